What follows belongs to an exercise in optimizing a design on an open flow for small area, a short achievable clock period and few clock cycles; a production flow would make more cautious choices.
Where RTL was checked, it was by simulation tests only, not by an equivalence proof against the original.
The runs stand in the order in which they began. Some may have run side by side, so a run need not build on the results above it, and the first need not be the original design.
Not every run is shown, and edits may drop behaviour that the tests do not exercise.
The RTL of runs 1, 3, 4, 9 to 13 and 15 was laid out without a check of its function.
No activity file was given, so power comes from the tool's default toggle rates.

--- design/flow/run.sh ---
#!/bin/bash
# synth_recipe.tcl (not shown) runs the flow's synth.tcl, then flattens the netlist and writes it again
# the make line also repeats each setting of config.mk as NAME=value (left out here)
make -C /OpenROAD-flow-scripts/flow DESIGN_CONFIG=/design/flow/config.mk WORK_HOME=/design/flow/orfs CLKGATE_MAP_FILE= SYNTH_SCRIPT=/design/flow/synth_recipe.tcl finish
--- design/flow/config.mk ---
export PLATFORM = sky130hd
export DESIGN_NAME = itmp_codec
export DESIGN_NICKNAME = itmp_codec
export VERILOG_FILES = /design/flow/design.v
export SDC_FILE = /design/flow/constraint.sdc
export NUM_CORES = 4
export LEC_CHECK = 0
export CAP_MARGIN = 20
export CORE_MARGIN = 2
export CORE_UTILIZATION = 40
export SLEW_MARGIN = 20
--- design/flow/constraint.sdc ---
create_clock -name core_clock -period 6.0 [get_ports {clk}]
set_input_delay 1.2000 -clock core_clock [delete_from_list [all_inputs] [get_ports {clk}]]
set_output_delay 1.2000 -clock core_clock [all_outputs]
set_load 0.01 [all_outputs]
--- design/flow/design.v ---
module itmp_crc8_step (
    input  wire [7:0] crc_in,
    input  wire [7:0] data_in,
    output reg  [7:0] crc_out
);
    wire [7:0] idx = crc_in ^ data_in;
    always @(*) begin
        case (idx)
            8'h00: crc_out = 8'h00;
            8'h01: crc_out = 8'h5E;
            8'h02: crc_out = 8'hBC;
            8'h03: crc_out = 8'hE2;
            8'h04: crc_out = 8'h61;
            8'h05: crc_out = 8'h3F;
            8'h06: crc_out = 8'hDD;
            8'h07: crc_out = 8'h83;
            8'h08: crc_out = 8'hC2;
            8'h09: crc_out = 8'h9C;
            8'h0A: crc_out = 8'h7E;
            8'h0B: crc_out = 8'h20;
            8'h0C: crc_out = 8'hA3;
            8'h0D: crc_out = 8'hFD;
            8'h0E: crc_out = 8'h1F;
            8'h0F: crc_out = 8'h41;
            8'h10: crc_out = 8'h9D;
            8'h11: crc_out = 8'hC3;
            8'h12: crc_out = 8'h21;
            8'h13: crc_out = 8'h7F;
            8'h14: crc_out = 8'hFC;
            8'h15: crc_out = 8'hA2;
            8'h16: crc_out = 8'h40;
            8'h17: crc_out = 8'h1E;
            8'h18: crc_out = 8'h5F;
            8'h19: crc_out = 8'h01;
            8'h1A: crc_out = 8'hE3;
            8'h1B: crc_out = 8'hBD;
            8'h1C: crc_out = 8'h3E;
            8'h1D: crc_out = 8'h60;
            8'h1E: crc_out = 8'h82;
            8'h1F: crc_out = 8'hDC;
            8'h20: crc_out = 8'h23;
            8'h21: crc_out = 8'h7D;
            8'h22: crc_out = 8'h9F;
            8'h23: crc_out = 8'hC1;
            8'h24: crc_out = 8'h42;
            8'h25: crc_out = 8'h1C;
            8'h26: crc_out = 8'hFE;
            8'h27: crc_out = 8'hA0;
            8'h28: crc_out = 8'hE1;
            8'h29: crc_out = 8'hBF;
            8'h2A: crc_out = 8'h5D;
            8'h2B: crc_out = 8'h03;
            8'h2C: crc_out = 8'h80;
            8'h2D: crc_out = 8'hDE;
            8'h2E: crc_out = 8'h3C;
            8'h2F: crc_out = 8'h62;
            8'h30: crc_out = 8'hBE;
            8'h31: crc_out = 8'hE0;
            8'h32: crc_out = 8'h02;
            8'h33: crc_out = 8'h5C;
            8'h34: crc_out = 8'hDF;
            8'h35: crc_out = 8'h81;
            8'h36: crc_out = 8'h63;
            8'h37: crc_out = 8'h3D;
            8'h38: crc_out = 8'h7C;
            8'h39: crc_out = 8'h22;
            8'h3A: crc_out = 8'hC0;
            8'h3B: crc_out = 8'h9E;
            8'h3C: crc_out = 8'h1D;
            8'h3D: crc_out = 8'h43;
            8'h3E: crc_out = 8'hA1;
            8'h3F: crc_out = 8'hFF;
            8'h40: crc_out = 8'h46;
            8'h41: crc_out = 8'h18;
            8'h42: crc_out = 8'hFA;
            8'h43: crc_out = 8'hA4;
            8'h44: crc_out = 8'h27;
            8'h45: crc_out = 8'h79;
            8'h46: crc_out = 8'h9B;
            8'h47: crc_out = 8'hC5;
            8'h48: crc_out = 8'h84;
            8'h49: crc_out = 8'hDA;
            8'h4A: crc_out = 8'h38;
            8'h4B: crc_out = 8'h66;
            8'h4C: crc_out = 8'hE5;
            8'h4D: crc_out = 8'hBB;
            8'h4E: crc_out = 8'h59;
            8'h4F: crc_out = 8'h07;
            8'h50: crc_out = 8'hDB;
            8'h51: crc_out = 8'h85;
            8'h52: crc_out = 8'h67;
            8'h53: crc_out = 8'h39;
            8'h54: crc_out = 8'hBA;
            8'h55: crc_out = 8'hE4;
            8'h56: crc_out = 8'h06;
            8'h57: crc_out = 8'h58;
            8'h58: crc_out = 8'h19;
            8'h59: crc_out = 8'h47;
            8'h5A: crc_out = 8'hA5;
            8'h5B: crc_out = 8'hFB;
            8'h5C: crc_out = 8'h78;
            8'h5D: crc_out = 8'h26;
            8'h5E: crc_out = 8'hC4;
            8'h5F: crc_out = 8'h9A;
            8'h60: crc_out = 8'h65;
            8'h61: crc_out = 8'h3B;
            8'h62: crc_out = 8'hD9;
            8'h63: crc_out = 8'h87;
            8'h64: crc_out = 8'h04;
            8'h65: crc_out = 8'h5A;
            8'h66: crc_out = 8'hB8;
            8'h67: crc_out = 8'hE6;
            8'h68: crc_out = 8'hA7;
            8'h69: crc_out = 8'hF9;
            8'h6A: crc_out = 8'h1B;
            8'h6B: crc_out = 8'h45;
            8'h6C: crc_out = 8'hC6;
            8'h6D: crc_out = 8'h98;
            8'h6E: crc_out = 8'h7A;
            8'h6F: crc_out = 8'h24;
            8'h70: crc_out = 8'hF8;
            8'h71: crc_out = 8'hA6;
            8'h72: crc_out = 8'h44;
            8'h73: crc_out = 8'h1A;
            8'h74: crc_out = 8'h99;
            8'h75: crc_out = 8'hC7;
            8'h76: crc_out = 8'h25;
            8'h77: crc_out = 8'h7B;
            8'h78: crc_out = 8'h3A;
            8'h79: crc_out = 8'h64;
            8'h7A: crc_out = 8'h86;
            8'h7B: crc_out = 8'hD8;
            8'h7C: crc_out = 8'h5B;
            8'h7D: crc_out = 8'h05;
            8'h7E: crc_out = 8'hE7;
            8'h7F: crc_out = 8'hB9;
            8'h80: crc_out = 8'h8C;
            8'h81: crc_out = 8'hD2;
            8'h82: crc_out = 8'h30;
            8'h83: crc_out = 8'h6E;
            8'h84: crc_out = 8'hED;
            8'h85: crc_out = 8'hB3;
            8'h86: crc_out = 8'h51;
            8'h87: crc_out = 8'h0F;
            8'h88: crc_out = 8'h4E;
            8'h89: crc_out = 8'h10;
            8'h8A: crc_out = 8'hF2;
            8'h8B: crc_out = 8'hAC;
            8'h8C: crc_out = 8'h2F;
            8'h8D: crc_out = 8'h71;
            8'h8E: crc_out = 8'h93;
            8'h8F: crc_out = 8'hCD;
            8'h90: crc_out = 8'h11;
            8'h91: crc_out = 8'h4F;
            8'h92: crc_out = 8'hAD;
            8'h93: crc_out = 8'hF3;
            8'h94: crc_out = 8'h70;
            8'h95: crc_out = 8'h2E;
            8'h96: crc_out = 8'hCC;
            8'h97: crc_out = 8'h92;
            8'h98: crc_out = 8'hD3;
            8'h99: crc_out = 8'h8D;
            8'h9A: crc_out = 8'h6F;
            8'h9B: crc_out = 8'h31;
            8'h9C: crc_out = 8'hB2;
            8'h9D: crc_out = 8'hEC;
            8'h9E: crc_out = 8'h0E;
            8'h9F: crc_out = 8'h50;
            8'hA0: crc_out = 8'hAF;
            8'hA1: crc_out = 8'hF1;
            8'hA2: crc_out = 8'h13;
            8'hA3: crc_out = 8'h4D;
            8'hA4: crc_out = 8'hCE;
            8'hA5: crc_out = 8'h90;
            8'hA6: crc_out = 8'h72;
            8'hA7: crc_out = 8'h2C;
            8'hA8: crc_out = 8'h6D;
            8'hA9: crc_out = 8'h33;
            8'hAA: crc_out = 8'hD1;
            8'hAB: crc_out = 8'h8F;
            8'hAC: crc_out = 8'h0C;
            8'hAD: crc_out = 8'h52;
            8'hAE: crc_out = 8'hB0;
            8'hAF: crc_out = 8'hEE;
            8'hB0: crc_out = 8'h32;
            8'hB1: crc_out = 8'h6C;
            8'hB2: crc_out = 8'h8E;
            8'hB3: crc_out = 8'hD0;
            8'hB4: crc_out = 8'h53;
            8'hB5: crc_out = 8'h0D;
            8'hB6: crc_out = 8'hEF;
            8'hB7: crc_out = 8'hB1;
            8'hB8: crc_out = 8'hF0;
            8'hB9: crc_out = 8'hAE;
            8'hBA: crc_out = 8'h4C;
            8'hBB: crc_out = 8'h12;
            8'hBC: crc_out = 8'h91;
            8'hBD: crc_out = 8'hCF;
            8'hBE: crc_out = 8'h2D;
            8'hBF: crc_out = 8'h73;
            8'hC0: crc_out = 8'hCA;
            8'hC1: crc_out = 8'h94;
            8'hC2: crc_out = 8'h76;
            8'hC3: crc_out = 8'h28;
            8'hC4: crc_out = 8'hAB;
            8'hC5: crc_out = 8'hF5;
            8'hC6: crc_out = 8'h17;
            8'hC7: crc_out = 8'h49;
            8'hC8: crc_out = 8'h08;
            8'hC9: crc_out = 8'h56;
            8'hCA: crc_out = 8'hB4;
            8'hCB: crc_out = 8'hEA;
            8'hCC: crc_out = 8'h69;
            8'hCD: crc_out = 8'h37;
            8'hCE: crc_out = 8'hD5;
            8'hCF: crc_out = 8'h8B;
            8'hD0: crc_out = 8'h57;
            8'hD1: crc_out = 8'h09;
            8'hD2: crc_out = 8'hEB;
            8'hD3: crc_out = 8'hB5;
            8'hD4: crc_out = 8'h36;
            8'hD5: crc_out = 8'h68;
            8'hD6: crc_out = 8'h8A;
            8'hD7: crc_out = 8'hD4;
            8'hD8: crc_out = 8'h95;
            8'hD9: crc_out = 8'hCB;
            8'hDA: crc_out = 8'h29;
            8'hDB: crc_out = 8'h77;
            8'hDC: crc_out = 8'hF4;
            8'hDD: crc_out = 8'hAA;
            8'hDE: crc_out = 8'h48;
            8'hDF: crc_out = 8'h16;
            8'hE0: crc_out = 8'hE9;
            8'hE1: crc_out = 8'hB7;
            8'hE2: crc_out = 8'h55;
            8'hE3: crc_out = 8'h0B;
            8'hE4: crc_out = 8'h88;
            8'hE5: crc_out = 8'hD6;
            8'hE6: crc_out = 8'h34;
            8'hE7: crc_out = 8'h6A;
            8'hE8: crc_out = 8'h2B;
            8'hE9: crc_out = 8'h75;
            8'hEA: crc_out = 8'h97;
            8'hEB: crc_out = 8'hC9;
            8'hEC: crc_out = 8'h4A;
            8'hED: crc_out = 8'h14;
            8'hEE: crc_out = 8'hF6;
            8'hEF: crc_out = 8'hA8;
            8'hF0: crc_out = 8'h74;
            8'hF1: crc_out = 8'h2A;
            8'hF2: crc_out = 8'hC8;
            8'hF3: crc_out = 8'h96;
            8'hF4: crc_out = 8'h15;
            8'hF5: crc_out = 8'h4B;
            8'hF6: crc_out = 8'hA9;
            8'hF7: crc_out = 8'hF7;
            8'hF8: crc_out = 8'hB6;
            8'hF9: crc_out = 8'hE8;
            8'hFA: crc_out = 8'h0A;
            8'hFB: crc_out = 8'h54;
            8'hFC: crc_out = 8'hD7;
            8'hFD: crc_out = 8'h89;
            8'hFE: crc_out = 8'h6B;
            8'hFF: crc_out = 8'h35;
            default: crc_out = 8'h00;
        endcase
    end
endmodule
module itmp_encoder (
    input  wire       clk,
    input  wire       rst,
    input  wire       s_valid,
    output wire       s_ready,
    input  wire [7:0] s_data,
    input  wire       s_last,
    output reg        tx_valid,
    input  wire       tx_ready,
    output reg  [7:0] tx_data
);
    localparam [7:0] FLAG = 8'h7E;
    localparam [7:0] ESC  = 8'h7D;
    localparam [1:0] E_OPEN  = 2'd0;    
    localparam [1:0] E_BYTE  = 2'd1;    
    localparam [1:0] E_CRC   = 2'd2;    
    localparam [1:0] E_CLOSE = 2'd3;    
    reg  [1:0] state;
    reg  [7:0] crc;
    reg        esc_sent;    
    wire [7:0] crc_next;
    itmp_crc8_step u_crc (.crc_in(crc), .data_in(s_data), .crc_out(crc_next));
    wire [7:0] field     = (state == E_CRC) ? crc : s_data;
    wire       need_esc  = (field == FLAG) || (field == ESC);
    wire       send_esc  = need_esc && !esc_sent;
    always @(*) begin
        tx_valid = 1'b0;
        tx_data  = FLAG;
        case (state)
            E_OPEN: begin
                tx_valid = s_valid;
                tx_data  = FLAG;
            end
            E_BYTE: begin
                tx_valid = s_valid;
                tx_data  = send_esc ? ESC : (esc_sent ? (field ^ 8'h20) : field);
            end
            E_CRC: begin
                tx_valid = 1'b1;
                tx_data  = send_esc ? ESC : (esc_sent ? (field ^ 8'h20) : field);
            end
            E_CLOSE: begin
                tx_valid = 1'b1;
                tx_data  = FLAG;
            end
        endcase
    end
    assign s_ready = (state == E_BYTE) && tx_ready && !send_esc;
    always @(posedge clk) begin
        if (rst) begin
            state    <= E_OPEN;
            crc      <= 8'hFF;
            esc_sent <= 1'b0;
        end else if (tx_valid && tx_ready) begin
            case (state)
                E_OPEN: begin
                    state    <= E_BYTE;
                    crc      <= 8'hFF;
                    esc_sent <= 1'b0;
                end
                E_BYTE: begin
                    if (send_esc) begin
                        esc_sent <= 1'b1;
                    end else begin
                        esc_sent <= 1'b0;
                        crc      <= crc_next;
                        if (s_last)
                            state <= E_CRC;
                    end
                end
                E_CRC: begin
                    if (send_esc) begin
                        esc_sent <= 1'b1;
                    end else begin
                        esc_sent <= 1'b0;
                        state    <= E_CLOSE;
                    end
                end
                E_CLOSE: begin
                    state <= E_OPEN;
                end
            endcase
        end
    end
endmodule
module itmp_decoder #(
    parameter RXBUF_MAX = 64
) (
    input  wire       clk,
    input  wire       rst,
    input  wire       rx_valid,
    output wire       rx_ready,
    input  wire [7:0] rx_data,
    output wire       f_valid,
    input  wire       f_ready,
    output wire [7:0] f_data,
    output wire       f_first,
    output wire       f_last
);
    localparam [7:0] FLAG = 8'h7E;
    localparam [7:0] ESC  = 8'h7D;
    localparam       PW   = $clog2(RXBUF_MAX + 1);    
    localparam       AW   = $clog2(RXBUF_MAX);        
    localparam D_RECV  = 1'b0;
    localparam D_DELIV = 1'b1;
    reg          state;
    reg  [7:0]   rx_buf [0:RXBUF_MAX-1];
    reg  [PW-1:0] rx_pos;
    reg  [7:0]   rx_crc;
    reg          rx_esc;
    reg          rx_ovf;
    reg  [PW-1:0] rd_idx;      
    reg  [PW-1:0] rd_last;     
    wire       take    = rx_valid && rx_ready;
    wire       is_esc  = !rx_esc && (rx_data == ESC);
    wire       is_flag = !rx_esc && (rx_data == FLAG);
    wire [7:0] ubyte   = rx_esc ? (rx_data ^ 8'h20) : rx_data;
    wire       append  = take && !is_esc && !is_flag;
    wire       valid_frame = (rx_pos > 2) && (rx_crc == 8'h00) && !rx_ovf;
    wire [7:0] crc_next;
    itmp_crc8_step u_crc (.crc_in(rx_crc), .data_in(ubyte), .crc_out(crc_next));
    assign rx_ready = (state == D_RECV);
    assign f_valid  = (state == D_DELIV);
    assign f_data   = rx_buf[rd_idx[AW-1:0]];
    assign f_first  = (rd_idx == 0);
    assign f_last   = (rd_idx == rd_last);
    always @(posedge clk) begin
        if (append && rx_pos < RXBUF_MAX)
            rx_buf[rx_pos[AW-1:0]] <= ubyte;
    end
    always @(posedge clk) begin
        if (rst) begin
            state   <= D_RECV;
            rx_pos  <= 0;
            rx_crc  <= 8'hFF;
            rx_esc  <= 1'b0;
            rx_ovf  <= 1'b0;
            rd_idx  <= 0;
            rd_last <= 0;
        end else begin
            case (state)
                D_RECV: begin
                    if (take) begin
                        if (rx_esc) begin
                            rx_esc <= 1'b0;
                        end else if (is_esc) begin
                            rx_esc <= 1'b1;
                        end
                        if (is_flag) begin
                            if (valid_frame) begin
                                state   <= D_DELIV;
                                rd_idx  <= 0;
                                rd_last <= rx_pos - 2;
                            end
                            rx_pos <= 0;
                            rx_crc <= 8'hFF;
                            rx_ovf <= 1'b0;
                        end else if (append) begin
                            if (rx_pos < RXBUF_MAX) begin
                                rx_pos <= rx_pos + 1'b1;
                                rx_crc <= crc_next;
                            end else begin
                                rx_ovf <= 1'b1;
                            end
                        end
                    end
                end
                D_DELIV: begin
                    if (f_ready) begin
                        rd_idx <= rd_idx + 1'b1;
                        if (rd_idx == rd_last)
                            state <= D_RECV;
                    end
                end
            endcase
        end
    end
endmodule
module itmp_codec (
    input  wire       clk,
    input  wire       rst,
    input  wire       s_valid,
    output wire       s_ready,
    input  wire [7:0] s_data,
    input  wire       s_last,
    output wire       tx_valid,
    input  wire       tx_ready,
    output wire [7:0] tx_data,
    input  wire       rx_valid,
    output wire       rx_ready,
    input  wire [7:0] rx_data,
    output wire       f_valid,
    input  wire       f_ready,
    output wire [7:0] f_data,
    output wire       f_first,
    output wire       f_last
);
    itmp_encoder u_enc (
        .clk(clk), .rst(rst),
        .s_valid(s_valid), .s_ready(s_ready), .s_data(s_data), .s_last(s_last),
        .tx_valid(tx_valid), .tx_ready(tx_ready), .tx_data(tx_data)
    );
    itmp_decoder #(.RXBUF_MAX(64)) u_dec (
        .clk(clk), .rst(rst),
        .rx_valid(rx_valid), .rx_ready(rx_ready), .rx_data(rx_data),
        .f_valid(f_valid), .f_ready(f_ready), .f_data(f_data),
        .f_first(f_first), .f_last(f_last)
    );
endmodule
==> results of run 1 <==
-- area by class of cell --
cell class	instances	share of cell area
clock buffer	72	0.0592
clock inverter	36	0.0176
inverter	16	0.00231
multi-input combinational	607	0.230
sequential	561	0.631
tap	756	0.0364
timing repair buffer	66	0.0234
-- through the flow --
step / instances / utilization / setup WS, ps / total power [mW]
2_1_floorplan: 1241 / - / 2010 / 4.70
3_3_place_gp: 2006 / 0.427 / 1520 / 4.87
3_5_place_dp: 2006 / 0.427 / 1510 / 4.88
4_1_cts: 2114 / 0.462 / 964 / 8.64
5_1_grt: 2114 / 0.462 / 906 / 8.82
6_report: 2114 / 0.462 / 969 / 8.57
-- layer usage --
layer / global-route usage / vias to the layer above / wire, microns
li1: - / 5125 / -
met1: 0.272 / 6233 / 24500
met2: 0.292 / 420 / 25400
met3: 0.0265 / 81 / 2920
met4: 0.0525 / 0 / 1210
met5: 0 / - / 0
-- path summary, 6_finish.rpt --
path,start,slack [ps],depth (start not counted),to
hold reg to reg,u_dec.rx_ovf,500,2,u_dec.rx_ovf
setup / recovery,flip-flop,970,6,f_data[6]
hold / removal,u_dec.rx_ovf,500,2,u_dec.rx_ovf
setup reg to reg,u_dec.state,2920,5,u_dec.rx_buf[48][4]
-- synthesized netlist by cell type (4+ instances only) --
library cell    n  area (sq um)
a211oi_2        4          50.1
a21oi_1        22           110
a22oi_1        30           225
a31oi_1         6          37.5
and2_1          9          56.3
and4_1          5          43.8
buf_1           4          15.0
buf_2          11          55.1
buf_4           4          30.0
clkbuf_1       36           135
dfxtp_1        49           981
edfxtp_1      512         15400
ha_1           14           175
inv_1          13          48.8
mux2i_1        18           180
mux4_2        127          2860
nand2_1        53           199
nand2b_1        4          25.0
nand3_1        29           145
nand3b_1        6          45.0
nand4_1         8          50.1
nor2_1         98           368
nor2b_1         7          43.8
nor3_1          9          45.0
o21ai_0        16          80.1
o22ai_1        13          81.3
o32a_1         10           100
or3_1           4          25.0
xnor2_1        41           359
xor2_1         25           219
-- registers in the layout, summed over array words and instances (netlist names), named ones only --
| register | cells |
|---|---|
| u_dec.rd_idx | 7 |
| u_dec.rd_last | 7 |
| u_dec.rx_buf | 512 |
| u_dec.rx_crc | 8 |
| u_dec.rx_esc | 1 |
| u_dec.rx_ovf | 1 |
| u_dec.rx_pos | 7 |
| u_dec.state | 1 |
| u_enc.crc | 8 |
| u_enc.esc_sent | 1 |
| u_enc.state | 2 |
-- critical path: stages (launching register included) --
cell             delay (ps)
dfxtp_4                 980
mux4_2                  430
a221oi_1                180
a21o_1                  240
a222oi_1                520
and3_1                  280
clkdlybuf4s50_1         550
-- cells by family (layout without fill, tap and decap cells) --
family / count (synthesis) / in the layout / synth area share
compound gates: 126 / 126 / 0.0396
buf+inv: 73 / 190 / 0.0140
xor+xnor: 68 / 68 / 0.0276
fa+ha+maj: 14 / 14 / 0.00774
flops: 561 / 561 / 0.723
simple gates: 252 / 252 / 0.0531
mux: 147 / 147 / 0.135
-- power breakdown --
group	switching [mW]	internal (mW)	leakage (nW)
Combinational	0.261	0.201	1.97
Sequential	0.0328	4.30	5.01
Clock	1.50	2.28	0.968
==> results_dict.tcl, run 1 <==
set metrics [dict create \
    status "finished clean" \
    fin_crit_sh 0.838 \
    syn2layout_area_growth_pct 14.7 \
    grt.total_usage 0.186 \
    hold_path_class "flip-flop to flip-flop" \
    place_congestion 0.805 \
    ys_ff_latch 561 \
    worstPathRequired_ps 4800 \
    fin_skew_ps 13.4 \
    cts_resized 0 \
    layout_commonest_cell "edfxtp_1" \
    yosysSeqAreaShare 0.723 \
    placed_area_sq_um 24000 \
    finalHoldViolations 0 \
    final_cell_mix "512 x edfxtp_1, 127 x mux4_2, 98 x nor2_1" \
    whs_ps 500 \
    ir_drop_v 0.000228 \
    ys.flop_type "edfxtp_1" \
    nets 1347 \
    drc 0 \
    route.detailed.wl_per_inst_microns 25.6 \
    synth_area_sq_um 22600 \
    cp-start-kind "flip-flop" \
    tns_ps 0 \
    syn_nets 1278 \
    grt_start_max_net_pins 69 \
    ant_nets 0 \
    final_area_sq_um 26000 \
    finalWirelength_microns 54000 \
    finalSetupViolations 0 \
    leakage_nw 7.94 \
    core_sq_um 56200 \
    synth-edff-count 512 \
    ctsRootBufferMaster "clkbuf_16" \
    slew_viol_final 0 \
    die_width_microns 242 \
    drive_gt1_frac 0.191 \
    vias 11900 \
    dp_hpwl_microns 34100 \
    clkTransAtPathRegs_ps 60 \
    post_cts_buffers 0 \
    synth.avg_cell_area_sq_um 18.2 \
    grt_pass1_vias 12200 \
    ys_types 63 \
    synthArstFlopShare 0 \
    worstSetupPathType "flip-flop to output port" \
    critPathMaxFanout 67 \
    start_util 0.403 \
    cts.htree.levels 2 \
    antenna_found_initial 1 \
    seq_area_sq_um 16400 \
    clk_path_buf_depth 3 \
    fmax_ghz 0.199 \
    antenna_cells 0 \
    row_count 87 \
    drt_iter0_markers 1253 \
    multi_input_area_sq_um 5980 \
    cts.sinks 561 \
    ys_warn_count 3 \
    numCtsBuffers 58 \
    drv_cap 0 \
    n_fill_cell 4843 \
    dieArea_sq_um 58500 \
    io_pins 45 \
    max_slew_margin 0.295 \
    grt_pass1_wl_microns 81100 \
    rsz0062_at_grt "false" \
    clock_latency_ps 620 \
    end_kind "output port" \
    die_h_microns 242 \
    arrival_ps 3830 \
    postSynthCellCount 1241 \
    worst_pin_slew_ps 1050 \
    fin_crit_ps 5030 \
    vias_per_cell 5.61 \
    power_density_nw_per_um2 330 \
    cts_tree "built" \
    overflow 0 \
    dr.pass1.iters 7 \
    hold_buffers 0 \
    io_buffers 44 \
]
==> inputs of run 2 (changes only) <==
==> design/flow/design.v (replaced) <==
module itmp_crc8_step (
    input  wire [7:0] crc_in,
    input  wire [7:0] data_in,
    output wire [7:0] crc_out
);
    wire [7:0] x = crc_in ^ data_in;
    assign crc_out[0] = x[2] ^ x[4] ^ x[5];
    assign crc_out[1] = x[0] ^ x[3] ^ x[5] ^ x[6];
    assign crc_out[2] = x[0] ^ x[1] ^ x[4] ^ x[6] ^ x[7];
    assign crc_out[3] = x[0] ^ x[1] ^ x[4] ^ x[7];
    assign crc_out[4] = x[0] ^ x[1] ^ x[4];
    assign crc_out[5] = x[1] ^ x[2] ^ x[5];
    assign crc_out[6] = x[0] ^ x[2] ^ x[3] ^ x[6];
    assign crc_out[7] = x[1] ^ x[3] ^ x[4] ^ x[7];
endmodule
module itmp_encoder (
    input  wire       clk,
    input  wire       rst,
    input  wire       s_valid,
    output wire       s_ready,
    input  wire [7:0] s_data,
    input  wire       s_last,
    output reg        tx_valid,
    input  wire       tx_ready,
    output reg  [7:0] tx_data
);
    localparam [7:0] FLAG = 8'h7E;
    localparam [7:0] ESC  = 8'h7D;
    localparam [1:0] E_OPEN  = 2'd0;    
    localparam [1:0] E_BYTE  = 2'd1;    
    localparam [1:0] E_CRC   = 2'd2;    
    localparam [1:0] E_CLOSE = 2'd3;    
    reg        a_v, b_v;
    reg  [7:0] a_d, b_d;
    reg        a_l, b_l;
    reg        a_x, b_x;      
    reg  [1:0] state;
    reg  [7:0] crc;
    reg        esc_sent;      
    assign s_ready = !b_v;
    wire       s_take = s_valid && !b_v;
    wire       s_x    = (s_data[7:2] == 6'b011111) && (s_data[1] ^ s_data[0]);
    wire       adv    = !tx_valid || tx_ready;    
    wire       crc_x  = (crc == FLAG) || (crc == ESC);
    wire [7:0] crc_next;
    itmp_crc8_step u_crc (.crc_in(crc), .data_in(a_d), .crc_out(crc_next));
    wire       pop    = adv && (state == E_BYTE) && a_v && !(a_x && !esc_sent);
    always @(posedge clk) begin
        if (rst) begin
            a_v <= 1'b0;
            b_v <= 1'b0;
        end else begin
            if (!a_v || pop) begin
                if (b_v) begin
                    a_v <= 1'b1;
                    b_v <= 1'b0;
                end else begin
                    a_v <= s_take;
                end
            end else if (s_take) begin
                b_v <= 1'b1;
            end
        end
    end
    always @(posedge clk) begin
        if (!a_v || pop) begin
            if (b_v) begin
                a_d <= b_d; a_l <= b_l; a_x <= b_x;
            end else begin
                a_d <= s_data; a_l <= s_last; a_x <= s_x;
            end
        end
        if (!b_v) begin
            b_d <= s_data; b_l <= s_last; b_x <= s_x;
        end
    end
    always @(posedge clk) begin
        if (rst) begin
            state    <= E_OPEN;
            esc_sent <= 1'b0;
            tx_valid <= 1'b0;
            crc      <= 8'hFF;
        end else if (adv) begin
            case (state)
                E_OPEN: begin
                    tx_valid <= a_v || s_valid;
                    tx_data  <= FLAG;
                    crc      <= 8'hFF;
                    esc_sent <= 1'b0;
                    if (a_v || s_valid)
                        state <= E_BYTE;
                end
                E_BYTE: begin
                    tx_valid <= a_v;
                    if (a_x && !esc_sent) begin
                        tx_data <= ESC;
                        if (a_v)
                            esc_sent <= 1'b1;
                    end else begin
                        tx_data <= {a_d[7:6], a_d[5] ^ esc_sent, a_d[4:0]};
                        if (a_v) begin
                            esc_sent <= 1'b0;
                            crc      <= crc_next;
                            if (a_l)
                                state <= E_CRC;
                        end
                    end
                end
                E_CRC: begin
                    tx_valid <= 1'b1;
                    if (crc_x && !esc_sent) begin
                        tx_data  <= ESC;
                        esc_sent <= 1'b1;
                    end else begin
                        tx_data  <= {crc[7:6], crc[5] ^ esc_sent, crc[4:0]};
                        esc_sent <= 1'b0;
                        state    <= E_CLOSE;
                    end
                end
                E_CLOSE: begin
                    tx_valid <= 1'b1;
                    tx_data  <= FLAG;
                    state    <= E_OPEN;
                end
            endcase
        end
    end
endmodule
module itmp_decoder #(
    parameter RXBUF_MAX = 64,
    parameter QD        = 4         
) (
    input  wire       clk,
    input  wire       rst,
    input  wire       rx_valid,
    output reg        rx_ready,
    input  wire [7:0] rx_data,
    output reg        f_valid,
    input  wire       f_ready,
    output reg  [7:0] f_data,
    output reg        f_first,
    output reg        f_last
);
    localparam       AW = $clog2(RXBUF_MAX);        
    localparam       PW = AW + 1;                   
    localparam       QW = $clog2(QD);
    reg  [7:0]    ring [0:RXBUF_MAX-1];
    reg           r1_v;
    reg  [7:0]    r1_d;
    reg           r1_fl;         
    reg           r1_es;         
    reg           esc;
    reg  [7:0]    crc;
    reg  [PW-1:0] cnt;           
    reg           ovf;
    reg  [PW-1:0] wptr;          
    reg  [PW-1:0] fstart;        
    reg  [AW-1:0] q_end [0:QD-1];
    reg  [QW-1:0] q_rd, q_wr;
    reg  [QW:0]   q_cnt;
    reg  [PW-1:0] rptr;          
    reg           first_pend;    
    wire          eff_flag = !esc && r1_fl;
    wire          eff_esc  = !esc && r1_es;
    wire          is_data  = !eff_flag && !eff_esc;
    wire          room     = !cnt[PW-1];                      
    wire [PW-1:0] occ      = wptr - rptr;
    wire          q_full   = (q_cnt == QD);
    wire          stall    = r1_v && (eff_flag ? q_full
                                              : (is_data && room && occ[PW-1]));
    wire          proc     = r1_v && !stall;
    wire [7:0]    ubyte    = {r1_d[7:6], r1_d[5] ^ esc, r1_d[4:0]};
    wire          store    = proc && is_data && room;
    wire          good     = (cnt > 2) && (crc == 8'h00) && !ovf;
    wire          push     = proc && eff_flag && good;
    wire [7:0]    crc_step;
    itmp_crc8_step u_crc (.crc_in(crc), .data_in(ubyte), .crc_out(crc_step));
    wire          can_rd   = (q_cnt != 0);
    wire          load     = can_rd && (!f_valid || f_ready);
    wire          rd_last  = (rptr[AW-1:0] == q_end[q_rd]);
    wire          pop      = load && rd_last;
    wire          esc_n    = proc ? eff_esc : esc;
    wire [PW-1:0] wptr_n   = !proc    ? wptr :
                             eff_flag ? (good ? wptr - 1'b1 : fstart) :
                             store    ? wptr + 1'b1 : wptr;
    wire [PW-1:0] cnt_n    = (proc && eff_flag) ? {PW{1'b0}} : store ? cnt + 1'b1 : cnt;
    wire [QW:0]   q_cnt_n  = q_cnt + push - pop;
    wire          take     = rx_valid && rx_ready;
    wire          in_fl    = (rx_data == 8'h7E);
    wire          in_es    = (rx_data == 8'h7D);
    wire          r1_v_n   = take || stall;
    wire          fl_n     = take ? in_fl : r1_fl;
    wire          es_n     = take ? in_es : r1_es;
    wire          eflag_n  = !esc_n && fl_n;
    wire          data_n   = esc_n || (!fl_n && !es_n);
    wire [PW-1:0] occ_n    = wptr_n - rptr;               
    wire          stall_n  = r1_v_n && (eflag_n ? (q_cnt_n == QD)
                                                : (data_n && !cnt_n[PW-1] && occ_n[PW-1]));
    always @(posedge clk) begin
        if (store)
            ring[wptr[AW-1:0]] <= ubyte;
        if (push)
            q_end[q_wr] <= wptr[AW-1:0] - 2'd2;
        if (take) begin
            r1_d  <= rx_data;
            r1_fl <= in_fl;
            r1_es <= in_es;
        end
        if (load) begin
            f_data  <= ring[rptr[AW-1:0]];
            f_first <= first_pend;
            f_last  <= rd_last;
        end
    end
    always @(posedge clk) begin
        if (rst) begin
            rx_ready   <= 1'b1;
            r1_v       <= 1'b0;
            esc        <= 1'b0;
            crc        <= 8'hFF;
            cnt        <= {PW{1'b0}};
            ovf        <= 1'b0;
            wptr       <= {PW{1'b0}};
            fstart     <= {PW{1'b0}};
            q_rd       <= {QW{1'b0}};
            q_wr       <= {QW{1'b0}};
            q_cnt      <= {(QW+1){1'b0}};
            rptr       <= {PW{1'b0}};
            first_pend <= 1'b1;
            f_valid    <= 1'b0;
        end else begin
            rx_ready <= !stall_n;
            r1_v     <= r1_v_n;
            esc      <= esc_n;
            wptr     <= wptr_n;
            cnt      <= cnt_n;
            q_cnt    <= q_cnt_n;
            if (proc && eff_flag) begin
                crc <= 8'hFF;
                ovf <= 1'b0;
                if (good)
                    fstart <= wptr - 1'b1;
            end else if (store) begin
                crc <= crc_step;
            end else if (proc && is_data) begin
                ovf <= 1'b1;
            end
            if (push)
                q_wr <= q_wr + 1'b1;
            if (pop)
                q_rd <= q_rd + 1'b1;
            if (load) begin
                f_valid    <= 1'b1;
                rptr       <= rptr + 1'b1;
                first_pend <= rd_last;
            end else if (f_ready) begin
                f_valid    <= 1'b0;
            end
        end
    end
endmodule
module itmp_codec (
    input  wire       clk,
    input  wire       rst,
    input  wire       s_valid,
    output wire       s_ready,
    input  wire [7:0] s_data,
    input  wire       s_last,
    output wire       tx_valid,
    input  wire       tx_ready,
    output wire [7:0] tx_data,
    input  wire       rx_valid,
    output wire       rx_ready,
    input  wire [7:0] rx_data,
    output wire       f_valid,
    input  wire       f_ready,
    output wire [7:0] f_data,
    output wire       f_first,
    output wire       f_last
);
    itmp_encoder u_enc (
        .clk(clk), .rst(rst),
        .s_valid(s_valid), .s_ready(s_ready), .s_data(s_data), .s_last(s_last),
        .tx_valid(tx_valid), .tx_ready(tx_ready), .tx_data(tx_data)
    );
    itmp_decoder #(.RXBUF_MAX(64)) u_dec (
        .clk(clk), .rst(rst),
        .rx_valid(rx_valid), .rx_ready(rx_ready), .rx_data(rx_data),
        .f_valid(f_valid), .f_ready(f_ready), .f_data(f_data),
        .f_first(f_first), .f_last(f_last)
    );
endmodule
==> results_dict.tcl, run 2 <==
set metrics [dict create \
    status "finished clean" \
    crit_buf_inv 2 \
    dp_hpwl_microns 35400 \
    ctsRootBufferMaster "clkbuf_16" \
    crit_path_top_delay_cell "nor2_1" \
    fin_crit_sh 0.733 \
    drc 0 \
    ir_drop_v 0.000248 \
    worst_pin_slew_ps 1000 \
    n_fill_cell 5569 \
    ys.flop_type "edfxtp_1" \
    vias 13000 \
    cts_resized 0 \
    power_density_nw_per_um2 334 \
    synthTopCellsByCount "572 x edfxtp_1, 174 x mux4_2, 123 x nor2_1, 77 x dfxtp_1, 46 x xnor2_1" \
    vias_per_cell 5.43 \
    crit_family "simple AND/OR/NAND/NOR gates" \
    numCtsBuffers 69 \
    rsz0062_at_grt "false" \
    layout_commonest_cell "edfxtp_1" \
    ant_nets 0 \
    p_int_mw 7.65 \
    power_frac_comb 0.078 \
    worstSetupPathType "flip-flop to flip-flop" \
    die_width_microns 260 \
    grt.total_usage 0.176 \
    grt_start_max_net_pins 104 \
    nets 1541 \
    ys_types 60 \
    finalHoldViolations 0 \
    clkTransAtPathRegs_ps 60 \
    clock_latency_ps 610 \
    place_congestion 0.841 \
    overflow 0 \
    synthArstFlopShare 0 \
    arrival_ps 4630 \
    whs_ps 453 \
    worstPathRequired_ps 6230 \
    die_h_microns 260 \
    yosys.area.top_type "edfxtp_1" \
    finalWirelength_microns 58500 \
    antenna_found_initial 0 \
    dr.pass1.iters 7 \
    yosysSeqAreaShare 0.713 \
    postSynthCellCount 1419 \
    syn_nets 1473 \
    drive_gt1_frac 0.206 \
    tns_ps 0 \
    row_count 93 \
    cts.sinks 649 \
    core_sq_um 64700 \
    cp-start-kind "flip-flop" \
    fin_skew_ps 15.3 \
    leakage_nw 9.27 \
    synth.most_common_cell "edfxtp_1" \
    largest_reg_flops 512 \
    drv_cap 0 \
    synth.top_cell.area_share 0.654 \
    syn2layout_area_growth_pct 13.5 \
    ys_warn_count 2 \
    max_slew_margin 0.332 \
    end_kind "flip-flop" \
    hold_buffers 0 \
    cts_tree "built" \
    ys_ff_latch 649 \
    synth_area_sq_um 26200 \
    cts.htree.levels 3 \
    fmax_ghz 0.227 \
    crit_chain "inv_1 > ha_1 > a21oi_1 > o211ai_1 > xnor2_1 > buf_4 > and2_1 > nand3_1 > nor2_1" \
    io_pins 45 \
    slew_viol_final 0 \
    finalSetupViolations 0 \
    power_frac_seq 0.513 \
    post_cts_buffers 0 \
    critical-path-max-stage-delay_ps 890 \
    synth.avg_cell_area_sq_um 18.5 \
    synth-edff-count 572 \
    finalPower_mw 9.94 \
    fin_crit_ps 4400 \
    route.detailed.wl_per_inst_microns 24.4 \
    dieArea_sq_um 67700 \
    critPathMaxFanout 12 \
    power_frac_clock 0.409 \
    drt_iter0_markers 1172 \
    grt_pass1_wl_microns 87600 \
    io_buffers 44 \
    yosys-top-cells-area "edfxtp_1 65%, mux4_2 15%, dfxtp_1 5.9%" \
    hold_path_class "flip-flop to flip-flop" \
    start_util 0.406 \
    swShare 0.230 \
    clk_path_buf_depth 3 \
    antenna_cells 0 \
    final_cell_mix "572 x edfxtp_1, 174 x mux4_2, 123 x nor2_1" \
    power_switching_mw 2.29 \
    grt_pass1_vias 13500 \
]
## run 2: cell families (layout without fill, tap and decap cells)
logic type / Yosys count / in the layout / share of synthesized area
buffers and inverters: 97 / 219 / 0.0165
flip-flops: 649 / 649 / 0.713
AND/OR/NAND/NOR: 273 / 273 / 0.0490
XOR/XNOR: 78 / 78 / 0.0260
AO/OA/AOI/OAI: 105 / 105 / 0.0260
adder cells (fa/ha/maj): 31 / 31 / 0.0151
multiplexers: 186 / 186 / 0.154
## run 2: layout make-up
class                      instances  area (sq um)  area share
clock inverter                    47           384      0.0129
inverter                          31           116     0.00391
sequential                       649         18700       0.628
tap                              855          1070      0.0359
timing repair buffer              63           591      0.0198
multi-input combinational        673          7120       0.239
clock buffer                      78          1790      0.0601
## run 2: routing by layer
layer / vias to the layer above / global-route usage / wire [microns]
li1: 5785 / - / -
met1: 6838 / 0.232 / 24600
met2: 302 / 0.300 / 30000
met3: 90 / 0.0337 / 2600
met4: 0 / 0.0468 / 1290
met5: - / 0 / 0
## run 2: worst paths after layout
path | endpoint | slack, ps | cells after the start | from
max | u_dec.ring[57][1] | 1600 | 9 | u_dec.rptr[5]
min | u_dec.f_first | 450 | 0 | u_dec.first_pend
max reg2reg | u_dec.ring[57][1] | 1600 | 9 | u_dec.rptr[5]
min reg2reg | u_dec.f_first | 450 | 0 | u_dec.first_pend
## run 2: power by group through the flow
stage               combinational [mW]  sequential (mW)  clock (mW)
detailed placement               0.769             5.20           0
global placement                 0.760             5.20           0
CTS                              0.776             5.10        4.15
finish                           0.771             5.10        4.07
global route                     0.857             5.11        4.34
floorplan                        0.488             5.22           0
## run 2: per-stage QoR
stage	setup WS (ps)	instance area, sq um	util	cells
after global placement	1680	27600	0.427	2271
after floorplan	1900	26200	-	1419
after CTS	1590	29800	0.461	2396
final	1600	29800	0.461	2396
after global routing	1300	29800	0.461	2396
after detailed placement	1600	27600	0.427	2271
Testbench counts for the RTL of run 2, summed over its fixed seeds: cycles 12,556.
==> inputs of run 3 (changes only) <==
--- a/design/flow/design.v
+++ b/design/flow/design.v
@@ -165,10 +165,7 @@
     wire          is_data  = !eff_flag && !eff_esc;
     wire          room     = !cnt[PW-1];                      
     wire [PW-1:0] occ      = wptr - rptr;
-    wire          q_full   = (q_cnt == QD);
-    wire          stall    = r1_v && (eff_flag ? q_full
-                                              : (is_data && room && occ[PW-1]));
-    wire          proc     = r1_v && !stall;
+    wire          proc     = r1_v && rx_ready;
     wire [7:0]    ubyte    = {r1_d[7:6], r1_d[5] ^ esc, r1_d[4:0]};
     wire          store    = proc && is_data && room;
     wire          good     = (cnt > 2) && (crc == 8'h00) && !ovf;
@@ -188,14 +185,14 @@
     wire          take     = rx_valid && rx_ready;
     wire          in_fl    = (rx_data == 8'h7E);
     wire          in_es    = (rx_data == 8'h7D);
-    wire          r1_v_n   = take || stall;
+    wire          r1_v_n   = take || (r1_v && !rx_ready);
     wire          fl_n     = take ? in_fl : r1_fl;
     wire          es_n     = take ? in_es : r1_es;
     wire          eflag_n  = !esc_n && fl_n;
     wire          data_n   = esc_n || (!fl_n && !es_n);
-    wire [PW-1:0] occ_n    = wptr_n - rptr;               
-    wire          stall_n  = r1_v_n && (eflag_n ? (q_cnt_n == QD)
-                                                : (data_n && !cnt_n[PW-1] && occ_n[PW-1]));
+    wire          q_full_n = (q_cnt == QD) || ((q_cnt == QD - 1) && push);
+    wire          ring_full_n = (q_cnt != 0) && (occ[PW-1] || (&occ[AW-1:0]));
+    wire          stall_n  = r1_v_n && (eflag_n ? q_full_n : (data_n && ring_full_n));
     always @(posedge clk) begin
         if (store)
             ring[wptr[AW-1:0]] <= ubyte;
--- a/design/flow/config.mk
+++ b/design/flow/config.mk
@@ -8,4 +8,5 @@
 export CAP_MARGIN = 20
 export CORE_MARGIN = 2
 export CORE_UTILIZATION = 40
+export SETUP_SLACK_MARGIN = 3.7
 export SLEW_MARGIN = 20
==> results_dict.tcl, run 3 <==
set metrics [dict create \
    status "finished clean" \
    fmax_ghz 0.375 \
    rsz0062_at_grt "true" \
    critPathMaxFanout 6 \
    die_width_microns 261 \
    numCtsBuffers 69 \
    cts_tree "built" \
    synthTopCellsByCount "572 x edfxtp_1, 146 x mux4_2, 134 x nor2_1, 77 x dfxtp_1, 53 x nand2_1" \
    drive_gt1_frac 0.315 \
    tns_ps 0 \
    finalHoldViolations 0 \
    route.detailed.wl_per_inst_microns 24.4 \
    yosysSeqAreaShare 0.711 \
    ys_ff_latch 649 \
    ys.flop_type "edfxtp_1" \
    final_cell_mix "572 x edfxtp_1, 146 x mux4_2, 75 x nor2_1, 75 x clkbuf_16, 62 x dfxtp_1" \
    grt.total_usage 0.184 \
    postLayoutCoreUtil 0.488 \
    clk_path_buf_depth 3 \
    swShare 0.221 \
    dp_hpwl_microns 36500 \
    max_slew_margin 0.449 \
    vias 14100 \
    ant_nets 0 \
    overflow 0 \
    synth.avg_cell_area_sq_um 17.8 \
    fin_skew_ps 37.1 \
    timing.rr.end "u_dec.q_cnt[1]" \
    synth-edff-count 572 \
    vias_per_cell 5.53 \
    power_switching_mw 2.19 \
    hold_start "u_dec.first_pend" \
    finalSetupViolations 0 \
    postSynthCellCount 1475 \
    placed_cells 2335 \
    layout.cells.non_filler 2550 \
    cts.sinks 649 \
    ys_warn_count 2 \
    synth.most_common_cell "edfxtp_1" \
    yosys-top-cells-area "edfxtp_1 65%, mux4_2 12%, dfxtp_1 5.9%" \
    cts.htree.levels 3 \
    arrival_ps 3130 \
    hold_path_class "flip-flop to flip-flop" \
    leakage_nw 10.1 \
    clock_latency_ps 610 \
    ys_types 70 \
    nets 1682 \
    ff2ff_setup_slack_ps 3330 \
    antenna_found_initial 0 \
    row_count 94 \
    power_frac_comb 0.068 \
    io_buffers 44 \
    power_density_nw_per_um2 311 \
    min_to "u_dec.f_first" \
    power_frac_clock 0.422 \
    ctsRootBufferMaster "clkbuf_16" \
    synth_area_sq_um 26300 \
    synth.top_cell.area_share 0.652 \
    grt_pass1_wl_microns 91500 \
    yosys.area.top_type "edfxtp_1" \
    worst_pin_slew_ps 826 \
    drv_cap 0 \
    die_h_microns 261 \
    drc 0 \
    grt_pass1_vias 14200 \
    antenna_cells 0 \
    fin_crit_sh 0.444 \
    grt_start_max_net_pins 67 \
    final_area_sq_um 32000 \
    syn_nets 1526 \
    drt_iter0_markers 1300 \
    fin_crit_ps 2670 \
    synthArstFlopShare 0 \
    n_fill_cell 5278 \
    cp-start-kind "flip-flop" \
    p_int_mw 7.74 \
    io_pins 45 \
    dr.pass1.iters 5 \
    ir_drop_v 0.000265 \
    finalWirelength_microns 62100 \
    layout_commonest_cell "edfxtp_1" \
    worstSetupPathType "flip-flop to flip-flop" \
    place_congestion 0.818 \
    slew_viol_final 0 \
    clkTransAtPathRegs_ps 60 \
    hold_depth 0 \
    start_util 0.402 \
    largest_reg_flops 512 \
    core_sq_um 65500 \
    placed_area_sq_um 27800 \
    dieArea_sq_um 67900 \
    syn2layout_area_growth_pct 21.4 \
    power_frac_seq 0.510 \
    rr_worst_depth 9 \
    worstPathRequired_ps 6470 \
    end_kind "flip-flop" \
]
run 3: cell types whose count changed after synthesis, sizes merged, moves of 8 or more:
cell,change
o21ai,+13
clkbuf,-14
nand2b,-8
mux4,-28
mux2i,+23
nor3,+10
nor2,+12
buf,+14
run 3: cell families after synthesis:
logic type,Yosys count,share of synthesized area
muxes,181,0.139
buffers and inverters,95,0.0182
AOI/OAI and AO/OA,140,0.0354
and+or+nand+nor,303,0.0540
xor gates and xnor gates,79,0.0289
DFF,649,0.711
adders and majority gates,28,0.0139
run 3: how the worst max path moves through the flow:
stage / cells past startpoint / endpoint / slack, ps / startpoint
after floorplan: 8 / u_dec.q_cnt[1] / 3370 / f_ready
after global placement: 8 / u_dec.rptr[6] / 2530 / f_ready
after detailed placement: 8 / u_dec.rptr[6] / 2510 / f_ready
after CTS: 9 / u_dec.q_cnt[1] / 3290 / flip-flop
after global routing: 9 / u_dec.q_cnt[1] / 3220 / flip-flop
final: 9 / u_dec.q_cnt[1] / 3330 / flip-flop
run 3: cell type report:
type	count	area, sq um	share of cell area
inverter	29	158	0.00493
multi-input combinational	731	7930	0.248
clock inverter	30	320	0.0100
tap	864	1080	0.0338
sequential	649	18800	0.587
timing repair buffer	151	1810	0.0565
clock buffer	96	1910	0.0598
run 3: worst max-delay path, stage by stage (launching register included):
cell,delay (ps)
dfxtp_4,410
mux4_2,560
xnor2_2,200
nand4_4,160
nor3_4,200
ha_1,260
inv_2,70
ha_4,120
fa_2,410
nor2b_1,130
run 3: through the flow:
step                      hold WS (ps)  total power, mW  worst slack, ps
after floorplan                    409             5.62             3370
after global placement             422             5.82             2530
after detailed placement           433             5.83             2510
after CTS                          435             10.0             3290
after global routing               468             10.3             3220
final                              437             9.94             3330
run 3: what timing repair did:
item	4_1_cts	5_1_grt
setup buffers	34	43
pin swaps	15	23
cloned	7	5
setup endpoints to repair	607	498
hold buffers	0	0
gates resized for setup	264	55
run 3: power groups by stage:
| stage | Combinational, mW | Clock, mW | Sequential, mW |
|---|---|---|---|
| floorplan | 0.428 | 0 | 5.19 |
| detailed placement | 0.667 | 0 | 5.17 |
| finish | 0.672 | 4.20 | 5.07 |
| CTS | 0.656 | 4.28 | 5.07 |
| global placement | 0.655 | 0 | 5.16 |
| global route | 0.750 | 4.46 | 5.07 |
run 3: layer usage:
layer | global-route usage | up-vias | wire (microns)
li1 | - | 6192 | -
met1 | 0.258 | 7311 | 26500
met2 | 0.289 | 481 | 29800
met3 | 0.0314 | 105 | 3990
met4 | 0.0673 | 0 | 1830
met5 | 0 | - | 0
==> inputs of run 4 (changes only) <==
--- a/design/flow/config.mk
+++ b/design/flow/config.mk
@@ -8,5 +8,4 @@
 export CAP_MARGIN = 20
 export CORE_MARGIN = 2
 export CORE_UTILIZATION = 40
-export SETUP_SLACK_MARGIN = 3.7
 export SLEW_MARGIN = 20
==> results_dict.tcl, run 4 <==
set metrics [dict create \
    status "finished clean" \
    cts.htree.levels 3 \
    drive_gt1_frac 0.190 \
    dieArea_sq_um 67900 \
    postSynthCellCount 1475 \
    hold_buffers 0 \
    synth_area_sq_um 26300 \
    grt_start_max_net_pins 67 \
    vias 13600 \
    dp_hpwl_microns 37600 \
    yosysSeqAreaShare 0.711 \
    synth-edff-count 572 \
    fin_crit_ps 3310 \
    max_slew_margin 0.272 \
    drc 0 \
    grt.total_usage 0.181 \
    core_sq_um 65500 \
    antenna_found_initial 1 \
    n_fill_cell 5483 \
    synth.avg_cell_area_sq_um 17.8 \
    ctsRootBufferMaster "clkbuf_16" \
    end_kind "flip-flop" \
    ir_drop_v 0.000246 \
    vias_per_cell 5.51 \
    synth.top_cell.area_share 0.652 \
    final_area_sq_um 30100 \
    worst_pin_slew_ps 1090 \
    cp-start-kind "flip-flop" \
    overflow 0 \
    cts_tree "built" \
    pre_cts_slack_ps 2600 \
    drt_iter0_markers 1180 \
    synthArstFlopShare 0 \
    ys_ff_latch 649 \
    drv_cap 0 \
    row_count 94 \
    ys.flop_type "edfxtp_1" \
    synth.most_common_cell "edfxtp_1" \
    setup_ws_ps 2690 \
    arrival_ps 3840 \
    finalHoldViolations 0 \
    cts_resized 0 \
    slew_viol_final 0 \
    ant_nets 0 \
    place_congestion 0.828 \
    yosys-top-cells-area "edfxtp_1 65%, mux4_2 12%, dfxtp_1 5.9%" \
    power_density_nw_per_um2 337 \
    antenna_cells 0 \
    layout.cells.non_filler 2469 \
    finalSetupViolations 0 \
    ys_warn_count 2 \
    grt_pass1_vias 13800 \
    yosys.area.top_type "edfxtp_1" \
    route.detailed.wl_per_inst_microns 24.3 \
    fmax_ghz 0.302 \
    placed_cells 2344 \
    leakage_nw 9.49 \
    syn2layout_area_growth_pct 14.3 \
    placed_area_sq_um 27800 \
    clkTransAtPathRegs_ps 60 \
    tns_ps 0 \
    clk_path_buf_depth 3 \
    largest_reg_flops 512 \
    hold_path_class "flip-flop to flip-flop" \
    grt_pass1_wl_microns 90000 \
    synthTopCellsByCount "572 x edfxtp_1, 146 x mux4_2, 134 x nor2_1, 77 x dfxtp_1, 53 x nand2_1" \
    worstPathRequired_ps 6530 \
    clock_latency_ps 610 \
    dr.pass1.iters 8 \
    post_cts_buffers 0 \
    io_pins 45 \
    io_buffers 44 \
    whs_ps 460 \
    layout_commonest_cell "edfxtp_1" \
    rsz0062_at_grt "false" \
    worstSetupPathType "flip-flop to flip-flop" \
    numCtsBuffers 70 \
    nets 1603 \
    die_width_microns 261 \
    start_util 0.402 \
    fin_skew_ps 24.1 \
    cts.sinks 649 \
    fin_crit_sh 0.552 \
    finalWirelength_microns 59900 \
    final_cell_mix "572 x edfxtp_1, 146 x mux4_2, 134 x nor2_1" \
    syn_nets 1526 \
    ys_types 70 \
    critPathMaxFanout 25 \
    die_h_microns 261 \
]
[run 4: cell counts after synthesis]
No cell type changed its count.
[run 4: cells by family (layout without fill, tap and decap cells)]
| group | after synthesis | count (layout) | synth area share |
|---|---|---|---|
| AO/OA/AOI/OAI | 140 | 140 | 0.0354 |
| buffers and inverters | 95 | 225 | 0.0182 |
| XOR/XNOR | 79 | 79 | 0.0289 |
| adder cells (fa/ha/maj) | 28 | 28 | 0.0139 |
| AND/OR/NAND/NOR | 303 | 303 | 0.0540 |
| multiplexers | 181 | 181 | 0.139 |
| flip-flops | 649 | 649 | 0.711 |
[run 4: report_power, final]
part           internal, mW  switching (mW)
clock                  2.66            1.73
sequential             5.01          0.0565
combinational         0.283           0.395
total                  7.96            2.18
[run 4: routing by layer]
metal,part of all wire,up-vias,global-route usage
met2,0.47,522,0.285
met5,0,-,0
met4,0.023,0,0.0505
li1,-,5999,-
met3,0.078,89,0.0445
met1,0.43,6985,0.250
[run 4: through the flow]
stage                     total power, mW  utilization
after floorplan                      5.61            -
after global placement               5.83        0.423
after detailed placement             5.85        0.424
after CTS                            10.2        0.459
after global routing                 10.5        0.459
final                                10.1        0.459
[run 4: area by class of cell]
type / instances / area [sq um] / share of cell area
inverter: 29 / 109 / 0.00362
sequential: 649 / 18700 / 0.622
clock buffer: 87 / 1920 / 0.0638
clock inverter: 38 / 424 / 0.0141
tap: 864 / 1080 / 0.0359
timing repair buffer: 71 / 671 / 0.0223
multi-input combinational: 731 / 7160 / 0.238
[run 4: worst max-delay path, stage by stage, from the launching register on]
cell and delay [ps]:
dfxtp_2 880, inv_1 570, ha_1 480, a21o_1 190, a311o_1 340, a21oi_1 170, xnor2_1 80, a41oi_1 330
o22a_1 210
[run 4: path summary, 6_finish.rpt]
| check | from | end | slack, ps | cells after the start |
|---|---|---|---|---|
| setup / recovery | u_dec.rptr[2] | u_dec.rx_ready | 2690 | 8 |
| hold / removal | u_enc.b_d[6] | u_enc.b_d[6] | 460 | 2 |
| setup reg to reg | u_dec.rptr[2] | u_dec.rx_ready | 2690 | 8 |
| hold reg to reg | u_enc.b_d[6] | u_enc.b_d[6] | 460 | 2 |
==> inputs of run 5 (changes only) <==
--- a/design/flow/design.v
+++ b/design/flow/design.v
@@ -143,7 +143,6 @@
 );
     localparam       AW = $clog2(RXBUF_MAX);        
     localparam       PW = AW + 1;                   
-    localparam       QW = $clog2(QD);
     reg  [7:0]    ring [0:RXBUF_MAX-1];
     reg           r1_v;
     reg  [7:0]    r1_d;
@@ -151,53 +150,61 @@
     reg           r1_es;         
     reg           esc;
     reg  [7:0]    crc;
-    reg  [PW-1:0] cnt;           
+    reg  [PW-1:0] k;             
     reg           ovf;
     reg  [PW-1:0] wptr;          
     reg  [PW-1:0] fstart;        
-    reg  [AW-1:0] q_end [0:QD-1];
-    reg  [QW-1:0] q_rd, q_wr;
-    reg  [QW:0]   q_cnt;
+    reg  [QD-1:0] qv;
+    reg  [AW-1:0] ql [0:QD-1];
     reg  [PW-1:0] rptr;          
     reg           first_pend;    
+    reg  [AW-1:0] left;          
+    wire          proc     = r1_v && rx_ready;
     wire          eff_flag = !esc && r1_fl;
     wire          eff_esc  = !esc && r1_es;
     wire          is_data  = !eff_flag && !eff_esc;
-    wire          room     = !cnt[PW-1];                      
-    wire [PW-1:0] occ      = wptr - rptr;
-    wire          proc     = r1_v && rx_ready;
+    wire          room     = (k != RXBUF_MAX - 3);
     wire [7:0]    ubyte    = {r1_d[7:6], r1_d[5] ^ esc, r1_d[4:0]};
     wire          store    = proc && is_data && room;
-    wire          good     = (cnt > 2) && (crc == 8'h00) && !ovf;
-    wire          push     = proc && eff_flag && good;
+    wire          good     = !k[PW-1] && (crc == 8'h00) && !ovf;
+    wire          fin      = proc && eff_flag;
+    wire          push     = fin && good;
     wire [7:0]    crc_step;
     itmp_crc8_step u_crc (.crc_in(crc), .data_in(ubyte), .crc_out(crc_step));
-    wire          can_rd   = (q_cnt != 0);
-    wire          load     = can_rd && (!f_valid || f_ready);
-    wire          rd_last  = (rptr[AW-1:0] == q_end[q_rd]);
+    wire          load     = qv[0] && (!f_valid || f_ready);
+    wire          rd_last  = !first_pend && (left == 0);
     wire          pop      = load && rd_last;
-    wire          esc_n    = proc ? eff_esc : esc;
-    wire [PW-1:0] wptr_n   = !proc    ? wptr :
-                             eff_flag ? (good ? wptr - 1'b1 : fstart) :
-                             store    ? wptr + 1'b1 : wptr;
-    wire [PW-1:0] cnt_n    = (proc && eff_flag) ? {PW{1'b0}} : store ? cnt + 1'b1 : cnt;
-    wire [QW:0]   q_cnt_n  = q_cnt + push - pop;
+    wire [PW-1:0] occ      = wptr - rptr;
     wire          take     = rx_valid && rx_ready;
     wire          in_fl    = (rx_data == 8'h7E);
     wire          in_es    = (rx_data == 8'h7D);
+    wire          esc_n    = proc ? eff_esc : esc;
     wire          r1_v_n   = take || (r1_v && !rx_ready);
     wire          fl_n     = take ? in_fl : r1_fl;
     wire          es_n     = take ? in_es : r1_es;
     wire          eflag_n  = !esc_n && fl_n;
     wire          data_n   = esc_n || (!fl_n && !es_n);
-    wire          q_full_n = (q_cnt == QD) || ((q_cnt == QD - 1) && push);
-    wire          ring_full_n = (q_cnt != 0) && (occ[PW-1] || (&occ[AW-1:0]));
+    wire          q_full_n = qv[QD-1] || (qv[QD-2] && push);
+    wire          ring_full_n = qv[0] && (occ[PW-1] || (&occ[AW-1:0]));
     wire          stall_n  = r1_v_n && (eflag_n ? q_full_n : (data_n && ring_full_n));
+    reg  [QD-1:0] qv_p;
+    reg  [AW-1:0] ql_p [0:QD-1];
+    reg  [QD-1:0] qv_n;
+    integer i;
+    always @(*) begin
+        for (i = 0; i < QD; i = i + 1) begin
+            qv_p[i] = pop ? ((i + 1 < QD) ? qv[(i + 1) % QD] : 1'b0) : qv[i];
+            ql_p[i] = pop ? ql[(i + 1) % QD] : ql[i];
+        end
+        for (i = 0; i < QD; i = i + 1)
+            qv_n[i] = qv_p[i] || (push && (i == 0 || qv_p[(i + QD - 1) % QD]));
+    end
     always @(posedge clk) begin
         if (store)
             ring[wptr[AW-1:0]] <= ubyte;
-        if (push)
-            q_end[q_wr] <= wptr[AW-1:0] - 2'd2;
+        for (i = 0; i < QD; i = i + 1)
+            if (pop || (push && !qv_p[i]))
+                ql[i] <= qv_p[i] ? ql_p[i] : k[AW-1:0];
         if (take) begin
             r1_d  <= rx_data;
             r1_fl <= in_fl;
@@ -207,6 +214,7 @@
             f_data  <= ring[rptr[AW-1:0]];
             f_first <= first_pend;
             f_last  <= rd_last;
+            left    <= first_pend ? ql[0] : left - 1'b1;
         end
     end
     always @(posedge clk) begin
@@ -215,13 +223,11 @@
             r1_v       <= 1'b0;
             esc        <= 1'b0;
             crc        <= 8'hFF;
-            cnt        <= {PW{1'b0}};
+            k          <= {PW{1'b1}} - 2'd2;
             ovf        <= 1'b0;
             wptr       <= {PW{1'b0}};
             fstart     <= {PW{1'b0}};
-            q_rd       <= {QW{1'b0}};
-            q_wr       <= {QW{1'b0}};
-            q_cnt      <= {(QW+1){1'b0}};
+            qv         <= {QD{1'b0}};
             rptr       <= {PW{1'b0}};
             first_pend <= 1'b1;
             f_valid    <= 1'b0;
@@ -229,23 +235,24 @@
             rx_ready <= !stall_n;
             r1_v     <= r1_v_n;
             esc      <= esc_n;
-            wptr     <= wptr_n;
-            cnt      <= cnt_n;
-            q_cnt    <= q_cnt_n;
-            if (proc && eff_flag) begin
+            qv       <= qv_n;
+            if (fin) begin
                 crc <= 8'hFF;
                 ovf <= 1'b0;
-                if (good)
+                k   <= {PW{1'b1}} - 2'd2;
+                if (good) begin
+                    wptr   <= wptr - 1'b1;
                     fstart <= wptr - 1'b1;
+                end else begin
+                    wptr   <= fstart;
+                end
             end else if (store) begin
-                crc <= crc_step;
+                crc  <= crc_step;
+                k    <= k + 1'b1;
+                wptr <= wptr + 1'b1;
             end else if (proc && is_data) begin
-                ovf <= 1'b1;
-            end
-            if (push)
-                q_wr <= q_wr + 1'b1;
-            if (pop)
-                q_rd <= q_rd + 1'b1;
+                ovf  <= 1'b1;
+            end
             if (load) begin
                 f_valid    <= 1'b1;
                 rptr       <= rptr + 1'b1;
--- a/design/flow/config.mk
+++ b/design/flow/config.mk
@@ -8,4 +8,5 @@
 export CAP_MARGIN = 20
 export CORE_MARGIN = 2
 export CORE_UTILIZATION = 40
+export SETUP_SLACK_MARGIN = 3.55
 export SLEW_MARGIN = 20
==> results_dict.tcl, run 5 <==
set metrics [dict create \
    status "finished clean" \
    synth_area_sq_um 26400 \
    pre_cts_slack_ps 2220 \
    route.detailed.wl_per_inst_microns 24.6 \
    die_width_microns 261 \
    final_cell_mix "578 x edfxtp_1, 127 x mux4_2, 88 x nor2_1" \
    critical-path-max-stage-delay_ps 440 \
    grt_pass1_wl_microns 95200 \
    power_density_nw_per_um2 316 \
    clk_path_buf_depth 3 \
    fin_skew_ps 30.0 \
    leakage_nw 9.82 \
    yosys.area.top_type "edfxtp_1" \
    place_congestion 0.825 \
    antenna_cells 0 \
    crit_chain "buf_2" \
    ctsRootBufferMaster "clkbuf_16" \
    postSynthCellCount 1544 \
    finalSetupViolations 0 \
    placed_cells 2400 \
    syn2layout_area_growth_pct 18.7 \
    ys.flop_type "edfxtp_1" \
    crit_path_top_delay_cell "edfxtp_1" \
    fin_crit_ps 2430 \
    finalPower_mw 9.89 \
    grt.total_usage 0.191 \
    crit_buf_inv 1 \
    start_util 0.403 \
    synth.top_cell.area_share 0.658 \
    cp-start-kind "flip-flop" \
    grt_pass1_vias 14500 \
    drv_cap 0 \
    fin_crit_sh 0.406 \
    finalWirelength_microns 64000 \
    row_count 94 \
    rsz0062_at_grt "true" \
    tns_ps 0 \
    layout.cells.non_filler 2598 \
    placed_area_sq_um 27700 \
    worst_pin_slew_ps 1010 \
    drc 0 \
    setup_ws_ps 3570 \
    syn_nets 1584 \
    ant_nets 0 \
    synth.avg_cell_area_sq_um 17.1 \
    io_pins 45 \
    grt_start_max_net_pins 67 \
    largest_reg_flops 512 \
    yosys-top-cells-area "edfxtp_1 66%, mux4_2 11%, dfxtp_1 5.5%" \
    dp_hpwl_microns 37400 \
    overflow 0 \
    ys_types 64 \
    cts_tree "built" \
    cts.sinks 650 \
    die_h_microns 261 \
    yosysSeqAreaShare 0.713 \
    vias_per_cell 5.54 \
    final_area_sq_um 31300 \
    drive_gt1_frac 0.287 \
    core_sq_um 65500 \
    synthArstFlopShare 0 \
    synth-edff-count 578 \
    clock_latency_ps 620 \
    nets 1719 \
    end_kind "output port" \
    whs_ps 452 \
    hold_buffers 0 \
    vias 14400 \
    synthTopCellsByCount "578 x edfxtp_1, 158 x nor2_1, 127 x mux4_2, 90 x nand2_1, 72 x dfxtp_1" \
    ir_drop_v 0.000194 \
    crit_family "flip-flops" \
    dr.pass1.iters 7 \
    ys_ff_latch 650 \
    critPathMaxFanout 1 \
    drt_iter0_markers 1417 \
    max_slew_margin 0.319 \
    clkTransAtPathRegs_ps 60 \
    fmax_ghz 0.411 \
    numCtsBuffers 69 \
    synth.most_common_cell "edfxtp_1" \
    worstSetupPathType "flip-flop to output port" \
    dieArea_sq_um 68000 \
    slew_viol_final 0 \
    cts.htree.levels 3 \
    finalHoldViolations 0 \
    layout_commonest_cell "edfxtp_1" \
    worstPathRequired_ps 4800 \
    postLayoutCoreUtil 0.478 \
    io_buffers 44 \
    antenna_found_initial 0 \
    hold_path_class "flip-flop to flip-flop" \
    arrival_ps 1230 \
    ys_warn_count 4 \
]
## run 5: power by group
group	internal (mW)	switching, mW	leakage, nW
combinational	0.294	0.414	2.95
clock	2.34	1.76	1.05
sequential	5.03	0.0613	5.82
total	7.66	2.23	9.82
## run 5: logic make-up (layout without fill, tap and decap cells)
group / count (synthesis) / in the layout / synth area share
AO/OA/AOI/OAI: 155 / 155 / 0.0360
XOR/XNOR: 75 / 75 / 0.0257
adder cells (fa/ha/maj): 17 / 17 / 0.00835
buffers and inverters: 96 / 285 / 0.0185
flip-flops: 650 / 650 / 0.713
multiplexers: 200 / 200 / 0.139
AND/OR/NAND/NOR: 351 / 352 / 0.0601
## run 5: final timing paths
kind,to,cells past startpoint,from,slack [ps]
max,f_data[2],1,u_dec.f_data[2],3570
min,u_enc.b_x,2,u_enc.b_x,450
max reg2reg,u_dec.f_data[5],7,u_dec.rptr[0],3580
min reg2reg,u_enc.b_x,2,u_enc.b_x,450
## run 5: final cells by class
| type | instances | area (sq um) |
|---|---|---|
| Fill cell | 5389 | 34200 |
| Sequential cell | 650 | 18800 |
| Multi-Input combinational cell | 799 | 7720 |
| Clock buffer | 88 | 1860 |
| Timing Repair Buffer | 135 | 1420 |
| Tap cell | 864 | 1080 |
| Clock inverter | 38 | 293 |
| Inverter | 23 | 105 |
| Timing Repair inverter | 1 | 8.76 |
## run 5: timing repair
action / 4_1_cts / 5_1_grt
gates resized for setup: 223 / 46
endpoints found under the setup margin: 590 / 495
setup buffers: 44 / 24
pin swaps: 16 / 8
cloned: 1 / 3
## run 5: per-layer routing
metal  vias up  part of all wire  track usage
li1       6319                 -            -
met1      7430              0.43        0.268
met2       551              0.47        0.297
met3       101             0.071       0.0398
met5         -                 0            0
met4         0             0.026       0.0624
Testbench counts for the RTL of run 5, summed over its fixed seeds: cycles 12,558.
==> inputs of run 6 (changes only) <==
--- a/design/flow/config.mk
+++ b/design/flow/config.mk
@@ -8,5 +8,6 @@
 export CAP_MARGIN = 20
 export CORE_MARGIN = 2
 export CORE_UTILIZATION = 40
+export CTS_BUF_LIST = sky130_fd_sc_hd__clkbuf_8
 export SETUP_SLACK_MARGIN = 3.55
 export SLEW_MARGIN = 20
==> results_dict.tcl, run 6 <==
set metrics [dict create \
    ys.flop_type "edfxtp_1" \
    numCtsBuffers 103 \
    slew_viol_final 0 \
    synthArstFlopShare 0 \
    power_frac_comb 0.075 \
    ir_drop_v 0.000212 \
    drive_gt1_frac 0.295 \
    drv_cap 0 \
    ys_ff_latch 650 \
    whs_ps 450 \
    hold_path_class "flip-flop to flip-flop" \
    crit_family "flip-flops" \
    arrival_ps 1330 \
    finalWirelength_microns 64400 \
    syn_nets 1584 \
    drt_iter0_markers 1396 \
    rsz0062_at_grt "true" \
    final_area_sq_um 30900 \
    power_frac_clock 0.385 \
    synthTopCellsByCount "578 x edfxtp_1, 158 x nor2_1, 127 x mux4_2, 90 x nand2_1, 72 x dfxtp_1" \
    placed_area_sq_um 27700 \
    final_cell_mix "578 x edfxtp_1, 127 x mux4_2, 110 x clkbuf_8" \
    synth.most_common_cell "edfxtp_1" \
    crit_chain "buf_6" \
    io_buffers 44 \
    dieArea_sq_um 68000 \
    dr.pass1.iters 5 \
    largest_reg_flops 512 \
    fin_skew_ps 28.1 \
    power_density_nw_per_um2 304 \
    swShare 0.236 \
    leakage_nw 9.80 \
    synth.top_cell.area_share 0.658 \
    synth-edff-count 578 \
    ctsRootBufferMaster "clkbuf_8" \
    yosys-top-cells-area "edfxtp_1 66%, mux4_2 11%, dfxtp_1 5.5%" \
    die_width_microns 261 \
    postSynthCellCount 1544 \
    grt_start_max_net_pins 67 \
    crit_buf_inv 1 \
    core_sq_um 65500 \
    row_count 94 \
    vias 14500 \
    finalSetupViolations 0 \
    worstPathRequired_ps 4800 \
    place_congestion 0.825 \
    vias_per_cell 5.47 \
    p_int_mw 7.19 \
    cts.sinks 650 \
    finalHoldViolations 0 \
    fin_crit_sh 0.422 \
    ant_nets 0 \
    status "finished clean" \
    critPathMaxFanout 1 \
    layout.cells.non_filler 2653 \
    setup_ws_ps 3470 \
    syn2layout_area_growth_pct 17.3 \
    grt_pass1_wl_microns 95300 \
    nets 1741 \
    power_switching_mw 2.23 \
    grt.total_usage 0.191 \
    drc 0 \
    finalPower_mw 9.42 \
    fmax_ghz 0.395 \
    worst_pin_slew_ps 1110 \
    critical-path-max-stage-delay_ps 450 \
    clk_path_buf_depth 3 \
    io_pins 45 \
    grt_pass1_vias 14900 \
    ys_warn_count 4 \
    dp_hpwl_microns 37400 \
    worstSetupPathType "flip-flop to output port" \
    crit_cells 1 \
    postLayoutCoreUtil 0.472 \
    placed_cells 2400 \
    cts_tree "built" \
    cts.htree.levels 3 \
    start_util 0.403 \
    end_kind "output port" \
    hold_depth 2 \
    synth.avg_cell_area_sq_um 17.1 \
    clock_latency_ps 720 \
    ys_types 64 \
    rr_worst_depth 9 \
    tns_ps 0 \
    die_h_microns 261 \
    crit_path_top_delay_cell "edfxtp_1" \
    layout_commonest_cell "edfxtp_1" \
    yosys.area.top_type "edfxtp_1" \
    max_slew_margin 0.252 \
    power_frac_seq 0.541 \
    overflow 0 \
    yosysSeqAreaShare 0.713 \
    route.detailed.wl_per_inst_microns 24.3 \
    cp-start-kind "flip-flop" \
    synth_area_sq_um 26400 \
    clkTransAtPathRegs_ps 60 \
    fin_crit_ps 2530 \
    pre_cts_slack_ps 2220 \
    antenna_found_initial 2 \
]
## run 6: routing by layer
| layer | global-route usage | share of wire | up-vias |
|---|---|---|---|
| met1 | 0.262 | 0.43 | 7441 |
| met3 | 0.0440 | 0.073 | 115 |
| li1 | - | - | 6372 |
| met5 | 0 | 0 | - |
| met2 | 0.299 | 0.47 | 593 |
| met4 | 0.0702 | 0.027 | 0 |
## run 6: power groups by stage
stage	clock (mW)	combinational (mW)	sequential, mW
2_1_floorplan	0	0.463	5.21
3_3_place_gp	0	0.708	5.19
3_5_place_dp	0	0.712	5.18
4_1_cts	3.71	0.704	5.09
5_1_grt	3.89	0.779	5.10
6_report	3.62	0.703	5.09
## run 6: repair_timing
action / 4_1_cts / 5_1_grt
hold buffers: 0 / 0
setup endpoints to repair: 590 / 496
setup buffers: 42 / 14
gates resized for setup: 238 / 43
pin swaps: 12 / 6
cloned: 0 / 4
## run 6: layout make-up
cell class              instances  area (sq um)
repair buffers                123          1260
multi-input cells             799          7680
clock inverters                80           460
well taps                     864          1080
fillers                      5465         34600
flip-flops and latches        650         18800
clock buffers                 110          1510
inverters                      23           109
repair inverters                1          8.76
diodes                          3          7.51
## run 6: path summary, 6_finish.rpt
check / from / to / slack, ps
setup / recovery: u_dec.f_data[6] / f_data[6] / 3470
hold / removal: u_enc.b_x / u_enc.b_x / 450
hold reg to reg: u_enc.b_x / u_enc.b_x / 450
setup reg to reg: u_dec.left[0] / u_dec.ql[2][5] / 3580
## run 6: kinds of logic (layout without fill, tap and decap cells)
kind of cell,count (synthesis),count (layout),share of synthesized area
AO/OA/AOI/OAI,155,155,0.0360
XOR/XNOR,75,75,0.0257
adder cells (fa/ha/maj),17,17,0.00835
buffers and inverters,96,337,0.0185
flip-flops,650,650,0.713
multiplexers,200,200,0.139
other,0,3,0
AND/OR/NAND/NOR,351,352,0.0601
==> inputs of run 7 (changes only) <==
--- a/design/flow/config.mk
+++ b/design/flow/config.mk
@@ -8,6 +8,5 @@
 export CAP_MARGIN = 20
 export CORE_MARGIN = 2
 export CORE_UTILIZATION = 40
-export CTS_BUF_LIST = sky130_fd_sc_hd__clkbuf_8
-export SETUP_SLACK_MARGIN = 3.55
+export SETUP_SLACK_MARGIN = 3.7
 export SLEW_MARGIN = 20
==> results_dict.tcl, run 7 <==
set metrics [dict create \
    status "finished clean" \
    cp-start-kind "flip-flop" \
    clk_path_buf_depth 3 \
    crit_chain "buf_2" \
    ctsRootBufferMaster "clkbuf_16" \
    dr.max_layer_used "met4" \
    pre_cts_slack_ps 2180 \
    worst_pin_slew_ps 885 \
    cts_tree "built" \
    dr.pass1.iters 5 \
    dieArea_sq_um 68000 \
    ff2ff_setup_slack_ps 3630 \
    overflow 0 \
    synth-edff-count 578 \
    fin_crit_ps 2480 \
    end_kind "output port" \
    vias 14600 \
    synthArstFlopShare 0 \
    fmax_ghz 0.403 \
    timing.rr.end "u_dec.ql[1][1]" \
    nets 1746 \
    grt_start_max_net_pins 67 \
    rr_worst_depth 9 \
    vias_per_cell 5.57 \
    yosysSeqAreaShare 0.713 \
    hold_buffers 0 \
    clock_latency_ps 610 \
    ys_types 64 \
    synth.avg_cell_area_sq_um 17.1 \
    synth.top_cell.area_share 0.658 \
    yosys.area.top_type "edfxtp_1" \
    route.detailed.wl_per_inst_microns 25.2 \
    drive_gt1_frac 0.313 \
    critical-path-max-stage-delay_ps 480 \
    grt_pass1_wl_microns 98100 \
    crit_cells 1 \
    n_fill_cell 5317 \
    row_count 94 \
    grt.total_usage 0.195 \
    final_cell_mix "578 x edfxtp_1, 127 x mux4_2, 87 x nor2_1" \
    ys_warn_count 4 \
    postSynthCellCount 1544 \
    tns_ps 0 \
    die_h_microns 261 \
    ant_nets 0 \
    yosys-top-cells-area "edfxtp_1 66%, mux4_2 11%, dfxtp_1 5.5%" \
    cts.sinks 650 \
    start_util 0.403 \
    ir_drop_v 0.000246 \
    core_sq_um 65500 \
    layout_commonest_cell "edfxtp_1" \
    crit_family "flip-flops" \
    crit_end "f_data[6]" \
    finalWirelength_microns 66100 \
    arrival_ps 1280 \
    synthTopCellsByCount "578 x edfxtp_1, 158 x nor2_1, 127 x mux4_2, 90 x nand2_1, 72 x dfxtp_1" \
    multi_input_area_sq_um 7990 \
    max_slew_margin 0.410 \
    crit_buf_inv 1 \
    drc 0 \
    place_congestion 0.805 \
    leakage_nw 10.1 \
    slew_viol_final 0 \
    synth_area_sq_um 26400 \
    fin_crit_sh 0.414 \
    ys_ff_latch 650 \
    placed_area_sq_um 27800 \
    dp_hpwl_microns 37600 \
    io_pins 45 \
    die_width_microns 261 \
    antenna_found_initial 0 \
    rsz0062_at_grt "true" \
    setup_ws_ps 3520 \
    ys.flop_type "edfxtp_1" \
    antenna_cells 0 \
    wl_met3_microns 4150 \
    largest_reg_flops 512 \
    power_density_nw_per_um2 311 \
    crit_path_top_delay_cell "edfxtp_1" \
    synth.most_common_cell "edfxtp_1" \
    whs_ps 452 \
    hold_path_class "flip-flop to flip-flop" \
    grt_pass1_vias 14900 \
    worstSetupPathType "flip-flop to output port" \
    fin_skew_ps 37.7 \
    syn2layout_area_growth_pct 21.0 \
    crit-reg2reg-launch "u_dec.left[0]" \
    numCtsBuffers 69 \
    final_area_sq_um 31900 \
    m1WireLength_microns 27700 \
    clkTransAtPathRegs_ps 60 \
    critPathMaxFanout 1 \
    finalSetupViolations 0 \
    finalHoldViolations 0 \
    io_buffers 44 \
    drv_cap 0 \
    dr_wl_met2_microns 32700 \
    worstPathRequired_ps 4800 \
    seq_area_sq_um 18800 \
    syn_nets 1584 \
    drt_iter0_markers 1434 \
    startpoint "u_dec.f_data[6]" \
    cts.htree.levels 3 \
]
==> run 7: routing by layer <==
| layer | global-route usage | vias to the layer above |
|---|---|---|
| met5 | 0 | - |
| met3 | 0.0295 | 88 |
| met4 | 0.0603 | 0 |
| met1 | 0.267 | 7613 |
| met2 | 0.323 | 520 |
| li1 | - | 6385 |
==> run 7: cell type report <==
type,count,share of cell area
Clock buffer,84,0.0578
Clock inverter,40,0.00992
Inverter,23,0.00365
Multi-Input combinational cell,800,0.250
Sequential cell,650,0.590
Tap cell,864,0.0339
Timing Repair Buffer,161,0.0541
Timing Repair inverter,1,0.000274
==> run 7: timing repair <==
action                     4_1_cts  5_1_grt
gates resized for setup        307       50
pin swaps                       17       14
hold endpoints to repair         0        0
setup buffers                   68       23
cloned                           9        1
setup endpoints to repair      615      501
==> run 7: cells by family after synthesis <==
group | share of synthesized area
AO/OA/AOI/OAI | 0.0360
XOR/XNOR | 0.0257
adder cells (fa/ha/maj) | 0.00835
buffers and inverters | 0.0185
flip-flops | 0.713
multiplexers | 0.139
AND/OR/NAND/NOR | 0.0601
==> run 7: worst min path at each step <==
stage | startpoint | slack [ps] | cells past startpoint | to
2_1_floorplan | u_enc.b_x | 420 | 2 | u_enc.b_x
3_3_place_gp | u_enc.b_d[6] | 430 | 2 | u_enc.b_d[6]
5_1_grt | u_enc.b_d[6] | 470 | 2 | u_enc.b_d[6]
3_5_place_dp | u_enc.b_x | 440 | 2 | u_enc.b_x
6_report | u_enc.b_x | 450 | 2 | u_enc.b_x
4_1_cts | u_enc.b_x | 460 | 2 | u_enc.b_x
==> run 7: power breakdown <==
group | internal (mW) | total (mW) | switching, mW
clock | 2.37 | 4.11 | 1.75
combinational | 0.300 | 0.716 | 0.415
sequential | 5.03 | 5.09 | 0.0623
==> run 7: stage by stage <==
stage,util,total power [mW],cells
final,0.487,9.92,2623
after global routing,0.487,10.2,2623
after CTS,0.481,9.99,2599
after detailed placement,0.424,5.91,2398
after global placement,0.424,5.90,2398
after floorplan,-,5.67,1544
==> inputs of run 8 (changes only) <==
--- a/design/flow/config.mk
+++ b/design/flow/config.mk
@@ -7,6 +7,6 @@
 export LEC_CHECK = 0
 export CAP_MARGIN = 20
 export CORE_MARGIN = 2
-export CORE_UTILIZATION = 40
-export SETUP_SLACK_MARGIN = 3.7
+export CORE_UTILIZATION = 65
+export SETUP_SLACK_MARGIN = 3.6
 export SLEW_MARGIN = 20
==> results_dict.tcl, run 8 <==
set metrics [dict create \
    die_width_microns 205 \
    yosys.area.top_type "edfxtp_1" \
    drive_gt1_frac 0.303 \
    io_buffers 44 \
    fin_crit_sh 0.414 \
    setup_ws_ps 3510 \
    swShare 0.221 \
    crit_family "multiplexers" \
    power_frac_clock 0.396 \
    ys_warn_count 4 \
    largest_reg_flops 512 \
    yosys-top-cells-area "edfxtp_1 66%, mux4_2 11%, dfxtp_1 5.5%" \
    ys_ff_latch 650 \
    status "finished clean" \
    max_slew_margin 0.343 \
    clk_path_buf_depth 3 \
    nets 1729 \
    fin_crit_ps 2490 \
    power_switching_mw 2.13 \
    crit_path_top_delay_cell "mux4_2" \
    yosysSeqAreaShare 0.713 \
    core_sq_um 39900 \
    grt_pass1_wl_microns 93000 \
    clkTransAtPathRegs_ps 70 \
    die_h_microns 205 \
    power_frac_comb 0.075 \
    crit_chain "buf_12 > buf_4 > mux4_2 > mux2i_2 > o21ai_0 > nor3_2 > o21ai_0" \
    finalHoldViolations 0 \
    ctsRootBufferMaster "clkbuf_16" \
    overflow 0 \
    fin_skew_ps 22.2 \
    critical-path-max-stage-delay_ps 520 \
    grt_pass1_vias 14400 \
    drt_iter0_markers 1706 \
    rr_worst_depth 7 \
    synth-compound-area-share 0.0360 \
    synth_xor_area_frac 0.0257 \
    postLayoutCoreUtil 0.779 \
    cts.sinks 650 \
    synthAdderAreaFrac 0.00835 \
    crit_cells 7 \
    hold_buffers 0 \
    ys.flop_type "edfxtp_1" \
    synthArstFlopShare 0 \
    antenna_cells 0 \
    place_congestion 0.823 \
    vias 14900 \
    synth_comb_area_leader "multiplexers" \
    syn2layout_area_growth_pct 17.8 \
    arrival_ps 2840 \
    synth.top_cell.area_share 0.658 \
    dr.pass1.iters 5 \
    layout_commonest_cell "edfxtp_1" \
    io_pins 45 \
    synth.most_common_cell "edfxtp_1" \
    dieArea_sq_um 42200 \
    postSynthCellCount 1544 \
    hold_depth 2 \
    power_density_nw_per_um2 310 \
    leakage_nw 9.93 \
    ant_nets 0 \
    whs_ps 456 \
    tns_ps 0 \
    drc 0 \
    ir_drop_v 0.000265 \
    final_cell_mix "578 x edfxtp_1, 127 x mux4_2, 88 x nor2_1" \
    muxShareOfSynthArea 0.139 \
    syn_nets 1584 \
    pre_cts_slack_ps 2200 \
    numCtsBuffers 60 \
    route.detailed.wl_per_inst_microns 28.4 \
    finalSetupViolations 0 \
    slew_viol_final 0 \
    cpMostUsedCell "o21ai_0" \
    critPathMaxFanout 5 \
    cp-start-kind "flip-flop" \
    synth_simple_gate_area_share 0.0601 \
    antenna_found_initial 2 \
    synth-edff-count 578 \
    vias_per_cell 6.60 \
    start_util 0.661 \
    layout.cells.non_filler 2261 \
    rsz0062_at_grt "true" \
    finalWirelength_microns 64200 \
    row_count 73 \
    synth_area_sq_um 26400 \
    cts.htree.levels 2 \
    p_int_mw 7.49 \
    end_kind "flip-flop" \
    grt.total_usage 0.309 \
    drv_cap 0 \
    synth.avg_cell_area_sq_um 17.1 \
    placed_cells 2058 \
    dp_hpwl_microns 35000 \
    synthTopCellsByCount "578 x edfxtp_1, 158 x nor2_1, 127 x mux4_2, 90 x nand2_1, 72 x dfxtp_1" \
    grt_start_max_net_pins 67 \
    cts_tree "built" \
    hold_path_class "flip-flop to flip-flop" \
    clock_latency_ps 640 \
    worstPathRequired_ps 6350 \
    crit_buf_inv 2 \
    worst_pin_slew_ps 979 \
    ys_types 64 \
    worstSetupPathType "flip-flop to flip-flop" \
    power_frac_seq 0.529 \
    fmax_ghz 0.402 \
]
## run 8: what timing repair did
action | in CTS | in global routing
setup buffers | 45 | 42
pin swaps | 13 | 18
resized for setup | 262 | 77
endpoints found under the setup margin | 546 | 555
gates cloned | 5 | 2
## run 8: cell families after synthesis
group	count (synthesis)
compound gates	155
buf+inv	96
simple gates	351
xor+xnor	75
flops	650
mux	200
fa+ha+maj	17
## run 8: cell type report
cell class | instances | area [sq um]
timing repair inverter | 2 | 13.8
multi-input combinational | 799 | 7930
clock inverter | 37 | 394
clock buffer | 72 | 1550
tap | 525 | 657
timing repair buffer | 153 | 1610
sequential | 650 | 18800
fill | 2196 | 8830
inverter | 23 | 116
## run 8: worst reg2reg max path: stages, from the launching register on
cell	delay [ps]
dfxtp_4	460
buf_12	150
buf_4	160
mux4_2	520
mux2i_2	280
o21ai_0	200
nor3_2	290
o21ai_0	160
## run 8: worst paths after layout
check | from | end | slack, ps
max reg2reg | u_dec.rptr[0] | u_dec.f_data[1] | 3510
min | u_dec.fstart[6] | u_dec.fstart[6] | 460
max | u_dec.rptr[0] | u_dec.f_data[1] | 3510
min reg2reg | u_dec.fstart[6] | u_dec.fstart[6] | 460
## run 8: metal layers
metal  routed length [microns]  global-route usage  share of wire
met1                     25000               0.437           0.39
met2                     30700               0.485           0.48
met3                      6300              0.0735          0.098
met4                      2200              0.0966          0.034
met5                        13                   0        0.00020
## run 8: stage by stage
| step | cell area [sq um] | power (mW) |
|---|---|---|
| detailed placement | 27300 | 5.90 |
| finish | 31100 | 9.62 |
| floorplan | 26500 | 5.67 |
| global placement | 27300 | 5.89 |
| CTS | 30400 | 9.64 |
| global route | 31100 | 9.89 |
## run 8: power by group through the flow
| stage | Sequential [mW] | Clock (mW) | Combinational, mW |
|---|---|---|---|
| CTS | 5.09 | 3.84 | 0.705 |
| global placement | 5.18 | 0 | 0.706 |
| floorplan | 5.21 | 0 | 0.464 |
| finish | 5.09 | 3.81 | 0.720 |
| global route | 5.10 | 4.01 | 0.782 |
| detailed placement | 5.19 | 0 | 0.715 |
==> inputs of run 9 (changes only) <==
--- a/design/flow/design.v
+++ b/design/flow/design.v
@@ -37,8 +37,9 @@
     reg  [1:0] state;
     reg  [7:0] crc;
     reg        esc_sent;      
-    assign s_ready = !b_v;
-    wire       s_take = s_valid && !b_v;
+    reg        s_rdy;
+    assign s_ready = s_rdy;
+    wire       s_take = s_valid && s_rdy;
     wire       s_x    = (s_data[7:2] == 6'b011111) && (s_data[1] ^ s_data[0]);
     wire       adv    = !tx_valid || tx_ready;    
     wire       crc_x  = (crc == FLAG) || (crc == ESC);
@@ -47,18 +48,21 @@
     wire       pop    = adv && (state == E_BYTE) && a_v && !(a_x && !esc_sent);
     always @(posedge clk) begin
         if (rst) begin
-            a_v <= 1'b0;
-            b_v <= 1'b0;
+            a_v   <= 1'b0;
+            b_v   <= 1'b0;
+            s_rdy <= 1'b1;
         end else begin
             if (!a_v || pop) begin
                 if (b_v) begin
-                    a_v <= 1'b1;
-                    b_v <= 1'b0;
+                    a_v   <= 1'b1;
+                    b_v   <= 1'b0;
+                    s_rdy <= 1'b1;
                 end else begin
-                    a_v <= s_take;
+                    a_v   <= s_take;
                 end
             end else if (s_take) begin
-                b_v <= 1'b1;
+                b_v   <= 1'b1;
+                s_rdy <= 1'b0;
             end
         end
     end
@@ -70,7 +74,7 @@
                 a_d <= s_data; a_l <= s_last; a_x <= s_x;
             end
         end
-        if (!b_v) begin
+        if (s_rdy) begin
             b_d <= s_data; b_l <= s_last; b_x <= s_x;
         end
     end
@@ -79,6 +83,7 @@
             state    <= E_OPEN;
             esc_sent <= 1'b0;
             tx_valid <= 1'b0;
+            tx_data  <= FLAG;    
             crc      <= 8'hFF;
         end else if (adv) begin
             case (state)
@@ -210,11 +215,16 @@
             r1_fl <= in_fl;
             r1_es <= in_es;
         end
-        if (load) begin
+        if (load)
+            left    <= first_pend ? ql[0] : left - 1'b1;
+        if (rst) begin
+            f_data  <= 8'h00;
+            f_first <= 1'b0;
+            f_last  <= 1'b0;
+        end else if (load) begin
             f_data  <= ring[rptr[AW-1:0]];
             f_first <= first_pend;
             f_last  <= rd_last;
-            left    <= first_pend ? ql[0] : left - 1'b1;
         end
     end
     always @(posedge clk) begin
--- a/design/flow/config.mk
+++ b/design/flow/config.mk
@@ -7,6 +7,6 @@
 export LEC_CHECK = 0
 export CAP_MARGIN = 20
 export CORE_MARGIN = 2
-export CORE_UTILIZATION = 65
-export SETUP_SLACK_MARGIN = 3.6
+export CORE_UTILIZATION = 40
+export SETUP_SLACK_MARGIN = 3.7
 export SLEW_MARGIN = 20
==> results_dict.tcl, run 9 <==
set metrics [dict create \
    status "finished clean" \
    route.detailed.wl_per_inst_microns 25.2 \
    ys_warn_count 4 \
    clkTransAtPathRegs_ps 60 \
    layout.cells.non_filler 2668 \
    ys_types 70 \
    crit_buf_inv 1 \
    io_buffers 44 \
    dp_hpwl_microns 38100 \
    seq_area_sq_um 18800 \
    largest_reg_flops 512 \
    synth.avg_cell_area_sq_um 16.9 \
    tns_ps 0 \
    timing.rr.end "u_dec.f_data[3]" \
    leakage_nw 10.3 \
    drv_cap 0 \
    clk_path_buf_depth 3 \
    row_count 94 \
    yosysSeqAreaShare 0.705 \
    worstSetupPathType "flip-flop to output port" \
    finalHoldViolations 0 \
    synthTopCellsByCount "570 x edfxtp_1, 123 x nor2_1, 120 x mux4_2, 102 x nand2_1, 81 x dfxtp_1" \
    ant_nets 0 \
    vias 15100 \
    fin_crit_sh 0.387 \
    placed_cells 2420 \
    io_pins 45 \
    dieArea_sq_um 68500 \
    startpoint "u_dec.f_data[3]" \
    critPathMaxFanout 2 \
    synth.top_cell.area_share 0.644 \
    layout_commonest_cell "edfxtp_1" \
    core_sq_um 65700 \
    cp-start-kind "flip-flop" \
    power_density_nw_per_um2 314 \
    n_fill_cell 5339 \
    grt_pass1_wl_microns 99500 \
    yosys.area.top_type "edfxtp_1" \
    clock_latency_ps 620 \
    finalSetupViolations 0 \
    syn2layout_area_growth_pct 22.6 \
    slew_viol_final 0 \
    crit_cells 1 \
    fin_crit_ps 2320 \
    crit_path_top_delay_cell "dfxtp_4" \
    whs_ps 462 \
    fmax_ghz 0.430 \
    final_cell_mix "570 x edfxtp_1, 124 x mux4_2, 97 x nand2_1" \
    crit-reg2reg-launch "u_dec.rptr[1]" \
    finalWirelength_microns 67200 \
    die_width_microns 262 \
    antenna_found_initial 0 \
    worst_pin_slew_ps 1000 \
    worstPathRequired_ps 4800 \
    ys.flop_type "edfxtp_1" \
    critical-path-max-stage-delay_ps 390 \
    crit_end "f_data[3]" \
    place_congestion 0.844 \
    end_kind "output port" \
    overflow 0 \
    multi_input_area_sq_um 8220 \
    crit_chain "buf_6" \
    max_slew_margin 0.332 \
    grt.total_usage 0.199 \
    hold_buffers 0 \
    antenna_cells 0 \
    ff2ff_setup_slack_ps 3690 \
    start_util 0.404 \
    rsz0062_at_grt "true" \
    synth_area_sq_um 26600 \
    cts.htree.levels 3 \
    drc 0 \
    grt_pass1_vias 15100 \
    die_h_microns 262 \
    arrival_ps 1120 \
    numCtsBuffers 71 \
    syn_nets 1611 \
    dr.pass1.iters 6 \
    yosys-top-cells-area "edfxtp_1 64%, mux4_2 10%, dfxtp_1 6.1%" \
    crit_family "flip-flops" \
    nets 1789 \
    hold_path_class "flip-flop to flip-flop" \
    fin_skew_ps 28.4 \
    vias_per_cell 5.65 \
    ctsRootBufferMaster "clkbuf_16" \
    grt_start_max_net_pins 67 \
    ir_drop_v 0.000346 \
    ys_ff_latch 651 \
    drive_gt1_frac 0.327 \
    cts.sinks 651 \
    synth-edff-count 570 \
    postSynthCellCount 1571 \
    rr_worst_depth 6 \
    synth.most_common_cell "edfxtp_1" \
    drt_iter0_markers 1481 \
    cts_tree "built" \
    synthArstFlopShare 0 \
]
-- run 9: layout make-up --
cell class / instances / share of cell area
timing repair buffer: 179 / 0.0625
sequential: 651 / 0.578
clock buffer: 85 / 0.0571
clock inverter: 43 / 0.0129
inverter: 23 / 0.00380
multi-input combinational: 822 / 0.252
tap: 864 / 0.0332
timing repair inverter: 1 / 0.000192
-- run 9: what timing repair did --
| action | in CTS | in global routing |
|---|---|---|
| setup buffers | 84 | 27 |
| cloned | 8 | 1 |
| pin swaps | 26 | 20 |
| setup endpoints to repair | 570 | 583 |
| resized for setup | 330 | 52 |
-- run 9: metrics by stage --
stage	instance area [sq um]	worst slack, ps	total power [mW]	util
after CTS	32100	3510	10.3	0.489
final	32600	3680	10.2	0.495
after floorplan	26800	3450	5.75	-
after detailed placement	28000	2120	6.00	0.425
after global placement	28000	2180	5.98	0.425
after global routing	32600	3610	10.6	0.495
-- run 9: how the worst min path moves through the flow --
stage | start | to | cells after the start
2_1_floorplan | u_dec.r1_es | u_dec.r1_es | 2
3_3_place_gp | u_dec.fstart[5] | u_dec.fstart[5] | 2
3_5_place_dp | u_dec.fstart[6] | u_dec.fstart[6] | 2
4_1_cts | u_enc.tx_data[0] | u_enc.tx_data[0] | 2
5_1_grt | u_enc.tx_data[0] | u_enc.tx_data[0] | 2
6_report | u_enc.tx_data[0] | u_enc.tx_data[0] | 2
-- run 9: report_power, final --
part / internal [mW] / total (mW) / leakage (nW) / switching (mW)
Sequential: 5.02 / 5.12 / 5.83 / 0.0943
Clock: 2.49 / 4.28 / 1.11 / 1.79
Combinational: 0.361 / 0.830 / 3.35 / 0.468
Total: 7.88 / 10.2 / 10.3 / 2.35
-- run 9: per-layer routing --
| layer | routed length, microns | vias up | track usage |
|---|---|---|---|
| li1 | - | 6570 | - |
| met1 | 28100 | 7816 | 0.269 |
| met2 | 32500 | 557 | 0.319 |
| met3 | 4500 | 130 | 0.0426 |
| met4 | 2010 | 0 | 0.0683 |
| met5 | 0 | - | 0 |
-- run 9: logic make-up (layout without fill, tap and decap cells) --
logic type,count (synthesis),in the layout,synth area share
DFF,651,651,0.705
xor gates and xnor gates,75,75,0.0247
muxes,193,193,0.134
buffers and inverters,100,331,0.0202
and+or+nand+nor,361,363,0.0627
AOI/OAI and AO/OA,174,174,0.0444
adders and majority gates,17,17,0.00829
==> inputs of run 10 (changes only) <==
--- a/design/flow/config.mk
+++ b/design/flow/config.mk
@@ -7,6 +7,6 @@
 export LEC_CHECK = 0
 export CAP_MARGIN = 20
 export CORE_MARGIN = 2
-export CORE_UTILIZATION = 40
-export SETUP_SLACK_MARGIN = 3.7
+export CORE_UTILIZATION = 50
+export SETUP_SLACK_MARGIN = 3.9
 export SLEW_MARGIN = 20
==> results_dict.tcl, run 10 <==
set metrics [dict create \
    io_buffers 44 \
    vias 15500 \
    start_util 0.506 \
    core_sq_um 52600 \
    ir_drop_v 0.000219 \
    vias_per_cell 6.16 \
    synth.top_cell.area_share 0.644 \
    die_h_microns 235 \
    tns_ps 0 \
    max_slew_margin 0.452 \
    critPathMaxFanout 8 \
    fin_crit_sh 0.387 \
    numCtsBuffers 70 \
    cp-start-kind "flip-flop" \
    clock_latency_ps 610 \
    end_kind "flip-flop" \
    use_met2 0.407 \
    nets 1813 \
    place_congestion 0.797 \
    synthTopCellsByCount "570 x edfxtp_1, 123 x nor2_1, 120 x mux4_2, 102 x nand2_1, 81 x dfxtp_1" \
    power_density_nw_per_um2 311 \
    io_pins 45 \
    worst_pin_slew_ps 822 \
    cts.htree.levels 3 \
    hold_path_class "flip-flop to flip-flop" \
    synthArstFlopShare 0 \
    leakage_nw 10.7 \
    cpMostUsedCell "mux4_2" \
    ys_warn_count 4 \
    crit_chain "buf_12 > buf_16 > mux4_2 > mux4_2 > a22oi_2 > o221ai_1" \
    fin_skew_ps 32.4 \
    yosysSeqAreaShare 0.705 \
    ctsRootBufferMaster "clkbuf_16" \
    syn_nets 1611 \
    fmax_ghz 0.430 \
    postSynthCellCount 1571 \
    finalSetupViolations 0 \
    largest_reg_flops 512 \
    syn2layout_area_growth_pct 25.2 \
    ys_ff_latch 651 \
    row_count 84 \
    use_met1 0.349 \
    grt_pass1_wl_microns 102000 \
    synth.most_common_cell "edfxtp_1" \
    grt_pass1_vias 15300 \
    drive_gt1_frac 0.360 \
    final_cell_mix "570 x edfxtp_1, 120 x mux4_2, 93 x nand2_1" \
    overflow 0 \
    drt_iter0_markers 1412 \
    ant_nets 0 \
    clkTransAtPathRegs_ps 60 \
    antenna_found_initial 0 \
    yosys-top-cells-area "edfxtp_1 64%, mux4_2 10%, dfxtp_1 6.1%" \
    die_width_microns 235 \
    clk_path_buf_depth 3 \
    yosys.area.top_type "edfxtp_1" \
    synth-edff-count 570 \
    drc 0 \
    finalWirelength_microns 69600 \
    grt.total_usage 0.258 \
    placed_cells 2243 \
    dieArea_sq_um 55000 \
    grt_start_max_net_pins 67 \
    drv_cap 0 \
    ys.flop_type "edfxtp_1" \
    busiest_layer "met2" \
    layout.cells.non_filler 2514 \
    crit_buf_inv 2 \
    fin_crit_ps 2320 \
    crit_family "multiplexers" \
    slew_viol_final 0 \
    status "finished clean" \
    layout_commonest_cell "edfxtp_1" \
    cts.sinks 651 \
    worstPathRequired_ps 6460 \
    grtUsageMet3 0.0624 \
    arrival_ps 2780 \
    ys_types 70 \
    finalHoldViolations 0 \
    antenna_cells 0 \
    worstSetupPathType "flip-flop to flip-flop" \
    cts_tree "built" \
    rsz0062_at_grt "true" \
    dr.pass1.iters 5 \
    route.detailed.wl_per_inst_microns 27.7 \
    critical-path-max-stage-delay_ps 550 \
    dp_hpwl_microns 37700 \
    synth_area_sq_um 26600 \
    crit_path_top_delay_cell "mux4_2" \
    synth.avg_cell_area_sq_um 16.9 \
]
[run 10: path summary, 6_finish.rpt]
path / startpoint / endpoint / slack (ps) / depth (start not counted)
worst max-delay path: u_dec.rptr[1] / u_dec.f_data[1] / 3680 / 6
worst min register to register: u_enc.tx_data[0] / u_enc.tx_data[0] / 470 / 2
worst max register to register: u_dec.rptr[1] / u_dec.f_data[1] / 3680 / 6
worst min-delay path: u_enc.tx_data[0] / u_enc.tx_data[0] / 470 / 2
[run 10: where the power goes]
part	total (mW)	switching, mW	internal, mW	leakage [nW]
combinational	0.885	0.483	0.401	3.70
sequential	5.12	0.0941	5.02	5.83
clock	4.33	1.75	2.58	1.12
[run 10: stage by stage]
step / power (mW) / util / setup slack, ps / hold WS [ps] / area, sq um
4_1_cts: 10.4 / 0.621 / 3670 / 464 / 32600
3_3_place_gp: 6.03 / 0.531 / 2460 / 443 / 27900
2_1_floorplan: 5.79 / - / 3460 / 435 / 27000
5_1_grt: 10.7 / 0.633 / 3660 / 487 / 33300
3_5_place_dp: 6.03 / 0.531 / 2400 / 455 / 27900
6_report: 10.3 / 0.633 / 3680 / 466 / 33300
[run 10: logic make-up after synthesis]
group           after synthesis  share of synthesized area
flops                       651                      0.705
mux                         193                      0.134
compound gates              174                     0.0444
simple gates                361                     0.0627
buf+inv                     100                     0.0202
fa+ha+maj                    17                    0.00829
xor+xnor                     75                     0.0247
[run 10: layout make-up]
| class | instances | area (sq um) |
|---|---|---|
| flip-flops and latches | 651 | 18800 |
| repair inverters | 1 | 8.76 |
| repair buffers | 203 | 2570 |
| well taps | 688 | 861 |
| fillers | 3691 | 19300 |
| clock buffers | 95 | 1950 |
| clock inverters | 30 | 344 |
| multi-input cells | 823 | 8580 |
| inverters | 23 | 111 |
[run 10: worst min-delay path, stage by stage (launching register included)]
cell and delay, ps:
dfxtp_2 320, nand2_1 50, a21oi_1 50
[run 10: timing repair]
action,in CTS,in global routing
setup buffers,96,33
resized for setup,387,60
gates cloned,14,3
hold buffers,0,0
setup endpoints to repair,610,590
pin swaps,45,33
[run 10: per-layer routing]
metal	wire length, microns	share of wire
met5	0	0
met4	2660	0.038
met3	5390	0.077
met2	33500	0.48
met1	28100	0.40
==> inputs of run 11 (changes only) <==
--- a/design/flow/config.mk
+++ b/design/flow/config.mk
@@ -7,6 +7,8 @@
 export LEC_CHECK = 0
 export CAP_MARGIN = 20
 export CORE_MARGIN = 2
-export CORE_UTILIZATION = 50
-export SETUP_SLACK_MARGIN = 3.9
+export CORE_UTILIZATION = 40
+export CTS_CLUSTER_DIAMETER = 60
+export CTS_CLUSTER_SIZE = 30
+export SETUP_SLACK_MARGIN = 3.7
 export SLEW_MARGIN = 20
==> results_dict.tcl, run 11 <==
set metrics [dict create \
    status "finished clean" \
    io_buffers 44 \
    drc 0 \
    syn_nets 1611 \
    grt.total_usage 0.192 \
    final_area_sq_um 31900 \
    final_cell_mix "570 x edfxtp_1, 125 x mux4_2, 97 x nand2_1" \
    die_width_microns 262 \
    finalWirelength_microns 66500 \
    yosysSeqAreaShare 0.705 \
    yosys.area.top_type "edfxtp_1" \
    nets 1761 \
    drt_iter0_markers 1583 \
    syn2layout_area_growth_pct 20.2 \
    crit_path_top_delay_cell "dfxtp_4" \
    layout.cells.non_filler 2621 \
    clk_path_buf_depth 3 \
    crit_buf_inv 1 \
    antenna_cells 0 \
    row_count 94 \
    crit-reg2reg-launch "u_dec.rptr[0]" \
    max_slew_margin 0.336 \
    cts_tree "built" \
    fin_skew_ps 43.7 \
    numCtsBuffers 44 \
    min_to "u_enc.tx_data[0]" \
    synth-edff-count 570 \
    synth.top_cell.area_share 0.644 \
    dieArea_sq_um 68500 \
    synthArstFlopShare 0 \
    ff2ff_setup_slack_ps 3660 \
    grt_pass1_wl_microns 96200 \
    m1WireLength_microns 27600 \
    slew_viol_final 0 \
    worst_pin_slew_ps 995 \
    fmax_ghz 0.426 \
    grt_pass1_vias 14500 \
    clkTransAtPathRegs_ps 90 \
    route.detailed.wl_per_inst_microns 25.4 \
    overflow 0 \
    dp_hpwl_microns 38100 \
    dr_wl_met2_microns 32400 \
    clock_latency_ps 640 \
    io_pins 45 \
    rsz0062_at_grt "true" \
    drv_cap 0 \
    fin_crit_sh 0.391 \
    finalHoldViolations 0 \
    ant_nets 0 \
    core_sq_um 65700 \
    drive_gt1_frac 0.328 \
    synth.most_common_cell "edfxtp_1" \
    cts.htree.levels 2 \
    tns_ps 0 \
    placed_cells 2420 \
    ys_types 70 \
    synth_area_sq_um 26600 \
    ctsRootBufferMaster "clkbuf_16" \
    cp-start-kind "flip-flop" \
    worstSetupPathType "flip-flop to output port" \
    yosys-top-cells-area "edfxtp_1 64%, mux4_2 10%, dfxtp_1 6.1%" \
    finalSetupViolations 0 \
    die_h_microns 262 \
    place_congestion 0.844 \
    ys_warn_count 4 \
    layout_commonest_cell "edfxtp_1" \
    dr.max_layer_used "met4" \
    worstPathRequired_ps 4800 \
    power_density_nw_per_um2 292 \
    hold_buffers 0 \
    end_kind "output port" \
    crit_chain "buf_6" \
    timing.rr.end "u_dec.rx_ready" \
    largest_reg_flops 512 \
    synth.avg_cell_area_sq_um 16.9 \
    leakage_nw 9.94 \
    critical-path-max-stage-delay_ps 400 \
    hold_path_class "flip-flop to flip-flop" \
    rr_worst_depth 6 \
    ys.flop_type "edfxtp_1" \
    wl_met3_microns 4610 \
    ys_ff_latch 651 \
    start_util 0.404 \
    placed_area_sq_um 28000 \
    synthTopCellsByCount "570 x edfxtp_1, 123 x nor2_1, 120 x mux4_2, 102 x nand2_1, 81 x dfxtp_1" \
    antenna_found_initial 0 \
    dr.pass1.iters 5 \
    critPathMaxFanout 2 \
    postSynthCellCount 1571 \
    fin_crit_ps 2340 \
    cts.sinks 651 \
    vias_per_cell 5.70 \
    hold_depth 2 \
    arrival_ps 1140 \
    vias 14900 \
    ir_drop_v 0.000263 \
    n_fill_cell 5357 \
    grt_start_max_net_pins 67 \
    hold_start "u_enc.tx_data[0]" \
    crit_family "flip-flops" \
]
==> run 11: final cells by class <==
cell class	count	area (sq um)	area share
well taps	864	1080	0.0339
repair buffers	177	1980	0.0620
clock buffers	47	1130	0.0355
repair inverters	1	6.26	0.000196
clock inverters	35	504	0.0158
flip-flops and latches	651	18800	0.590
multi-input cells	823	8270	0.259
inverters	23	120	0.00376
==> run 11: what timing repair did <==
| action | CTS | global route |
|---|---|---|
| endpoints found under the setup margin | 570 | 533 |
| gates resized for setup | 304 | 96 |
| cloned | 6 | 4 |
| setup buffers | 59 | 50 |
| pin swaps | 12 | 17 |
==> run 11: how the worst max path moves through the flow <==
stage | slack [ps] | start | endpoint | depth (start not counted)
3_5_place_dp | 2120 | f_ready | u_dec.ql[2][2] | 7
6_report | 3660 | u_dec.f_data[2] | f_data[2] | 1
4_1_cts | 3210 | u_dec.crc[4] | u_dec.ql[0][4] | 4
3_3_place_gp | 2180 | f_ready | u_dec.ql[1][4] | 7
5_1_grt | 3620 | u_dec.rptr[1] | u_dec.f_data[1] | 7
2_1_floorplan | 3450 | f_ready | u_dec.ql[1][0] | 6
==> run 11: per-stage QoR <==
step	utilization	setup slack [ps]	total power, mW	hold WS [ps]
global placement	0.425	2180	5.98	444
finish	0.486	3660	9.33	465
detailed placement	0.425	2120	6.00	455
global route	0.486	3620	9.65	492
floorplan	-	3450	5.75	435
CTS	0.472	3210	9.36	465
==> run 11: power breakdown <==
| part | leakage [nW] | total (mW) | switching, mW | internal [mW] |
|---|---|---|---|---|
| sequential | 5.83 | 5.11 | 0.0924 | 5.02 |
| clock | 0.789 | 3.38 | 1.81 | 1.57 |
| combinational | 3.32 | 0.846 | 0.476 | 0.369 |
| total | 9.94 | 9.33 | 2.38 | 6.95 |
==> run 11: cell families after synthesis <==
family | synth area share
simple gates | 0.0627
flops | 0.705
buf+inv | 0.0202
xor+xnor | 0.0247
mux | 0.134
compound gates | 0.0444
fa+ha+maj | 0.00829
==> run 11: per-layer routing <==
metal | vias up | track usage
li1 | 6504 | -
met1 | 7787 | 0.267
met2 | 539 | 0.306
met3 | 104 | 0.0325
met4 | 0 | 0.0660
met5 | - | 0
==> inputs of run 12 (changes only) <==
==> design/flow/config.mk (replaced) <==
export PLATFORM = sky130hd
export DESIGN_NAME = itmp_codec
export DESIGN_NICKNAME = itmp_codec
export VERILOG_FILES = /design/flow/design.v
export SDC_FILE = /design/flow/constraint.sdc
export NUM_CORES = 4
export LEC_CHECK = 0
export ABC_AREA = 1
export CAP_MARGIN = 20
export CORE_MARGIN = 2
export CORE_UTILIZATION = 40
export SETUP_SLACK_MARGIN = 3.7
export SLEW_MARGIN = 20
==> results_dict.tcl, run 12 <==
set metrics [dict create \
    cts_tree "built" \
    arrival_ps 1150 \
    dr.pass1.iters 6 \
    drive_gt1_frac 0.122 \
    power_switching_mw 2.55 \
    crit_chain "buf_6" \
    die_width_microns 272 \
    power_density_nw_per_um2 307 \
    antenna_found_initial 0 \
    power_frac_comb 0.089 \
    nets 3052 \
    ir_drop_v 0.000239 \
    route.detailed.wl_per_inst_microns 20.0 \
    leakage_nw 13.2 \
    hold_start "u_dec.fstart[1]" \
    cp-start-kind "flip-flop" \
    finalHoldViolations 0 \
    clock_latency_ps 630 \
    timing.rr.end "u_dec.ring[30][5]" \
    min_to "u_dec.fstart[1]" \
    finalSetupViolations 0 \
    hold_path_class "flip-flop to flip-flop" \
    ys_ff_latch 651 \
    grt_start_max_net_pins 101 \
    synth.most_common_cell "nand2_1" \
    status "finished clean" \
    die_h_microns 272 \
    place_congestion 0.876 \
    yosys.area.top_type "edfxtp_1" \
    drv_cap 0 \
    whs_ps 462 \
    critPathMaxFanout 2 \
    core_sq_um 71200 \
    finalWirelength_microns 80200 \
    grt_pass1_wl_microns 119000 \
    final_cell_mix "881 x nand2_1, 570 x edfxtp_1, 311 x inv_1" \
    rsz0062_at_grt "true" \
    hold_depth 2 \
    n_fill_cell 6422 \
    io_pins 45 \
    io_buffers 44 \
    drt_iter0_markers 2199 \
    vias 20900 \
    synthTopCellsByCount "891 x nand2_1, 570 x edfxtp_1, 322 x inv_1, 297 x nor2_1, 285 x nand3_1" \
    ant_nets 0 \
    clk_path_buf_depth 3 \
    synth-edff-count 570 \
    worst_pin_slew_ps 1060 \
    max_slew_margin 0.290 \
    start_util 0.402 \
    ys.flop_type "edfxtp_1" \
    ys_types 42 \
    dieArea_sq_um 73800 \
    postSynthCellCount 2934 \
    crit_buf_inv 1 \
    finalPower_mw 10.4 \
    critical-path-max-stage-delay_ps 400 \
    layout_commonest_cell "nand2_1" \
    power_frac_seq 0.494 \
    end_kind "output port" \
    syn_nets 2974 \
    numCtsBuffers 71 \
    synth_area_sq_um 28600 \
    slew_viol_final 0 \
    drc 0 \
    swShare 0.245 \
    worstSetupPathType "flip-flop to output port" \
    grt.total_usage 0.212 \
    synthArstFlopShare 0 \
    tns_ps 0 \
    p_int_mw 7.86 \
    ys_warn_count 4 \
    fin_skew_ps 24.9 \
    vias_per_cell 5.21 \
    grt_pass1_vias 20500 \
    ff2ff_setup_slack_ps 3730 \
    crit_family "flip-flops" \
    dp_hpwl_microns 44300 \
    largest_reg_flops 512 \
    rr_worst_depth 9 \
    ctsRootBufferMaster "clkbuf_16" \
    cts.htree.levels 3 \
    synth.avg_cell_area_sq_um 9.76 \
    yosysSeqAreaShare 0.654 \
    placed_area_sq_um 29900 \
    synth.top_cell.area_share 0.597 \
    fin_crit_ps 2350 \
    final_area_sq_um 34000 \
    clkTransAtPathRegs_ps 60 \
    crit-reg2reg-launch "u_dec.esc" \
    fin_crit_sh 0.391 \
    row_count 98 \
    yosys-top-cells-area "edfxtp_1 60%, nand2_1 12%, dfxtp_1 5.7%" \
    worstPathRequired_ps 4800 \
    fmax_ghz 0.426 \
    crit_path_top_delay_cell "dfxtp_4" \
    syn2layout_area_growth_pct 18.6 \
    power_frac_clock 0.416 \
    overflow 0 \
    cts.sinks 651 \
]
## run 12: repair_timing
action | 4_1_cts | 5_1_grt
setup buffers | 42 | 15
gates cloned | 6 | 8
endpoints found under the setup margin | 702 | 478
pin swaps | 14 | 4
gates resized for setup | 293 | 69
hold buffers | 0 | 0
## run 12: worst max path at each step
stage,depth (start not counted),to,startpoint,slack (ps)
after floorplan,11,u_dec.ql[1][4],f_ready,3650
after global placement,8,u_dec.ring[30][5],u_dec.rx_ready,1930
after detailed placement,8,u_dec.ring[30][0],u_dec.rx_ready,1860
after CTS,2,u_dec.ring[54][5],u_dec.r1_d[5],3590
after global routing,9,u_dec.ring[30][5],u_dec.esc,3600
final,1,f_data[3],u_dec.f_data[3],3650
## run 12: layout make-up
class / count / area [sq um] / area share
diodes: 1 / 2.50 / 0.0000736
repair buffers: 133 / 1570 / 0.0462
well taps: 950 / 1190 / 0.0350
multi-input cells: 1823 / 8770 / 0.258
flip-flops and latches: 651 / 18800 / 0.553
clock buffers: 91 / 1860 / 0.0548
inverters: 332 / 1330 / 0.0391
clock inverters: 39 / 454 / 0.0134
## run 12: cell families after synthesis
logic type | count (synthesis) | synth area share
DFF | 651 | 0.654
adders and majority gates | 17 | 0.00769
buffers and inverters | 463 | 0.0649
and+or+nand+nor | 1511 | 0.214
xor gates and xnor gates | 43 | 0.0131
AOI/OAI and AO/OA | 249 | 0.0466
## run 12: per-stage QoR
stage / cells / setup WS (ps) / utilization
after CTS: 3996 / 3590 / 0.469
after global placement: 3818 / 1930 / 0.420
final: 4020 / 3650 / 0.477
after global routing: 4019 / 3600 / 0.477
after detailed placement: 3818 / 1860 / 0.420
after floorplan: 2934 / 3650 / -
## run 12: layer usage
metal | GRT usage | part of all wire | up-vias
li1 | - | - | 9835
met1 | 0.276 | 0.41 | 10200
met2 | 0.361 | 0.48 | 751
met3 | 0.0321 | 0.071 | 146
met4 | 0.0710 | 0.034 | 0
met5 | 0 | 0 | -
## run 12: power by group through the flow
stage / combinational (mW) / sequential (mW) / clock (mW)
after global routing: 1.04 / 5.16 / 4.58
after detailed placement: 0.860 / 5.23 / 0
final: 0.932 / 5.15 / 4.34
after floorplan: 0.545 / 5.23 / 0
after global placement: 0.847 / 5.23 / 0
after CTS: 0.900 / 5.14 / 4.40
==> inputs of run 13 (changes only) <==
--- a/design/flow/design.v
+++ b/design/flow/design.v
@@ -156,11 +156,15 @@
     reg           esc;
     reg  [7:0]    crc;
     reg  [PW-1:0] k;             
+    reg           room;          
+    reg           store;         
     reg           ovf;
     reg  [PW-1:0] wptr;          
     reg  [PW-1:0] fstart;        
-    reg  [QD-1:0] qv;
+    localparam    QW = $clog2(QD);
     reg  [AW-1:0] ql [0:QD-1];
+    reg  [QW-1:0] q_rd, q_wr;
+    reg  [QD-1:0] qn;
     reg  [PW-1:0] rptr;          
     reg           first_pend;    
     reg  [AW-1:0] left;          
@@ -168,15 +172,13 @@
     wire          eff_flag = !esc && r1_fl;
     wire          eff_esc  = !esc && r1_es;
     wire          is_data  = !eff_flag && !eff_esc;
-    wire          room     = (k != RXBUF_MAX - 3);
     wire [7:0]    ubyte    = {r1_d[7:6], r1_d[5] ^ esc, r1_d[4:0]};
-    wire          store    = proc && is_data && room;
     wire          good     = !k[PW-1] && (crc == 8'h00) && !ovf;
     wire          fin      = proc && eff_flag;
     wire          push     = fin && good;
     wire [7:0]    crc_step;
     itmp_crc8_step u_crc (.crc_in(crc), .data_in(ubyte), .crc_out(crc_step));
-    wire          load     = qv[0] && (!f_valid || f_ready);
+    wire          load     = qn[0] && (!f_valid || f_ready);
     wire          rd_last  = !first_pend && (left == 0);
     wire          pop      = load && rd_last;
     wire [PW-1:0] occ      = wptr - rptr;
@@ -189,34 +191,28 @@
     wire          es_n     = take ? in_es : r1_es;
     wire          eflag_n  = !esc_n && fl_n;
     wire          data_n   = esc_n || (!fl_n && !es_n);
-    wire          q_full_n = qv[QD-1] || (qv[QD-2] && push);
-    wire          ring_full_n = qv[0] && (occ[PW-1] || (&occ[AW-1:0]));
+    wire          q_full_n = qn[QD-1] || (qn[QD-2] && push);
+    wire          ring_full_n = qn[0] && (occ[PW-1] || (&occ[AW-1:0]));
     wire          stall_n  = r1_v_n && (eflag_n ? q_full_n : (data_n && ring_full_n));
-    reg  [QD-1:0] qv_p;
-    reg  [AW-1:0] ql_p [0:QD-1];
-    reg  [QD-1:0] qv_n;
+    wire          room_n   = fin || (store ? (k != RXBUF_MAX - 4) : room);
+    wire          store_n  = r1_v_n && !stall_n && data_n && room_n;
+    wire [QD-1:0] qn_up    = {qn[QD-2:0], 1'b1};
+    wire [QD-1:0] qn_dn    = {1'b0, qn[QD-1:1]};
+    wire [QD-1:0] qn_n     = (push && !pop) ? qn_up : (pop && !push) ? qn_dn : qn;
     integer i;
-    always @(*) begin
-        for (i = 0; i < QD; i = i + 1) begin
-            qv_p[i] = pop ? ((i + 1 < QD) ? qv[(i + 1) % QD] : 1'b0) : qv[i];
-            ql_p[i] = pop ? ql[(i + 1) % QD] : ql[i];
-        end
-        for (i = 0; i < QD; i = i + 1)
-            qv_n[i] = qv_p[i] || (push && (i == 0 || qv_p[(i + QD - 1) % QD]));
-    end
     always @(posedge clk) begin
         if (store)
             ring[wptr[AW-1:0]] <= ubyte;
         for (i = 0; i < QD; i = i + 1)
-            if (pop || (push && !qv_p[i]))
-                ql[i] <= qv_p[i] ? ql_p[i] : k[AW-1:0];
+            if (push && q_wr == i)
+                ql[i] <= k[AW-1:0];
         if (take) begin
             r1_d  <= rx_data;
             r1_fl <= in_fl;
             r1_es <= in_es;
         end
         if (load)
-            left    <= first_pend ? ql[0] : left - 1'b1;
+            left    <= first_pend ? ql[q_rd] : left - 1'b1;
         if (rst) begin
             f_data  <= 8'h00;
             f_first <= 1'b0;
@@ -234,10 +230,14 @@
             esc        <= 1'b0;
             crc        <= 8'hFF;
             k          <= {PW{1'b1}} - 2'd2;
+            room       <= 1'b1;
+            store      <= 1'b0;
             ovf        <= 1'b0;
             wptr       <= {PW{1'b0}};
             fstart     <= {PW{1'b0}};
-            qv         <= {QD{1'b0}};
+            q_rd       <= {QW{1'b0}};
+            q_wr       <= {QW{1'b0}};
+            qn         <= {QD{1'b0}};
             rptr       <= {PW{1'b0}};
             first_pend <= 1'b1;
             f_valid    <= 1'b0;
@@ -245,11 +245,17 @@
             rx_ready <= !stall_n;
             r1_v     <= r1_v_n;
             esc      <= esc_n;
-            qv       <= qv_n;
+            qn       <= qn_n;
+            room     <= room_n;
+            store    <= store_n;
+            if (push)
+                q_wr <= q_wr + 1'b1;
+            if (pop)
+                q_rd <= q_rd + 1'b1;
             if (fin) begin
-                crc <= 8'hFF;
-                ovf <= 1'b0;
-                k   <= {PW{1'b1}} - 2'd2;
+                crc  <= 8'hFF;
+                ovf  <= 1'b0;
+                k    <= {PW{1'b1}} - 2'd2;
                 if (good) begin
                     wptr   <= wptr - 1'b1;
                     fstart <= wptr - 1'b1;
--- a/design/flow/config.mk
+++ b/design/flow/config.mk
@@ -5,9 +5,10 @@
 export SDC_FILE = /design/flow/constraint.sdc
 export NUM_CORES = 4
 export LEC_CHECK = 0
-export ABC_AREA = 1
 export CAP_MARGIN = 20
 export CORE_MARGIN = 2
 export CORE_UTILIZATION = 40
+export CTS_CLUSTER_DIAMETER = 60
+export CTS_CLUSTER_SIZE = 30
 export SETUP_SLACK_MARGIN = 3.7
 export SLEW_MARGIN = 20
==> results_dict.tcl, run 13 <==
set metrics [dict create \
    n_fill_cell 5671 \
    die_width_microns 264 \
    grt_start_max_net_pins 70 \
    drc 0 \
    critical-path-max-stage-delay_ps 870 \
    ctsRootBufferMaster "clkbuf_16" \
    cts.htree.levels 2 \
    postSynthCellCount 1683 \
    yosysSeqAreaShare 0.699 \
    fin_skew_ps 26.6 \
    core_sq_um 66900 \
    status "finished clean" \
    place_congestion 0.871 \
    fin_crit_sh 0.405 \
    yosys.area.top_type "edfxtp_1" \
    fin_crit_ps 2430 \
    dp_hpwl_microns 39900 \
    nets 1809 \
    crit-reg2reg-launch "u_dec.wptr[3]" \
    drv_cap 0 \
    vias 15400 \
    synth.top_cell.area_share 0.635 \
    largest_reg_flops 512 \
    p_int_mw 6.77 \
    grt.total_usage 0.194 \
    io_buffers 44 \
    power_frac_clock 0.336 \
    hold_buffers 0 \
    synth-edff-count 570 \
    ys.flop_type "edfxtp_1" \
    synthTopCellsByCount "570 x edfxtp_1, 138 x nor2_1, 118 x nand2_1, 87 x dfxtp_1, 86 x mux4_2" \
    finalWirelength_microns 68900 \
    crit_end "u_dec.ring[59][4]" \
    timing.rr.end "u_dec.ring[59][4]" \
    dr.pass1.iters 6 \
    clkTransAtPathRegs_ps 100 \
    rr_worst_depth 2 \
    setup_ws_ps 3570 \
    start_util 0.403 \
    swShare 0.250 \
    grt_pass1_wl_microns 100000 \
    die_h_microns 264 \
    cp-start-kind "flip-flop" \
    tns_ps 0 \
    yosys-top-cells-area "edfxtp_1 63%, mux4_2 7.2%, dfxtp_1 6.5%" \
    antenna_cells 0 \
    grt_pass1_vias 15000 \
    ff2ff_setup_slack_ps 3570 \
    worst_pin_slew_ps 970 \
    fmax_ghz 0.411 \
    rsz0062_at_grt "true" \
    hold_path_class "flip-flop to flip-flop" \
    drt_iter0_markers 1836 \
    ys_types 69 \
    synth.avg_cell_area_sq_um 16.0 \
    syn_nets 1732 \
    ant_nets 0 \
    slew_viol_final 0 \
    overflow 0 \
    crit_chain "nand4_1 > nor2_1" \
    ir_drop_v 0.000173 \
    max_slew_margin 0.351 \
    worstSetupPathType "flip-flop to flip-flop" \
    vias_per_cell 5.80 \
    ys_warn_count 3 \
    clock_latency_ps 610 \
    critPathMaxFanout 15 \
    dieArea_sq_um 69500 \
    drive_gt1_frac 0.238 \
    clk_path_buf_depth 3 \
    power_density_nw_per_um2 289 \
    worstPathRequired_ps 6230 \
    io_pins 45 \
    synthArstFlopShare 0 \
    layout_commonest_cell "edfxtp_1" \
    synth.most_common_cell "edfxtp_1" \
    synth_area_sq_um 27000 \
    arrival_ps 2660 \
    syn2layout_area_growth_pct 15.7 \
    antenna_found_initial 0 \
    power_frac_seq 0.571 \
    numCtsBuffers 38 \
    finalHoldViolations 0 \
    cts_tree "built" \
    power_switching_mw 2.25 \
    cts.sinks 657 \
    crit_path_top_delay_cell "nor2_1" \
    final_cell_mix "570 x edfxtp_1, 116 x nand2_1, 87 x mux4_2" \
    ys_ff_latch 657 \
    end_kind "flip-flop" \
    startpoint "u_dec.wptr[3]" \
    row_count 95 \
    pre_cts_slack_ps 2650 \
    route.detailed.wl_per_inst_microns 25.9 \
    finalSetupViolations 0 \
    leakage_nw 9.57 \
    power_frac_comb 0.093 \
]
run 13: cells by family after synthesis:
family / share of synthesized area
DFF: 0.699
and+or+nand+nor: 0.0691
AOI/OAI and AO/OA: 0.0555
muxes: 0.116
buffers and inverters: 0.0225
xor gates and xnor gates: 0.0256
adders and majority gates: 0.0123
run 13: critical path: cells and delay by family, from the launching register on:
family	cells	cell delay, ps
and+or+nand+nor	2	1330
DFF	1	720
run 13: cell type report:
cell class	count	area, sq um	area share
clock buffers	46	1040	0.0335
clock inverters	23	308	0.00987
inverters	29	129	0.00413
multi-input cells	908	8220	0.264
flip-flops and latches	657	18900	0.607
well taps	873	1090	0.0350
repair buffers	125	1460	0.0469
repair inverters	1	6.26	0.000201
run 13: how the worst min path moves through the flow:
stage,cells after the start,start,endpoint
3_5_place_dp,2,u_dec.fstart[6],u_dec.fstart[6]
6_report,2,u_enc.tx_data[0],u_enc.tx_data[0]
3_3_place_gp,2,u_dec.fstart[4],u_dec.fstart[4]
4_1_cts,2,u_enc.tx_data[0],u_enc.tx_data[0]
5_1_grt,2,u_enc.tx_data[0],u_enc.tx_data[0]
2_1_floorplan,2,u_dec.r1_es,u_dec.r1_es
run 13: layer usage:
metal	wire length (microns)	vias up	track usage
li1	-	6716	-
met1	28700	7994	0.268
met2	33000	608	0.318
met3	4730	122	0.0296
met4	2400	0	0.0578
met5	0	-	0
run 13: what timing repair did:
| item | in CTS | in global routing |
|---|---|---|
| gates resized for setup | 258 | 73 |
| setup buffers | 33 | 18 |
| pin swaps | 7 | 14 |
| cloned | 5 | 3 |
| setup endpoints to repair | 521 | 435 |
run 13: power groups by stage:
stage | clock network [mW] | logic [mW] | registers, mW
6_report | 3.03 | 0.840 | 5.15
2_1_floorplan | 0 | 0.558 | 5.26
3_3_place_gp | 0 | 0.795 | 5.26
3_5_place_dp | 0 | 0.804 | 5.26
4_1_cts | 3.09 | 0.821 | 5.14
5_1_grt | 3.25 | 0.928 | 5.16
run 13: stage by stage:
stage / hold WS (ps) / total power [mW] / cells / cell area, sq um / util
after floorplan: 436 / 5.82 / 1683 / 27100 / -
after global placement: 442 / 6.05 / 2534 / 28300 / 0.423
after detailed placement: 450 / 6.06 / 2534 / 28300 / 0.423
after CTS: 457 / 9.06 / 2641 / 30600 / 0.458
after global routing: 475 / 9.34 / 2662 / 31200 / 0.466
final: 457 / 9.02 / 2662 / 31200 / 0.466
==> inputs of run 14 (changes only) <==
--- a/design/flow/design.v
+++ b/design/flow/design.v
@@ -157,7 +157,6 @@
     reg  [7:0]    crc;
     reg  [PW-1:0] k;             
     reg           room;          
-    reg           store;         
     reg           ovf;
     reg  [PW-1:0] wptr;          
     reg  [PW-1:0] fstart;        
@@ -173,6 +172,7 @@
     wire          eff_esc  = !esc && r1_es;
     wire          is_data  = !eff_flag && !eff_esc;
     wire [7:0]    ubyte    = {r1_d[7:6], r1_d[5] ^ esc, r1_d[4:0]};
+    wire          store    = proc && is_data && room;
     wire          good     = !k[PW-1] && (crc == 8'h00) && !ovf;
     wire          fin      = proc && eff_flag;
     wire          push     = fin && good;
@@ -194,8 +194,6 @@
     wire          q_full_n = qn[QD-1] || (qn[QD-2] && push);
     wire          ring_full_n = qn[0] && (occ[PW-1] || (&occ[AW-1:0]));
     wire          stall_n  = r1_v_n && (eflag_n ? q_full_n : (data_n && ring_full_n));
-    wire          room_n   = fin || (store ? (k != RXBUF_MAX - 4) : room);
-    wire          store_n  = r1_v_n && !stall_n && data_n && room_n;
     wire [QD-1:0] qn_up    = {qn[QD-2:0], 1'b1};
     wire [QD-1:0] qn_dn    = {1'b0, qn[QD-1:1]};
     wire [QD-1:0] qn_n     = (push && !pop) ? qn_up : (pop && !push) ? qn_dn : qn;
@@ -231,7 +229,6 @@
             crc        <= 8'hFF;
             k          <= {PW{1'b1}} - 2'd2;
             room       <= 1'b1;
-            store      <= 1'b0;
             ovf        <= 1'b0;
             wptr       <= {PW{1'b0}};
             fstart     <= {PW{1'b0}};
@@ -246,8 +243,6 @@
             r1_v     <= r1_v_n;
             esc      <= esc_n;
             qn       <= qn_n;
-            room     <= room_n;
-            store    <= store_n;
             if (push)
                 q_wr <= q_wr + 1'b1;
             if (pop)
@@ -256,6 +251,7 @@
                 crc  <= 8'hFF;
                 ovf  <= 1'b0;
                 k    <= {PW{1'b1}} - 2'd2;
+                room <= 1'b1;
                 if (good) begin
                     wptr   <= wptr - 1'b1;
                     fstart <= wptr - 1'b1;
@@ -265,6 +261,7 @@
             end else if (store) begin
                 crc  <= crc_step;
                 k    <= k + 1'b1;
+                room <= (k != RXBUF_MAX - 4);
                 wptr <= wptr + 1'b1;
             end else if (proc && is_data) begin
                 ovf  <= 1'b1;
==> design/flow/flow/run.sh (new file) <==
#!/bin/bash
set -euo pipefail
bash standard.sh \
  'CTS_ARGS=-sink_clustering_enable -repair_clock_nets -sink_clustering_size 30 -sink_clustering_max_diameter 60 -dont_use_dummy_load' \
  RECOVER_POWER=100 \
  finish > flow.log 2>&1
==> design/flow/standard.sh (new file) <==
#!/bin/bash
# synth_recipe.tcl (not shown) runs the flow's synth.tcl, then flattens the netlist and writes it again
# the make line also repeats each setting of config.mk as NAME=value (left out here)
make -C /OpenROAD-flow-scripts/flow DESIGN_CONFIG=/design/flow/config.mk WORK_HOME=/design/flow/orfs CLKGATE_MAP_FILE= SYNTH_SCRIPT=/design/flow/synth_recipe.tcl "${@:-finish}"
removed: design/flow/run.sh
==> results_dict.tcl, run 14 <==
set metrics [dict create \
    cts_tree "built" \
    grt_start_max_net_pins 67 \
    ff2ff_setup_slack_ps 2700 \
    tns_ps 0 \
    fin_crit_ps 3590 \
    drt_iter0_markers 1855 \
    synth-compound-area-share 0.0534 \
    synthArstFlopShare 0 \
    vias 15400 \
    muxShareOfSynthArea 0.120 \
    grt.total_usage 0.198 \
    max_slew_margin 0.109 \
    ys.flop_type "edfxtp_1" \
    ys_types 79 \
    finalSetupViolations 0 \
    ant_nets 0 \
    antenna_cells 0 \
    yosys-top-cells-area "edfxtp_1 63%, mux4_2 8.9%, dfxtp_1 6.4%" \
    ys_ff_latch 656 \
    row_count 95 \
    whs_ps 455 \
    power_density_nw_per_um2 289 \
    finalWirelength_microns 70500 \
    yosysSeqAreaShare 0.698 \
    finalPower_mw 8.68 \
    timing.rr.end "u_dec.ring[37][0]" \
    largest_reg_flops 512 \
    grt_pass1_vias 15300 \
    drv_cap 0 \
    rsz0062_at_grt "true" \
    worstSetupPathType "input port to flip-flop" \
    place_congestion 0.831 \
    crit-reg2reg-launch "u_dec.rx_ready" \
    grt_pass1_wl_microns 102000 \
    dieArea_sq_um 69600 \
    yosys.area.top_type "edfxtp_1" \
    leakage_nw 9.27 \
    critPathMaxFanout 12 \
    n_fill_cell 5930 \
    finalHoldViolations 0 \
    arrival_ps 4040 \
    hold_path_class "flip-flop to flip-flop" \
    startpoint "f_ready" \
    die_width_microns 264 \
    synth-edff-count 570 \
    ctsRootBufferMaster "clkbuf_16" \
    drc 0 \
    layout_commonest_cell "edfxtp_1" \
    synth_xor_area_frac 0.0253 \
    final_cell_mix "570 x edfxtp_1, 119 x nor2_1, 114 x nand2_1" \
    syn2layout_area_growth_pct 11.3 \
    io_pins 45 \
    status "finished clean" \
    die_h_microns 264 \
    fin_skew_ps 72.3 \
    antenna_found_initial 0 \
    synth_simple_gate_area_share 0.0651 \
    pre_cts_slack_ps 2230 \
    overflow 0 \
    fin_crit_sh 0.599 \
    io_buffers 44 \
    route.detailed.wl_per_inst_microns 27.0 \
    worst_pin_slew_ps 1330 \
    dr.pass1.iters 6 \
    hold_buffers 0 \
    vias_per_cell 5.88 \
    cp-start-kind "input port" \
    cts.sinks 656 \
    worstPathRequired_ps 6450 \
    cts.htree.levels 2 \
    synthTopCellsByCount "570 x edfxtp_1, 124 x nor2_1, 115 x nand2_1, 107 x mux4_2, 86 x dfxtp_1" \
    clock_latency_ps 630 \
    clk_path_buf_depth 3 \
    setup_ws_ps 2410 \
    clkTransAtPathRegs_ps 60 \
    fmax_ghz 0.278 \
    ys_warn_count 3 \
    postSynthCellCount 1648 \
    synth.most_common_cell "edfxtp_1" \
    synthAdderAreaFrac 0.0123 \
    synth_comb_area_leader "multiplexers" \
    synth_area_sq_um 27000 \
    seq_area_sq_um 18900 \
    drive_gt1_frac 0.177 \
    rr_worst_depth 6 \
    syn_nets 1697 \
    start_util 0.403 \
    end_kind "flip-flop" \
    slew_viol_final 0 \
    crit_end "u_dec.f_data[1]" \
    nets 1792 \
    ir_drop_v 0.000156 \
    numCtsBuffers 46 \
    core_sq_um 67000 \
    synth.avg_cell_area_sq_um 16.4 \
    dp_hpwl_microns 40900 \
    multi_input_area_sq_um 7610 \
    synth.top_cell.area_share 0.634 \
]
## run 14: what timing repair did
item,4_1_cts,5_1_grt
gates resized for setup,274,58
cloned,3,4
setup buffers,44,19
pin swaps,13,8
endpoints found under the setup margin,619,353
hold endpoints to repair,0,0
## run 14: how the worst min path moves through the flow
stage | endpoint | start | slack, ps | cells past startpoint
CTS | u_dec.fstart[6] | u_dec.fstart[6] | 460 | 2
detailed placement | u_dec.fstart[6] | u_dec.fstart[6] | 450 | 2
global route | u_dec.f_first | u_dec.f_first | 490 | 2
floorplan | u_dec.fstart[4] | u_dec.fstart[4] | 440 | 2
finish | u_dec.fstart[6] | u_dec.fstart[6] | 450 | 2
global placement | u_dec.fstart[5] | u_dec.fstart[5] | 440 | 2
## run 14: final cells by class
cell class	count	area share
inverter	28	0.00496
clock buffer	46	0.0383
timing repair buffer	131	0.0390
sequential	656	0.628
multi-input combinational	877	0.253
tap	873	0.0364
timing repair inverter	3	0.000500
## run 14: cell families after synthesis
kind of cell	count (synthesis)
buffers and inverters	115
AO/OA/AOI/OAI	221
multiplexers	180
flip-flops	656
XOR/XNOR	78
AND/OR/NAND/NOR	372
adder cells (fa/ha/maj)	26
## run 14: power by group
part	internal, mW	switching, mW	total, mW
logic	0.300	0.448	0.748
clock network	1.35	1.44	2.79
registers	5.05	0.0869	5.14
total	6.70	1.98	8.68
## run 14: worst max-delay path: stages
cell and delay (ps):
dlygate4sd3_1 530, nand2b_1 160, nand2_1 330, clkbuf_1 370, clkbuf_1 280, clkinvlp_2 690
o21ai_0 420, a21oi_1 60
## run 14: metal layers
layer  vias to the layer above  global-route usage  wire length [microns]
met5                         -                   0                      0
met4                         0              0.0524                   1560
met3                       105              0.0284                   5570
met2                       715               0.324                  33900
met1                      7969               0.279                  29500
li1                       6590                   -                      -
## run 14: metrics by stage
stage | cells | utilization | cell area (sq um)
finish | 2614 | 0.448 | 30000
global route | 2614 | 0.448 | 30000
CTS | 2591 | 0.454 | 30400
detailed placement | 2498 | 0.421 | 28200
global placement | 2495 | 0.420 | 28200
floorplan | 1648 | - | 27100
Testbench counts for the RTL of run 14, summed over its fixed seeds: cycles 12,558.
==> inputs of run 15 (changes only) <==
--- a/design/flow/design.v
+++ b/design/flow/design.v
@@ -148,7 +148,10 @@
 );
     localparam       AW = $clog2(RXBUF_MAX);        
     localparam       PW = AW + 1;                   
-    reg  [7:0]    ring [0:RXBUF_MAX-1];
+    localparam       LW = AW / 2;                   
+    wire [7:0]    ring [0:RXBUF_MAX-1];
+    reg  [(1 << (AW - LW))-1:0] wsel_hi;
+    reg  [(1 << LW)-1:0]        wsel_lo;
     reg           r1_v;
     reg  [7:0]    r1_d;
     reg           r1_fl;         
@@ -157,6 +160,7 @@
     reg  [7:0]    crc;
     reg  [PW-1:0] k;             
     reg           room;          
+    reg           store;         
     reg           ovf;
     reg  [PW-1:0] wptr;          
     reg  [PW-1:0] fstart;        
@@ -172,7 +176,6 @@
     wire          eff_esc  = !esc && r1_es;
     wire          is_data  = !eff_flag && !eff_esc;
     wire [7:0]    ubyte    = {r1_d[7:6], r1_d[5] ^ esc, r1_d[4:0]};
-    wire          store    = proc && is_data && room;
     wire          good     = !k[PW-1] && (crc == 8'h00) && !ovf;
     wire          fin      = proc && eff_flag;
     wire          push     = fin && good;
@@ -194,13 +197,25 @@
     wire          q_full_n = qn[QD-1] || (qn[QD-2] && push);
     wire          ring_full_n = qn[0] && (occ[PW-1] || (&occ[AW-1:0]));
     wire          stall_n  = r1_v_n && (eflag_n ? q_full_n : (data_n && ring_full_n));
+    wire          room_n   = fin || (store ? (k != RXBUF_MAX - 4) : room);
+    wire          store_n  = r1_v_n && !stall_n && data_n && room_n;
+    wire [PW-1:0] wptr_n   = fin   ? (good ? wptr - 1'b1 : fstart) :
+                             store ? wptr + 1'b1 : wptr;
     wire [QD-1:0] qn_up    = {qn[QD-2:0], 1'b1};
     wire [QD-1:0] qn_dn    = {1'b0, qn[QD-1:1]};
     wire [QD-1:0] qn_n     = (push && !pop) ? qn_up : (pop && !push) ? qn_dn : qn;
     integer i;
+    genvar g;
+    generate
+        for (g = 0; g < RXBUF_MAX; g = g + 1) begin : slot
+            reg [7:0] q;
+            always @(posedge clk)
+                if (wsel_hi[g >> LW] && wsel_lo[g & ((1 << LW) - 1)])
+                    q <= ubyte;
+            assign ring[g] = q;
+        end
+    endgenerate
     always @(posedge clk) begin
-        if (store)
-            ring[wptr[AW-1:0]] <= ubyte;
         for (i = 0; i < QD; i = i + 1)
             if (push && q_wr == i)
                 ql[i] <= k[AW-1:0];
@@ -229,6 +244,9 @@
             crc        <= 8'hFF;
             k          <= {PW{1'b1}} - 2'd2;
             room       <= 1'b1;
+            store      <= 1'b0;
+            wsel_hi    <= {(1 << (AW - LW)){1'b0}};
+            wsel_lo    <= {{((1 << LW) - 1){1'b0}}, 1'b1};
             ovf        <= 1'b0;
             wptr       <= {PW{1'b0}};
             fstart     <= {PW{1'b0}};
@@ -243,6 +261,11 @@
             r1_v     <= r1_v_n;
             esc      <= esc_n;
             qn       <= qn_n;
+            room     <= room_n;
+            store    <= store_n;
+            wptr     <= wptr_n;
+            wsel_hi  <= {{((1 << (AW - LW)) - 1){1'b0}}, store_n} << wptr_n[AW-1:LW];
+            wsel_lo  <= {{((1 << LW) - 1){1'b0}}, 1'b1} << wptr_n[LW-1:0];
             if (push)
                 q_wr <= q_wr + 1'b1;
             if (pop)
@@ -251,18 +274,11 @@
                 crc  <= 8'hFF;
                 ovf  <= 1'b0;
                 k    <= {PW{1'b1}} - 2'd2;
-                room <= 1'b1;
-                if (good) begin
-                    wptr   <= wptr - 1'b1;
+                if (good)
                     fstart <= wptr - 1'b1;
-                end else begin
-                    wptr   <= fstart;
-                end
             end else if (store) begin
                 crc  <= crc_step;
                 k    <= k + 1'b1;
-                room <= (k != RXBUF_MAX - 4);
-                wptr <= wptr + 1'b1;
             end else if (proc && is_data) begin
                 ovf  <= 1'b1;
             end
==> design/flow/run.sh (new file) <==
#!/bin/bash
# synth_recipe.tcl (not shown) runs the flow's synth.tcl, then flattens the netlist and writes it again
# the make line also repeats each setting of config.mk as NAME=value (left out here)
make -C /OpenROAD-flow-scripts/flow DESIGN_CONFIG=/design/flow/config.mk WORK_HOME=/design/flow/orfs CLKGATE_MAP_FILE= SYNTH_SCRIPT=/design/flow/synth_recipe.tcl finish
removed: design/flow/flow/run.sh
removed: design/flow/standard.sh
==> results_dict.tcl, run 15 <==
set metrics [dict create \
    syn_nets 1949 \
    finalSetupViolations 0 \
    busiest_layer "met2" \
    ys_warn_count 3 \
    clock_latency_ps 640 \
    tns_ps 0 \
    dp_hpwl_microns 69400 \
    end_kind "flip-flop" \
    syn2layout_area_growth_pct 17.7 \
    power_density_nw_per_um2 305 \
    yosys-top-cells-area "edfxtp_1 63%, dfxtp_1 7.6%, a22oi_1 2.9%" \
    overflow 0 \
    slew_viol_final 0 \
    dieArea_sq_um 70100 \
    whs_ps 458 \
    hold_path_class "flip-flop to flip-flop" \
    vias 19100 \
    drc 0 \
    grt_start_max_net_pins 67 \
    grt_pass1_vias 18100 \
    row_count 95 \
    yosys.area.top_type "edfxtp_1" \
    ys_types 86 \
    synthArstFlopShare 0 \
    start_util 0.404 \
    cts_tree "built" \
    dr.pass1.iters 7 \
    layout_commonest_cell "edfxtp_1" \
    ys.flop_type "edfxtp_1" \
    place_congestion 1.03 \
    fmax_ghz 0.290 \
    arrival_ps 3970 \
    ir_drop_v 0.000373 \
    clk_path_buf_depth 3 \
    critPathMaxFanout 4 \
    ys_ff_latch 673 \
    use_met1 0.390 \
    worstPathRequired_ps 6520 \
    route.detailed.wl_per_inst_microns 36.6 \
    vias_per_cell 6.54 \
    synth_area_sq_um 27200 \
    nets 2065 \
    ctsRootBufferMaster "clkbuf_16" \
    fin_skew_ps 32.9 \
    antenna_found_initial 4 \
    synth.avg_cell_area_sq_um 14.3 \
    cts.htree.levels 2 \
    synth-edff-count 570 \
    io_buffers 44 \
    cts.sinks 673 \
    status "finished clean" \
    grt.total_usage 0.300 \
    die_width_microns 265 \
    grt_pass1_wl_microns 145000 \
    synth.most_common_cell "edfxtp_1" \
    synthTopCellsByCount "570 x edfxtp_1, 120 x nor2_1, 106 x a22oi_1, 103 x dfxtp_1, 96 x nand2_1" \
    ant_nets 0 \
    rsz0062_at_grt "true" \
    use_met2 0.452 \
    die_h_microns 265 \
    finalWirelength_microns 107000 \
    core_sq_um 67300 \
    fin_crit_ps 3450 \
    fin_crit_sh 0.575 \
    io_pins 45 \
    postSynthCellCount 1897 \
    final_cell_mix "570 x edfxtp_1, 95 x nor2_1, 92 x nand2_1" \
    n_fill_cell 5842 \
    largest_reg_flops 512 \
    drv_cap 0 \
    max_slew_margin 0.161 \
    grtUsageMet3 0.0987 \
    finalHoldViolations 0 \
    synth.top_cell.area_share 0.629 \
    leakage_nw 10.5 \
    worst_pin_slew_ps 1250 \
    yosysSeqAreaShare 0.705 \
    worstSetupPathType "flip-flop to flip-flop" \
    clkTransAtPathRegs_ps 100 \
    numCtsBuffers 47 \
    postLayoutCoreUtil 0.476 \
    drt_iter0_markers 2932 \
    drive_gt1_frac 0.206 \
    cp-start-kind "flip-flop" \
]
run 15: cell count changes after synthesis, moves of 13 or more:
cell,delta
and3_1,+25
mux4_2,-107
clkbuf_1,+13
and2_1,+61
nand2_1,-19
a22o_1,+16
nand4_1,+31
dfxtp_1,+17
buf_6,-16
mux2i_1,-29
a22oi_1,+102
nand3_1,+30
a32oi_1,+55
run 15: metrics by stage:
stage / power, mW / setup WS, ps / std cells / area [sq um]
after CTS: 9.76 / 2740 / 2895 / 31500
after global routing: 10.0 / 2750 / 2923 / 32000
after floorplan: 5.92 / 3640 / 1897 / 27500
final: 9.75 / 2550 / 2925 / 32000
after global placement: 6.20 / 2010 / 2761 / 28800
after detailed placement: 6.22 / 1990 / 2761 / 28800
run 15: what timing repair did:
item / in CTS / in global routing
setup buffers: 48 / 28
pin swaps: 48 / 35
setup endpoints to repair: 74 / 58
hold buffers: 0 / 0
endpoints found under the hold margin: 0 / 0
gates resized for setup: 276 / 58
run 15: area by class of cell:
class	instances	area (sq um)	share of cell area
flip-flops and latches	673	19300	0.602
multi-input cells	1110	8350	0.261
repair buffers	151	1430	0.0446
clock buffers	48	1200	0.0375
well taps	873	1090	0.0341
clock inverters	38	500	0.0156
inverters	30	161	0.00504
diodes	2	5.00	0.000156
run 15: report_power, final:
part | switching, mW | total [mW] | internal (mW)
Clock | 1.93 | 3.59 | 1.66
Sequential | 0.118 | 5.29 | 5.17
Combinational | 0.507 | 0.872 | 0.365
Total | 2.55 | 9.75 | 7.19
run 15: cell families (layout without fill, tap and decap cells):
logic type / after synthesis / in the layout / share of synthesized area
adders and majority gates: 29 / 29 / 0.0136
and+or+nand+nor: 573 / 573 / 0.113
xor gates and xnor gates: 76 / 76 / 0.0245
buffers and inverters: 114 / 267 / 0.0191
DFF: 673 / 673 / 0.705
muxes: 35 / 35 / 0.0136
AOI/OAI and AO/OA: 397 / 397 / 0.110
other: 0 / 2 / 0
run 15: routing by layer:
layer,vias to the layer above,part of all wire
met1,9604,0.37
met3,294,0.13
met4,4,0.056
met2,1492,0.44
met5,-,0.00025
li1,7732,-
run 15: worst max-delay path, cell delays in order, from the launching register on:
cell and delay, ps:
dfxtp_4 390, inv_6 50, ha_4 210, and3b_2 270, a22o_1 240, a222oi_1 820, nand4_1 510, or4_4 640
o21ai_2 140, nand3_1 80
run 15: worst paths after layout:
kind,start,endpoint,slack (ps),depth (start not counted)
setup reg to reg,u_dec.rptr[1],u_dec.f_data[5],2550,9
hold / removal,u_dec.f_last,u_dec.f_last,460,2
hold reg to reg,u_dec.f_last,u_dec.f_last,460,2
setup / recovery,u_dec.rptr[1],u_dec.f_data[5],2550,9

==> re-timing with driven ports <==
The results above use ideal ports. As a check the final layouts listed here were re-extracted and re-timed, cells and wires unchanged.
Step 1 assumes that a clkbuf_16 drives the clock port and a buf_2 every other input.
Step 2, shift: input delay + t, output delay - t, t = (earliest + latest rising clock arrival at the registers) / 2. This alone moves slack from input paths to output paths.
Three values: ideal ports, drivers, drivers and shift; two values: the first two.
run | t (ns) | setup slack, ns | worst register clock-pin slew, ns
run 1 | 0.666 | 0.969 / 0.914 / 1.469 | 0.07 / 0.07
run 2 | 0.665 | 1.601 / 1.601 / 1.601 | 0.06 / 0.06
run 3 | 0.655 | 3.334 / 3.334 / 2.894 | 0.07 / 0.07
run 4 | 0.655 | 2.689 / 2.689 / 2.520 | 0.06 / 0.06
run 5 | 0.664 | 3.566 / 3.506 / 2.956 | 0.07 / 0.07
run 6 | 0.762 | 3.467 / 3.410 / 2.838 | 0.07 / 0.07
run 7 | 0.653 | 3.517 / 3.456 / 3.140 | 0.07 / 0.07
run 8 | 0.677 | 3.513 / 3.513 / 2.980 | 0.07 / 0.07
run 9 | 0.669 | 3.676 / 3.617 / 3.117 | 0.06 / 0.06
run 10 | 0.658 | 3.677 / 3.616 / 3.145 | 0.06 / 0.06
run 11 | 0.673 | 3.655 / 3.595 / 3.128 | 0.10 / 0.10
run 12 | 0.686 | 3.654 / 3.588 / 3.067 | 0.06 / 0.06
run 13 | 0.657 | 3.569 / 3.569 / 3.118 | 0.11 / 0.11
run 14 | 0.648 | 2.409 / 2.450 / 1.802 | 0.10 / 0.10
run 15 | 0.685 | 2.552 / 2.552 / 2.552 | 0.11 / 0.11
After both steps every run listed still meets setup and hold. For run 6, which loses most, drivers alone change the setup slack by -0.057 ns; drivers and shift together by -0.629 ns.
